This is an optimization exercise on Yosys and OpenROAD, whose aim is small area, a short achievable clock period and few clock cycles, not a production implementation.
Only simulation tests tie the RTL to the original design; equivalence was not proved.
Order is by start time. A run may have started before the one above it ended, and the first run may already hold edits.
The series may have gaps, and a smaller design here may also do less where the tests do not look.

==> design/flow/design.v <==
module nvqm_sin_rom (
    input  wire [10:0] idx,
    output reg  [16:0] val
);
    always @(*) begin
        case (idx)
            11'd0: val = 17'd0;
            11'd1: val = 17'd101;
            11'd2: val = 17'd201;
            11'd3: val = 17'd302;
            11'd4: val = 17'd402;
            11'd5: val = 17'd503;
            11'd6: val = 17'd603;
            11'd7: val = 17'd704;
            11'd8: val = 17'd804;
            11'd9: val = 17'd905;
            11'd10: val = 17'd1005;
            11'd11: val = 17'd1106;
            11'd12: val = 17'd1206;
            11'd13: val = 17'd1307;
            11'd14: val = 17'd1407;
            11'd15: val = 17'd1508;
            11'd16: val = 17'd1608;
            11'd17: val = 17'd1709;
            11'd18: val = 17'd1809;
            11'd19: val = 17'd1910;
            11'd20: val = 17'd2010;
            11'd21: val = 17'd2111;
            11'd22: val = 17'd2211;
            11'd23: val = 17'd2312;
            11'd24: val = 17'd2412;
            11'd25: val = 17'd2513;
            11'd26: val = 17'd2613;
            11'd27: val = 17'd2714;
            11'd28: val = 17'd2814;
            11'd29: val = 17'd2914;
            11'd30: val = 17'd3015;
            11'd31: val = 17'd3115;
            11'd32: val = 17'd3216;
            11'd33: val = 17'd3316;
            11'd34: val = 17'd3417;
            11'd35: val = 17'd3517;
            11'd36: val = 17'd3617;
            11'd37: val = 17'd3718;
            11'd38: val = 17'd3818;
            11'd39: val = 17'd3918;
            11'd40: val = 17'd4019;
            11'd41: val = 17'd4119;
            11'd42: val = 17'd4219;
            11'd43: val = 17'd4320;
            11'd44: val = 17'd4420;
            11'd45: val = 17'd4520;
            11'd46: val = 17'd4621;
            11'd47: val = 17'd4721;
            11'd48: val = 17'd4821;
            11'd49: val = 17'd4921;
            11'd50: val = 17'd5022;
            11'd51: val = 17'd5122;
            11'd52: val = 17'd5222;
            11'd53: val = 17'd5322;
            11'd54: val = 17'd5422;
            11'd55: val = 17'd5523;
            11'd56: val = 17'd5623;
            11'd57: val = 17'd5723;
            11'd58: val = 17'd5823;
            11'd59: val = 17'd5923;
            11'd60: val = 17'd6023;
            11'd61: val = 17'd6123;
            11'd62: val = 17'd6224;
            11'd63: val = 17'd6324;
            11'd64: val = 17'd6424;
            11'd65: val = 17'd6524;
            11'd66: val = 17'd6624;
            11'd67: val = 17'd6724;
            11'd68: val = 17'd6824;
            11'd69: val = 17'd6924;
            11'd70: val = 17'd7024;
            11'd71: val = 17'd7124;
            11'd72: val = 17'd7224;
            11'd73: val = 17'd7323;
            11'd74: val = 17'd7423;
            11'd75: val = 17'd7523;
            11'd76: val = 17'd7623;
            11'd77: val = 17'd7723;
            11'd78: val = 17'd7823;
            11'd79: val = 17'd7923;
            11'd80: val = 17'd8022;
            11'd81: val = 17'd8122;
            11'd82: val = 17'd8222;
            11'd83: val = 17'd8322;
            11'd84: val = 17'd8421;
            11'd85: val = 17'd8521;
            11'd86: val = 17'd8621;
            11'd87: val = 17'd8720;
            11'd88: val = 17'd8820;
            11'd89: val = 17'd8919;
            11'd90: val = 17'd9019;
            11'd91: val = 17'd9119;
            11'd92: val = 17'd9218;
            11'd93: val = 17'd9318;
            11'd94: val = 17'd9417;
            11'd95: val = 17'd9517;
            11'd96: val = 17'd9616;
            11'd97: val = 17'd9716;
            11'd98: val = 17'd9815;
            11'd99: val = 17'd9914;
            11'd100: val = 17'd10014;
            11'd101: val = 17'd10113;
            11'd102: val = 17'd10212;
            11'd103: val = 17'd10312;
            11'd104: val = 17'd10411;
            11'd105: val = 17'd10510;
            11'd106: val = 17'd10609;
            11'd107: val = 17'd10709;
            11'd108: val = 17'd10808;
            11'd109: val = 17'd10907;
            11'd110: val = 17'd11006;
            11'd111: val = 17'd11105;
            11'd112: val = 17'd11204;
            11'd113: val = 17'd11303;
            11'd114: val = 17'd11402;
            11'd115: val = 17'd11501;
            11'd116: val = 17'd11600;
            11'd117: val = 17'd11699;
            11'd118: val = 17'd11798;
            11'd119: val = 17'd11897;
            11'd120: val = 17'd11996;
            11'd121: val = 17'd12095;
            11'd122: val = 17'd12193;
            11'd123: val = 17'd12292;
            11'd124: val = 17'd12391;
            11'd125: val = 17'd12490;
            11'd126: val = 17'd12588;
            11'd127: val = 17'd12687;
            11'd128: val = 17'd12785;
            11'd129: val = 17'd12884;
            11'd130: val = 17'd12983;
            11'd131: val = 17'd13081;
            11'd132: val = 17'd13180;
            11'd133: val = 17'd13278;
            11'd134: val = 17'd13376;
            11'd135: val = 17'd13475;
            11'd136: val = 17'd13573;
            11'd137: val = 17'd13672;
            11'd138: val = 17'd13770;
            11'd139: val = 17'd13868;
            11'd140: val = 17'd13966;
            11'd141: val = 17'd14065;
            11'd142: val = 17'd14163;
            11'd143: val = 17'd14261;
            11'd144: val = 17'd14359;
            11'd145: val = 17'd14457;
            11'd146: val = 17'd14555;
            11'd147: val = 17'd14653;
            11'd148: val = 17'd14751;
            11'd149: val = 17'd14849;
            11'd150: val = 17'd14947;
            11'd151: val = 17'd15045;
            11'd152: val = 17'd15143;
            11'd153: val = 17'd15240;
            11'd154: val = 17'd15338;
            11'd155: val = 17'd15436;
            11'd156: val = 17'd15534;
            11'd157: val = 17'd15631;
            11'd158: val = 17'd15729;
            11'd159: val = 17'd15826;
            11'd160: val = 17'd15924;
            11'd161: val = 17'd16021;
            11'd162: val = 17'd16119;
            11'd163: val = 17'd16216;
            11'd164: val = 17'd16314;
            11'd165: val = 17'd16411;
            11'd166: val = 17'd16508;
            11'd167: val = 17'd16606;
            11'd168: val = 17'd16703;
            11'd169: val = 17'd16800;
            11'd170: val = 17'd16897;
            11'd171: val = 17'd16994;
            11'd172: val = 17'd17091;
            11'd173: val = 17'd17188;
            11'd174: val = 17'd17285;
            11'd175: val = 17'd17382;
            11'd176: val = 17'd17479;
            11'd177: val = 17'd17576;
            11'd178: val = 17'd17673;
            11'd179: val = 17'd17770;
            11'd180: val = 17'd17867;
            11'd181: val = 17'd17963;
            11'd182: val = 17'd18060;
            11'd183: val = 17'd18156;
            11'd184: val = 17'd18253;
            11'd185: val = 17'd18350;
            11'd186: val = 17'd18446;
            11'd187: val = 17'd18543;
            11'd188: val = 17'd18639;
            11'd189: val = 17'd18735;
            11'd190: val = 17'd18832;
            11'd191: val = 17'd18928;
            11'd192: val = 17'd19024;
            11'd193: val = 17'd19120;
            11'd194: val = 17'd19216;
            11'd195: val = 17'd19313;
            11'd196: val = 17'd19409;
            11'd197: val = 17'd19505;
            11'd198: val = 17'd19600;
            11'd199: val = 17'd19696;
            11'd200: val = 17'd19792;
            11'd201: val = 17'd19888;
            11'd202: val = 17'd19984;
            11'd203: val = 17'd20080;
            11'd204: val = 17'd20175;
            11'd205: val = 17'd20271;
            11'd206: val = 17'd20366;
            11'd207: val = 17'd20462;
            11'd208: val = 17'd20557;
            11'd209: val = 17'd20653;
            11'd210: val = 17'd20748;
            11'd211: val = 17'd20844;
            11'd212: val = 17'd20939;
            11'd213: val = 17'd21034;
            11'd214: val = 17'd21129;
            11'd215: val = 17'd21224;
            11'd216: val = 17'd21320;
            11'd217: val = 17'd21415;
            11'd218: val = 17'd21510;
            11'd219: val = 17'd21604;
            11'd220: val = 17'd21699;
            11'd221: val = 17'd21794;
            11'd222: val = 17'd21889;
            11'd223: val = 17'd21984;
            11'd224: val = 17'd22078;
            11'd225: val = 17'd22173;
            11'd226: val = 17'd22268;
            11'd227: val = 17'd22362;
            11'd228: val = 17'd22457;
            11'd229: val = 17'd22551;
            11'd230: val = 17'd22645;
            11'd231: val = 17'd22740;
            11'd232: val = 17'd22834;
            11'd233: val = 17'd22928;
            11'd234: val = 17'd23022;
            11'd235: val = 17'd23116;
            11'd236: val = 17'd23210;
            11'd237: val = 17'd23304;
            11'd238: val = 17'd23398;
            11'd239: val = 17'd23492;
            11'd240: val = 17'd23586;
            11'd241: val = 17'd23680;
            11'd242: val = 17'd23774;
            11'd243: val = 17'd23867;
            11'd244: val = 17'd23961;
            11'd245: val = 17'd24054;
            11'd246: val = 17'd24148;
            11'd247: val = 17'd24241;
            11'd248: val = 17'd24335;
            11'd249: val = 17'd24428;
            11'd250: val = 17'd24521;
            11'd251: val = 17'd24614;
            11'd252: val = 17'd24708;
            11'd253: val = 17'd24801;
            11'd254: val = 17'd24894;
            11'd255: val = 17'd24987;
            11'd256: val = 17'd25080;
            11'd257: val = 17'd25172;
            11'd258: val = 17'd25265;
            11'd259: val = 17'd25358;
            11'd260: val = 17'd25451;
            11'd261: val = 17'd25543;
            11'd262: val = 17'd25636;
            11'd263: val = 17'd25728;
            11'd264: val = 17'd25821;
            11'd265: val = 17'd25913;
            11'd266: val = 17'd26005;
            11'd267: val = 17'd26098;
            11'd268: val = 17'd26190;
            11'd269: val = 17'd26282;
            11'd270: val = 17'd26374;
            11'd271: val = 17'd26466;
            11'd272: val = 17'd26558;
            11'd273: val = 17'd26650;
            11'd274: val = 17'd26742;
            11'd275: val = 17'd26833;
            11'd276: val = 17'd26925;
            11'd277: val = 17'd27017;
            11'd278: val = 17'd27108;
            11'd279: val = 17'd27200;
            11'd280: val = 17'd27291;
            11'd281: val = 17'd27382;
            11'd282: val = 17'd27474;
            11'd283: val = 17'd27565;
            11'd284: val = 17'd27656;
            11'd285: val = 17'd27747;
            11'd286: val = 17'd27838;
            11'd287: val = 17'd27929;
            11'd288: val = 17'd28020;
            11'd289: val = 17'd28111;
            11'd290: val = 17'd28202;
            11'd291: val = 17'd28293;
            11'd292: val = 17'd28383;
            11'd293: val = 17'd28474;
            11'd294: val = 17'd28564;
            11'd295: val = 17'd28655;
            11'd296: val = 17'd28745;
            11'd297: val = 17'd28835;
            11'd298: val = 17'd28926;
            11'd299: val = 17'd29016;
            11'd300: val = 17'd29106;
            11'd301: val = 17'd29196;
            11'd302: val = 17'd29286;
            11'd303: val = 17'd29376;
            11'd304: val = 17'd29466;
            11'd305: val = 17'd29555;
            11'd306: val = 17'd29645;
            11'd307: val = 17'd29735;
            11'd308: val = 17'd29824;
            11'd309: val = 17'd29914;
            11'd310: val = 17'd30003;
            11'd311: val = 17'd30093;
            11'd312: val = 17'd30182;
            11'd313: val = 17'd30271;
            11'd314: val = 17'd30360;
            11'd315: val = 17'd30449;
            11'd316: val = 17'd30538;
            11'd317: val = 17'd30627;
            11'd318: val = 17'd30716;
            11'd319: val = 17'd30805;
            11'd320: val = 17'd30893;
            11'd321: val = 17'd30982;
            11'd322: val = 17'd31071;
            11'd323: val = 17'd31159;
            11'd324: val = 17'd31248;
            11'd325: val = 17'd31336;
            11'd326: val = 17'd31424;
            11'd327: val = 17'd31512;
            11'd328: val = 17'd31600;
            11'd329: val = 17'd31688;
            11'd330: val = 17'd31776;
            11'd331: val = 17'd31864;
            11'd332: val = 17'd31952;
            11'd333: val = 17'd32040;
            11'd334: val = 17'd32127;
            11'd335: val = 17'd32215;
            11'd336: val = 17'd32303;
            11'd337: val = 17'd32390;
            11'd338: val = 17'd32477;
            11'd339: val = 17'd32565;
            11'd340: val = 17'd32652;
            11'd341: val = 17'd32739;
            11'd342: val = 17'd32826;
            11'd343: val = 17'd32913;
            11'd344: val = 17'd33000;
            11'd345: val = 17'd33087;
            11'd346: val = 17'd33173;
            11'd347: val = 17'd33260;
            11'd348: val = 17'd33347;
            11'd349: val = 17'd33433;
            11'd350: val = 17'd33520;
            11'd351: val = 17'd33606;
            11'd352: val = 17'd33692;
            11'd353: val = 17'd33778;
            11'd354: val = 17'd33865;
            11'd355: val = 17'd33951;
            11'd356: val = 17'd34037;
            11'd357: val = 17'd34122;
            11'd358: val = 17'd34208;
            11'd359: val = 17'd34294;
            11'd360: val = 17'd34380;
            11'd361: val = 17'd34465;
            11'd362: val = 17'd34551;
            11'd363: val = 17'd34636;
            11'd364: val = 17'd34721;
            11'd365: val = 17'd34806;
            11'd366: val = 17'd34892;
            11'd367: val = 17'd34977;
            11'd368: val = 17'd35062;
            11'd369: val = 17'd35146;
            11'd370: val = 17'd35231;
            11'd371: val = 17'd35316;
            11'd372: val = 17'd35401;
            11'd373: val = 17'd35485;
            11'd374: val = 17'd35570;
            11'd375: val = 17'd35654;
            11'd376: val = 17'd35738;
            11'd377: val = 17'd35823;
            11'd378: val = 17'd35907;
            11'd379: val = 17'd35991;
            11'd380: val = 17'd36075;
            11'd381: val = 17'd36159;
            11'd382: val = 17'd36243;
            11'd383: val = 17'd36326;
            11'd384: val = 17'd36410;
            11'd385: val = 17'd36493;
            11'd386: val = 17'd36577;
            11'd387: val = 17'd36660;
            11'd388: val = 17'd36744;
            11'd389: val = 17'd36827;
            11'd390: val = 17'd36910;
            11'd391: val = 17'd36993;
            11'd392: val = 17'd37076;
            11'd393: val = 17'd37159;
            11'd394: val = 17'd37241;
            11'd395: val = 17'd37324;
            11'd396: val = 17'd37407;
            11'd397: val = 17'd37489;
            11'd398: val = 17'd37572;
            11'd399: val = 17'd37654;
            11'd400: val = 17'd37736;
            11'd401: val = 17'd37818;
            11'd402: val = 17'd37900;
            11'd403: val = 17'd37982;
            11'd404: val = 17'd38064;
            11'd405: val = 17'd38146;
            11'd406: val = 17'd38228;
            11'd407: val = 17'd38309;
            11'd408: val = 17'd38391;
            11'd409: val = 17'd38472;
            11'd410: val = 17'd38554;
            11'd411: val = 17'd38635;
            11'd412: val = 17'd38716;
            11'd413: val = 17'd38797;
            11'd414: val = 17'd38878;
            11'd415: val = 17'd38959;
            11'd416: val = 17'd39040;
            11'd417: val = 17'd39120;
            11'd418: val = 17'd39201;
            11'd419: val = 17'd39282;
            11'd420: val = 17'd39362;
            11'd421: val = 17'd39442;
            11'd422: val = 17'd39523;
            11'd423: val = 17'd39603;
            11'd424: val = 17'd39683;
            11'd425: val = 17'd39763;
            11'd426: val = 17'd39843;
            11'd427: val = 17'd39922;
            11'd428: val = 17'd40002;
            11'd429: val = 17'd40082;
            11'd430: val = 17'd40161;
            11'd431: val = 17'd40241;
            11'd432: val = 17'd40320;
            11'd433: val = 17'd40399;
            11'd434: val = 17'd40478;
            11'd435: val = 17'd40557;
            11'd436: val = 17'd40636;
            11'd437: val = 17'd40715;
            11'd438: val = 17'd40794;
            11'd439: val = 17'd40872;
            11'd440: val = 17'd40951;
            11'd441: val = 17'd41029;
            11'd442: val = 17'd41108;
            11'd443: val = 17'd41186;
            11'd444: val = 17'd41264;
            11'd445: val = 17'd41342;
            11'd446: val = 17'd41420;
            11'd447: val = 17'd41498;
            11'd448: val = 17'd41576;
            11'd449: val = 17'd41653;
            11'd450: val = 17'd41731;
            11'd451: val = 17'd41808;
            11'd452: val = 17'd41886;
            11'd453: val = 17'd41963;
            11'd454: val = 17'd42040;
            11'd455: val = 17'd42117;
            11'd456: val = 17'd42194;
            11'd457: val = 17'd42271;
            11'd458: val = 17'd42348;
            11'd459: val = 17'd42424;
            11'd460: val = 17'd42501;
            11'd461: val = 17'd42578;
            11'd462: val = 17'd42654;
            11'd463: val = 17'd42730;
            11'd464: val = 17'd42806;
            11'd465: val = 17'd42882;
            11'd466: val = 17'd42958;
            11'd467: val = 17'd43034;
            11'd468: val = 17'd43110;
            11'd469: val = 17'd43186;
            11'd470: val = 17'd43261;
            11'd471: val = 17'd43337;
            11'd472: val = 17'd43412;
            11'd473: val = 17'd43487;
            11'd474: val = 17'd43562;
            11'd475: val = 17'd43638;
            11'd476: val = 17'd43713;
            11'd477: val = 17'd43787;
            11'd478: val = 17'd43862;
            11'd479: val = 17'd43937;
            11'd480: val = 17'd44011;
            11'd481: val = 17'd44086;
            11'd482: val = 17'd44160;
            11'd483: val = 17'd44234;
            11'd484: val = 17'd44308;
            11'd485: val = 17'd44382;
            11'd486: val = 17'd44456;
            11'd487: val = 17'd44530;
            11'd488: val = 17'd44604;
            11'd489: val = 17'd44677;
            11'd490: val = 17'd44751;
            11'd491: val = 17'd44824;
            11'd492: val = 17'd44898;
            11'd493: val = 17'd44971;
            11'd494: val = 17'd45044;
            11'd495: val = 17'd45117;
            11'd496: val = 17'd45190;
            11'd497: val = 17'd45262;
            11'd498: val = 17'd45335;
            11'd499: val = 17'd45408;
            11'd500: val = 17'd45480;
            11'd501: val = 17'd45552;
            11'd502: val = 17'd45625;
            11'd503: val = 17'd45697;
            11'd504: val = 17'd45769;
            11'd505: val = 17'd45841;
            11'd506: val = 17'd45912;
            11'd507: val = 17'd45984;
            11'd508: val = 17'd46056;
            11'd509: val = 17'd46127;
            11'd510: val = 17'd46199;
            11'd511: val = 17'd46270;
            11'd512: val = 17'd46341;
            11'd513: val = 17'd46412;
            11'd514: val = 17'd46483;
            11'd515: val = 17'd46554;
            11'd516: val = 17'd46624;
            11'd517: val = 17'd46695;
            11'd518: val = 17'd46765;
            11'd519: val = 17'd46836;
            11'd520: val = 17'd46906;
            11'd521: val = 17'd46976;
            11'd522: val = 17'd47046;
            11'd523: val = 17'd47116;
            11'd524: val = 17'd47186;
            11'd525: val = 17'd47256;
            11'd526: val = 17'd47325;
            11'd527: val = 17'd47395;
            11'd528: val = 17'd47464;
            11'd529: val = 17'd47534;
            11'd530: val = 17'd47603;
            11'd531: val = 17'd47672;
            11'd532: val = 17'd47741;
            11'd533: val = 17'd47809;
            11'd534: val = 17'd47878;
            11'd535: val = 17'd47947;
            11'd536: val = 17'd48015;
            11'd537: val = 17'd48084;
            11'd538: val = 17'd48152;
            11'd539: val = 17'd48220;
            11'd540: val = 17'd48288;
            11'd541: val = 17'd48356;
            11'd542: val = 17'd48424;
            11'd543: val = 17'd48491;
            11'd544: val = 17'd48559;
            11'd545: val = 17'd48626;
            11'd546: val = 17'd48694;
            11'd547: val = 17'd48761;
            11'd548: val = 17'd48828;
            11'd549: val = 17'd48895;
            11'd550: val = 17'd48962;
            11'd551: val = 17'd49029;
            11'd552: val = 17'd49095;
            11'd553: val = 17'd49162;
            11'd554: val = 17'd49228;
            11'd555: val = 17'd49295;
            11'd556: val = 17'd49361;
            11'd557: val = 17'd49427;
            11'd558: val = 17'd49493;
            11'd559: val = 17'd49559;
            11'd560: val = 17'd49624;
            11'd561: val = 17'd49690;
            11'd562: val = 17'd49756;
            11'd563: val = 17'd49821;
            11'd564: val = 17'd49886;
            11'd565: val = 17'd49951;
            11'd566: val = 17'd50016;
            11'd567: val = 17'd50081;
            11'd568: val = 17'd50146;
            11'd569: val = 17'd50211;
            11'd570: val = 17'd50275;
            11'd571: val = 17'd50340;
            11'd572: val = 17'd50404;
            11'd573: val = 17'd50468;
            11'd574: val = 17'd50532;
            11'd575: val = 17'd50596;
            11'd576: val = 17'd50660;
            11'd577: val = 17'd50724;
            11'd578: val = 17'd50787;
            11'd579: val = 17'd50851;
            11'd580: val = 17'd50914;
            11'd581: val = 17'd50977;
            11'd582: val = 17'd51041;
            11'd583: val = 17'd51104;
            11'd584: val = 17'd51166;
            11'd585: val = 17'd51229;
            11'd586: val = 17'd51292;
            11'd587: val = 17'd51354;
            11'd588: val = 17'd51417;
            11'd589: val = 17'd51479;
            11'd590: val = 17'd51541;
            11'd591: val = 17'd51603;
            11'd592: val = 17'd51665;
            11'd593: val = 17'd51727;
            11'd594: val = 17'd51789;
            11'd595: val = 17'd51850;
            11'd596: val = 17'd51911;
            11'd597: val = 17'd51973;
            11'd598: val = 17'd52034;
            11'd599: val = 17'd52095;
            11'd600: val = 17'd52156;
            11'd601: val = 17'd52217;
            11'd602: val = 17'd52277;
            11'd603: val = 17'd52338;
            11'd604: val = 17'd52398;
            11'd605: val = 17'd52459;
            11'd606: val = 17'd52519;
            11'd607: val = 17'd52579;
            11'd608: val = 17'd52639;
            11'd609: val = 17'd52699;
            11'd610: val = 17'd52759;
            11'd611: val = 17'd52818;
            11'd612: val = 17'd52878;
            11'd613: val = 17'd52937;
            11'd614: val = 17'd52996;
            11'd615: val = 17'd53055;
            11'd616: val = 17'd53114;
            11'd617: val = 17'd53173;
            11'd618: val = 17'd53232;
            11'd619: val = 17'd53290;
            11'd620: val = 17'd53349;
            11'd621: val = 17'd53407;
            11'd622: val = 17'd53465;
            11'd623: val = 17'd53523;
            11'd624: val = 17'd53581;
            11'd625: val = 17'd53639;
            11'd626: val = 17'd53697;
            11'd627: val = 17'd53754;
            11'd628: val = 17'd53812;
            11'd629: val = 17'd53869;
            11'd630: val = 17'd53926;
            11'd631: val = 17'd53983;
            11'd632: val = 17'd54040;
            11'd633: val = 17'd54097;
            11'd634: val = 17'd54154;
            11'd635: val = 17'd54210;
            11'd636: val = 17'd54267;
            11'd637: val = 17'd54323;
            11'd638: val = 17'd54379;
            11'd639: val = 17'd54435;
            11'd640: val = 17'd54491;
            11'd641: val = 17'd54547;
            11'd642: val = 17'd54603;
            11'd643: val = 17'd54658;
            11'd644: val = 17'd54714;
            11'd645: val = 17'd54769;
            11'd646: val = 17'd54824;
            11'd647: val = 17'd54879;
            11'd648: val = 17'd54934;
            11'd649: val = 17'd54989;
            11'd650: val = 17'd55043;
            11'd651: val = 17'd55098;
            11'd652: val = 17'd55152;
            11'd653: val = 17'd55206;
            11'd654: val = 17'd55260;
            11'd655: val = 17'd55314;
            11'd656: val = 17'd55368;
            11'd657: val = 17'd55422;
            11'd658: val = 17'd55476;
            11'd659: val = 17'd55529;
            11'd660: val = 17'd55582;
            11'd661: val = 17'd55636;
            11'd662: val = 17'd55689;
            11'd663: val = 17'd55742;
            11'd664: val = 17'd55794;
            11'd665: val = 17'd55847;
            11'd666: val = 17'd55900;
            11'd667: val = 17'd55952;
            11'd668: val = 17'd56004;
            11'd669: val = 17'd56056;
            11'd670: val = 17'd56108;
            11'd671: val = 17'd56160;
            11'd672: val = 17'd56212;
            11'd673: val = 17'd56264;
            11'd674: val = 17'd56315;
            11'd675: val = 17'd56367;
            11'd676: val = 17'd56418;
            11'd677: val = 17'd56469;
            11'd678: val = 17'd56520;
            11'd679: val = 17'd56571;
            11'd680: val = 17'd56621;
            11'd681: val = 17'd56672;
            11'd682: val = 17'd56722;
            11'd683: val = 17'd56773;
            11'd684: val = 17'd56823;
            11'd685: val = 17'd56873;
            11'd686: val = 17'd56923;
            11'd687: val = 17'd56972;
            11'd688: val = 17'd57022;
            11'd689: val = 17'd57072;
            11'd690: val = 17'd57121;
            11'd691: val = 17'd57170;
            11'd692: val = 17'd57219;
            11'd693: val = 17'd57268;
            11'd694: val = 17'd57317;
            11'd695: val = 17'd57366;
            11'd696: val = 17'd57414;
            11'd697: val = 17'd57463;
            11'd698: val = 17'd57511;
            11'd699: val = 17'd57559;
            11'd700: val = 17'd57607;
            11'd701: val = 17'd57655;
            11'd702: val = 17'd57703;
            11'd703: val = 17'd57750;
            11'd704: val = 17'd57798;
            11'd705: val = 17'd57845;
            11'd706: val = 17'd57892;
            11'd707: val = 17'd57939;
            11'd708: val = 17'd57986;
            11'd709: val = 17'd58033;
            11'd710: val = 17'd58079;
            11'd711: val = 17'd58126;
            11'd712: val = 17'd58172;
            11'd713: val = 17'd58219;
            11'd714: val = 17'd58265;
            11'd715: val = 17'd58311;
            11'd716: val = 17'd58356;
            11'd717: val = 17'd58402;
            11'd718: val = 17'd58448;
            11'd719: val = 17'd58493;
            11'd720: val = 17'd58538;
            11'd721: val = 17'd58583;
            11'd722: val = 17'd58628;
            11'd723: val = 17'd58673;
            11'd724: val = 17'd58718;
            11'd725: val = 17'd58763;
            11'd726: val = 17'd58807;
            11'd727: val = 17'd58851;
            11'd728: val = 17'd58896;
            11'd729: val = 17'd58940;
            11'd730: val = 17'd58983;
            11'd731: val = 17'd59027;
            11'd732: val = 17'd59071;
            11'd733: val = 17'd59114;
            11'd734: val = 17'd59158;
            11'd735: val = 17'd59201;
            11'd736: val = 17'd59244;
            11'd737: val = 17'd59287;
            11'd738: val = 17'd59330;
            11'd739: val = 17'd59372;
            11'd740: val = 17'd59415;
            11'd741: val = 17'd59457;
            11'd742: val = 17'd59499;
            11'd743: val = 17'd59541;
            11'd744: val = 17'd59583;
            11'd745: val = 17'd59625;
            11'd746: val = 17'd59667;
            11'd747: val = 17'd59708;
            11'd748: val = 17'd59750;
            11'd749: val = 17'd59791;
            11'd750: val = 17'd59832;
            11'd751: val = 17'd59873;
            11'd752: val = 17'd59914;
            11'd753: val = 17'd59954;
            11'd754: val = 17'd59995;
            11'd755: val = 17'd60035;
            11'd756: val = 17'd60075;
            11'd757: val = 17'd60116;
            11'd758: val = 17'd60156;
            11'd759: val = 17'd60195;
            11'd760: val = 17'd60235;
            11'd761: val = 17'd60275;
            11'd762: val = 17'd60314;
            11'd763: val = 17'd60353;
            11'd764: val = 17'd60392;
            11'd765: val = 17'd60431;
            11'd766: val = 17'd60470;
            11'd767: val = 17'd60509;
            11'd768: val = 17'd60547;
            11'd769: val = 17'd60586;
            11'd770: val = 17'd60624;
            11'd771: val = 17'd60662;
            11'd772: val = 17'd60700;
            11'd773: val = 17'd60738;
            11'd774: val = 17'd60776;
            11'd775: val = 17'd60813;
            11'd776: val = 17'd60851;
            11'd777: val = 17'd60888;
            11'd778: val = 17'd60925;
            11'd779: val = 17'd60962;
            11'd780: val = 17'd60999;
            11'd781: val = 17'd61035;
            11'd782: val = 17'd61072;
            11'd783: val = 17'd61108;
            11'd784: val = 17'd61145;
            11'd785: val = 17'd61181;
            11'd786: val = 17'd61217;
            11'd787: val = 17'd61253;
            11'd788: val = 17'd61288;
            11'd789: val = 17'd61324;
            11'd790: val = 17'd61359;
            11'd791: val = 17'd61394;
            11'd792: val = 17'd61429;
            11'd793: val = 17'd61464;
            11'd794: val = 17'd61499;
            11'd795: val = 17'd61534;
            11'd796: val = 17'd61568;
            11'd797: val = 17'd61603;
            11'd798: val = 17'd61637;
            11'd799: val = 17'd61671;
            11'd800: val = 17'd61705;
            11'd801: val = 17'd61739;
            11'd802: val = 17'd61772;
            11'd803: val = 17'd61806;
            11'd804: val = 17'd61839;
            11'd805: val = 17'd61873;
            11'd806: val = 17'd61906;
            11'd807: val = 17'd61939;
            11'd808: val = 17'd61971;
            11'd809: val = 17'd62004;
            11'd810: val = 17'd62036;
            11'd811: val = 17'd62069;
            11'd812: val = 17'd62101;
            11'd813: val = 17'd62133;
            11'd814: val = 17'd62165;
            11'd815: val = 17'd62197;
            11'd816: val = 17'd62228;
            11'd817: val = 17'd62260;
            11'd818: val = 17'd62291;
            11'd819: val = 17'd62322;
            11'd820: val = 17'd62353;
            11'd821: val = 17'd62384;
            11'd822: val = 17'd62415;
            11'd823: val = 17'd62445;
            11'd824: val = 17'd62476;
            11'd825: val = 17'd62506;
            11'd826: val = 17'd62536;
            11'd827: val = 17'd62566;
            11'd828: val = 17'd62596;
            11'd829: val = 17'd62626;
            11'd830: val = 17'd62655;
            11'd831: val = 17'd62685;
            11'd832: val = 17'd62714;
            11'd833: val = 17'd62743;
            11'd834: val = 17'd62772;
            11'd835: val = 17'd62801;
            11'd836: val = 17'd62830;
            11'd837: val = 17'd62858;
            11'd838: val = 17'd62886;
            11'd839: val = 17'd62915;
            11'd840: val = 17'd62943;
            11'd841: val = 17'd62971;
            11'd842: val = 17'd62998;
            11'd843: val = 17'd63026;
            11'd844: val = 17'd63054;
            11'd845: val = 17'd63081;
            11'd846: val = 17'd63108;
            11'd847: val = 17'd63135;
            11'd848: val = 17'd63162;
            11'd849: val = 17'd63189;
            11'd850: val = 17'd63215;
            11'd851: val = 17'd63242;
            11'd852: val = 17'd63268;
            11'd853: val = 17'd63294;
            11'd854: val = 17'd63320;
            11'd855: val = 17'd63346;
            11'd856: val = 17'd63372;
            11'd857: val = 17'd63397;
            11'd858: val = 17'd63423;
            11'd859: val = 17'd63448;
            11'd860: val = 17'd63473;
            11'd861: val = 17'd63498;
            11'd862: val = 17'd63523;
            11'd863: val = 17'd63547;
            11'd864: val = 17'd63572;
            11'd865: val = 17'd63596;
            11'd866: val = 17'd63621;
            11'd867: val = 17'd63645;
            11'd868: val = 17'd63668;
            11'd869: val = 17'd63692;
            11'd870: val = 17'd63716;
            11'd871: val = 17'd63739;
            11'd872: val = 17'd63763;
            11'd873: val = 17'd63786;
            11'd874: val = 17'd63809;
            11'd875: val = 17'd63832;
            11'd876: val = 17'd63854;
            11'd877: val = 17'd63877;
            11'd878: val = 17'd63899;
            11'd879: val = 17'd63922;
            11'd880: val = 17'd63944;
            11'd881: val = 17'd63966;
            11'd882: val = 17'd63987;
            11'd883: val = 17'd64009;
            11'd884: val = 17'd64031;
            11'd885: val = 17'd64052;
            11'd886: val = 17'd64073;
            11'd887: val = 17'd64094;
            11'd888: val = 17'd64115;
            11'd889: val = 17'd64136;
            11'd890: val = 17'd64156;
            11'd891: val = 17'd64177;
            11'd892: val = 17'd64197;
            11'd893: val = 17'd64217;
            11'd894: val = 17'd64237;
            11'd895: val = 17'd64257;
            11'd896: val = 17'd64277;
            11'd897: val = 17'd64296;
            11'd898: val = 17'd64316;
            11'd899: val = 17'd64335;
            11'd900: val = 17'd64354;
            11'd901: val = 17'd64373;
            11'd902: val = 17'd64392;
            11'd903: val = 17'd64410;
            11'd904: val = 17'd64429;
            11'd905: val = 17'd64447;
            11'd906: val = 17'd64465;
            11'd907: val = 17'd64483;
            11'd908: val = 17'd64501;
            11'd909: val = 17'd64519;
            11'd910: val = 17'd64536;
            11'd911: val = 17'd64554;
            11'd912: val = 17'd64571;
            11'd913: val = 17'd64588;
            11'd914: val = 17'd64605;
            11'd915: val = 17'd64622;
            11'd916: val = 17'd64639;
            11'd917: val = 17'd64655;
            11'd918: val = 17'd64672;
            11'd919: val = 17'd64688;
            11'd920: val = 17'd64704;
            11'd921: val = 17'd64720;
            11'd922: val = 17'd64735;
            11'd923: val = 17'd64751;
            11'd924: val = 17'd64766;
            11'd925: val = 17'd64782;
            11'd926: val = 17'd64797;
            11'd927: val = 17'd64812;
            11'd928: val = 17'd64827;
            11'd929: val = 17'd64841;
            11'd930: val = 17'd64856;
            11'd931: val = 17'd64870;
            11'd932: val = 17'd64884;
            11'd933: val = 17'd64899;
            11'd934: val = 17'd64912;
            11'd935: val = 17'd64926;
            11'd936: val = 17'd64940;
            11'd937: val = 17'd64953;
            11'd938: val = 17'd64967;
            11'd939: val = 17'd64980;
            11'd940: val = 17'd64993;
            11'd941: val = 17'd65006;
            11'd942: val = 17'd65018;
            11'd943: val = 17'd65031;
            11'd944: val = 17'd65043;
            11'd945: val = 17'd65055;
            11'd946: val = 17'd65067;
            11'd947: val = 17'd65079;
            11'd948: val = 17'd65091;
            11'd949: val = 17'd65103;
            11'd950: val = 17'd65114;
            11'd951: val = 17'd65126;
            11'd952: val = 17'd65137;
            11'd953: val = 17'd65148;
            11'd954: val = 17'd65159;
            11'd955: val = 17'd65169;
            11'd956: val = 17'd65180;
            11'd957: val = 17'd65190;
            11'd958: val = 17'd65200;
            11'd959: val = 17'd65210;
            11'd960: val = 17'd65220;
            11'd961: val = 17'd65230;
            11'd962: val = 17'd65240;
            11'd963: val = 17'd65249;
            11'd964: val = 17'd65259;
            11'd965: val = 17'd65268;
            11'd966: val = 17'd65277;
            11'd967: val = 17'd65286;
            11'd968: val = 17'd65294;
            11'd969: val = 17'd65303;
            11'd970: val = 17'd65311;
            11'd971: val = 17'd65320;
            11'd972: val = 17'd65328;
            11'd973: val = 17'd65336;
            11'd974: val = 17'd65343;
            11'd975: val = 17'd65351;
            11'd976: val = 17'd65358;
            11'd977: val = 17'd65366;
            11'd978: val = 17'd65373;
            11'd979: val = 17'd65380;
            11'd980: val = 17'd65387;
            11'd981: val = 17'd65393;
            11'd982: val = 17'd65400;
            11'd983: val = 17'd65406;
            11'd984: val = 17'd65413;
            11'd985: val = 17'd65419;
            11'd986: val = 17'd65425;
            11'd987: val = 17'd65430;
            11'd988: val = 17'd65436;
            11'd989: val = 17'd65442;
            11'd990: val = 17'd65447;
            11'd991: val = 17'd65452;
            11'd992: val = 17'd65457;
            11'd993: val = 17'd65462;
            11'd994: val = 17'd65467;
            11'd995: val = 17'd65471;
            11'd996: val = 17'd65476;
            11'd997: val = 17'd65480;
            11'd998: val = 17'd65484;
            11'd999: val = 17'd65488;
            11'd1000: val = 17'd65492;
            11'd1001: val = 17'd65495;
            11'd1002: val = 17'd65499;
            11'd1003: val = 17'd65502;
            11'd1004: val = 17'd65505;
            11'd1005: val = 17'd65508;
            11'd1006: val = 17'd65511;
            11'd1007: val = 17'd65514;
            11'd1008: val = 17'd65516;
            11'd1009: val = 17'd65519;
            11'd1010: val = 17'd65521;
            11'd1011: val = 17'd65523;
            11'd1012: val = 17'd65525;
            11'd1013: val = 17'd65527;
            11'd1014: val = 17'd65528;
            11'd1015: val = 17'd65530;
            11'd1016: val = 17'd65531;
            11'd1017: val = 17'd65532;
            11'd1018: val = 17'd65533;
            11'd1019: val = 17'd65534;
            11'd1020: val = 17'd65535;
            11'd1021: val = 17'd65535;
            11'd1022: val = 17'd65536;
            11'd1023: val = 17'd65536;
            11'd1024: val = 17'd65536;
            default: val = 17'd0;
        endcase
    end
endmodule
module nvqm_tan_rom (
    input  wire [9:0]  idx,
    output reg  [25:0] val
);
    always @(*) begin
        case (idx)
            10'd0: val = 26'd0;
            10'd1: val = 26'd101;
            10'd2: val = 26'd201;
            10'd3: val = 26'd302;
            10'd4: val = 26'd402;
            10'd5: val = 26'd503;
            10'd6: val = 26'd603;
            10'd7: val = 26'd704;
            10'd8: val = 26'd804;
            10'd9: val = 26'd905;
            10'd10: val = 26'd1005;
            10'd11: val = 26'd1106;
            10'd12: val = 26'd1207;
            10'd13: val = 26'd1307;
            10'd14: val = 26'd1408;
            10'd15: val = 26'd1508;
            10'd16: val = 26'd1609;
            10'd17: val = 26'd1709;
            10'd18: val = 26'd1810;
            10'd19: val = 26'd1911;
            10'd20: val = 26'd2011;
            10'd21: val = 26'd2112;
            10'd22: val = 26'd2213;
            10'd23: val = 26'd2313;
            10'd24: val = 26'd2414;
            10'd25: val = 26'd2515;
            10'd26: val = 26'd2615;
            10'd27: val = 26'd2716;
            10'd28: val = 26'd2817;
            10'd29: val = 26'd2917;
            10'd30: val = 26'd3018;
            10'd31: val = 26'd3119;
            10'd32: val = 26'd3220;
            10'd33: val = 26'd3320;
            10'd34: val = 26'd3421;
            10'd35: val = 26'd3522;
            10'd36: val = 26'd3623;
            10'd37: val = 26'd3724;
            10'd38: val = 26'd3825;
            10'd39: val = 26'd3925;
            10'd40: val = 26'd4026;
            10'd41: val = 26'd4127;
            10'd42: val = 26'd4228;
            10'd43: val = 26'd4329;
            10'd44: val = 26'd4430;
            10'd45: val = 26'd4531;
            10'd46: val = 26'd4632;
            10'd47: val = 26'd4733;
            10'd48: val = 26'd4834;
            10'd49: val = 26'd4935;
            10'd50: val = 26'd5036;
            10'd51: val = 26'd5138;
            10'd52: val = 26'd5239;
            10'd53: val = 26'd5340;
            10'd54: val = 26'd5441;
            10'd55: val = 26'd5542;
            10'd56: val = 26'd5644;
            10'd57: val = 26'd5745;
            10'd58: val = 26'd5846;
            10'd59: val = 26'd5948;
            10'd60: val = 26'd6049;
            10'd61: val = 26'd6150;
            10'd62: val = 26'd6252;
            10'd63: val = 26'd6353;
            10'd64: val = 26'd6455;
            10'd65: val = 26'd6556;
            10'd66: val = 26'd6658;
            10'd67: val = 26'd6759;
            10'd68: val = 26'd6861;
            10'd69: val = 26'd6963;
            10'd70: val = 26'd7064;
            10'd71: val = 26'd7166;
            10'd72: val = 26'd7268;
            10'd73: val = 26'd7370;
            10'd74: val = 26'd7471;
            10'd75: val = 26'd7573;
            10'd76: val = 26'd7675;
            10'd77: val = 26'd7777;
            10'd78: val = 26'd7879;
            10'd79: val = 26'd7981;
            10'd80: val = 26'd8083;
            10'd81: val = 26'd8185;
            10'd82: val = 26'd8287;
            10'd83: val = 26'd8389;
            10'd84: val = 26'd8492;
            10'd85: val = 26'd8594;
            10'd86: val = 26'd8696;
            10'd87: val = 26'd8798;
            10'd88: val = 26'd8901;
            10'd89: val = 26'd9003;
            10'd90: val = 26'd9106;
            10'd91: val = 26'd9208;
            10'd92: val = 26'd9311;
            10'd93: val = 26'd9413;
            10'd94: val = 26'd9516;
            10'd95: val = 26'd9619;
            10'd96: val = 26'd9721;
            10'd97: val = 26'd9824;
            10'd98: val = 26'd9927;
            10'd99: val = 26'd10030;
            10'd100: val = 26'd10133;
            10'd101: val = 26'd10236;
            10'd102: val = 26'd10339;
            10'd103: val = 26'd10442;
            10'd104: val = 26'd10545;
            10'd105: val = 26'd10648;
            10'd106: val = 26'd10751;
            10'd107: val = 26'd10854;
            10'd108: val = 26'd10958;
            10'd109: val = 26'd11061;
            10'd110: val = 26'd11165;
            10'd111: val = 26'd11268;
            10'd112: val = 26'd11372;
            10'd113: val = 26'd11475;
            10'd114: val = 26'd11579;
            10'd115: val = 26'd11682;
            10'd116: val = 26'd11786;
            10'd117: val = 26'd11890;
            10'd118: val = 26'd11994;
            10'd119: val = 26'd12098;
            10'd120: val = 26'd12202;
            10'd121: val = 26'd12306;
            10'd122: val = 26'd12410;
            10'd123: val = 26'd12514;
            10'd124: val = 26'd12618;
            10'd125: val = 26'd12723;
            10'd126: val = 26'd12827;
            10'd127: val = 26'd12931;
            10'd128: val = 26'd13036;
            10'd129: val = 26'd13140;
            10'd130: val = 26'd13245;
            10'd131: val = 26'd13350;
            10'd132: val = 26'd13454;
            10'd133: val = 26'd13559;
            10'd134: val = 26'd13664;
            10'd135: val = 26'd13769;
            10'd136: val = 26'd13874;
            10'd137: val = 26'd13979;
            10'd138: val = 26'd14084;
            10'd139: val = 26'd14189;
            10'd140: val = 26'd14295;
            10'd141: val = 26'd14400;
            10'd142: val = 26'd14506;
            10'd143: val = 26'd14611;
            10'd144: val = 26'd14717;
            10'd145: val = 26'd14822;
            10'd146: val = 26'd14928;
            10'd147: val = 26'd15034;
            10'd148: val = 26'd15140;
            10'd149: val = 26'd15246;
            10'd150: val = 26'd15352;
            10'd151: val = 26'd15458;
            10'd152: val = 26'd15564;
            10'd153: val = 26'd15670;
            10'd154: val = 26'd15776;
            10'd155: val = 26'd15883;
            10'd156: val = 26'd15989;
            10'd157: val = 26'd16096;
            10'd158: val = 26'd16202;
            10'd159: val = 26'd16309;
            10'd160: val = 26'd16416;
            10'd161: val = 26'd16523;
            10'd162: val = 26'd16630;
            10'd163: val = 26'd16737;
            10'd164: val = 26'd16844;
            10'd165: val = 26'd16951;
            10'd166: val = 26'd17058;
            10'd167: val = 26'd17166;
            10'd168: val = 26'd17273;
            10'd169: val = 26'd17381;
            10'd170: val = 26'd17489;
            10'd171: val = 26'd17596;
            10'd172: val = 26'd17704;
            10'd173: val = 26'd17812;
            10'd174: val = 26'd17920;
            10'd175: val = 26'd18028;
            10'd176: val = 26'd18136;
            10'd177: val = 26'd18245;
            10'd178: val = 26'd18353;
            10'd179: val = 26'd18461;
            10'd180: val = 26'd18570;
            10'd181: val = 26'd18679;
            10'd182: val = 26'd18787;
            10'd183: val = 26'd18896;
            10'd184: val = 26'd19005;
            10'd185: val = 26'd19114;
            10'd186: val = 26'd19223;
            10'd187: val = 26'd19332;
            10'd188: val = 26'd19442;
            10'd189: val = 26'd19551;
            10'd190: val = 26'd19661;
            10'd191: val = 26'd19770;
            10'd192: val = 26'd19880;
            10'd193: val = 26'd19990;
            10'd194: val = 26'd20100;
            10'd195: val = 26'd20210;
            10'd196: val = 26'd20320;
            10'd197: val = 26'd20430;
            10'd198: val = 26'd20541;
            10'd199: val = 26'd20651;
            10'd200: val = 26'd20762;
            10'd201: val = 26'd20872;
            10'd202: val = 26'd20983;
            10'd203: val = 26'd21094;
            10'd204: val = 26'd21205;
            10'd205: val = 26'd21316;
            10'd206: val = 26'd21427;
            10'd207: val = 26'd21539;
            10'd208: val = 26'd21650;
            10'd209: val = 26'd21762;
            10'd210: val = 26'd21873;
            10'd211: val = 26'd21985;
            10'd212: val = 26'd22097;
            10'd213: val = 26'd22209;
            10'd214: val = 26'd22321;
            10'd215: val = 26'd22433;
            10'd216: val = 26'd22546;
            10'd217: val = 26'd22658;
            10'd218: val = 26'd22771;
            10'd219: val = 26'd22884;
            10'd220: val = 26'd22997;
            10'd221: val = 26'd23110;
            10'd222: val = 26'd23223;
            10'd223: val = 26'd23336;
            10'd224: val = 26'd23449;
            10'd225: val = 26'd23563;
            10'd226: val = 26'd23676;
            10'd227: val = 26'd23790;
            10'd228: val = 26'd23904;
            10'd229: val = 26'd24018;
            10'd230: val = 26'd24132;
            10'd231: val = 26'd24246;
            10'd232: val = 26'd24360;
            10'd233: val = 26'd24475;
            10'd234: val = 26'd24590;
            10'd235: val = 26'd24704;
            10'd236: val = 26'd24819;
            10'd237: val = 26'd24934;
            10'd238: val = 26'd25049;
            10'd239: val = 26'd25165;
            10'd240: val = 26'd25280;
            10'd241: val = 26'd25396;
            10'd242: val = 26'd25511;
            10'd243: val = 26'd25627;
            10'd244: val = 26'd25743;
            10'd245: val = 26'd25859;
            10'd246: val = 26'd25975;
            10'd247: val = 26'd26092;
            10'd248: val = 26'd26208;
            10'd249: val = 26'd26325;
            10'd250: val = 26'd26442;
            10'd251: val = 26'd26559;
            10'd252: val = 26'd26676;
            10'd253: val = 26'd26793;
            10'd254: val = 26'd26911;
            10'd255: val = 26'd27028;
            10'd256: val = 26'd27146;
            10'd257: val = 26'd27264;
            10'd258: val = 26'd27382;
            10'd259: val = 26'd27500;
            10'd260: val = 26'd27618;
            10'd261: val = 26'd27737;
            10'd262: val = 26'd27855;
            10'd263: val = 26'd27974;
            10'd264: val = 26'd28093;
            10'd265: val = 26'd28212;
            10'd266: val = 26'd28331;
            10'd267: val = 26'd28451;
            10'd268: val = 26'd28570;
            10'd269: val = 26'd28690;
            10'd270: val = 26'd28810;
            10'd271: val = 26'd28930;
            10'd272: val = 26'd29050;
            10'd273: val = 26'd29170;
            10'd274: val = 26'd29291;
            10'd275: val = 26'd29412;
            10'd276: val = 26'd29533;
            10'd277: val = 26'd29654;
            10'd278: val = 26'd29775;
            10'd279: val = 26'd29896;
            10'd280: val = 26'd30018;
            10'd281: val = 26'd30139;
            10'd282: val = 26'd30261;
            10'd283: val = 26'd30383;
            10'd284: val = 26'd30506;
            10'd285: val = 26'd30628;
            10'd286: val = 26'd30751;
            10'd287: val = 26'd30873;
            10'd288: val = 26'd30996;
            10'd289: val = 26'd31119;
            10'd290: val = 26'd31243;
            10'd291: val = 26'd31366;
            10'd292: val = 26'd31490;
            10'd293: val = 26'd31614;
            10'd294: val = 26'd31738;
            10'd295: val = 26'd31862;
            10'd296: val = 26'd31986;
            10'd297: val = 26'd32111;
            10'd298: val = 26'd32236;
            10'd299: val = 26'd32360;
            10'd300: val = 26'd32486;
            10'd301: val = 26'd32611;
            10'd302: val = 26'd32736;
            10'd303: val = 26'd32862;
            10'd304: val = 26'd32988;
            10'd305: val = 26'd33114;
            10'd306: val = 26'd33240;
            10'd307: val = 26'd33367;
            10'd308: val = 26'd33494;
            10'd309: val = 26'd33621;
            10'd310: val = 26'd33748;
            10'd311: val = 26'd33875;
            10'd312: val = 26'd34002;
            10'd313: val = 26'd34130;
            10'd314: val = 26'd34258;
            10'd315: val = 26'd34386;
            10'd316: val = 26'd34514;
            10'd317: val = 26'd34643;
            10'd318: val = 26'd34772;
            10'd319: val = 26'd34901;
            10'd320: val = 26'd35030;
            10'd321: val = 26'd35159;
            10'd322: val = 26'd35289;
            10'd323: val = 26'd35418;
            10'd324: val = 26'd35548;
            10'd325: val = 26'd35679;
            10'd326: val = 26'd35809;
            10'd327: val = 26'd35940;
            10'd328: val = 26'd36071;
            10'd329: val = 26'd36202;
            10'd330: val = 26'd36333;
            10'd331: val = 26'd36465;
            10'd332: val = 26'd36596;
            10'd333: val = 26'd36728;
            10'd334: val = 26'd36861;
            10'd335: val = 26'd36993;
            10'd336: val = 26'd37126;
            10'd337: val = 26'd37259;
            10'd338: val = 26'd37392;
            10'd339: val = 26'd37525;
            10'd340: val = 26'd37659;
            10'd341: val = 26'd37793;
            10'd342: val = 26'd37927;
            10'd343: val = 26'd38061;
            10'd344: val = 26'd38196;
            10'd345: val = 26'd38330;
            10'd346: val = 26'd38465;
            10'd347: val = 26'd38601;
            10'd348: val = 26'd38736;
            10'd349: val = 26'd38872;
            10'd350: val = 26'd39008;
            10'd351: val = 26'd39144;
            10'd352: val = 26'd39281;
            10'd353: val = 26'd39418;
            10'd354: val = 26'd39555;
            10'd355: val = 26'd39692;
            10'd356: val = 26'd39829;
            10'd357: val = 26'd39967;
            10'd358: val = 26'd40105;
            10'd359: val = 26'd40244;
            10'd360: val = 26'd40382;
            10'd361: val = 26'd40521;
            10'd362: val = 26'd40660;
            10'd363: val = 26'd40799;
            10'd364: val = 26'd40939;
            10'd365: val = 26'd41079;
            10'd366: val = 26'd41219;
            10'd367: val = 26'd41360;
            10'd368: val = 26'd41500;
            10'd369: val = 26'd41641;
            10'd370: val = 26'd41782;
            10'd371: val = 26'd41924;
            10'd372: val = 26'd42066;
            10'd373: val = 26'd42208;
            10'd374: val = 26'd42350;
            10'd375: val = 26'd42493;
            10'd376: val = 26'd42636;
            10'd377: val = 26'd42779;
            10'd378: val = 26'd42923;
            10'd379: val = 26'd43066;
            10'd380: val = 26'd43210;
            10'd381: val = 26'd43355;
            10'd382: val = 26'd43500;
            10'd383: val = 26'd43644;
            10'd384: val = 26'd43790;
            10'd385: val = 26'd43935;
            10'd386: val = 26'd44081;
            10'd387: val = 26'd44227;
            10'd388: val = 26'd44374;
            10'd389: val = 26'd44521;
            10'd390: val = 26'd44668;
            10'd391: val = 26'd44815;
            10'd392: val = 26'd44963;
            10'd393: val = 26'd45111;
            10'd394: val = 26'd45259;
            10'd395: val = 26'd45408;
            10'd396: val = 26'd45557;
            10'd397: val = 26'd45706;
            10'd398: val = 26'd45856;
            10'd399: val = 26'd46005;
            10'd400: val = 26'd46156;
            10'd401: val = 26'd46306;
            10'd402: val = 26'd46457;
            10'd403: val = 26'd46608;
            10'd404: val = 26'd46760;
            10'd405: val = 26'd46912;
            10'd406: val = 26'd47064;
            10'd407: val = 26'd47216;
            10'd408: val = 26'd47369;
            10'd409: val = 26'd47523;
            10'd410: val = 26'd47676;
            10'd411: val = 26'd47830;
            10'd412: val = 26'd47984;
            10'd413: val = 26'd48139;
            10'd414: val = 26'd48294;
            10'd415: val = 26'd48449;
            10'd416: val = 26'd48605;
            10'd417: val = 26'd48761;
            10'd418: val = 26'd48917;
            10'd419: val = 26'd49074;
            10'd420: val = 26'd49231;
            10'd421: val = 26'd49388;
            10'd422: val = 26'd49546;
            10'd423: val = 26'd49704;
            10'd424: val = 26'd49863;
            10'd425: val = 26'd50022;
            10'd426: val = 26'd50181;
            10'd427: val = 26'd50341;
            10'd428: val = 26'd50501;
            10'd429: val = 26'd50661;
            10'd430: val = 26'd50822;
            10'd431: val = 26'd50983;
            10'd432: val = 26'd51145;
            10'd433: val = 26'd51307;
            10'd434: val = 26'd51469;
            10'd435: val = 26'd51632;
            10'd436: val = 26'd51795;
            10'd437: val = 26'd51958;
            10'd438: val = 26'd52122;
            10'd439: val = 26'd52287;
            10'd440: val = 26'd52451;
            10'd441: val = 26'd52617;
            10'd442: val = 26'd52782;
            10'd443: val = 26'd52948;
            10'd444: val = 26'd53114;
            10'd445: val = 26'd53281;
            10'd446: val = 26'd53448;
            10'd447: val = 26'd53616;
            10'd448: val = 26'd53784;
            10'd449: val = 26'd53952;
            10'd450: val = 26'd54121;
            10'd451: val = 26'd54291;
            10'd452: val = 26'd54460;
            10'd453: val = 26'd54631;
            10'd454: val = 26'd54801;
            10'd455: val = 26'd54972;
            10'd456: val = 26'd55144;
            10'd457: val = 26'd55316;
            10'd458: val = 26'd55488;
            10'd459: val = 26'd55661;
            10'd460: val = 26'd55834;
            10'd461: val = 26'd56008;
            10'd462: val = 26'd56182;
            10'd463: val = 26'd56357;
            10'd464: val = 26'd56532;
            10'd465: val = 26'd56707;
            10'd466: val = 26'd56883;
            10'd467: val = 26'd57060;
            10'd468: val = 26'd57237;
            10'd469: val = 26'd57414;
            10'd470: val = 26'd57592;
            10'd471: val = 26'd57771;
            10'd472: val = 26'd57950;
            10'd473: val = 26'd58129;
            10'd474: val = 26'd58309;
            10'd475: val = 26'd58489;
            10'd476: val = 26'd58670;
            10'd477: val = 26'd58851;
            10'd478: val = 26'd59033;
            10'd479: val = 26'd59216;
            10'd480: val = 26'd59398;
            10'd481: val = 26'd59582;
            10'd482: val = 26'd59766;
            10'd483: val = 26'd59950;
            10'd484: val = 26'd60135;
            10'd485: val = 26'd60320;
            10'd486: val = 26'd60506;
            10'd487: val = 26'd60693;
            10'd488: val = 26'd60880;
            10'd489: val = 26'd61067;
            10'd490: val = 26'd61255;
            10'd491: val = 26'd61444;
            10'd492: val = 26'd61633;
            10'd493: val = 26'd61823;
            10'd494: val = 26'd62013;
            10'd495: val = 26'd62204;
            10'd496: val = 26'd62395;
            10'd497: val = 26'd62587;
            10'd498: val = 26'd62780;
            10'd499: val = 26'd62973;
            10'd500: val = 26'd63167;
            10'd501: val = 26'd63361;
            10'd502: val = 26'd63556;
            10'd503: val = 26'd63751;
            10'd504: val = 26'd63947;
            10'd505: val = 26'd64143;
            10'd506: val = 26'd64341;
            10'd507: val = 26'd64538;
            10'd508: val = 26'd64737;
            10'd509: val = 26'd64936;
            10'd510: val = 26'd65135;
            10'd511: val = 26'd65335;
            10'd512: val = 26'd65536;
            10'd513: val = 26'd65737;
            10'd514: val = 26'd65939;
            10'd515: val = 26'd66142;
            10'd516: val = 26'd66345;
            10'd517: val = 26'd66549;
            10'd518: val = 26'd66754;
            10'd519: val = 26'd66959;
            10'd520: val = 26'd67165;
            10'd521: val = 26'd67371;
            10'd522: val = 26'd67578;
            10'd523: val = 26'd67786;
            10'd524: val = 26'd67994;
            10'd525: val = 26'd68203;
            10'd526: val = 26'd68413;
            10'd527: val = 26'd68624;
            10'd528: val = 26'd68835;
            10'd529: val = 26'd69046;
            10'd530: val = 26'd69259;
            10'd531: val = 26'd69472;
            10'd532: val = 26'd69686;
            10'd533: val = 26'd69900;
            10'd534: val = 26'd70116;
            10'd535: val = 26'd70332;
            10'd536: val = 26'd70548;
            10'd537: val = 26'd70766;
            10'd538: val = 26'd70984;
            10'd539: val = 26'd71203;
            10'd540: val = 26'd71422;
            10'd541: val = 26'd71642;
            10'd542: val = 26'd71864;
            10'd543: val = 26'd72085;
            10'd544: val = 26'd72308;
            10'd545: val = 26'd72531;
            10'd546: val = 26'd72755;
            10'd547: val = 26'd72980;
            10'd548: val = 26'd73206;
            10'd549: val = 26'd73432;
            10'd550: val = 26'd73659;
            10'd551: val = 26'd73887;
            10'd552: val = 26'd74116;
            10'd553: val = 26'd74345;
            10'd554: val = 26'd74576;
            10'd555: val = 26'd74807;
            10'd556: val = 26'd75039;
            10'd557: val = 26'd75271;
            10'd558: val = 26'd75505;
            10'd559: val = 26'd75739;
            10'd560: val = 26'd75974;
            10'd561: val = 26'd76210;
            10'd562: val = 26'd76447;
            10'd563: val = 26'd76685;
            10'd564: val = 26'd76924;
            10'd565: val = 26'd77163;
            10'd566: val = 26'd77404;
            10'd567: val = 26'd77645;
            10'd568: val = 26'd77887;
            10'd569: val = 26'd78130;
            10'd570: val = 26'd78374;
            10'd571: val = 26'd78618;
            10'd572: val = 26'd78864;
            10'd573: val = 26'd79111;
            10'd574: val = 26'd79358;
            10'd575: val = 26'd79607;
            10'd576: val = 26'd79856;
            10'd577: val = 26'd80106;
            10'd578: val = 26'd80357;
            10'd579: val = 26'd80609;
            10'd580: val = 26'd80863;
            10'd581: val = 26'd81117;
            10'd582: val = 26'd81372;
            10'd583: val = 26'd81628;
            10'd584: val = 26'd81885;
            10'd585: val = 26'd82143;
            10'd586: val = 26'd82402;
            10'd587: val = 26'd82662;
            10'd588: val = 26'd82923;
            10'd589: val = 26'd83184;
            10'd590: val = 26'd83448;
            10'd591: val = 26'd83712;
            10'd592: val = 26'd83977;
            10'd593: val = 26'd84243;
            10'd594: val = 26'd84510;
            10'd595: val = 26'd84778;
            10'd596: val = 26'd85047;
            10'd597: val = 26'd85318;
            10'd598: val = 26'd85589;
            10'd599: val = 26'd85862;
            10'd600: val = 26'd86135;
            10'd601: val = 26'd86410;
            10'd602: val = 26'd86686;
            10'd603: val = 26'd86963;
            10'd604: val = 26'd87241;
            10'd605: val = 26'd87520;
            10'd606: val = 26'd87801;
            10'd607: val = 26'd88082;
            10'd608: val = 26'd88365;
            10'd609: val = 26'd88649;
            10'd610: val = 26'd88934;
            10'd611: val = 26'd89220;
            10'd612: val = 26'd89508;
            10'd613: val = 26'd89796;
            10'd614: val = 26'd90086;
            10'd615: val = 26'd90377;
            10'd616: val = 26'd90670;
            10'd617: val = 26'd90963;
            10'd618: val = 26'd91258;
            10'd619: val = 26'd91554;
            10'd620: val = 26'd91852;
            10'd621: val = 26'd92150;
            10'd622: val = 26'd92450;
            10'd623: val = 26'd92751;
            10'd624: val = 26'd93054;
            10'd625: val = 26'd93358;
            10'd626: val = 26'd93663;
            10'd627: val = 26'd93970;
            10'd628: val = 26'd94277;
            10'd629: val = 26'd94587;
            10'd630: val = 26'd94897;
            10'd631: val = 26'd95209;
            10'd632: val = 26'd95523;
            10'd633: val = 26'd95838;
            10'd634: val = 26'd96154;
            10'd635: val = 26'd96471;
            10'd636: val = 26'd96791;
            10'd637: val = 26'd97111;
            10'd638: val = 26'd97433;
            10'd639: val = 26'd97757;
            10'd640: val = 26'd98082;
            10'd641: val = 26'd98408;
            10'd642: val = 26'd98736;
            10'd643: val = 26'd99065;
            10'd644: val = 26'd99396;
            10'd645: val = 26'd99729;
            10'd646: val = 26'd100063;
            10'd647: val = 26'd100399;
            10'd648: val = 26'd100736;
            10'd649: val = 26'd101075;
            10'd650: val = 26'd101415;
            10'd651: val = 26'd101757;
            10'd652: val = 26'd102101;
            10'd653: val = 26'd102447;
            10'd654: val = 26'd102794;
            10'd655: val = 26'd103142;
            10'd656: val = 26'd103493;
            10'd657: val = 26'd103845;
            10'd658: val = 26'd104199;
            10'd659: val = 26'd104554;
            10'd660: val = 26'd104911;
            10'd661: val = 26'd105270;
            10'd662: val = 26'd105631;
            10'd663: val = 26'd105994;
            10'd664: val = 26'd106358;
            10'd665: val = 26'd106724;
            10'd666: val = 26'd107092;
            10'd667: val = 26'd107462;
            10'd668: val = 26'd107834;
            10'd669: val = 26'd108208;
            10'd670: val = 26'd108583;
            10'd671: val = 26'd108961;
            10'd672: val = 26'd109340;
            10'd673: val = 26'd109722;
            10'd674: val = 26'd110105;
            10'd675: val = 26'd110490;
            10'd676: val = 26'd110877;
            10'd677: val = 26'd111267;
            10'd678: val = 26'd111658;
            10'd679: val = 26'd112051;
            10'd680: val = 26'd112447;
            10'd681: val = 26'd112844;
            10'd682: val = 26'd113244;
            10'd683: val = 26'd113646;
            10'd684: val = 26'd114050;
            10'd685: val = 26'd114456;
            10'd686: val = 26'd114864;
            10'd687: val = 26'd115275;
            10'd688: val = 26'd115687;
            10'd689: val = 26'd116102;
            10'd690: val = 26'd116519;
            10'd691: val = 26'd116939;
            10'd692: val = 26'd117361;
            10'd693: val = 26'd117785;
            10'd694: val = 26'd118211;
            10'd695: val = 26'd118640;
            10'd696: val = 26'd119071;
            10'd697: val = 26'd119505;
            10'd698: val = 26'd119941;
            10'd699: val = 26'd120379;
            10'd700: val = 26'd120820;
            10'd701: val = 26'd121264;
            10'd702: val = 26'd121710;
            10'd703: val = 26'd122158;
            10'd704: val = 26'd122609;
            10'd705: val = 26'd123063;
            10'd706: val = 26'd123519;
            10'd707: val = 26'd123978;
            10'd708: val = 26'd124440;
            10'd709: val = 26'd124904;
            10'd710: val = 26'd125371;
            10'd711: val = 26'd125841;
            10'd712: val = 26'd126314;
            10'd713: val = 26'd126789;
            10'd714: val = 26'd127267;
            10'd715: val = 26'd127748;
            10'd716: val = 26'd128232;
            10'd717: val = 26'd128719;
            10'd718: val = 26'd129209;
            10'd719: val = 26'd129702;
            10'd720: val = 26'd130198;
            10'd721: val = 26'd130696;
            10'd722: val = 26'd131198;
            10'd723: val = 26'd131703;
            10'd724: val = 26'd132211;
            10'd725: val = 26'd132723;
            10'd726: val = 26'd133237;
            10'd727: val = 26'd133755;
            10'd728: val = 26'd134276;
            10'd729: val = 26'd134800;
            10'd730: val = 26'd135327;
            10'd731: val = 26'd135858;
            10'd732: val = 26'd136393;
            10'd733: val = 26'd136930;
            10'd734: val = 26'd137471;
            10'd735: val = 26'd138016;
            10'd736: val = 26'd138564;
            10'd737: val = 26'd139116;
            10'd738: val = 26'd139671;
            10'd739: val = 26'd140230;
            10'd740: val = 26'd140793;
            10'd741: val = 26'd141359;
            10'd742: val = 26'd141929;
            10'd743: val = 26'd142503;
            10'd744: val = 26'd143081;
            10'd745: val = 26'd143663;
            10'd746: val = 26'd144248;
            10'd747: val = 26'd144838;
            10'd748: val = 26'd145432;
            10'd749: val = 26'd146029;
            10'd750: val = 26'd146631;
            10'd751: val = 26'd147237;
            10'd752: val = 26'd147847;
            10'd753: val = 26'd148461;
            10'd754: val = 26'd149080;
            10'd755: val = 26'd149703;
            10'd756: val = 26'd150330;
            10'd757: val = 26'd150962;
            10'd758: val = 26'd151598;
            10'd759: val = 26'd152239;
            10'd760: val = 26'd152884;
            10'd761: val = 26'd153534;
            10'd762: val = 26'd154189;
            10'd763: val = 26'd154848;
            10'd764: val = 26'd155512;
            10'd765: val = 26'd156181;
            10'd766: val = 26'd156855;
            10'd767: val = 26'd157534;
            10'd768: val = 26'd158218;
            10'd769: val = 26'd158907;
            10'd770: val = 26'd159601;
            10'd771: val = 26'd160300;
            10'd772: val = 26'd161005;
            10'd773: val = 26'd161715;
            10'd774: val = 26'd162430;
            10'd775: val = 26'd163151;
            10'd776: val = 26'd163878;
            10'd777: val = 26'd164610;
            10'd778: val = 26'd165347;
            10'd779: val = 26'd166091;
            10'd780: val = 26'd166840;
            10'd781: val = 26'd167595;
            10'd782: val = 26'd168356;
            10'd783: val = 26'd169123;
            10'd784: val = 26'd169896;
            10'd785: val = 26'd170675;
            10'd786: val = 26'd171460;
            10'd787: val = 26'd172252;
            10'd788: val = 26'd173051;
            10'd789: val = 26'd173855;
            10'd790: val = 26'd174667;
            10'd791: val = 26'd175485;
            10'd792: val = 26'd176309;
            10'd793: val = 26'd177141;
            10'd794: val = 26'd177979;
            10'd795: val = 26'd178825;
            10'd796: val = 26'd179677;
            10'd797: val = 26'd180537;
            10'd798: val = 26'd181404;
            10'd799: val = 26'd182279;
            10'd800: val = 26'd183161;
            10'd801: val = 26'd184050;
            10'd802: val = 26'd184948;
            10'd803: val = 26'd185853;
            10'd804: val = 26'd186766;
            10'd805: val = 26'd187687;
            10'd806: val = 26'd188616;
            10'd807: val = 26'd189553;
            10'd808: val = 26'd190499;
            10'd809: val = 26'd191453;
            10'd810: val = 26'd192416;
            10'd811: val = 26'd193388;
            10'd812: val = 26'd194368;
            10'd813: val = 26'd195357;
            10'd814: val = 26'd196356;
            10'd815: val = 26'd197363;
            10'd816: val = 26'd198380;
            10'd817: val = 26'd199407;
            10'd818: val = 26'd200443;
            10'd819: val = 26'd201489;
            10'd820: val = 26'd202544;
            10'd821: val = 26'd203610;
            10'd822: val = 26'd204686;
            10'd823: val = 26'd205773;
            10'd824: val = 26'd206870;
            10'd825: val = 26'd207977;
            10'd826: val = 26'd209096;
            10'd827: val = 26'd210225;
            10'd828: val = 26'd211366;
            10'd829: val = 26'd212518;
            10'd830: val = 26'd213681;
            10'd831: val = 26'd214856;
            10'd832: val = 26'd216043;
            10'd833: val = 26'd217242;
            10'd834: val = 26'd218454;
            10'd835: val = 26'd219677;
            10'd836: val = 26'd220914;
            10'd837: val = 26'd222163;
            10'd838: val = 26'd223426;
            10'd839: val = 26'd224701;
            10'd840: val = 26'd225990;
            10'd841: val = 26'd227293;
            10'd842: val = 26'd228610;
            10'd843: val = 26'd229941;
            10'd844: val = 26'd231286;
            10'd845: val = 26'd232646;
            10'd846: val = 26'd234021;
            10'd847: val = 26'd235411;
            10'd848: val = 26'd236817;
            10'd849: val = 26'd238238;
            10'd850: val = 26'd239675;
            10'd851: val = 26'd241128;
            10'd852: val = 26'd242598;
            10'd853: val = 26'd244084;
            10'd854: val = 26'd245588;
            10'd855: val = 26'd247109;
            10'd856: val = 26'd248648;
            10'd857: val = 26'd250204;
            10'd858: val = 26'd251780;
            10'd859: val = 26'd253373;
            10'd860: val = 26'd254986;
            10'd861: val = 26'd256618;
            10'd862: val = 26'd258270;
            10'd863: val = 26'd259942;
            10'd864: val = 26'd261634;
            10'd865: val = 26'd263348;
            10'd866: val = 26'd265082;
            10'd867: val = 26'd266838;
            10'd868: val = 26'd268617;
            10'd869: val = 26'd270417;
            10'd870: val = 26'd272241;
            10'd871: val = 26'd274088;
            10'd872: val = 26'd275959;
            10'd873: val = 26'd277854;
            10'd874: val = 26'd279774;
            10'd875: val = 26'd281720;
            10'd876: val = 26'd283691;
            10'd877: val = 26'd285689;
            10'd878: val = 26'd287713;
            10'd879: val = 26'd289765;
            10'd880: val = 26'd291845;
            10'd881: val = 26'd293954;
            10'd882: val = 26'd296091;
            10'd883: val = 26'd298259;
            10'd884: val = 26'd300457;
            10'd885: val = 26'd302686;
            10'd886: val = 26'd304947;
            10'd887: val = 26'd307241;
            10'd888: val = 26'd309568;
            10'd889: val = 26'd311929;
            10'd890: val = 26'd314324;
            10'd891: val = 26'd316755;
            10'd892: val = 26'd319222;
            10'd893: val = 26'd321727;
            10'd894: val = 26'd324269;
            10'd895: val = 26'd326851;
            10'd896: val = 26'd329472;
            10'd897: val = 26'd332134;
            10'd898: val = 26'd334837;
            10'd899: val = 26'd337584;
            10'd900: val = 26'd340374;
            10'd901: val = 26'd343208;
            10'd902: val = 26'd346089;
            10'd903: val = 26'd349017;
            10'd904: val = 26'd351993;
            10'd905: val = 26'd355019;
            10'd906: val = 26'd358095;
            10'd907: val = 26'd361223;
            10'd908: val = 26'd364405;
            10'd909: val = 26'd367641;
            10'd910: val = 26'd370934;
            10'd911: val = 26'd374284;
            10'd912: val = 26'd377693;
            10'd913: val = 26'd381164;
            10'd914: val = 26'd384696;
            10'd915: val = 26'd388293;
            10'd916: val = 26'd391956;
            10'd917: val = 26'd395687;
            10'd918: val = 26'd399487;
            10'd919: val = 26'd403359;
            10'd920: val = 26'd407305;
            10'd921: val = 26'd411327;
            10'd922: val = 26'd415428;
            10'd923: val = 26'd419608;
            10'd924: val = 26'd423872;
            10'd925: val = 26'd428221;
            10'd926: val = 26'd432658;
            10'd927: val = 26'd437186;
            10'd928: val = 26'd441808;
            10'd929: val = 26'd446526;
            10'd930: val = 26'd451344;
            10'd931: val = 26'd456265;
            10'd932: val = 26'd461292;
            10'd933: val = 26'd466428;
            10'd934: val = 26'd471678;
            10'd935: val = 26'd477046;
            10'd936: val = 26'd482534;
            10'd937: val = 26'd488148;
            10'd938: val = 26'd493892;
            10'd939: val = 26'd499770;
            10'd940: val = 26'd505787;
            10'd941: val = 26'd511949;
            10'd942: val = 26'd518259;
            10'd943: val = 26'd524725;
            10'd944: val = 26'd531352;
            10'd945: val = 26'd538145;
            10'd946: val = 26'd545112;
            10'd947: val = 26'd552259;
            10'd948: val = 26'd559593;
            10'd949: val = 26'd567122;
            10'd950: val = 26'd574854;
            10'd951: val = 26'd582796;
            10'd952: val = 26'd590958;
            10'd953: val = 26'd599349;
            10'd954: val = 26'd607979;
            10'd955: val = 26'd616858;
            10'd956: val = 26'd625997;
            10'd957: val = 26'd635407;
            10'd958: val = 26'd645102;
            10'd959: val = 26'd655095;
            10'd960: val = 26'd665398;
            10'd961: val = 26'd676028;
            10'd962: val = 26'd686999;
            10'd963: val = 26'd698329;
            10'd964: val = 26'd710035;
            10'd965: val = 26'd722138;
            10'd966: val = 26'd734656;
            10'd967: val = 26'd747612;
            10'd968: val = 26'd761030;
            10'd969: val = 26'd774935;
            10'd970: val = 26'd789353;
            10'd971: val = 26'd804314;
            10'd972: val = 26'd819850;
            10'd973: val = 26'd835993;
            10'd974: val = 26'd852780;
            10'd975: val = 26'd870252;
            10'd976: val = 26'd888450;
            10'd977: val = 26'd907421;
            10'd978: val = 26'd927215;
            10'd979: val = 26'd947888;
            10'd980: val = 26'd969499;
            10'd981: val = 26'd992113;
            10'd982: val = 26'd1015802;
            10'd983: val = 26'd1040646;
            10'd984: val = 26'd1066730;
            10'd985: val = 26'd1094150;
            10'd986: val = 26'd1123011;
            10'd987: val = 26'd1153431;
            10'd988: val = 26'd1185539;
            10'd989: val = 26'd1219479;
            10'd990: val = 26'd1255414;
            10'd991: val = 26'd1293525;
            10'd992: val = 26'd1334016;
            10'd993: val = 26'd1377117;
            10'd994: val = 26'd1423089;
            10'd995: val = 26'd1472229;
            10'd996: val = 26'd1524877;
            10'd997: val = 26'd1581422;
            10'd998: val = 26'd1642314;
            10'd999: val = 26'd1708075;
            10'd1000: val = 26'd1779314;
            10'd1001: val = 26'd1856744;
            10'd1002: val = 26'd1941210;
            10'd1003: val = 26'd2033717;
            10'd1004: val = 26'd2135471;
            10'd1005: val = 26'd2247933;
            10'd1006: val = 26'd2372887;
            10'd1007: val = 26'd2512538;
            10'd1008: val = 26'd2669641;
            10'd1009: val = 26'd2847686;
            10'd1010: val = 26'd3051162;
            10'd1011: val = 26'd3285936;
            10'd1012: val = 26'd3559834;
            10'd1013: val = 26'd3883525;
            10'd1014: val = 26'd4271948;
            10'd1015: val = 26'd4746679;
            10'd1016: val = 26'd5340086;
            10'd1017: val = 26'd6103027;
            10'd1018: val = 26'd7120271;
            10'd1019: val = 26'd8544398;
            10'd1020: val = 26'd10680573;
            10'd1021: val = 26'd14240843;
            10'd1022: val = 26'd21361348;
            10'd1023: val = 26'd42722796;
        endcase
    end
endmodule
module nvqm_core (
    input  wire        clk,
    input  wire        rst,
    input  wire        bus_valid,
    input  wire        bus_write,
    input  wire [7:0]  bus_addr,
    input  wire [31:0] bus_wdata,
    output wire        bus_ready,
    output reg  [31:0] bus_rdata,
    output reg         bus_rvalid,
    output wire        fault_o
);
    localparam [5:0] OP_ADD   = 6'h01, OP_SUB   = 6'h02, OP_MUL   = 6'h03,
                     OP_DIV   = 6'h04, OP_MOD   = 6'h05, OP_ABS   = 6'h06,
                     OP_MIN   = 6'h07, OP_MAX   = 6'h08, OP_CLAMP = 6'h09,
                     OP_FLOOR = 6'h0A, OP_CEIL  = 6'h0B, OP_ROUND = 6'h0C,
                     OP_LERP  = 6'h0D, OP_AWRAP = 6'h10, OP_SIN   = 6'h11,
                     OP_COS   = 6'h12, OP_TAN   = 6'h13, OP_ATAN2 = 6'h18,
                     OP_ATAN  = 6'h19, OP_ASIN  = 6'h1A, OP_ACOS  = 6'h1B,
                     OP_SQRT  = 6'h20, OP_LDH   = 6'h30, OP_LDL   = 6'h31,
                     OP_MOV   = 6'h32;
    localparam [31:0] XINT1 = 32'h0001_0000;
    localparam [2:0] S_IDLE  = 3'd0,
                     S_DIV   = 3'd1,    
                     S_SQRT  = 3'd2,    
                     S_AT    = 3'd3,    
                     S_POLY1 = 3'd4,    
                     S_POLY2 = 3'd5;    
    reg [31:0] xr [0:15];
    reg        st_dz;
    reg        st_ill;
    assign fault_o = st_dz | st_ill;
    reg  [2:0] state;
    assign bus_ready = (state == S_IDLE);
    wire       accept    = bus_valid && bus_ready && !rst;
    wire [5:0] word_addr = bus_addr[7:2];
    wire       sel_cmd   = (word_addr == 6'h00);
    wire       sel_stat  = (word_addr == 6'h01);
    wire       sel_xreg  = (word_addr[5:4] == 2'b01);
    wire       issue     = accept && bus_write && sel_cmd;
    wire [31:0] w     = bus_wdata;
    wire [5:0]  op    = w[31:26];
    wire [3:0]  f_rd  = w[25:22];
    wire [3:0]  f_rs1 = w[21:18];
    wire [3:0]  f_rs2 = w[17:14];
    wire [3:0]  f_rs3 = w[13:10];
    wire [15:0] imm16 = w[15:0];
    reg        op_known;
    reg [31:0] op_mask;
    always @(*) begin
        op_known = 1'b1;
        case (op)
            OP_ADD, OP_SUB, OP_MUL, OP_DIV, OP_MOD, OP_MIN, OP_MAX, OP_ATAN2:
                op_mask = 32'hFC00_3FFF;                        
            OP_CLAMP, OP_LERP:
                op_mask = 32'hFC00_03FF;                        
            OP_ABS, OP_FLOOR, OP_CEIL, OP_ROUND, OP_AWRAP, OP_SIN, OP_COS,
            OP_TAN, OP_ATAN, OP_ASIN, OP_ACOS, OP_SQRT, OP_MOV:
                op_mask = 32'hFC03_FFFF;                        
            OP_LDH, OP_LDL:
                op_mask = 32'hFC3F_0000;                        
            default: begin
                op_mask  = 32'hFFFF_FFFF;
                op_known = 1'b0;
            end
        endcase
    end
    wire legal = op_known && ((w & op_mask) == {op, 26'd0});
    wire [31:0] a  = xr[f_rs1];
    wire [31:0] b  = xr[f_rs2];
    wire [31:0] c  = xr[f_rs3];
    wire [31:0] dv = xr[f_rd];
    wire signed [31:0] as = a;
    wire signed [31:0] bs = b;
    wire signed [31:0] cs = c;
    reg [5:0]  cur_op;      
    reg [3:0]  cur_rd;
    reg [31:0] opa;         
    reg [31:0] at_y;        
    reg [31:0] at_x;
    reg        at_yneg;
    reg [10:0] at_base;
    reg [31:0] r_q;         
    reg [31:0] rr_q;        
    reg  [31:0] mul_a;
    reg  [31:0] mul_b;
    wire signed [63:0] mul_full = $signed(mul_a) * $signed(mul_b);
    wire [31:0] mul_q = mul_full[47:16];
    wire [31:0] lerp_d = b - a;
    always @(*) begin
        case (state)
            S_POLY1: begin mul_a = r_q;  mul_b = r_q; end
            S_POLY2: begin mul_a = rr_q; mul_b = r_q; end
            default: begin
                if (op == OP_LERP) begin
                    mul_a = lerp_d; mul_b = c;
                end else if (op == OP_ASIN || op == OP_ACOS) begin
                    mul_a = a;      mul_b = a;
                end else begin
                    mul_a = a;      mul_b = b;
                end
            end
        endcase
    end
    reg [47:0] dv_quo;      
    reg [32:0] dv_rem;
    reg [31:0] dv_den;
    reg [5:0]  dv_cnt;
    reg        dv_qneg;     
    reg        dv_rneg;     
    reg [1:0]  dv_use;      
    localparam [1:0] DV_ARITH = 2'd0,    
                     DV_INV   = 2'd1,    
                     DV_ATAN  = 2'd2;    
    wire [32:0] dv_shift = {dv_rem[31:0], dv_quo[47]};
    wire        dv_ge    = (dv_shift >= {1'b0, dv_den});
    wire [32:0] dv_sub   = dv_shift - {1'b0, dv_den};
    wire [47:0] dv_qsigned = dv_qneg ? (48'd0 - dv_quo) : dv_quo;
    wire [31:0] div_res    = dv_qsigned[31:0];
    wire [31:0] mod_res    = dv_rneg ? (32'd0 - dv_rem[31:0]) : dv_rem[31:0];
    reg [47:0] sq_rad;
    reg [27:0] sq_rem;
    reg [23:0] sq_root;
    reg [4:0]  sq_cnt;
    reg        sq_neg;
    wire [27:0] sq_shift = {sq_rem[25:0], sq_rad[47:46]};
    wire [27:0] sq_trial = {2'b00, sq_root, 2'b01};
    wire        sq_ge    = (sq_shift >= sq_trial);
    wire [31:0] sq_res   = sq_neg ? (32'd0 - {8'd0, sq_root}) : {8'd0, sq_root};
    wire [11:0] trig_ang = (op == OP_COS) ? (a[11:0] + 12'd1024) : a[11:0];
    wire [9:0]  sin_k    = trig_ang[9:0];
    wire [10:0] sin_idx  = trig_ang[10] ? (11'd1024 - {1'b0, sin_k}) : {1'b0, sin_k};
    wire [16:0] sin_mag;
    nvqm_sin_rom u_sin (.idx(sin_idx), .val(sin_mag));
    wire [31:0] sin_val  = trig_ang[11] ? (32'd0 - {15'd0, sin_mag}) : {15'd0, sin_mag};
    wire [10:0] tan_j   = a[10:0];
    wire [9:0]  tan_idx = tan_j[10] ? (10'd0 - tan_j[9:0]) : tan_j[9:0];
    wire [25:0] tan_mag;
    nvqm_tan_rom u_tan (.idx(tan_idx), .val(tan_mag));
    reg  [31:0] tan_val;
    always @(*) begin
        if (tan_j == 11'd1024)
            tan_val = 32'h7FFF_FFFF;
        else if (tan_j[10])
            tan_val = 32'd0 - {6'd0, tan_mag};
        else
            tan_val = {6'd0, tan_mag};
    end
    wire [31:0] a_floor = {a[31:16], 16'd0};
    wire [31:0] a_neg   = 32'd0 - a;
    wire [31:0] a_round = a + 32'h0000_8000;
    reg [31:0] fast_res;
    always @(*) begin
        case (op)
            OP_ADD:   fast_res = a + b;
            OP_SUB:   fast_res = a - b;
            OP_MUL:   fast_res = mul_q;
            OP_ABS:   fast_res = as[31] ? a_neg : a;
            OP_MIN:   fast_res = (as < bs) ? a : b;
            OP_MAX:   fast_res = (as > bs) ? a : b;
            OP_CLAMP: fast_res = (as < bs) ? b : ((as > cs) ? c : a);
            OP_FLOOR: fast_res = a_floor;
            OP_CEIL:  fast_res = (a[15:0] == 16'd0) ? a : (a_floor + XINT1);
            OP_ROUND: fast_res = {a_round[31:16], 16'd0};
            OP_LERP:  fast_res = a + mul_q;
            OP_AWRAP: fast_res = {20'd0, a[11:0]};
            OP_SIN,
            OP_COS:   fast_res = sin_val;
            OP_TAN:   fast_res = tan_val;
            OP_LDH:   fast_res = {imm16, 16'd0};
            OP_LDL:   fast_res = {dv[31:16], imm16};
            default:  fast_res = a;                         
        endcase
    end
    wire is_slow = (op == OP_DIV) || (op == OP_MOD) || (op == OP_SQRT) ||
                   (op == OP_ATAN2) || (op == OP_ATAN) ||
                   (op == OP_ASIN) || (op == OP_ACOS);
    wire        asn_lo   = (as <= -32'sh0001_0000);
    wire        asn_hi   = (as >= 32'sh0001_0000);
    wire        asn_band = (as > -32'sd51) && (as < 32'sd51);
    wire [31:0] asn_rad  = XINT1 - mul_q;                   
    wire signed [31:0] at_ys = at_y;
    wire signed [31:0] at_xs = at_x;
    wire        at_zero  = (at_y == 32'd0) && (at_x == 32'd0);
    wire        at_xone  = (at_x == XINT1) &&
                           ((at_ys >= 32'sh7FFF_0000) || (at_ys <= -32'sh7FFF_0000));
    wire [31:0] at_ay    = at_ys[31] ? (32'd0 - at_y) : at_y;
    wire [31:0] at_num   = at_xs[31] ? (at_x + at_ay) : (at_x - at_ay);
    wire [31:0] at_den   = at_xs[31] ? (at_ay - at_x) : (at_x + at_ay);
    wire [31:0] poly_t   = mul_q;                           
    wire [31:0] poly_p   = (poly_t << 7) - (r_q * 32'd640);
    wire [31:0] poly_pr  = poly_p + 32'h0000_8000;
    wire [31:0] poly_off = {{16{poly_pr[31]}}, poly_pr[31:16]};
    wire [31:0] ang0     = {21'd0, at_base} + poly_off;
    wire [31:0] ang1     = (at_yneg && (ang0 != 32'd0)) ? (32'd4096 - ang0) : ang0;
    function [11:0] acos_fix(input [11:0] ang);
        acos_fix = ((cur_op == OP_ACOS) && opa[31]) ? (ang + 12'd2048) : ang;
    endfunction
    function [31:0] mag32(input [31:0] v);
        mag32 = v[31] ? (32'd0 - v) : v;
    endfunction
    reg        wr_en;
    reg [3:0]  wr_idx;
    reg [31:0] wr_val;
    always @(posedge clk) begin
        if (rst) begin
            state      <= S_IDLE;
            st_dz      <= 1'b0;
            st_ill     <= 1'b0;
            bus_rvalid <= 1'b0;
        end else begin
            bus_rvalid <= accept && !bus_write;
            if (accept && !bus_write) begin
                if (sel_stat)
                    bus_rdata <= {30'd0, st_ill, st_dz};
                else if (sel_xreg)
                    bus_rdata <= xr[word_addr[3:0]];
                else
                    bus_rdata <= 32'd0;
            end
            if (accept && bus_write && sel_stat) begin
                if (bus_wdata[0]) st_dz  <= 1'b0;
                if (bus_wdata[1]) st_ill <= 1'b0;
            end
            case (state)
                S_IDLE: begin
                    if (issue) begin
                        cur_op <= op;
                        cur_rd <= f_rd;
                        opa    <= a;
                        if (!legal) begin
                            st_ill <= 1'b1;
                        end else if (is_slow) begin
                            case (op)
                                OP_DIV, OP_MOD: begin
                                    if (b == 32'd0) begin
                                        st_dz <= 1'b1;
                                    end else begin
                                        dv_quo  <= (op == OP_DIV) ? {mag32(a), 16'd0}
                                                                  : {16'd0, mag32(a)};
                                        dv_rem  <= 33'd0;
                                        dv_den  <= mag32(b);
                                        dv_cnt  <= 6'd0;
                                        dv_qneg <= a[31] ^ b[31];
                                        dv_rneg <= a[31];
                                        dv_use  <= DV_ARITH;
                                        state   <= S_DIV;
                                    end
                                end
                                OP_SQRT: begin
                                    sq_rad  <= {mag32(a), 16'd0};
                                    sq_rem  <= 28'd0;
                                    sq_root <= 24'd0;
                                    sq_cnt  <= 5'd0;
                                    sq_neg  <= a[31];
                                    state   <= S_SQRT;
                                end
                                OP_ATAN2: begin
                                    at_y  <= a;
                                    at_x  <= b;
                                    state <= S_AT;
                                end
                                OP_ATAN: begin
                                    at_y  <= a;
                                    at_x  <= XINT1;
                                    state <= S_AT;
                                end
                                default: begin                  
                                    if (asn_lo || asn_hi || asn_band) begin
                                    end else begin
                                        sq_rad  <= {asn_rad, 16'd0};
                                        sq_rem  <= 28'd0;
                                        sq_root <= 24'd0;
                                        sq_cnt  <= 5'd0;
                                        sq_neg  <= 1'b0;
                                        state   <= S_SQRT;
                                    end
                                end
                            endcase
                        end
                    end
                end
                S_DIV: begin
                    if (dv_cnt != 6'd48) begin
                        dv_quo <= {dv_quo[46:0], dv_ge};
                        dv_rem <= dv_ge ? dv_sub : dv_shift;
                        dv_cnt <= dv_cnt + 6'd1;
                    end else begin
                        case (dv_use)
                            DV_ARITH: state <= S_IDLE;       
                            DV_INV: begin                    
                                at_y  <= div_res;
                                at_x  <= XINT1;
                                state <= S_AT;
                            end
                            default: begin                   
                                r_q   <= div_res;
                                state <= S_POLY1;
                            end
                        endcase
                    end
                end
                S_SQRT: begin
                    if (sq_cnt != 5'd24) begin
                        sq_rad  <= {sq_rad[45:0], 2'b00};
                        sq_rem  <= sq_ge ? (sq_shift - sq_trial) : sq_shift;
                        sq_root <= {sq_root[22:0], sq_ge};
                        sq_cnt  <= sq_cnt + 5'd1;
                    end else if (cur_op == OP_SQRT) begin
                        state <= S_IDLE;                     
                    end else begin
                        dv_quo  <= (cur_op == OP_ASIN) ? {mag32(opa), 16'd0}
                                                       : {8'd0, sq_root, 16'd0};
                        dv_rem  <= 33'd0;
                        dv_den  <= (cur_op == OP_ASIN) ? {8'd0, sq_root} : mag32(opa);
                        dv_cnt  <= 6'd0;
                        dv_qneg <= opa[31];
                        dv_rneg <= 1'b0;
                        dv_use  <= DV_INV;
                        state   <= S_DIV;
                    end
                end
                S_AT: begin
                    if (at_zero || at_xone) begin
                        state <= S_IDLE;                     
                    end else if (at_den == 32'd0) begin
                        st_dz <= 1'b1;
                        state <= S_IDLE;
                    end else begin
                        at_yneg <= at_ys[31];
                        at_base <= at_xs[31] ? 11'd1536 : 11'd512;
                        dv_quo  <= {mag32(at_num), 16'd0};
                        dv_rem  <= 33'd0;
                        dv_den  <= mag32(at_den);
                        dv_cnt  <= 6'd0;
                        dv_qneg <= at_num[31] ^ at_den[31];
                        dv_rneg <= 1'b0;
                        dv_use  <= DV_ATAN;
                        state   <= S_DIV;
                    end
                end
                S_POLY1: begin
                    rr_q  <= mul_q;
                    state <= S_POLY2;
                end
                S_POLY2: begin
                    state <= S_IDLE;
                end
                default: state <= S_IDLE;
            endcase
        end
    end
    always @(*) begin
        wr_en  = 1'b0;
        wr_idx = cur_rd;
        wr_val = 32'd0;
        case (state)
            S_IDLE: begin
                if (accept && bus_write && sel_xreg) begin
                    wr_en  = 1'b1;
                    wr_idx = word_addr[3:0];
                    wr_val = bus_wdata;
                end else if (issue && legal) begin
                    wr_idx = f_rd;
                    if (!is_slow) begin
                        wr_en  = 1'b1;
                        wr_val = fast_res;
                    end else if (op == OP_ASIN && (asn_lo || asn_hi || asn_band)) begin
                        wr_en  = 1'b1;
                        wr_val = asn_lo ? 32'd3072 : (asn_hi ? 32'd1024 : 32'd0);
                    end else if (op == OP_ACOS && (asn_lo || asn_hi || asn_band)) begin
                        wr_en  = 1'b1;
                        wr_val = asn_lo ? 32'd2048 : (asn_hi ? 32'd0 : 32'd1024);
                    end
                end
            end
            S_DIV: begin
                if (dv_cnt == 6'd48 && dv_use == DV_ARITH) begin
                    wr_en  = 1'b1;
                    wr_val = (cur_op == OP_DIV) ? div_res : mod_res;
                end
            end
            S_SQRT: begin
                if (sq_cnt == 5'd24 && cur_op == OP_SQRT) begin
                    wr_en  = 1'b1;
                    wr_val = sq_res;
                end
            end
            S_AT: begin
                if (at_zero) begin
                    wr_en  = 1'b1;
                    wr_val = {20'd0, acos_fix(12'd0)};
                end else if (at_xone) begin
                    wr_en  = 1'b1;
                    wr_val = {20'd0, acos_fix(at_ys[31] ? 12'd3072 : 12'd1024)};
                end
            end
            S_POLY2: begin
                wr_en  = 1'b1;
                wr_val = {20'd0, acos_fix(ang1[11:0])};
            end
            default: ;
        endcase
    end
    always @(posedge clk) begin
        if (wr_en)
            xr[wr_idx] <= wr_val;
    end
endmodule
==> design/flow/run.sh <==
#!/bin/bash
# synth_recipe.tcl (not shown) runs the flow's synth.tcl, then flattens the netlist and writes it again
# the make line also repeats each setting of config.mk as NAME=value (left out here)
make -C /OpenROAD-flow-scripts/flow DESIGN_CONFIG=/design/flow/config.mk WORK_HOME=/design/flow/orfs CLKGATE_MAP_FILE= SYNTH_SCRIPT=/design/flow/synth_recipe.tcl finish
==> design/flow/config.mk <==
export PLATFORM = sky130hd
export DESIGN_NAME = nvqm_core
export DESIGN_NICKNAME = nvqm_core
export VERILOG_FILES = /design/flow/design.v
export SDC_FILE = /design/flow/constraint.sdc
export NUM_CORES = 4
export LEC_CHECK = 0
export CAP_MARGIN = 20
export CORE_MARGIN = 2
export CORE_UTILIZATION = 25
export PLACE_DENSITY = 0.4
export SLEW_MARGIN = 20
export SYNTH_MEMORY_MAX_BITS = 65536
==> design/flow/constraint.sdc <==
create_clock -name core_clock -period 25.0 [get_ports {clk}]
set_input_delay 5.0000 -clock core_clock [delete_from_list [all_inputs] [get_ports {clk}]]
set_output_delay 5.0000 -clock core_clock [all_outputs]
set_load 0.01 [all_outputs]
==> results by group, run 1 <==
Outcome
  • Status: timing/DRC/antenna clean

Global routing
  • Vias in the first global route: approximately 140k
  • Total track usage: 0.338
  • Initial antenna violation count: around 130
  • Grt ovf: 0
  • Maximum number of pins on one net before global-route repair: 109
  • First-pass GRT wire length: 1300000 µm

Critical path
  • Worst-path cell with the longest stage delay: xor2_1
  • WP data arrival: around 24000 ps
  • Reg2Reg Capture Point: xr[6][11]
  • FF-to-FF path depth: 64
  • Worst reg2reg startpoint: xr[15][2]
  • Kind of critical path: in2reg
  • Crit Path Max Fanout: 30
  • CP endpoint kind: register
  • CP Launch Type: primary input
  • FF-to-FF setup slack: 6220 ps
  • Worst path max stage delay: approximately 840 ps
  • Crit path required time: around 26000 ps
  • Crit-path most repeated cell: fa_1

Drt
  • Drt pass-1 iters: 7
  • Vias per Instance: around 6.3
  • Post-Route WL: 982000 µm
  • Wirelength per Cell: 42.2 µm
  • Vias: 148000
  • DRC: 0
  • Post-DRT Antenna Nets: 0
  • DRT iter0 DRCs: 23200

Timing
  • Final worst clock skew: roughly 54 ps
  • Final hold vios: 0
  • Headroom to the max-slew limit: 0.0772
  • Final Critical Period: ~23000 ps
  • Fin crit share: 0.932
  • Pins Over Slew Limit: 0
  • Setup tns final: 0 ps
  • FMAX: 42.9 MHz
  • Worst Tran Pin Value: 1350 ps
  • Setup violators final: 0
  • RSZ-0062 raised after global routing: no

Floorplan
  • Die Area: 561000 µm²
  • Die width: 749 µm
  • Initial Util: 0.251
  • Top Ports: 79
  • # rows: around 270
  • Core Region: 553000 µm²
  • Die height: around 750 µm

Layout
  • Fin cells: about 23000
  • Nets: 17300
  • Fillers: 59400
  • Register area: 27900 µm²
  • Multi-input gate area: 102000 µm²
  • Area Overhead vs Synth: 12.0%
  • Layout cell share with drive strength beyond 1: 0.139

Clock network
  • Resized Gates After CTS: 0
  • Clk sinks: 932
  • H-Tree Depth: 3
  • Maximum clock path buffer count: 3
  • Clock latency (worst-skew pair): ~800 ps
  • CTS Buf Count: 104
  • CTS tree: built
  • Hold buffers post-CTS: 0
  • Clk root buf: clkbuf_16
  • Clock transition at path regs: 60 ps
  • Post-CTS setup buffer count: 0

Synth
  • Top FF cell, synth: edfxtp_1
  • Mapped Cells: 16100
  • Register area share after synthesis: 0.201
  • Syn_area_per_cell: 8.64 µm²
  • Cell variety after synth: about 130
  • Async set-or-reset flop fraction in the synthesized netlist: 0
  • Yosys warning count: 3
  • Post-synth EDFFs: 926
  • Seq cells post-synth: 932
  • Mapped Area: 139000 µm²
  • Syn Nets: between 15000 and 20000

Worst hold path
  • Hold_sp: st_ill
  • Hold Path Depth: 2
  • Worst Hold Path EP: st_ill
  • Worst hold path type: reg2reg

Placed design
  • HPWL after DPL: 735000 µm
  • Placed insts: 23000
  • Buffers on Ports: 76
  • Placer Congestion: 1.11

Run
  • Max-Cap Viols: 0
worst max-delay path, delay by kind of cell:
kind	cells	cell delay, ps
adders and majority gates	13	5450
buffers and inverters	11	2120
AOI/OAI and AO/OA	26	6680
xor gates and xnor gates	4	1520
and+or+nand+nor	10	1790
muxes	2	1120
layout make-up:
cell class	instances	area share
inverter	1282	0.0312
timing repair buffer	964	0.0495
tap	7287	0.0587
multi-input combinational	12500	0.658
clock buffer	127	0.0173
sequential	932	0.180
antenna	83	0.00134
clock inverter	63	0.00460
cell families after synthesis:
kind of cell | Yosys count | synth area share
flops | 932 | 0.201
fa+ha+maj | 1465 | 0.178
simple gates | 4740 | 0.153
mux | 868 | 0.124
compound gates | 4815 | 0.227
xor+xnor | 628 | 0.0406
buf+inv | 2605 | 0.0754
registers in the layout, indices dropped and copies added (netlist names), 24 cells and up:
register,cells
at_x,32
at_y,32
bus_rdata,32
dv_den,32
dv_quo,48
dv_rem,32
opa,32
r_q,32
rr_q,32
sq_rad,32
sq_rem,26
sq_root,24
xr,512
cells in the final DEF, fill, tap and decap left out, types with 59 or more instances in the layout:
master	Yosys	final
mux2i_1	151	148
xor2_1	209	207
a211oi_1	210	200
edfxtp_1	926	926
diode_2	0	83
o221ai_1	146	144
clkbuf_16	0	104
and3_1	60	59
nand3_1	359	357
o21ai_1	63	66
nand4_1	106	106
o21ai_0	1153	1114
ha_1	617	611
inv_1	1256	1252
nor2_1	1527	1480
nand2_1	1617	1605
o31ai_1	125	121
a311oi_1	62	60
and2_1	98	98
nor2b_1	109	106
o22ai_1	175	171
nor4_1	102	93
mux4_2	676	675
o211ai_1	232	232
a221oi_1	135	121
buf_4	55	867
or3_1	87	86
a22oi_1	96	94
a31oi_1	227	219
nand2b_1	121	118
fa_1	847	847
o21a_1	73	73
xnor2_1	408	384
a21o_1	153	153
a21oi_1	1138	1101
nor3_1	369	342
metal layers:
layer  up-vias  wire, µm  global-route usage
met5         -       408                   0
met3      2781    105000              0.0955
li1      58700         -                   -
met1     75200    397000               0.446
met2     10800    400000               0.483
met4        62     79800               0.219
how the worst max path moves through the flow:
stage | to | start | cells past startpoint | slack, ps
after floorplan | xr[0][8] | bus_wdata[19] | 70 | 2760
after global placement | xr[9][11] | bus_wdata[19] | 69 | 1300
after detailed placement | xr[10][11] | bus_wdata[19] | 69 | 1370
after CTS | xr[10][11] | bus_wdata[19] | 69 | 2130
after global routing | xr[4][11] | bus_wdata[19] | 69 | 1120
final | xr[6][11] | bus_wdata[19] | 66 | 1710
synth_stat cells (55+ instances only):
library cell  number  area (µm²)
a2111oi_0         56         490
a211oi_1         210        1580
a21boi_0          60         450
a21o_1           153        1150
a21oi_1         1138        5700
a221oi_1         135        1180
a22oi_1           96         721
a311oi_1          62         543
a31oi_1          227        1420
and2_1            98         613
and3_1            60         375
buf_1            176         661
buf_2            279        1400
buf_4             55         413
clkbuf_1         799        3000
edfxtp_1         926       27800
fa_1             847       17000
ha_1             617        7720
inv_1           1256        4710
mux2i_1          151        1510
mux4_2           676       15200
nand2_1         1617        6070
nand2b_1         121         757
nand3_1          359        1800
nand4_1          106         663
nor2_1          1527        5730
nor2b_1          109         682
nor3_1           369        1850
nor4_1           102         638
o211ai_1         232        1740
o21a_1            73         548
o21ai_0         1153        5770
o21ai_1           63         315
o21bai_1          56         420
o221ai_1         146        1280
o22ai_1          175        1090
o31ai_1          125         938
o32ai_1           61         534
or3_1             87         544
xnor2_1          408        3570
xor2_1           209        1830
stage by stage:
step	area (µm²)	setup WS, ps	util	hold WS (ps)
6_report	155000	1710	0.281	535
5_1_grt	155000	1120	0.281	567
4_1_cts	155000	2130	0.280	525
3_5_place_dp	151000	1370	0.274	503
3_3_place_gp	151000	1300	0.274	509
2_1_floorplan	139000	2760	-	424
Testbench counts, summed over its fixed seeds: cycles 102,748.
Power of run 1 is left out: the tool's default activity adds up to more than one toggle a clock period on the data nets, which glitch-free logic cannot reach.
==> run 2: changes to the inputs <==
--- a/design/flow/design.v
+++ b/design/flow/design.v
@@ -2090,8 +2090,14 @@
     localparam [31:0] XINT1 = 32'h0001_0000;
-    localparam [2:0] S_IDLE  = 3'd0,
-                     S_DIV   = 3'd1,    
-                     S_SQRT  = 3'd2,    
-                     S_AT    = 3'd3,    
-                     S_POLY1 = 3'd4,    
-                     S_POLY2 = 3'd5;    
+    localparam [3:0] S_IDLE = 4'd0,    
+                     S_X1   = 4'd1,    
+                     S_MULW = 4'd2,    
+                     S_DSET = 4'd3,    
+                     S_DIT  = 4'd4,    
+                     S_DFIN = 4'd5,    
+                     S_SQIT = 4'd6,    
+                     S_SFIN = 4'd7,    
+                     S_ASQ  = 4'd8,    
+                     S_AS2  = 4'd10,   
+                     S_P1   = 4'd11,   
+                     S_P2   = 4'd12;   
     reg [31:0] xr [0:15];
@@ -2100,34 +2106,42 @@
     assign fault_o = st_dz | st_ill;
-    reg  [2:0] state;
-    assign bus_ready = (state == S_IDLE);
-    wire       accept    = bus_valid && bus_ready && !rst;
-    wire [5:0] word_addr = bus_addr[7:2];
-    wire       sel_cmd   = (word_addr == 6'h00);
-    wire       sel_stat  = (word_addr == 6'h01);
-    wire       sel_xreg  = (word_addr[5:4] == 2'b01);
-    wire       issue     = accept && bus_write && sel_cmd;
-    wire [31:0] w     = bus_wdata;
-    wire [5:0]  op    = w[31:26];
-    wire [3:0]  f_rd  = w[25:22];
-    wire [3:0]  f_rs1 = w[21:18];
-    wire [3:0]  f_rs2 = w[17:14];
-    wire [3:0]  f_rs3 = w[13:10];
-    wire [15:0] imm16 = w[15:0];
-    reg        op_known;
-    reg [31:0] op_mask;
+    reg        ready_q;
+    reg [3:0]  state;
+    assign bus_ready = ready_q;
+    wire       accept   = bus_valid & ready_q & ~rst;
+    wire [5:0] waddr    = bus_addr[7:2];
+    wire       sel_cmd  = (waddr == 6'h00);
+    wire       sel_stat = (waddr == 6'h01);
+    wire       sel_xreg = (waddr[5:4] == 2'b01);
+    wire [5:0] iop = bus_wdata[31:26];
+    reg        i_known;
+    reg        i_slow;
+    reg [31:0] i_mask;
     always @(*) begin
-        op_known = 1'b1;
-        case (op)
-            OP_ADD, OP_SUB, OP_MUL, OP_DIV, OP_MOD, OP_MIN, OP_MAX, OP_ATAN2:
-                op_mask = 32'hFC00_3FFF;                        
-            OP_CLAMP, OP_LERP:
-                op_mask = 32'hFC00_03FF;                        
+        i_known = 1'b1;
+        i_slow  = 1'b0;
+        case (iop)
+            OP_ADD, OP_SUB, OP_MIN, OP_MAX:
+                i_mask = 32'hFC00_3FFF;
+            OP_MUL, OP_DIV, OP_MOD, OP_ATAN2: begin
+                i_mask = 32'hFC00_3FFF;
+                i_slow = 1'b1;
+            end
+            OP_CLAMP:
+                i_mask = 32'hFC00_03FF;
+            OP_LERP: begin
+                i_mask = 32'hFC00_03FF;
+                i_slow = 1'b1;
+            end
             OP_ABS, OP_FLOOR, OP_CEIL, OP_ROUND, OP_AWRAP, OP_SIN, OP_COS,
-            OP_TAN, OP_ATAN, OP_ASIN, OP_ACOS, OP_SQRT, OP_MOV:
-                op_mask = 32'hFC03_FFFF;                        
+            OP_TAN, OP_MOV:
+                i_mask = 32'hFC03_FFFF;
+            OP_ATAN, OP_ASIN, OP_ACOS, OP_SQRT: begin
+                i_mask = 32'hFC03_FFFF;
+                i_slow = 1'b1;
+            end
             OP_LDH, OP_LDL:
-                op_mask = 32'hFC3F_0000;                        
+                i_mask = 32'hFC3F_0000;
             default: begin
-                op_mask  = 32'hFFFF_FFFF;
-                op_known = 1'b0;
+                i_mask  = 32'hFFFF_FFFF;
+                i_known = 1'b0;
             end
@@ -2135,7 +2149,15 @@
     end
-    wire legal = op_known && ((w & op_mask) == {op, 26'd0});
-    wire [31:0] a  = xr[f_rs1];
-    wire [31:0] b  = xr[f_rs2];
-    wire [31:0] c  = xr[f_rs3];
-    wire [31:0] dv = xr[f_rd];
+    wire i_legal  = i_known && ((bus_wdata & i_mask) == {iop, 26'd0});
+    wire i_issue  = accept & bus_write & sel_cmd;
+    wire go_fast  = i_issue & i_legal & ~i_slow;
+    wire go_slow  = i_issue & i_legal & i_slow;
+    reg [31:0] W;
+    reg [3:0]  A;
+    reg        x_fast;      
+    reg        x_hw;        
+    wire [5:0] op  = W[31:26];
+    wire [3:0] rd  = W[25:22];
+    wire [31:0] a  = xr[W[21:18]];
+    wire [31:0] b  = xr[W[17:14]];
+    wire [31:0] c  = xr[W[13:10]];
     wire signed [31:0] as = a;
@@ -2143,56 +2165,140 @@
     wire signed [31:0] cs = c;
-    reg [5:0]  cur_op;      
-    reg [3:0]  cur_rd;
-    reg [31:0] opa;         
-    reg [31:0] at_y;        
-    reg [31:0] at_x;
-    reg        at_yneg;
-    reg [10:0] at_base;
-    reg [31:0] r_q;         
-    reg [31:0] rr_q;        
-    reg  [31:0] mul_a;
-    reg  [31:0] mul_b;
-    wire signed [63:0] mul_full = $signed(mul_a) * $signed(mul_b);
-    wire [31:0] mul_q = mul_full[47:16];
-    wire [31:0] lerp_d = b - a;
+    wire is_mod  = (op == OP_MOD);
+    wire is_div  = (op == OP_DIV);
+    wire is_lerp = (op == OP_LERP);
+    wire is_sqrt = (op == OP_SQRT);
+    wire is_at   = (op == OP_ATAN2) | (op == OP_ATAN);
+    wire is_asin = (op == OP_ASIN);
+    wire is_acos = (op == OP_ACOS);
+    reg [31:0] R;           
+    reg [31:0] D;           
+    reg [47:0] NQ;          
+    reg [31:0] MB;
+    reg [31:0] MC;
+    reg [3:0]  cnt;
+    reg [33:0] D3;          
+    reg        qneg, rneg, yneg, xneg, aneg, div2;
+    wire        mc_en = (state == S_P2) | ((state == S_MULW) & is_lerp);
+    wire [31:0] mcv   = mc_en ? MC : 32'd0;
+    wire [31:0] mres;
+    nvqm_mul u_mul (.x(NQ[31:0]), .y(MB), .z(mcv), .p(mres));
+    reg [31:0] dv_r;
+    reg [47:0] dv_q;
+    reg [33:0] dv_sh;
+    reg [34:0] dv_t1, dv_t2, dv_t3;
+    integer i;
     always @(*) begin
-        case (state)
-            S_POLY1: begin mul_a = r_q;  mul_b = r_q; end
-            S_POLY2: begin mul_a = rr_q; mul_b = r_q; end
-            default: begin
-                if (op == OP_LERP) begin
-                    mul_a = lerp_d; mul_b = c;
-                end else if (op == OP_ASIN || op == OP_ACOS) begin
-                    mul_a = a;      mul_b = a;
-                end else begin
-                    mul_a = a;      mul_b = b;
-                end
+        dv_r = R;
+        dv_q = NQ;
+        for (i = 0; i < 2; i = i + 1) begin
+            dv_sh = {dv_r, dv_q[47:46]};
+            dv_t1 = {1'b0, dv_sh} - {3'b000, D};
+            dv_t2 = {1'b0, dv_sh} - {2'b00, D, 1'b0};
+            dv_t3 = {1'b0, dv_sh} - {1'b0, D3};
+            if (!dv_t3[34]) begin
+                dv_q = {dv_q[45:0], 2'b11};
+                dv_r = dv_t3[31:0];
+            end else if (!dv_t2[34]) begin
+                dv_q = {dv_q[45:0], 2'b10};
+                dv_r = dv_t2[31:0];
+            end else if (!dv_t1[34]) begin
+                dv_q = {dv_q[45:0], 2'b01};
+                dv_r = dv_t1[31:0];
+            end else begin
+                dv_q = {dv_q[45:0], 2'b00};
+                dv_r = dv_sh[31:0];
             end
-        endcase
+        end
     end
-    reg [47:0] dv_quo;      
-    reg [32:0] dv_rem;
-    reg [31:0] dv_den;
-    reg [5:0]  dv_cnt;
-    reg        dv_qneg;     
-    reg        dv_rneg;     
-    reg [1:0]  dv_use;      
-    localparam [1:0] DV_ARITH = 2'd0,    
-                     DV_INV   = 2'd1,    
-                     DV_ATAN  = 2'd2;    
-    wire [32:0] dv_shift = {dv_rem[31:0], dv_quo[47]};
-    wire        dv_ge    = (dv_shift >= {1'b0, dv_den});
-    wire [32:0] dv_sub   = dv_shift - {1'b0, dv_den};
-    wire [47:0] dv_qsigned = dv_qneg ? (48'd0 - dv_quo) : dv_quo;
-    wire [31:0] div_res    = dv_qsigned[31:0];
-    wire [31:0] mod_res    = dv_rneg ? (32'd0 - dv_rem[31:0]) : dv_rem[31:0];
-    reg [47:0] sq_rad;
-    reg [27:0] sq_rem;
+    reg [25:0] sq_r;
     reg [23:0] sq_root;
-    reg [4:0]  sq_cnt;
-    reg        sq_neg;
-    wire [27:0] sq_shift = {sq_rem[25:0], sq_rad[47:46]};
-    wire [27:0] sq_trial = {2'b00, sq_root, 2'b01};
-    wire        sq_ge    = (sq_shift >= sq_trial);
-    wire [31:0] sq_res   = sq_neg ? (32'd0 - {8'd0, sq_root}) : {8'd0, sq_root};
+    reg [47:0] sq_q;
+    reg [27:0] sq_sh;
+    reg [28:0] sq_df;
+    always @(*) begin
+        sq_r    = R[25:0];
+        sq_root = D[23:0];
+        sq_q    = NQ;
+        for (i = 0; i < 4; i = i + 1) begin
+            sq_sh   = {sq_r, sq_q[47:46]};
+            sq_df   = {1'b0, sq_sh} - {3'b000, sq_root, 2'b01};
+            sq_root = {sq_root[22:0], ~sq_df[28]};
+            sq_r    = sq_df[28] ? sq_sh[25:0] : sq_df[25:0];
+            sq_q    = {sq_q[45:0], 2'b00};
+        end
+    end
+    wire        ds_fromx = (state == S_X1);
+    wire [31:0] ds_sx = ds_fromx ? a : R;
+    wire [31:0] ds_sd = ds_fromx ? b : D;
+    wire [31:0] ds_x  = ds_sx[31] ? (32'd0 - ds_sx) : ds_sx;
+    wire [31:0] ds_d  = ds_sd[31] ? (32'd0 - ds_sd) : ds_sd;
+    wire        ds_go = (state == S_DSET) ||
+                        ((state == S_X1) && (is_div || is_mod) && (b != 32'd0));
+    wire        ds_c0  = (ds_x[31:16] == 16'd0) && ({ds_x[15:0], 16'd0} < ds_d);
+    wire        ds_c16 = (ds_x < ds_d);
+    wire        ds_c20 = ({4'd0, ds_x[31:4]} < ds_d);
+    wire        ds_c32 = ({16'd0, ds_x[31:16]} < ds_d);
+    reg  [31:0] ds_r;
+    reg  [47:0] ds_q;
+    reg  [3:0]  ds_n;
+    always @(*) begin
+        if (ds_c16) begin
+            ds_r = ds_x;
+            ds_q = 48'd0;
+            ds_n = is_mod ? 4'd0 : (ds_c0 ? 4'd0 : 4'd4);
+        end else if (ds_c20) begin
+            ds_r = {4'd0, ds_x[31:4]};
+            ds_q = {ds_x[3:0], 44'd0};
+            ds_n = is_mod ? 4'd1 : 4'd5;
+        end else if (ds_c32) begin
+            ds_r = {16'd0, ds_x[31:16]};
+            ds_q = {ds_x[15:0], 32'd0};
+            ds_n = is_mod ? 4'd4 : 4'd8;
+        end else begin
+            ds_r = 32'd0;
+            ds_q = {ds_x, 16'd0};
+            ds_n = is_mod ? 4'd8 : 4'd12;
+        end
+    end
+    wire [31:0] sx_a = as[31] ? (32'd0 - a) : a;
+    reg  [47:0] sx_q;
+    reg  [3:0]  sx_n;
+    always @(*) begin
+        if (sx_a[31:8] == 24'd0) begin
+            sx_q = {sx_a[7:0], 40'd0};  sx_n = 4'd3;
+        end else if (sx_a[31:16] == 16'd0) begin
+            sx_q = {sx_a[15:0], 32'd0}; sx_n = 4'd4;
+        end else if (sx_a[31:24] == 8'd0) begin
+            sx_q = {sx_a[23:0], 24'd0}; sx_n = 4'd5;
+        end else begin
+            sx_q = {sx_a, 16'd0};       sx_n = 4'd6;
+        end
+    end
+    wire [31:0] at_y   = a;
+    wire [31:0] at_x   = (op == OP_ATAN) ? XINT1 : b;
+    wire signed [31:0] at_ys = at_y;
+    wire [31:0] at_ay  = at_y[31] ? (32'd0 - at_y) : at_y;
+    wire [31:0] at_num = at_x[31] ? (at_x + at_ay) : (at_x - at_ay);
+    wire [31:0] at_den = at_x[31] ? (at_ay - at_x) : (at_x + at_ay);
+    wire        at_zero = (at_y == 32'd0) && (at_x == 32'd0);
+    wire        at_xone = (at_x == XINT1) &&
+                          ((at_ys >= 32'sh7FFF_0000) || (at_ys <= -32'sh7FFF_0000));
+    wire        at_dz   = (at_den == 32'd0);
+    wire        asn_lo   = (as <= -32'sh0001_0000);
+    wire        asn_hi   = (as >= 32'sh0001_0000);
+    wire        asn_band = (as > -32'sd51) && (as < 32'sd51);
+    wire        asn_done = asn_lo | asn_hi | asn_band;
+    wire [31:0] asn_val  = is_asin ? (asn_lo ? 32'd3072 : (asn_hi ? 32'd1024 : 32'd0))
+                                   : (asn_lo ? 32'd2048 : (asn_hi ? 32'd0 : 32'd1024));
+    wire [16:0] as_rad = 17'h1_0000 - mres[16:0];
+    wire [31:0] as_q   = NQ[31:0];
+    wire        as_big = (as_q[31:16] != 16'd0);             
+    wire [31:0] as_x   = as_big ? (as_q - XINT1) : (XINT1 - as_q);
+    wire [31:0] as_d   = XINT1 + as_q;
+    wire        as_z   = (as_q == 32'd0);
+    wire [31:0] p_r  = qneg ? (32'd0 - NQ[31:0]) : NQ[31:0];
+    wire [31:0] p_kh = (xneg ? 32'h000C_0100 : 32'h0004_0100) - (p_r + {p_r[29:0], 2'b00});
+    wire [11:0] p_a0 = mres[20:9];
+    wire [11:0] p_a1 = yneg ? (12'd0 - p_a0) : p_a0;
+    wire [11:0] p_ang = {p_a1[11] ^ (is_acos & aneg), p_a1[10:0]};
     wire [11:0] trig_ang = (op == OP_COS) ? (a[11:0] + 12'd1024) : a[11:0];
@@ -2217,5 +2323,4 @@
     wire [31:0] a_floor = {a[31:16], 16'd0};
-    wire [31:0] a_neg   = 32'd0 - a;
     wire [31:0] a_round = a + 32'h0000_8000;
-    reg [31:0] fast_res;
+    reg  [31:0] fast_res;
     always @(*) begin
@@ -2224,4 +2329,3 @@
             OP_SUB:   fast_res = a - b;
-            OP_MUL:   fast_res = mul_q;
-            OP_ABS:   fast_res = as[31] ? a_neg : a;
+            OP_ABS:   fast_res = as[31] ? (32'd0 - a) : a;
             OP_MIN:   fast_res = (as < bs) ? a : b;
@@ -2232,3 +2336,2 @@
             OP_ROUND: fast_res = {a_round[31:16], 16'd0};
-            OP_LERP:  fast_res = a + mul_q;
             OP_AWRAP: fast_res = {20'd0, a[11:0]};
@@ -2237,4 +2340,4 @@
             OP_TAN:   fast_res = tan_val;
-            OP_LDH:   fast_res = {imm16, 16'd0};
-            OP_LDL:   fast_res = {dv[31:16], imm16};
+            OP_LDH:   fast_res = {W[15:0], 16'd0};
+            OP_LDL:   fast_res = {16'd0, W[15:0]};
             default:  fast_res = a;                         
@@ -2242,177 +2345,47 @@
     end
-    wire is_slow = (op == OP_DIV) || (op == OP_MOD) || (op == OP_SQRT) ||
-                   (op == OP_ATAN2) || (op == OP_ATAN) ||
-                   (op == OP_ASIN) || (op == OP_ACOS);
-    wire        asn_lo   = (as <= -32'sh0001_0000);
-    wire        asn_hi   = (as >= 32'sh0001_0000);
-    wire        asn_band = (as > -32'sd51) && (as < 32'sd51);
-    wire [31:0] asn_rad  = XINT1 - mul_q;                   
-    wire signed [31:0] at_ys = at_y;
-    wire signed [31:0] at_xs = at_x;
-    wire        at_zero  = (at_y == 32'd0) && (at_x == 32'd0);
-    wire        at_xone  = (at_x == XINT1) &&
-                           ((at_ys >= 32'sh7FFF_0000) || (at_ys <= -32'sh7FFF_0000));
-    wire [31:0] at_ay    = at_ys[31] ? (32'd0 - at_y) : at_y;
-    wire [31:0] at_num   = at_xs[31] ? (at_x + at_ay) : (at_x - at_ay);
-    wire [31:0] at_den   = at_xs[31] ? (at_ay - at_x) : (at_x + at_ay);
-    wire [31:0] poly_t   = mul_q;                           
-    wire [31:0] poly_p   = (poly_t << 7) - (r_q * 32'd640);
-    wire [31:0] poly_pr  = poly_p + 32'h0000_8000;
-    wire [31:0] poly_off = {{16{poly_pr[31]}}, poly_pr[31:16]};
-    wire [31:0] ang0     = {21'd0, at_base} + poly_off;
-    wire [31:0] ang1     = (at_yneg && (ang0 != 32'd0)) ? (32'd4096 - ang0) : ang0;
-    function [11:0] acos_fix(input [11:0] ang);
-        acos_fix = ((cur_op == OP_ACOS) && opa[31]) ? (ang + 12'd2048) : ang;
-    endfunction
-    function [31:0] mag32(input [31:0] v);
-        mag32 = v[31] ? (32'd0 - v) : v;
-    endfunction
     reg        wr_en;
+    reg        wr_lo;       
     reg [3:0]  wr_idx;
     reg [31:0] wr_val;
-    always @(posedge clk) begin
-        if (rst) begin
-            state      <= S_IDLE;
-            st_dz      <= 1'b0;
-            st_ill     <= 1'b0;
-            bus_rvalid <= 1'b0;
+    always @(*) begin
+        wr_en  = 1'b0;
+        wr_lo  = 1'b0;
+        wr_idx = rd;
+        wr_val = fast_res;
+        if (x_hw) begin
+            wr_en  = 1'b1;
+            wr_idx = A;
+            wr_val = W;
+        end else if (x_fast) begin
+            wr_en  = 1'b1;
+            wr_lo  = (op == OP_LDL);
         end else begin
-            bus_rvalid <= accept && !bus_write;
-            if (accept && !bus_write) begin
-                if (sel_stat)
-                    bus_rdata <= {30'd0, st_ill, st_dz};
-                else if (sel_xreg)
-                    bus_rdata <= xr[word_addr[3:0]];
-                else
-                    bus_rdata <= 32'd0;
-            end
-            if (accept && bus_write && sel_stat) begin
-                if (bus_wdata[0]) st_dz  <= 1'b0;
-                if (bus_wdata[1]) st_ill <= 1'b0;
-            end
             case (state)
-                S_IDLE: begin
-                    if (issue) begin
-                        cur_op <= op;
-                        cur_rd <= f_rd;
-                        opa    <= a;
-                        if (!legal) begin
-                            st_ill <= 1'b1;
-                        end else if (is_slow) begin
-                            case (op)
-                                OP_DIV, OP_MOD: begin
-                                    if (b == 32'd0) begin
-                                        st_dz <= 1'b1;
-                                    end else begin
-                                        dv_quo  <= (op == OP_DIV) ? {mag32(a), 16'd0}
-                                                                  : {16'd0, mag32(a)};
-                                        dv_rem  <= 33'd0;
-                                        dv_den  <= mag32(b);
-                                        dv_cnt  <= 6'd0;
-                                        dv_qneg <= a[31] ^ b[31];
-                                        dv_rneg <= a[31];
-                                        dv_use  <= DV_ARITH;
-                                        state   <= S_DIV;
-                                    end
-                                end
-                                OP_SQRT: begin
-                                    sq_rad  <= {mag32(a), 16'd0};
-                                    sq_rem  <= 28'd0;
-                                    sq_root <= 24'd0;
-                                    sq_cnt  <= 5'd0;
-                                    sq_neg  <= a[31];
-                                    state   <= S_SQRT;
-                                end
-                                OP_ATAN2: begin
-                                    at_y  <= a;
-                                    at_x  <= b;
-                                    state <= S_AT;
-                                end
-                                OP_ATAN: begin
-                                    at_y  <= a;
-                                    at_x  <= XINT1;
-                                    state <= S_AT;
-                                end
-                                default: begin                  
-                                    if (asn_lo || asn_hi || asn_band) begin
-                                    end else begin
-                                        sq_rad  <= {asn_rad, 16'd0};
-                                        sq_rem  <= 28'd0;
-                                        sq_root <= 24'd0;
-                                        sq_cnt  <= 5'd0;
-                                        sq_neg  <= 1'b0;
-                                        state   <= S_SQRT;
-                                    end
-                                end
-                            endcase
-                        end
-                    end
-                end
-                S_DIV: begin
-                    if (dv_cnt != 6'd48) begin
-                        dv_quo <= {dv_quo[46:0], dv_ge};
-                        dv_rem <= dv_ge ? dv_sub : dv_shift;
-                        dv_cnt <= dv_cnt + 6'd1;
-                    end else begin
-                        case (dv_use)
-                            DV_ARITH: state <= S_IDLE;       
-                            DV_INV: begin                    
-                                at_y  <= div_res;
-                                at_x  <= XINT1;
-                                state <= S_AT;
-                            end
-                            default: begin                   
-                                r_q   <= div_res;
-                                state <= S_POLY1;
-                            end
-                        endcase
+                S_X1: begin
+                    if (is_at && (at_zero || at_xone)) begin
+                        wr_en  = 1'b1;
+                        wr_val = at_zero ? 32'd0 : (at_ys[31] ? 32'd3072 : 32'd1024);
+                    end else if ((is_asin || is_acos) && asn_done) begin
+                        wr_en  = 1'b1;
+                        wr_val = asn_val;
                     end
                 end
-                S_SQRT: begin
-                    if (sq_cnt != 5'd24) begin
-                        sq_rad  <= {sq_rad[45:0], 2'b00};
-                        sq_rem  <= sq_ge ? (sq_shift - sq_trial) : sq_shift;
-                        sq_root <= {sq_root[22:0], sq_ge};
-                        sq_cnt  <= sq_cnt + 5'd1;
-                    end else if (cur_op == OP_SQRT) begin
-                        state <= S_IDLE;                     
-                    end else begin
-                        dv_quo  <= (cur_op == OP_ASIN) ? {mag32(opa), 16'd0}
-                                                       : {8'd0, sq_root, 16'd0};
-                        dv_rem  <= 33'd0;
-                        dv_den  <= (cur_op == OP_ASIN) ? {8'd0, sq_root} : mag32(opa);
-                        dv_cnt  <= 6'd0;
-                        dv_qneg <= opa[31];
-                        dv_rneg <= 1'b0;
-                        dv_use  <= DV_INV;
-                        state   <= S_DIV;
-                    end
+                S_MULW: begin
+                    wr_en  = 1'b1;
+                    wr_val = mres;
                 end
-                S_AT: begin
-                    if (at_zero || at_xone) begin
-                        state <= S_IDLE;                     
-                    end else if (at_den == 32'd0) begin
-                        st_dz <= 1'b1;
-                        state <= S_IDLE;
-                    end else begin
-                        at_yneg <= at_ys[31];
-                        at_base <= at_xs[31] ? 11'd1536 : 11'd512;
-                        dv_quo  <= {mag32(at_num), 16'd0};
-                        dv_rem  <= 33'd0;
-                        dv_den  <= mag32(at_den);
-                        dv_cnt  <= 6'd0;
-                        dv_qneg <= at_num[31] ^ at_den[31];
-                        dv_rneg <= 1'b0;
-                        dv_use  <= DV_ATAN;
-                        state   <= S_DIV;
-                    end
+                S_DFIN: begin
+                    wr_en  = 1'b1;
+                    wr_val = is_mod ? (rneg ? (32'd0 - R) : R)
+                                    : (qneg ? (32'd0 - NQ[31:0]) : NQ[31:0]);
                 end
-                S_POLY1: begin
-                    rr_q  <= mul_q;
-                    state <= S_POLY2;
+                S_SFIN: begin
+                    wr_en  = 1'b1;
+                    wr_val = qneg ? (32'd0 - D) : D;
                 end
-                S_POLY2: begin
-                    state <= S_IDLE;
+                S_P2: begin
+                    wr_en  = 1'b1;
+                    wr_val = {20'd0, p_ang};
                 end
-                default: state <= S_IDLE;
+                default: ;
             endcase
@@ -2420,50 +2393,178 @@
     end
+    always @(posedge clk) begin
+        if (wr_en) begin
+            xr[wr_idx][15:0] <= wr_val[15:0];
+            if (!wr_lo)
+                xr[wr_idx][31:16] <= wr_val[31:16];
+        end
+    end
+    wire [31:0] rd_x   = xr[bus_addr[5:2]];
+    wire        rd_hit = wr_en && (wr_idx == bus_addr[5:2]);
+    always @(posedge clk) begin
+        if (sel_stat)
+            bus_rdata <= {30'd0, st_ill, st_dz};
+        else if (sel_xreg)
+            bus_rdata <= {(rd_hit && !wr_lo) ? wr_val[31:16] : rd_x[31:16],
+                          rd_hit ? wr_val[15:0] : rd_x[15:0]};
+        else
+            bus_rdata <= 32'd0;
+    end
+    always @(posedge clk) begin
+        if (ready_q) begin
+            W <= bus_wdata;
+            A <= bus_addr[5:2];
+        end
+    end
+    always @(posedge clk) begin
+        x_fast <= go_fast;
+        x_hw   <= accept & bus_write & sel_xreg;
+    end
+    reg [3:0] nstate;
     always @(*) begin
-        wr_en  = 1'b0;
-        wr_idx = cur_rd;
-        wr_val = 32'd0;
-        case (state)
-            S_IDLE: begin
-                if (accept && bus_write && sel_xreg) begin
-                    wr_en  = 1'b1;
-                    wr_idx = word_addr[3:0];
-                    wr_val = bus_wdata;
-                end else if (issue && legal) begin
-                    wr_idx = f_rd;
-                    if (!is_slow) begin
-                        wr_en  = 1'b1;
-                        wr_val = fast_res;
-                    end else if (op == OP_ASIN && (asn_lo || asn_hi || asn_band)) begin
-                        wr_en  = 1'b1;
-                        wr_val = asn_lo ? 32'd3072 : (asn_hi ? 32'd1024 : 32'd0);
-                    end else if (op == OP_ACOS && (asn_lo || asn_hi || asn_band)) begin
-                        wr_en  = 1'b1;
-                        wr_val = asn_lo ? 32'd2048 : (asn_hi ? 32'd0 : 32'd1024);
+        nstate = state;
+        if (ready_q) begin
+            nstate = go_slow ? S_X1 : S_IDLE;
+        end else begin
+            case (state)
+                S_X1: begin
+                    if (op == OP_MUL || is_lerp)
+                        nstate = S_MULW;
+                    else if (is_div || is_mod)
+                        nstate = (b == 32'd0) ? S_IDLE : ((ds_n != 4'd0) ? S_DIT : S_DFIN);
+                    else if (is_sqrt)
+                        nstate = S_SQIT;
+                    else if (is_at)
+                        nstate = (at_zero || at_xone || at_dz) ? S_IDLE : S_DSET;
+                    else
+                        nstate = asn_done ? S_IDLE : S_ASQ;
+                end
+                S_DSET: begin
+                    if (ds_n != 4'd0)
+                        nstate = S_DIT;
+                    else if (is_div || is_mod)
+                        nstate = S_DFIN;
+                    else if (is_at || div2)
+                        nstate = S_P1;
+                    else
+                        nstate = S_AS2;
+                end
+                S_DIT: begin
+                    if (cnt == 4'd1) begin
+                        if (is_div || is_mod)
+                            nstate = S_DFIN;
+                        else if (is_at || div2)
+                            nstate = S_P1;
+                        else
+                            nstate = S_AS2;
                     end
                 end
+                S_SQIT: begin
+                    if (cnt == 4'd1)
+                        nstate = is_sqrt ? S_SFIN : S_DSET;
+                end
+                S_ASQ:  nstate = as_rad[16] ? S_DSET : S_SQIT;
+                S_AS2:  nstate = S_DIT;
+                S_P1:   nstate = S_P2;
+                default: nstate = S_IDLE;
+            endcase
+        end
+    end
+    wire n_ready = (nstate == S_IDLE) || (nstate == S_MULW) || (nstate == S_DFIN) ||
+                   (nstate == S_SFIN) || (nstate == S_P2);
+    always @(posedge clk) begin
+        if (rst) begin
+            state      <= S_IDLE;
+            ready_q    <= 1'b1;
+            st_dz      <= 1'b0;
+            st_ill     <= 1'b0;
+            bus_rvalid <= 1'b0;
+        end else begin
+            state      <= nstate;
+            ready_q    <= n_ready;
+            bus_rvalid <= accept & ~bus_write;
+            if (accept && bus_write && sel_stat) begin
+                if (bus_wdata[0]) st_dz  <= 1'b0;
+                if (bus_wdata[1]) st_ill <= 1'b0;
             end
-            S_DIV: begin
-                if (dv_cnt == 6'd48 && dv_use == DV_ARITH) begin
-                    wr_en  = 1'b1;
-                    wr_val = (cur_op == OP_DIV) ? div_res : mod_res;
+            if (i_issue && !i_legal)
+                st_ill <= 1'b1;
+            if (state == S_X1 &&
+                (((is_div || is_mod) && b == 32'd0) ||
+                 (is_at && !at_zero && !at_xone && at_dz)))
+                st_dz <= 1'b1;
+        end
+    end
+    always @(posedge clk) begin
+        case (state)
+            S_X1: begin
+                div2 <= 1'b0;
+                aneg <= a[31];
+                if (op == OP_MUL) begin
+                    NQ[31:0] <= a;
+                    MB       <= b;
+                end else if (is_lerp) begin
+                    NQ[31:0] <= b - a;
+                    MB       <= c;
+                    MC       <= a;
+                end else if (is_div || is_mod) begin
+                end else if (is_sqrt) begin
+                    R    <= 32'd0;
+                    D    <= 32'd0;
+                    NQ   <= sx_q;
+                    cnt  <= sx_n;
+                    qneg <= a[31];
+                end else if (is_at) begin
+                    R    <= at_num;
+                    D    <= at_den;
+                    yneg <= at_y[31];
+                    xneg <= at_x[31];
+                end else begin
+                    NQ[31:0] <= a;
+                    MB       <= a;
+                    MC       <= a;
                 end
             end
-            S_SQRT: begin
-                if (sq_cnt == 5'd24 && cur_op == OP_SQRT) begin
-                    wr_en  = 1'b1;
-                    wr_val = sq_res;
+            S_DIT: begin
+                R   <= dv_r;
+                NQ  <= dv_q;
+                cnt <= cnt - 4'd1;
+                MB  <= dv_q[31:0];
+            end
+            S_SQIT: begin
+                cnt <= cnt - 4'd1;
+                NQ  <= sq_q;
+                if (cnt == 4'd1 && !is_sqrt) begin
+                    R <= is_asin ? MC : {8'd0, sq_root};
+                    D <= is_asin ? {8'd0, sq_root} : MC;
+                end else begin
+                    R <= {6'd0, sq_r};
+                    D <= {8'd0, sq_root};
                 end
             end
-            S_AT: begin
-                if (at_zero) begin
-                    wr_en  = 1'b1;
-                    wr_val = {20'd0, acos_fix(12'd0)};
-                end else if (at_xone) begin
-                    wr_en  = 1'b1;
-                    wr_val = {20'd0, acos_fix(at_ys[31] ? 12'd3072 : 12'd1024)};
+            S_ASQ: begin
+                if (as_rad[16]) begin
+                    R <= is_asin ? MC : XINT1;
+                    D <= is_asin ? XINT1 : MC;
+                end else begin
+                    R   <= 32'd0;
+                    D   <= 32'd0;
+                    NQ  <= {as_rad[15:0], 32'd0};
+                    cnt <= 4'd4;
                 end
             end
-            S_POLY2: begin
-                wr_en  = 1'b1;
-                wr_val = {20'd0, acos_fix(ang1[11:0])};
+            S_AS2: begin
+                R    <= as_z ? {4'd0, as_x[31:4]} : as_x;
+                NQ   <= 48'd0;
+                D    <= as_d;
+                D3   <= {1'b0, as_d, 1'b0} + {2'b00, as_d};
+                cnt  <= as_z ? 4'd5 : 4'd4;
+                qneg <= as_big;
+                yneg <= qneg & !as_z;
+                xneg <= 1'b0;
+                div2 <= 1'b1;
+            end
+            S_P1: begin
+                NQ[31:0] <= mres;
+                MB       <= p_r;
+                MC       <= p_kh;
             end
@@ -2471,7 +2572,77 @@
         endcase
+        if (ds_go) begin
+            R    <= ds_r;
+            D    <= ds_d;
+            D3   <= {1'b0, ds_d, 1'b0} + {2'b00, ds_d};
+            NQ   <= ds_q;
+            cnt  <= ds_n;
+            qneg <= ds_sx[31] ^ ds_sd[31];
+            rneg <= ds_sx[31];
+            MB   <= 32'd0;                  
+        end
     end
-    always @(posedge clk) begin
-        if (wr_en)
-            xr[wr_idx] <= wr_val;
+endmodule
+module nvqm_mul (
+    input  wire [31:0] x,
+    input  wire [31:0] y,
+    input  wire [31:0] z,
+    output wire [31:0] p
+);
+    reg [47:0] r0 [0:18];
+    reg [47:0] negs;
+    reg [32:0] pp;
+    reg        ym1, one, two, neg;
+    integer i;
+    always @(*) begin
+        negs = 48'd0;
+        for (i = 0; i < 16; i = i + 1) begin
+            ym1 = (i == 0) ? 1'b0 : y[2*i-1];
+            one = y[2*i] ^ ym1;
+            two = (y[2*i+1] & ~y[2*i] & ~ym1) | (~y[2*i+1] & y[2*i] & ym1);
+            neg = y[2*i+1] & ~(y[2*i] & ym1);
+            pp  = ({33{one}} & {x[31], x}) | ({33{two}} & {x, 1'b0});
+            pp  = pp ^ {33{neg}};
+            r0[i] = {14'd0, ~pp[32], pp} << (2*i);
+            negs  = negs | ({47'd0, neg} << (2*i));
+        end
+        r0[16] = negs;
+        r0[17] = {z, 16'd0};
+        r0[18] = 48'h5556_0000_0000;    
     end
+    wire [47:0] s1_0 = r0[0] ^ r0[1] ^ r0[2];
+    wire [47:0] c1_0 = {(r0[0][46:0] & r0[1][46:0]) | (r0[0][46:0] & r0[2][46:0]) | (r0[1][46:0] & r0[2][46:0]), 1'b0};
+    wire [47:0] s1_1 = r0[3] ^ r0[4] ^ r0[5];
+    wire [47:0] c1_1 = {(r0[3][46:0] & r0[4][46:0]) | (r0[3][46:0] & r0[5][46:0]) | (r0[4][46:0] & r0[5][46:0]), 1'b0};
+    wire [47:0] s1_2 = r0[6] ^ r0[7] ^ r0[8];
+    wire [47:0] c1_2 = {(r0[6][46:0] & r0[7][46:0]) | (r0[6][46:0] & r0[8][46:0]) | (r0[7][46:0] & r0[8][46:0]), 1'b0};
+    wire [47:0] s1_3 = r0[9] ^ r0[10] ^ r0[11];
+    wire [47:0] c1_3 = {(r0[9][46:0] & r0[10][46:0]) | (r0[9][46:0] & r0[11][46:0]) | (r0[10][46:0] & r0[11][46:0]), 1'b0};
+    wire [47:0] s1_4 = r0[12] ^ r0[13] ^ r0[14];
+    wire [47:0] c1_4 = {(r0[12][46:0] & r0[13][46:0]) | (r0[12][46:0] & r0[14][46:0]) | (r0[13][46:0] & r0[14][46:0]), 1'b0};
+    wire [47:0] s1_5 = r0[15] ^ r0[16] ^ r0[17];
+    wire [47:0] c1_5 = {(r0[15][46:0] & r0[16][46:0]) | (r0[15][46:0] & r0[17][46:0]) | (r0[16][46:0] & r0[17][46:0]), 1'b0};
+    wire [47:0] s2_0 = s1_0 ^ c1_0 ^ s1_1;
+    wire [47:0] c2_0 = {(s1_0[46:0] & c1_0[46:0]) | (s1_0[46:0] & s1_1[46:0]) | (c1_0[46:0] & s1_1[46:0]), 1'b0};
+    wire [47:0] s2_1 = c1_1 ^ s1_2 ^ c1_2;
+    wire [47:0] c2_1 = {(c1_1[46:0] & s1_2[46:0]) | (c1_1[46:0] & c1_2[46:0]) | (s1_2[46:0] & c1_2[46:0]), 1'b0};
+    wire [47:0] s2_2 = s1_3 ^ c1_3 ^ s1_4;
+    wire [47:0] c2_2 = {(s1_3[46:0] & c1_3[46:0]) | (s1_3[46:0] & s1_4[46:0]) | (c1_3[46:0] & s1_4[46:0]), 1'b0};
+    wire [47:0] s2_3 = c1_4 ^ s1_5 ^ c1_5;
+    wire [47:0] c2_3 = {(c1_4[46:0] & s1_5[46:0]) | (c1_4[46:0] & c1_5[46:0]) | (s1_5[46:0] & c1_5[46:0]), 1'b0};
+    wire [47:0] s3_0 = s2_0 ^ c2_0 ^ s2_1;
+    wire [47:0] c3_0 = {(s2_0[46:0] & c2_0[46:0]) | (s2_0[46:0] & s2_1[46:0]) | (c2_0[46:0] & s2_1[46:0]), 1'b0};
+    wire [47:0] s3_1 = c2_1 ^ s2_2 ^ c2_2;
+    wire [47:0] c3_1 = {(c2_1[46:0] & s2_2[46:0]) | (c2_1[46:0] & c2_2[46:0]) | (s2_2[46:0] & c2_2[46:0]), 1'b0};
+    wire [47:0] s3_2 = s2_3 ^ c2_3 ^ r0[18];
+    wire [47:0] c3_2 = {(s2_3[46:0] & c2_3[46:0]) | (s2_3[46:0] & r0[18][46:0]) | (c2_3[46:0] & r0[18][46:0]), 1'b0};
+    wire [47:0] s4_0 = s3_0 ^ c3_0 ^ s3_1;
+    wire [47:0] c4_0 = {(s3_0[46:0] & c3_0[46:0]) | (s3_0[46:0] & s3_1[46:0]) | (c3_0[46:0] & s3_1[46:0]), 1'b0};
+    wire [47:0] s4_1 = c3_1 ^ s3_2 ^ c3_2;
+    wire [47:0] c4_1 = {(c3_1[46:0] & s3_2[46:0]) | (c3_1[46:0] & c3_2[46:0]) | (s3_2[46:0] & c3_2[46:0]), 1'b0};
+    wire [47:0] s5_0 = s4_0 ^ c4_0 ^ s4_1;
+    wire [47:0] c5_0 = {(s4_0[46:0] & c4_0[46:0]) | (s4_0[46:0] & s4_1[46:0]) | (c4_0[46:0] & s4_1[46:0]), 1'b0};
+    wire [47:0] s6_0 = s5_0 ^ c5_0 ^ c4_1;
+    wire [47:0] c6_0 = {(s5_0[46:0] & c5_0[46:0]) | (s5_0[46:0] & c4_1[46:0]) | (c5_0[46:0] & c4_1[46:0]), 1'b0};
+    wire [47:0] sum = s6_0 + c6_0;
+    assign p = sum[47:16];
 endmodule
==> design/flow/flow/run.sh (new file) <==
#!/bin/bash
set -euo pipefail
bash standard.sh SETUP_SLACK_MARGIN=15 finish > flow_make.log 2>&1
==> design/flow/standard.sh (new file) <==
#!/bin/bash
# synth_recipe.tcl (not shown) runs the flow's synth.tcl, then flattens the netlist and writes it again
# the make line also repeats each setting of config.mk as NAME=value (left out here)
make -C /OpenROAD-flow-scripts/flow DESIGN_CONFIG=/design/flow/config.mk WORK_HOME=/design/flow/orfs CLKGATE_MAP_FILE= SYNTH_SCRIPT=/design/flow/synth_recipe.tcl "${@:-finish}"
--- a/design/flow/config.mk
+++ b/design/flow/config.mk
@@ -9,4 +9,4 @@
 export CORE_MARGIN = 2
-export CORE_UTILIZATION = 25
-export PLACE_DENSITY = 0.4
+export CORE_UTILIZATION = 60
+export PLACE_DENSITY = 0.7
 export SLEW_MARGIN = 20
removed: design/flow/run.sh
==> results by group, run 2 <==
Global routing
  • Maximum number of pins on one net before global-route repair: 120
  • First-pass GRT wire length: around 1500000 µm
  • Vias in the first global route: roughly 190k
  • Grt ovf: 3541
  • Total track usage: 0.841

Synth
  • Area share of the largest cell type after synthesis: 0.149 (was 0.201)
  • Cell variety after synth: 144 (was 127)
  • Most area-consuming cells after synthesis: edfxtp_1, mux4_2, ha_1 (was edfxtp_1, fa_1, mux4_2)
  • Synth cell count leaders: a21oi_1, nand2_1, nor2_1 (was nand2_1, nor2_1, inv_1)
  • Syn_area_per_cell: 8.22 µm² (was 8.64 µm²)
  • Syn Nets: 19600 (was 17600)
  • Register area share after synthesis: 0.160 (was 0.201)
  • Yosys warning count: 5 (was 3)
  • Mapped Cells: 18100 (was 16100)
  • Async set-or-reset flop fraction in the synthesized netlist: 0 (unchanged)
  • Top FF cell, synth: edfxtp_1 (unchanged)
  • Top-count cell post-synth: a21oi_1 (was nand2_1)
  • Yosys top cell by area: edfxtp_1 (unchanged)
  • Post-synth EDFFs: 736 (was 926)
  • Seq cells post-synth: 822 (was 932)
  • Mapped Area: 149000 µm² (was 139000 µm²)

Floorplan
  • Top Ports: 79 (unchanged)
  • Initial Util: 0.604 (was 0.251)
  • Die width: 502 µm (was 749 µm)
  • # rows: 182 (was 273)
  • Die height: 502 µm (was 749 µm)

Clock network
  • Maximum clock path buffer count: 3 (unchanged)
  • Clk sinks: 822 (was 932)
  • H-Tree Depth: 3 (unchanged)
  • CTS Buf Count: 92 (was 104)
  • Clk root buf: clkbuf_16 (unchanged)

Outcome
  • Tool error: [ERROR GRT-0116] Global routing finished with congestion. Check the congestion regions in the DRC Viewer.
  • Status: aborted with a tool error (was timing/DRC/antenna clean)
  • Halt Stage: global routing

Placed design
  • Placer Congestion: 1.26 (was 1.11)
  • Buffers on Ports: 76 (unchanged)
  • HPWL after DPL: 694000 µm (was 735000 µm)
==> run 2: cell types whose count changed after synthesis, sizes merged, moves of 85 or more <==
| cell | change |
|---|---|
| ha | +433 |
| a22oi | +423 |
| fa | -421 |
| xnor2 | +351 |
| a21oi | +341 |
| inv | -243 |
| xor2 | +243 |
| nand2 | -194 |
| edfxtp | -190 |
| nor2 | -158 |
| clkbuf | +115 |
| a211oi | +90 |
| a21o | +85 |
==> run 2: repair_timing <==
item                                    in CTS
cloned                                      16
endpoints found under the setup margin     705
setup buffers                              122
pin swaps                                   83
hold buffers                                 0
gates resized for setup                    444
==> run 2: worst max-delay path by stage <==
stage / slack (ps) / from / to
floorplan: 15010 / D[1] / R[21]
global placement: 11040 / D[0] / R[21]
detailed placement: 11020 / D[0] / R[21]
CTS: 14900 / register / bus_rdata[23]
==> run 2: stage by stage <==
step,cells,hold slack (ps),utilization,area [µm²],setup WS [ps]
floorplan,18100,457,-,149000,15010
global placement,20700,477,0.626,154000,11040
detailed placement,20800,516,0.626,154000,11020
CTS,21100,538,0.653,161000,14900
==> run 2: cell families after synthesis <==
logic type,after synthesis,share of synthesized area
buffers and inverters,2570,0.0714
adder cells (fa/ha/maj),1476,0.146
multiplexers,875,0.112
XOR/XNOR,1217,0.0722
AO/OA/AOI/OAI,6376,0.290
flip-flops,822,0.160
AND/OR/NAND/NOR,4752,0.149
==> run 2: metal layers <==
| metal | track usage | GRT overflow |
|---|---|---|
| met2 | 0.965 | 1840 |
| met5 | 0.509 | 40 |
| met1 | 0.848 | 296 |
| met4 | 0.828 | 1057 |
| met3 | 0.720 | 308 |
Testbench counts for the RTL of run 2, summed over its fixed seeds: cycles 24,657.
## Run 3: large edit since run 2, in outline
design/flow/design.v: 2648 -> 3233 lines; modules unchanged: 1
  nvqm_sin_rom: edited, 1035 -> 1310 lines, not shown
  nvqm_tan_rom: edited, 1033 -> 1317 lines, shown in part
  nvqm_core: edited, 516 -> 542 lines
==> module nvqm_tan_rom, changes in run 3, first 52 of 2343 lines <==
@@ -2,1032 +2,1316 @@
     input  wire [9:0]  idx,
-    output reg  [25:0] val
+    output wire [25:0] val
 );
+    wire [6:0] tk_i = idx[8:2];
+    wire [6:0] ts_i = idx[8:2];
+    wire [8:0] te_i = idx[8:0];
+    wire [1:0] tt   = idx[1:0];
+    reg [15:0] tk;
     always @(*) begin
-        case (idx)
-            10'd0: val = 26'd0;
-            10'd1: val = 26'd101;
-            10'd2: val = 26'd201;
-            10'd3: val = 26'd302;
-            10'd4: val = 26'd402;
-            10'd5: val = 26'd503;
-            10'd6: val = 26'd603;
-            10'd7: val = 26'd704;
-            10'd8: val = 26'd804;
-            10'd9: val = 26'd905;
-            10'd10: val = 26'd1005;
-            10'd11: val = 26'd1106;
-            10'd12: val = 26'd1207;
-            10'd13: val = 26'd1307;
-            10'd14: val = 26'd1408;
-            10'd15: val = 26'd1508;
-            10'd16: val = 26'd1609;
-            10'd17: val = 26'd1709;
-            10'd18: val = 26'd1810;
-            10'd19: val = 26'd1911;
-            10'd20: val = 26'd2011;
-            10'd21: val = 26'd2112;
-            10'd22: val = 26'd2213;
-            10'd23: val = 26'd2313;
-            10'd24: val = 26'd2414;
-            10'd25: val = 26'd2515;
-            10'd26: val = 26'd2615;
-            10'd27: val = 26'd2716;
-            10'd28: val = 26'd2817;
-            10'd29: val = 26'd2917;
-            10'd30: val = 26'd3018;
-            10'd31: val = 26'd3119;
-            10'd32: val = 26'd3220;
-            10'd33: val = 26'd3320;
-            10'd34: val = 26'd3421;
-            10'd35: val = 26'd3522;
-            10'd36: val = 26'd3623;
-            10'd37: val = 26'd3724;
-            10'd38: val = 26'd3825;
-            10'd39: val = 26'd3925;
==> module nvqm_core, changes in run 3 <==
@@ -97,9 +97,33 @@
     wire signed [31:0] cs = c;
-    wire is_mod  = (op == OP_MOD);
-    wire is_div  = (op == OP_DIV);
-    wire is_lerp = (op == OP_LERP);
-    wire is_sqrt = (op == OP_SQRT);
-    wire is_at   = (op == OP_ATAN2) | (op == OP_ATAN);
-    wire is_asin = (op == OP_ASIN);
-    wire is_acos = (op == OP_ACOS);
+    reg is_mod, is_div, is_mul, is_lerp, is_sqrt, is_at, is_atan, is_asin, is_acos;
+    reg f_add, f_sub, f_abs, f_min, f_max, f_clamp, f_floor, f_ceil, f_round,
+        f_awrap, f_sin, f_cos, f_tan, f_ldh, f_ldl;
+    always @(posedge clk) begin
+        if (ready_q) begin
+            is_mod  <= (iop == OP_MOD);
+            is_div  <= (iop == OP_DIV);
+            is_mul  <= (iop == OP_MUL);
+            is_lerp <= (iop == OP_LERP);
+            is_sqrt <= (iop == OP_SQRT);
+            is_at   <= (iop == OP_ATAN2) | (iop == OP_ATAN);
+            is_atan <= (iop == OP_ATAN);
+            is_asin <= (iop == OP_ASIN);
+            is_acos <= (iop == OP_ACOS);
+            f_add   <= (iop == OP_ADD);
+            f_sub   <= (iop == OP_SUB);
+            f_abs   <= (iop == OP_ABS);
+            f_min   <= (iop == OP_MIN);
+            f_max   <= (iop == OP_MAX);
+            f_clamp <= (iop == OP_CLAMP);
+            f_floor <= (iop == OP_FLOOR);
+            f_ceil  <= (iop == OP_CEIL);
+            f_round <= (iop == OP_ROUND);
+            f_awrap <= (iop == OP_AWRAP);
+            f_sin   <= (iop == OP_SIN) | (iop == OP_COS);
+            f_cos   <= (iop == OP_COS);
+            f_tan   <= (iop == OP_TAN);
+            f_ldh   <= (iop == OP_LDH);
+            f_ldl   <= (iop == OP_LDL);
+        end
+    end
     reg [31:0] R;           
@@ -209,3 +233,3 @@
     wire [31:0] at_y   = a;
-    wire [31:0] at_x   = (op == OP_ATAN) ? XINT1 : b;
+    wire [31:0] at_x   = is_atan ? XINT1 : b;
     wire signed [31:0] at_ys = at_y;
@@ -225,3 +249,4 @@
     wire [16:0] as_rad = 17'h1_0000 - mres[16:0];
-    wire [31:0] as_q   = NQ[31:0];
+    wire        as_fromx = (state == S_X1);
+    wire [31:0] as_q   = as_fromx ? sx_a : NQ[31:0];
     wire        as_big = (as_q[31:16] != 16'd0);             
@@ -235,3 +260,3 @@
     wire [11:0] p_ang = {p_a1[11] ^ (is_acos & aneg), p_a1[10:0]};
-    wire [11:0] trig_ang = (op == OP_COS) ? (a[11:0] + 12'd1024) : a[11:0];
+    wire [11:0] trig_ang = f_cos ? (a[11:0] + 12'd1024) : a[11:0];
     wire [9:0]  sin_k    = trig_ang[9:0];
@@ -256,23 +281,23 @@
     wire [31:0] a_round = a + 32'h0000_8000;
-    reg  [31:0] fast_res;
-    always @(*) begin
-        case (op)
-            OP_ADD:   fast_res = a + b;
-            OP_SUB:   fast_res = a - b;
-            OP_ABS:   fast_res = as[31] ? (32'd0 - a) : a;
-            OP_MIN:   fast_res = (as < bs) ? a : b;
-            OP_MAX:   fast_res = (as > bs) ? a : b;
-            OP_CLAMP: fast_res = (as < bs) ? b : ((as > cs) ? c : a);
-            OP_FLOOR: fast_res = a_floor;
-            OP_CEIL:  fast_res = (a[15:0] == 16'd0) ? a : (a_floor + XINT1);
-            OP_ROUND: fast_res = {a_round[31:16], 16'd0};
-            OP_AWRAP: fast_res = {20'd0, a[11:0]};
-            OP_SIN,
-            OP_COS:   fast_res = sin_val;
-            OP_TAN:   fast_res = tan_val;
-            OP_LDH:   fast_res = {W[15:0], 16'd0};
-            OP_LDL:   fast_res = {16'd0, W[15:0]};
-            default:  fast_res = a;                         
-        endcase
-    end
+    wire        lt_ab = (as < bs);
+    wire        gt_ab = (as > bs);
+    wire        gt_ac = (as > cs);
+    wire        is_mov = ~(f_add | f_sub | f_abs | f_min | f_max | f_clamp | f_floor |
+                           f_ceil | f_round | f_awrap | f_sin | f_tan | f_ldh | f_ldl);
+    wire [31:0] fast_res =
+        ({32{f_add}}   & (a + b)) |
+        ({32{f_sub}}   & (a - b)) |
+        ({32{f_abs}}   & (as[31] ? (32'd0 - a) : a)) |
+        ({32{f_min}}   & (lt_ab ? a : b)) |
+        ({32{f_max}}   & (gt_ab ? a : b)) |
+        ({32{f_clamp}} & (lt_ab ? b : (gt_ac ? c : a))) |
+        ({32{f_floor}} & a_floor) |
+        ({32{f_ceil}}  & ((a[15:0] == 16'd0) ? a : (a_floor + XINT1))) |
+        ({32{f_round}} & {a_round[31:16], 16'd0}) |
+        ({32{f_awrap}} & {20'd0, a[11:0]}) |
+        ({32{f_sin}}   & sin_val) |
+        ({32{f_tan}}   & tan_val) |
+        ({32{f_ldh}}   & {W[15:0], 16'd0}) |
+        ({32{f_ldl}}   & {16'd0, W[15:0]}) |
+        ({32{is_mov}}  & a);
     reg        wr_en;
@@ -292,3 +317,3 @@
             wr_en  = 1'b1;
-            wr_lo  = (op == OP_LDL);
+            wr_lo  = f_ldl;
         end else begin
@@ -361,3 +386,3 @@
                 S_X1: begin
-                    if (op == OP_MUL || is_lerp)
+                    if (is_mul || is_lerp)
                         nstate = S_MULW;
@@ -368,3 +393,4 @@
                     else if (is_at)
-                        nstate = (at_zero || at_xone || at_dz) ? S_IDLE : S_DSET;
+                        nstate = (at_zero || at_xone || at_dz) ? S_IDLE :
+                                 (is_atan ? S_DIT : S_DSET);
                     else
@@ -433,3 +459,3 @@
                 aneg <= a[31];
-                if (op == OP_MUL) begin
+                if (is_mul) begin
                     NQ[31:0] <= a;
@@ -486,13 +512,2 @@
             end
-            S_AS2: begin
-                R    <= as_z ? {4'd0, as_x[31:4]} : as_x;
-                NQ   <= 48'd0;
-                D    <= as_d;
-                D3   <= {1'b0, as_d, 1'b0} + {2'b00, as_d};
-                cnt  <= as_z ? 4'd5 : 4'd4;
-                qneg <= as_big;
-                yneg <= qneg & !as_z;
-                xneg <= 1'b0;
-                div2 <= 1'b1;
-            end
             S_P1: begin
@@ -504,2 +519,13 @@
         endcase
+        if ((state == S_AS2) || ((state == S_X1) && is_atan)) begin
+                R    <= as_z ? {4'd0, as_x[31:4]} : as_x;
+                NQ   <= 48'd0;
+                D    <= as_d;
+                D3   <= {1'b0, as_d, 1'b0} + {2'b00, as_d};
+                cnt  <= as_z ? 4'd5 : 4'd4;
+                qneg <= as_big;
+                yneg <= as_fromx ? a[31] : (qneg & !as_z);
+                xneg <= 1'b0;
+                div2 <= ~as_fromx;
+        end
         if (ds_go) begin
--- a/design/flow/config.mk
+++ b/design/flow/config.mk
@@ -9,4 +9,4 @@
 export CORE_MARGIN = 2
-export CORE_UTILIZATION = 60
-export PLACE_DENSITY = 0.7
+export CORE_UTILIZATION = 40
+export PLACE_DENSITY = 0.55
 export SLEW_MARGIN = 20
==> results by group, run 3 <==
Critical path
  • Crit path required time: 25610 ps
  • WP data arrival: 11650 ps
  • CP endpoint kind: register
  • FF-to-FF path depth: 47
  • Crit-path most repeated cell: buf_6
  • Crit Path Max Fanout: 37
  • Kind of critical path: reg2reg
  • Worst path max stage delay: 550 ps
  • Worst-path cell with the longest stage delay: mux4_2
  • CP Launch Type: register

Clock network
  • Clock latency (worst-skew pair): 860 ps
  • Hold buffers post-CTS: 0 (unchanged)
  • CTS Buf Count: 105 (was 92)
  • Clk root buf: clkbuf_16 (unchanged)
  • Clock transition at path regs: 60 ps
  • H-Tree Depth: 3 (unchanged)
  • CTS tree: built
  • Clk sinks: 846 (was 822)
  • Maximum clock path buffer count: 3 (unchanged)

Layout
  • Nets: 18600
  • Most frequent cells in the layout: nand2_1, nor2_1, a21oi_1, ha_1, inv_1
  • Layout cell share with drive strength beyond 1: 0.191
  • Largest register FFs: 512
  • Largest registers: xr (512), NQ (48), D3 (34)
  • Area Overhead vs Synth: 17.9%
  • Commonest non-fill, non-tap cell in the layout: nand2_1
  • Largest Register: xr

Global routing
  • Grt ovf: 0
  • Maximum number of pins on one net before global-route repair: between 80 and 90
  • Total track usage: 0.480
  • Initial antenna violation count: 92
  • First-pass GRT wire length: 1210000 µm
  • Vias in the first global route: 146000

Drt
  • Vias: between 150k and 200k
  • Post-DRT Antenna Nets: 0
  • DRT iter0 DRCs: 26000
  • DRC: 0
  • Post-Route WL: 891000 µm
  • Vias per Instance: 7.18
  • Drt pass-1 iters: 10
  • Wirelength per Cell: between 40 and 50 µm

Timing
  • Fin crit share: 0.442
  • Headroom to the max-slew limit: 0.0962
  • Pins Over Slew Limit: 0
  • Fin worst setup slack: 13960 ps
  • Final hold vios: 0
  • Final Critical Period: 11040 ps
  • Final worst clock skew: 119 ps
  • Setup tns final: 0 ps
  • Setup violators final: 0
  • RSZ-0062 raised after global routing: yes
  • Worst Tran Pin Value: 1360 ps
  • Hold Worst Slack: just under 500 ps
  • FMAX: slightly above 90 MHz

Floorplan
  • Top Ports: 79 (unchanged)
  • Initial Util: 0.401 (was 0.604)
  • Die Area: 358000 µm²
  • Die width: 598 µm (was 502 µm)
  • Die height: 598 µm (was 502 µm)
  • # rows: 218 (was 182)
  • Core Region: around 350000 µm²

Synth
  • Most area-consuming cells after synthesis: edfxtp_1, ha_1, mux4_2 (was edfxtp_1, mux4_2, ha_1)
  • Yosys top cell by area: edfxtp_1 (unchanged)
  • Register area share after synthesis: 0.174 (was 0.160)
  • Async set-or-reset flop fraction in the synthesized netlist: 0 (unchanged)
  • Syn Nets: 18400 (was 19600)
  • Mapped Cells: 16800 (was 18100)
  • Mapped Area: 141000 µm² (was 149000 µm²)
  • Post-synth EDFFs: 759 (was 736)
  • Syn_area_per_cell: 8.41 µm² (was 8.22 µm²)
  • Yosys warning count: 5 (unchanged)
  • Cell variety after synth: 123 (was 144)
  • Area share of the largest cell type after synthesis: 0.161 (was 0.149)
  • Top FF cell, synth: edfxtp_1 (unchanged)
  • Synth cell count leaders: nand2_1, nor2_1, a21oi_1 (was a21oi_1, nand2_1, nor2_1)
  • Top-count cell post-synth: nand2_1 (was a21oi_1)
  • Seq cells post-synth: 846 (was 822)

Worst hold path
  • Hold Path Depth: 2
  • Hold_sp: st_dz
  • Worst hold path type: reg2reg

Run
  • Max-Cap Viols: 0

Placed design
  • Buffers on Ports: 76 (unchanged)
  • Dpl ws: 10230 ps (was 11020 ps)
  • Placer Congestion: 1.12 (was 1.26)
  • HPWL after DPL: 636000 µm (was 694000 µm)

Outcome
  • Status: timing/DRC/antenna clean (was aborted with a tool error)
## run 3: cell types whose count changed after synthesis, moves of 70 or more
cell | previous run | this run
nor3_1 | 444 | 374
ha_1 | 1050 | 1130
a21oi_1 | 1473 | 1235
o211ai_1 | 293 | 208
nand2_1 | 1422 | 1348
a211oi_1 | 300 | 204
buf_2 | 306 | 156
o21ai_0 | 1177 | 1080
## run 3: area by class of cell
cell class | count | area (µm²)
Multi-Input combinational cell | 13600 | 114000
Sequential cell | 846 | 24600
Tap cell | 4730 | 5920
Timing Repair Buffer | 1383 | 14000
Inverter | 1097 | 4370
Timing Repair inverter | 9 | 96.3
Fill cell | 34400 | 186000
Clock inverter | 70 | 993
Clock buffer | 129 | 2830
Antenna cell | 72 | 180
## run 3: worst max-delay path, delay by kind of cell (launching register included)
| family | cells | cell delay (ps) |
|---|---|---|
| fa+ha+maj | 5 | 1670 |
| flops | 1 | 470 |
| mux | 1 | 550 |
| compound gates | 21 | 4550 |
| simple gates | 6 | 1490 |
| buf+inv | 13 | 1930 |
| xor+xnor | 1 | 120 |
## run 3: stage by stage
step           std cells  utilization  cell area [µm²]
4_1_cts            21700        0.464           163000
2_1_floorplan      16800            -           142000
6_report           21900        0.473           167000
3_3_place_gp       21000        0.426           150000
3_5_place_dp       21000        0.426           150000
5_1_grt            21800        0.473           166000
## run 3: layer usage
layer,wire [µm],up-vias,track usage
met5,722,-,0.00160
met4,81500,70,0.341
met3,124000,3401,0.181
met2,355000,12600,0.671
met1,330000,77500,0.604
li1,-,63600,-
## run 3: path summary, 6_finish.rpt
kind | endpoint | slack [ps]
worst max-delay path | xr[14][19] | 13960
worst min-delay path | st_dz | 480
worst min register to register | st_dz | 480
worst max register to register | xr[14][19] | 13960
## run 3: kinds of logic (layout without fill, tap and decap cells)
| logic type | count (synthesis) | after routing | share of synthesized area |
|---|---|---|---|
| AOI/OAI and AO/OA | 5393 | 5403 | 0.256 |
| and+or+nand+nor | 4451 | 4460 | 0.146 |
| buffers and inverters | 2402 | 2688 | 0.0662 |
| adders and majority gates | 1569 | 1569 | 0.162 |
| xor gates and xnor gates | 1274 | 1274 | 0.0794 |
| muxes | 851 | 851 | 0.116 |
| DFF | 846 | 846 | 0.174 |
| other | 0 | 72 | 0 |
## run 3: what timing repair did
item / in CTS / in global routing
endpoints found under the setup margin: 712 / 556
setup buffers: 399 / 123
pin swaps: 224 / 183
resized for setup: 985 / 366
cloned: 66 / 11
Testbench counts for the RTL of run 3, summed over its fixed seeds: cycles 24,472.
Power of run 3 is not shown: the default activity estimate is doubtful for this run.

==> re-timing with driven ports <==
In the flow no input, the clock included, has a driving cell. The finished layouts below were timed again as built, in two steps.
Step 1, drivers: a clkbuf_16 drives clk and a buf_2 each remaining input, both assumed.
Step 2 adds t to the input delays and takes it off the output delays; t is the mean of the earliest and latest rising clock arrival at the registers after step 1. Input paths then give back, and output paths get back, about the clock's delay inside the block.
Slacks: ideal ports / drivers / drivers and shift; pairs: ideal ports / drivers.
run	shift t [ns]	setup WS [ns]	slew at the worst register clock pin (ns)
run 1	0.866	1.711 / 1.424 / 0.558	0.08 / 0.08
run 3	0.900	13.962 / 13.962 / 13.962	0.08 / 0.08
After both steps setup and hold are still met in every run listed. For run 1, which loses most, drivers alone change the setup slack by -0.287 ns; drivers and shift together by -1.153 ns.
